Context: an optimization exercise on an open-source flow, tuned for small area and a short achievable clock period. The choices shown serve that exercise and are no tape-out recipe. Where RTL was checked, it was by simulation tests only, not by an equivalence proof against the original. Runs are listed by start time; runs that overlapped did not see each other's results, and the first one shown may already differ from the original design. The series may have gaps, and a smaller design here may also do less where the tests do not look. Only the layout flow was run in runs 2 to 5 and 9; the RTL was not checked for function there. No activity file was given, so power comes from the tool's default toggle rates.

==> flow/run.sh <==
#!/bin/bash
# synth_recipe.tcl (not shown) runs the flow's synth.tcl, then flattens the netlist and writes it again
# the make line also repeats each setting of config.mk as NAME=value (left out here)
make -C /OpenROAD-flow-scripts/flow DESIGN_CONFIG=/design/flow/config.mk WORK_HOME=/design/flow/orfs CLKGATE_MAP_FILE= SYNTH_SCRIPT=/design/flow/synth_recipe.tcl finish
==> flow/config.mk <==
export PLATFORM = sky130hd
export DESIGN_NAME = cap_bounds_decoder
export DESIGN_NICKNAME = cap_bounds_decoder
export VERILOG_FILES = /design/flow/design.v
export SDC_FILE = /design/flow/constraint.sdc
export NUM_CORES = 4
export LEC_CHECK = 0
export CAP_MARGIN = 20
export CORE_MARGIN = 2
export CORE_UTILIZATION = 40
export SLEW_MARGIN = 20
==> flow/constraint.sdc <==
create_clock -name core_clock -period 26.0 [get_ports {clk}]
set_input_delay 5.2000 -clock core_clock [delete_from_list [all_inputs] [get_ports {clk}]]
set_output_delay 5.2000 -clock core_clock [all_outputs]
set_load 0.01 [all_outputs]
==> flow/design.v <==
module capdec_bounds (
    input  wire [2:0]   ver,
    input  wire [128:0] cap,
    output wire [5:0]   exponent,
    output wire [63:0]  base,
    output wire [64:0]  limit,
    output wire [63:0]  repb,
    output wire [64:0]  rept
);
    wire       mw14      = (ver == 3'd0) || (ver == 3'd1);
    wire [4:0] mw        = mw14 ? 5'd14 : 5'd16;
    wire       ie_int    = (ver <= 3'd2);    
    wire       exp_inv   = (ver >= 3'd3);
    wire [5:0] exp_clamp = mw14 ? 6'd52 : 6'd50;
    wire [5:0] max_exp   = exp_clamp;
    wire       guard     = !mw14;
    wire       sext_addr = (ver >= 3'd4);
    wire       flip_en   = (ver >= 3'd3);
    wire       sat_en    = (ver == 3'd5);
    wire        ie_bit = mw14 ? cap[90] : cap[94];
    wire [15:0] bf     = mw14 ? {2'b00, cap[77:64]} : cap[79:64];
    wire [13:0] tf     = mw14 ? {2'b00, cap[89:78]} : cap[93:80];
    wire        internal = (ie_bit == ie_int);
    wire [5:0] e6    = {tf[2:0], bf[2:0]};
    wire [5:0] e_raw = !internal ? 6'd0 : exp_inv ? ~e6 : e6;
    wire [5:0] exp_c = (e_raw > exp_clamp) ? exp_clamp : e_raw;
    assign exponent = exp_c;
    wire [15:0] B   = internal ? {bf[15:3], 3'b000} : bf;
    wire [13:0] Tlo = internal ? {tf[13:3], 3'b000} : tf;
    wire [13:0] b_low = mw14 ? {2'b00, B[11:0]} : B[13:0];
    wire        carry = (Tlo < b_low);
    wire [1:0]  b_top = mw14 ? B[13:12] : B[15:14];
    wire [1:0]  ttop  = b_top + {1'b0, carry} + {1'b0, internal};
    wire [15:0] T     = mw14 ? {2'b00, ttop, Tlo[11:0]} : {ttop, Tlo};
    wire [64:0] base0  = {49'd0, B} << exp_c;
    wire [64:0] limit0 = {49'd0, T} << exp_c;
    wire [63:0] a = sext_addr ? {{8{cap[55]}}, cap[55:0]} : cap[63:0];
    wire [6:0] k  = {1'b0, exp_c} + {2'b00, mw};
    wire [2:0] A3 = a >> (k - 7'd3);
    wire [2:0] B3 = mw14 ? B[13:11] : B[15:13];
    wire [2:0] T3 = mw14 ? T[13:11] : T[15:13];
    wire [2:0] R3 = B3 - 3'd1;
    wire aHi = (A3 < R3);
    wire bHi = (B3 < R3);
    wire tHi = (T3 < R3);
    wire [64:0] cb = {64'd0, bHi} - {64'd0, aHi};
    wire [64:0] ct = {64'd0, tHi} - {64'd0, aHi};
    wire        apply5 = !guard || (k <= 7'd63);
    wire [64:0] atop   = {1'b0, a} >> k;
    wire [64:0] base1  = apply5 ? (((atop + cb) << k) + base0)  : base0;
    wire [64:0] limit1 = apply5 ? (((atop + ct) << k) + limit0) : limit0;
    wire [1:0] hi_diff = limit1[64:63] - {1'b0, base1[63]};
    wire       flip    = flip_en && (exp_c < max_exp - 6'd1) && (hi_diff > 2'd1);
    wire [64:0] limit3 = flip ? (limit1 ^ {1'b1, 64'd0}) : limit1;
    wire sat = sat_en && (e_raw >= 6'd51);
    assign base  = sat ? 64'd0 : base1[63:0];
    assign limit = sat ? {1'b1, 64'd0} : limit3;
    wire        full_win = (exp_c > max_exp - 6'd2);
    wire [6:0]  s        = {1'b0, exp_c} + {2'b00, mw} - 7'd3;
    wire [63:0] q        = base >> s;
    wire [63:0] r        = q - 64'd1;
    wire [63:0] repb_w   = r << s;
    wire [64:0] span     = 65'd1 << k;
    assign repb = full_win ? 64'd0 : repb_w;
    assign rept = full_win ? {1'b1, 64'd0} : ({1'b0, repb_w} + span);
endmodule
module capdec_core (
    input  wire [2:0]   ver,
    input  wire [128:0] cap,
    output wire         err,
    output wire         tag,
    output wire [17:0]  perms,
    output wire [18:0]  otype,
    output wire         ie,
    output wire [15:0]  bottom,
    output wire [13:0]  top,
    output wire [7:0]   flags,
    output wire [63:0]  value,
    output wire [63:0]  base,
    output wire [64:0]  limit,
    output wire [5:0]   exponent,
    output wire [63:0]  repb,
    output wire [64:0]  rept
);
    wire mw14 = (ver == 3'd0) || (ver == 3'd1);
    assign err    = (ver > 3'd5);
    assign tag    = cap[128];
    assign perms  = cap[127:110];
    assign flags  = cap[63:56];
    assign value  = cap[63:0];
    assign otype  = mw14 ? cap[109:91] : {4'd0, cap[109:95]};
    assign ie     = mw14 ? cap[90] : cap[94];
    assign bottom = mw14 ? {2'd0, cap[77:64]} : cap[79:64];
    assign top    = mw14 ? {2'd0, cap[89:78]} : cap[93:80];
    capdec_bounds u_bounds (
        .ver(ver), .cap(cap), .exponent(exponent), .base(base), .limit(limit),
        .repb(repb), .rept(rept));
endmodule
module cap_bounds_decoder (
    input  wire         clk,
    input  wire         rst,
    input  wire         in_valid,
    input  wire [2:0]   in_ver,
    input  wire [128:0] in_cap,
    output reg          out_valid,
    output reg          out_err,
    output reg          out_tag,
    output reg  [17:0]  out_perms,
    output reg  [18:0]  out_otype,
    output reg          out_ie,
    output reg  [15:0]  out_bottom,
    output reg  [13:0]  out_top,
    output reg  [7:0]   out_flags,
    output reg  [63:0]  out_value,
    output reg  [63:0]  out_base,
    output reg  [64:0]  out_limit,
    output reg  [5:0]   out_exponent,
    output reg  [63:0]  out_repb,
    output reg  [64:0]  out_rept
);
    reg         s1_valid;
    reg [2:0]   s1_ver;
    reg [128:0] s1_cap;
    always @(posedge clk) begin
        if (rst) begin
            s1_valid <= 1'b0;
        end else begin
            s1_valid <= in_valid;
        end
        if (in_valid) begin
            s1_ver <= in_ver;
            s1_cap <= in_cap;
        end
    end
    wire        d_err, d_tag, d_ie;
    wire [17:0] d_perms;
    wire [18:0] d_otype;
    wire [15:0] d_bottom;
    wire [13:0] d_top;
    wire [7:0]  d_flags;
    wire [63:0] d_value, d_base, d_repb;
    wire [64:0] d_limit, d_rept;
    wire [5:0]  d_exponent;
    capdec_core u_core (
        .ver(s1_ver), .cap(s1_cap),
        .err(d_err), .tag(d_tag), .perms(d_perms), .otype(d_otype), .ie(d_ie),
        .bottom(d_bottom), .top(d_top), .flags(d_flags), .value(d_value),
        .base(d_base), .limit(d_limit), .exponent(d_exponent),
        .repb(d_repb), .rept(d_rept));
    always @(posedge clk) begin
        if (rst) begin
            out_valid <= 1'b0;
        end else begin
            out_valid <= s1_valid;
        end
        if (s1_valid) begin
            out_err      <= d_err;
            out_tag      <= d_tag;
            out_perms    <= d_perms;
            out_otype    <= d_otype;
            out_ie       <= d_ie;
            out_bottom   <= d_bottom;
            out_top      <= d_top;
            out_flags    <= d_flags;
            out_value    <= d_value;
            out_base     <= d_base;
            out_limit    <= d_limit;
            out_exponent <= d_exponent;
            out_repb     <= d_repb;
            out_rept     <= d_rept;
        end
    end
endmodule
==> impl_metrics.toml, run 1 <==
[route]
post-route-drc-count = 0
wl_per_cell_um = 32.6
ant_nets = 0
via_per_inst = 6.69
via_count = 78000
drt-initial-drc-count = 11700
firstDrtPassIters = 8
finalWirelength_mm = 380

[place]
post_dp_cell_area_um2 = 78700
dp_hpwl_mm = 307
portBuffers = 541
gp_congestion = 1.07

[worst_setup_path]
worstSetupPathType = "flip-flop to flip-flop"
setup.worst_path.start = "s1_ver[1]$_DFFE_PP_"
r2r-end = "out_rept[63]$_SDFFCE_PN0P_"
worstSetupStartpointType = "flip-flop"
crit_end = "out_rept[63]$_SDFFCE_PN0P_"
critPathCaptureType = "flip-flop"
max_stage_delay_ps = 820
path_common_cell = "buf_4"
rr_startpoint = "s1_ver[1]$_DFFE_PP_"
cpMaxStageDelayCell = "fa_4"
worstRegToRegCells = 94
worstPathArrival_ps = 25420
path_max_fanout = 41
critPathRequiredTime_ps = 26430
r2r_slack_ps = 1010

[sta]
fin_tns_setup_ps = 0
worst_pin_slew_ps = 1310
hold_viol_final = 0
fmax_mhz = 40.0
skew_ps = 35.4
slew_viol_final = 0
setup_viol_count_final = 0
maxSlewHeadroom = 0.124
min_period_ps = 24990
rsz0062_at_grt = "false"
period_share = 0.961

[finish]
nFillCells = 16500
final_layout_size_suffix_gt1_frac = 0.121
layout.nets = 9893
syn2layout_area_growth_pct = 20.6
final_cell_area_um2 = 80800

[clocking]
cts-root-buf = "clkbuf_16"
hold_buffers = 0
cts_sinks = 532
cts_tree = "done"
clk_pin_slew_ps = 80
worstSkewPairLatency_ps = 730
numCtsBuffers = 58
htree_levels = 2
clock_path_buffers = 3

[logic_synthesis]
synth.area.top_cells = "edfxtp_1 (24%), mux2i_1 (7.6%), nor2_1 (7.0%), ha_1 (6.7%), nand2_1 (5.4%)"
synth_top_area_share = 0.237
yosysUniqueCellTypes = 118
postSynthCellCount = 8659
synth_top_cell_by_area = "edfxtp_1"
synthArstFlopShare = 0
yosys.cell_count.top_type = "nor2_1"
synth_flop_cell = "edfxtp_1"
avgSynthCellArea_um2 = 7.74
synth_edf_count = 530
ys_seq_area_frac = 0.238
synthTopCellsByCount = "nor2_1 (1258), nand2_1 (966), a21oi_1 (688)"
yosys_warnings = 1
ys_seq_elements = 532
syn_area_um2 = 67000

[die]
core.rowCount = 150
die_w_um = 413
io_pins = 542
start_util = 0.402
die_y_um = 413
core_um2 = 167000
dieArea_um2 = 171000

[run]
drv_cap = 0

[global_routing]
grt_pass1_vias = 71200
grt-ovfl-total = 0
grt_first_pass_wirelength_mm = 529
grt_max_degree = 224
grt_usage = 0.426
antenna_found_initial = 35

[hold_path]
hp-class = "flip-flop to flip-flop"
min_from = "s1_cap[114]$_DFFE_PP_"

[run_status]
status = "finished clean"
[registers in the layout, summed over array words and instances, names as in the netlist, 3 cells and up]
signal,flops
out_base,64
out_bottom,16
out_exponent,6
out_flags,8
out_limit,65
out_otype,19
out_perms,18
out_repb,64
out_rept,65
out_top,14
out_value,56
s1_cap,129
s1_ver,3
[repair_timing]
item	in CTS	in global routing
setup buffers	0	2
resized for setup	0	6
endpoints found under the setup margin	0	14
endpoints found under the hold margin	0	0
[routing by layer]
layer / track usage / share of wire / vias up
met5: 0 / 0.00054 / -
met4: 0.224 / 0.062 / 18
met3: 0.113 / 0.11 / 964
met2: 0.623 / 0.42 / 5089
met1: 0.570 / 0.41 / 37900
li1: - / - / 34000
[critical path: cells and delay by family, from the launching register on]
family / cells / cell delay [ps]
AO/OA/AOI/OAI: 46 / 11500
XOR/XNOR: 2 / 620
adder cells (fa/ha/maj): 8 / 3180
buffers and inverters: 15 / 3280
flip-flops: 1 / 590
multiplexers: 5 / 2330
AND/OR/NAND/NOR: 18 / 3030
[area by class of cell]
| class | instances | area (µm²) | share of cell area |
|---|---|---|---|
| Multi-Input combinational cell | 7372 | 48500 | 0.601 |
| Sequential cell | 532 | 16000 | 0.197 |
| Timing Repair Buffer | 1259 | 10900 | 0.135 |
| Tap cell | 2204 | 2760 | 0.0341 |
| Clock buffer | 69 | 1500 | 0.0186 |
| Inverter | 166 | 648 | 0.00802 |
| Clock inverter | 38 | 407 | 0.00503 |
| Antenna cell | 27 | 67.6 | 0.000836 |
[per-stage QoR]
stage / hold slack, ps / instances / util / worst slack [ps]
final: 416 / 11700 / 0.484 / 1010
after global routing: 425 / 11600 / 0.484 / 137
after CTS: 417 / 11600 / 0.483 / 896
after detailed placement: 405 / 11500 / 0.472 / 1010
after global placement: 401 / 11500 / 0.472 / 1090
after floorplan: 400 / 8659 / - / 14.4
[cells in the final DEF, fill, tap and decap left out, types with 58 or more instances in the layout]
cell type / count
mux2_2: 64
xnor2_1: 167
o21a_1: 86
nor2_1: 1245
clkbuf_16: 58
and3_1: 73
inv_1: 154
nand4_1: 85
and2_1: 134
nand2b_1: 91
o211ai_1: 121
a21o_1: 202
mux2i_1: 508
a21oi_1: 683
clkdlybuf4s50_1: 540
a31oi_1: 88
nor3_1: 235
o22ai_1: 107
xor2_1: 111
nand2_1: 963
ha_1: 357
or3_1: 76
edfxtp_1: 530
o21ai_0: 484
nand3_1: 183
a211oi_1: 173
buf_4: 708
mux4_2: 80
[worst min-delay path by stage]
stage,endpoint,slack [ps],cells past startpoint
after floorplan,out_perms[0]$_DFFE_PP_,400,0
after global placement,out_perms[4]$_DFFE_PP_,400,0
after detailed placement,out_perms[14]$_DFFE_PP_,400,0
after CTS,out_perms[4]$_DFFE_PP_,420,0
after global routing,out_perms[5]$_DFFE_PP_,430,0
final,out_perms[4]$_DFFE_PP_,420,0
[cells by family (layout without fill, tap and decap cells)]
group	Yosys count	count (layout)	synth area share
XOR/XNOR	289	289	0.0380
AND/OR/NAND/NOR	3348	3348	0.226
adder cells (fa/ha/maj)	369	369	0.0698
other	0	27	0
buffers and inverters	755	1532	0.0436
multiplexers	657	657	0.114
AO/OA/AOI/OAI	2709	2709	0.270
flip-flops	532	532	0.238
Power of run 1 is left out: the tool's default activity adds up to more than one toggle a clock period on the data nets, which glitch-free logic cannot reach.
==> inputs of run 2 (changes only) <==
==> flow/design.v (replaced) <==
module capdec_bounds (
    input  wire [2:0]   ver,
    input  wire [128:0] cap,
    output wire [5:0]   exponent,
    output wire [63:0]  base,
    output wire [64:0]  limit,
    output wire [63:0]  repb,
    output wire [64:0]  rept
);
    wire mw14    = ~ver[2] & ~ver[1];           
    wire inv     = ver[2] | (ver[1] & ver[0]);   
    wire sext    = ver[2];                       
    wire sat_en  = ver[2] & ver[0];              
    wire        ie_bit   = mw14 ? cap[90] : cap[94];
    wire        internal = ie_bit ^ inv;
    wire [15:0] bf = mw14 ? {2'b00, cap[77:64]} : cap[79:64];
    wire [13:0] tf = mw14 ? {2'b00, cap[89:78]} : cap[93:80];
    wire [5:0] e6    = {tf[2:0], bf[2:0]};
    wire [5:0] e_raw = internal ? (e6 ^ {6{inv}}) : 6'd0;
    wire [5:0] clamp = mw14 ? 6'd52 : 6'd50;
    wire [5:0] exp_c = (e_raw > clamp) ? clamp : e_raw;
    assign exponent = exp_c;
    wire [15:0] B   = internal ? {bf[15:3], 3'b000} : bf;
    wire [13:0] Tlo = internal ? {tf[13:3], 3'b000} : tf;
    wire [13:0] b_low = mw14 ? {2'b00, B[11:0]} : B[13:0];
    wire        carry = (Tlo < b_low);
    wire [1:0]  b_top = mw14 ? B[13:12] : B[15:14];
    wire [1:0]  ttop  = b_top + {1'b0, carry} + {1'b0, internal};
    wire [15:0] T     = mw14 ? {2'b00, ttop, Tlo[11:0]} : {ttop, Tlo};
    wire [63:0] a = sext ? {{8{cap[55]}}, cap[55:0]} : cap[63:0];
    wire [6:0] k  = {1'b0, exp_c} + (mw14 ? 7'd14 : 7'd16);
    wire [63:0] ash = a >> (k - 7'd3);
    wire [2:0] A3 = ash[2:0];
    wire [2:0] B3 = mw14 ? B[13:11] : B[15:13];
    wire [2:0] T3 = mw14 ? T[13:11] : T[15:13];
    wire [2:0] R3 = B3 - 3'd1;
    wire aHi = (A3 < R3);
    wire tHi = (T3 < R3);
    wire bz  = (B3 == 3'd0);
    wire apply5 = mw14 | ~k[6];
    wire b_inc = apply5 & bz & ~aHi;
    wire b_dec = apply5 & ~bz & aHi;
    wire t_inc = apply5 & tHi & ~aHi;
    wire t_dec = apply5 & ~tHi & aHi;
    wire [64:0] hi = {65{1'b1}} << k;
    wire [64:0] ax = {1'b0, a};
    wire [64:0] c, b;
    assign c[0] = 1'b1;
    assign b[0] = 1'b1;
    genvar i;
    generate
        for (i = 1; i <= 64; i = i + 1) begin : g_chain
            assign c[i] = &(ax[i-1:0] | ~hi[i-1:0]);
            assign b[i] = &(~ax[i-1:0] | ~hi[i-1:0]);
        end
    endgenerate
    wire [15:0] B16 = mw14 ? {2'b00, B[13:0]} : B;
    wire [64:0] Bsh = {49'd0, B16} << exp_c;
    wire [64:0] Tsh = {49'd0, T} << exp_c;
    wire [64:0] up_b = ax ^ ({65{b_inc}} & c) ^ ({65{b_dec}} & b);
    wire [64:0] up_t = ax ^ ({65{t_inc}} & c) ^ ({65{t_dec}} & b);
    wire [64:0] base_p  = (hi & up_b) | Bsh;
    wire [64:0] limit_p = (hi & up_t) | Tsh;
    wire cond = base_p[63] ? ~(limit_p[64] ^ limit_p[63]) : limit_p[64];
    wire flip = inv & (exp_c < 6'd49) & cond;
    wire sat = sat_en & (e_raw >= 6'd51);
    assign base  = sat ? 64'd0 : base_p[63:0];
    assign limit = sat ? {1'b1, 64'd0} : {limit_p[64] ^ flip, limit_p[63:0]};
    wire        full_win = mw14 ? (exp_c > 6'd50) : (exp_c > 6'd48);
    wire [64:0] r3sh = {62'd0, R3} << (k - 7'd3);
    wire [64:0] up_rb = ax ^ ({65{aHi}} & b);
    wire [64:0] up_rt = ax ^ ({65{~aHi}} & c);
    wire [64:0] repb_w = (hi & up_rb) | r3sh;
    wire [64:0] rept_w = {aHi ? b[64] : c[64], (hi[63:0] & up_rt[63:0]) | r3sh[63:0]};
    assign repb = full_win ? 64'd0 : repb_w[63:0];
    assign rept = full_win ? {1'b1, 64'd0} : rept_w;
endmodule
module capdec_core (
    input  wire [2:0]   ver,
    input  wire [128:0] cap,
    output wire         err,
    output wire         tag,
    output wire [17:0]  perms,
    output wire [18:0]  otype,
    output wire         ie,
    output wire [15:0]  bottom,
    output wire [13:0]  top,
    output wire [7:0]   flags,
    output wire [63:0]  value,
    output wire [63:0]  base,
    output wire [64:0]  limit,
    output wire [5:0]   exponent,
    output wire [63:0]  repb,
    output wire [64:0]  rept
);
    wire mw14 = (ver == 3'd0) || (ver == 3'd1);
    assign err    = (ver > 3'd5);
    assign tag    = cap[128];
    assign perms  = cap[127:110];
    assign flags  = cap[63:56];
    assign value  = cap[63:0];
    assign otype  = mw14 ? cap[109:91] : {4'd0, cap[109:95]};
    assign ie     = mw14 ? cap[90] : cap[94];
    assign bottom = mw14 ? {2'd0, cap[77:64]} : cap[79:64];
    assign top    = mw14 ? {2'd0, cap[89:78]} : cap[93:80];
    capdec_bounds u_bounds (
        .ver(ver), .cap(cap), .exponent(exponent), .base(base), .limit(limit),
        .repb(repb), .rept(rept));
endmodule
module cap_bounds_decoder (
    input  wire         clk,
    input  wire         rst,
    input  wire         in_valid,
    input  wire [2:0]   in_ver,
    input  wire [128:0] in_cap,
    output reg          out_valid,
    output wire         out_err,
    output wire         out_tag,
    output wire [17:0]  out_perms,
    output wire [18:0]  out_otype,
    output wire         out_ie,
    output wire [15:0]  out_bottom,
    output wire [13:0]  out_top,
    output wire [7:0]   out_flags,
    output wire [63:0]  out_value,
    output wire [63:0]  out_base,
    output wire [64:0]  out_limit,
    output wire [5:0]   out_exponent,
    output wire [63:0]  out_repb,
    output wire [64:0]  out_rept
);
    reg [2:0]   s1_ver;
    reg [128:0] s1_cap;
    always @(posedge clk) begin
        if (rst) out_valid <= 1'b0;
        else     out_valid <= in_valid;
        s1_ver <= in_ver;
        s1_cap <= in_cap;
    end
    capdec_core u_core (
        .ver(s1_ver), .cap(s1_cap),
        .err(out_err), .tag(out_tag), .perms(out_perms), .otype(out_otype), .ie(out_ie),
        .bottom(out_bottom), .top(out_top), .flags(out_flags), .value(out_value),
        .base(out_base), .limit(out_limit), .exponent(out_exponent),
        .repb(out_repb), .rept(out_rept));
endmodule
==> impl_metrics.toml, run 2 <==
[run_status]
status = "finished clean"

[route]
firstDrtPassIters = 9
ant_nets = 0
via_per_inst = 7.07
via_count = 26800
drt-initial-drc-count = 5028
wl_per_cell_um = 34.8
post-route-drc-count = 0
finalWirelength_mm = 132

[place]
dp_hpwl_mm = 102
post_dp_cell_area_um2 = 24700
gp_congestion = 1.09
portBuffers = 541

[pwr]
power.density_nw_per_um2 = 82.8
p_leak_nw = 9.52
vdd_drop_max_mv = 0.0759
power.total_mw = 2.10

[worst_setup_path]
max_stage_delay_ps = 1080
worstPathArrival_ps = 13240
worstSetupStartpointType = "flip-flop"
cpMaxStageDelayCell = "nor4_4"
path_common_cell = "a211oi_1"
worstSetupPathType = "flip-flop to primary output"
critPathRequiredTime_ps = 20800
path_max_fanout = 34
critPathCaptureType = "primary output"

[logic_synthesis]
postSynthCellCount = 2842
ys_seq_area_frac = 0.137
yosys_warnings = 1
avgSynthCellArea_um2 = 6.84
synthTopCellsByCount = "nand2_1 (440), nor2_1 (282), a21oi_1 (205)"
synth_flop_cell = "dfxtp_1"
ys_seq_elements = 133
synth_edf_count = 0
synthArstFlopShare = 0
yosysUniqueCellTypes = 112
syn_area_um2 = 19500
synth_top_area_share = 0.137
synth_top_cell_by_area = "dfxtp_1"
yosys.cell_count.top_type = "nand2_1"
synth.area.top_cells = "dfxtp_1 (14%), nand2_1 (8.5%), xnor2_1 (7.7%), nor2_1 (5.4%), a21oi_1 (5.3%)"

[clocking]
clk_pin_slew_ps = 110
post_cts_buffers = 0
clock_path_buffers = 2
cts_tree = "done"
cts-root-buf = "clkbuf_16"
htree_levels = 4
hold_buffers = 0
cts_sinks = 133
ctsResizeCount = 0
numCtsBuffers = 17

[hold_path]
min_path_cells = 1
hp-class = "primary input to flip-flop"

[sta]
worst_pin_slew_ps = 1400
rsz0062_at_grt = "false"
period_share = 0.709
fmax_mhz = 54.2
slew_viol_final = 0
fin_tns_setup_ps = 0
min_period_ps = 18440
maxSlewHeadroom = 0.0677
hold_viol_final = 0
setup_viol_count_final = 0

[die]
die_w_um = 225
die_y_um = 225
core.rowCount = 80
dieArea_um2 = 50400
core_um2 = 47800
start_util = 0.407
io_pins = 542

[run]
drv_cap = 0

[finish]
layout.nets = 3323
layout_common_cells = "clkdlybuf4s50_1 (541), nand2_1 (439), nor2_1 (281), a21oi_1 (204), xnor2_1 (171)"
final_cell_area_um2 = 25300
layout_commonest_cell = "clkdlybuf4s50_1"
reg_top3 = "s1_cap: 129 flops, s1_ver: 3 flops, out_valid: 1 flops"
final_layout_size_suffix_gt1_frac = 0.0775
syn2layout_area_growth_pct = 30.0
largest-register = "s1_cap"
nFillCells = 4697
largest_register_ffs = 129

[global_routing]
antenna_found_initial = 10
grt_pass1_vias = 24600
grt_usage = 0.501
grt_first_pass_wirelength_mm = 182
grt_max_degree = 55
grt-ovfl-total = 0
==> run 2: changes by cell type after synthesis, sizes merged, moves of 335 or more <==
cell,before,now
nor2,1260,284
mux2i,512,68
a21oi,690,207
ha,361,26
o21ai,513,152
nand2,967,442
edfxtp,530,0
==> run 2: layout make-up <==
| class | count | area (µm²) | area share |
|---|---|---|---|
| antenna | 7 | 17.5 | 0.000692 |
| clock buffer | 18 | 439 | 0.0174 |
| clock inverter | 14 | 156 | 0.00618 |
| inverter | 62 | 234 | 0.00925 |
| multi-input combinational | 2315 | 14900 | 0.590 |
| sequential | 133 | 2660 | 0.105 |
| tap | 615 | 769 | 0.0304 |
| timing repair buffer | 631 | 6090 | 0.241 |
==> run 2: metal layers <==
metal / vias to the layer above / wire length (µm) / GRT usage
met2: 2705 / 51900 / 0.703
met3: 656 / 20800 / 0.209
li1: 10900 / - / -
met5: - / 66 / 0
met4: 8 / 11000 / 0.332
met1: 12600 / 48100 / 0.624
==> run 2: stage by stage <==
step                hold WS (ps)  std cells  utilization  setup slack, ps
finish                      5110       3795        0.529             7560
global route                5120       3790        0.528             7240
floorplan                   5230       2842            -            11460
global placement            5650       3754        0.515             9110
detailed placement          5650       3754        0.515             8560
CTS                         5100       3786        0.528             8070
==> run 2: worst max-delay path: cells and delay by family, from the launching register on <==
kind	cells	cell delay (ps)
XOR/XNOR	2	1110
multiplexers	1	690
AO/OA/AOI/OAI	14	3670
adder cells (fa/ha/maj)	3	1360
buffers and inverters	5	2020
flip-flops	1	710
AND/OR/NAND/NOR	8	3140
==> run 2: worst paths after layout <==
| path | from | to | slack [ps] |
|---|---|---|---|
| worst max-delay path | s1_ver[1]$_DFF_P_ | out_limit[50] | 7560 |
| worst min-delay path | in_cap[27] | s1_cap[27]$_DFF_P_ | 5110 |
==> run 2: cell families after synthesis <==
family,share of synthesized area
AOI/OAI and AO/OA,0.293
muxes,0.0778
xor gates and xnor gates,0.115
adders and majority gates,0.0193
and+or+nand+nor,0.257
DFF,0.137
buffers and inverters,0.102
==> run 2: where the power goes <==
part / internal [mW] / switching (mW) / total (mW)
sequential: 0.215 / 0.0264 / 0.241
combinational: 0.574 / 1.01 / 1.58
clock: 0.139 / 0.134 / 0.273
==> inputs of run 3 (changes only) <==
==> flow/design.v (replaced) <==
module capdec_front (
    input  wire [2:0]   ver,
    input  wire [128:0] cap,
    output wire [5:0]   exp_c,
    output wire         internal,
    output wire [1:0]   ttop,
    output wire         aHi,
    output wire         eb,
    output wire         et,
    output wire         sat,
    output wire         full_win,
    output wire         flip_ok,
    output wire         guard64,
    output wire [8:2]   klt,
    output wire [8:1]   keq,
    output wire [6:0]   kle
);
    wire mw14   = ~ver[2] & ~ver[1];
    wire inv    = ver[2] | (ver[1] & ver[0]);
    wire sext   = ver[2];
    wire sat_en = ver[2] & ver[0];
    wire        ie_bit = mw14 ? cap[90] : cap[94];
    assign      internal = ie_bit ^ inv;
    wire [15:0] bf = mw14 ? {2'b00, cap[77:64]} : cap[79:64];
    wire [13:0] tf = mw14 ? {2'b00, cap[89:78]} : cap[93:80];
    wire [5:0] e6x   = {tf[2:0], bf[2:0]} ^ {6{inv}};
    wire [5:0] e_raw = internal ? e6x : 6'd0;
    wire [5:0] clamp = mw14 ? 6'd52 : 6'd50;
    assign exp_c    = (e_raw > clamp) ? clamp : e_raw;
    assign sat      = sat_en & internal & (e6x >= 6'd51);
    assign full_win = mw14 ? (exp_c > 6'd50) : (exp_c > 6'd48);
    wire [15:0] B   = internal ? {bf[15:3], 3'b000} : bf;
    wire [13:0] Tlo = internal ? {tf[13:3], 3'b000} : tf;
    wire [13:0] b_low = mw14 ? {2'b00, B[11:0]} : B[13:0];
    wire        carry = (Tlo < b_low);
    wire [1:0]  b_top = mw14 ? B[13:12] : B[15:14];
    assign ttop = b_top + {1'b0, carry} + {1'b0, internal};
    wire [63:0] a   = sext ? {{8{cap[55]}}, cap[55:0]} : cap[63:0];
    reg [2:0] a3_14 [0:63];
    reg [2:0] a3_16 [0:63];
    integer n;
    always @* begin
        for (n = 0; n < 64; n = n + 1) begin
            a3_14[n] = (n >= 52) ? {2'b00, a[63]} : {n + 13 <= 63 ? a[n + 13] : 1'b0,
                                                      n + 12 <= 63 ? a[n + 12] : 1'b0, a[n + 11]};
            a3_16[n] = (n >= 50) ? {2'b00, a[63]} : {n + 15 <= 63 ? a[n + 15] : 1'b0,
                                                      n + 14 <= 63 ? a[n + 14] : 1'b0, a[n + 13]};
        end
    end
    wire [2:0] A3 = !internal ? (mw14 ? a[13:11] : a[15:13]) :
                    mw14 ? a3_14[e6x] : a3_16[e6x];
    wire [6:0] k = {1'b0, exp_c} + (mw14 ? 7'd14 : 7'd16);
    genvar g;
    generate
        for (g = 2; g <= 8; g = g + 1) begin : g_klt
            assign klt[g] = (k[6:3] < g);
        end
        for (g = 1; g <= 8; g = g + 1) begin : g_keq
            assign keq[g] = (k[6:3] == g);
        end
        for (g = 0; g <= 6; g = g + 1) begin : g_kle
            assign kle[g] = (k[2:0] <= g);
        end
    endgenerate
    assign flip_ok = inv & (exp_c < 6'd49);
    assign guard64 = ~mw14 & (exp_c == 6'd48);
    wire [2:0] B3 = mw14 ? B[13:11] : B[15:13];
    wire [2:0] T3 = mw14 ? {ttop, Tlo[11]} : {ttop, Tlo[13]};
    wire [2:0] R3 = B3 - 3'd1;
    assign aHi = (A3 < R3);
    wire   tHi = (T3 < R3);
    wire   bz  = (B3 == 3'd0);
    assign eb  = aHi ^ bz;
    assign et  = aHi ^ tHi;
endmodule
module capdec_bounds (
    input  wire [2:0]   ver,
    input  wire [128:0] cap,
    input  wire [5:0]   exp_c,
    input  wire         internal,
    input  wire [1:0]   ttop,
    input  wire         aHi,
    input  wire         eb,
    input  wire         et,
    input  wire         sat,
    input  wire         full_win,
    input  wire         flip_ok,
    input  wire         guard64,
    input  wire [8:2]   klt,
    input  wire [8:1]   keq,
    input  wire [6:0]   kle,
    output wire [63:0]  base,
    output wire [64:0]  limit,
    output wire [63:0]  repb,
    output wire [64:0]  rept
);
    wire mw14 = ~ver[2] & ~ver[1];
    wire sext = ver[2];
    wire [15:0] bf = mw14 ? {2'b00, cap[77:64]} : cap[79:64];
    wire [13:0] tf = mw14 ? {2'b00, cap[89:78]} : cap[93:80];
    wire [15:0] B   = internal ? {bf[15:3], 3'b000} : bf;
    wire [13:0] Tlo = internal ? {tf[13:3], 3'b000} : tf;
    wire [15:0] T   = mw14 ? {2'b00, ttop, Tlo[11:0]} : {ttop, Tlo};
    wire [2:0]  B3  = mw14 ? B[13:11] : B[15:13];
    wire [2:0]  R3  = B3 - 3'd1;
    wire [64:0] hi;
    genvar i;
    generate
        for (i = 0; i <= 64; i = i + 1) begin : g_hi
            if (i < 8)            assign hi[i] = 1'b0;
            else if (i < 16)      assign hi[i] = keq[i >> 3] & ((i & 7) == 7 ? 1'b1 : kle[i & 7]);
            else if ((i & 7) == 7) assign hi[i] = klt[i >> 3] | keq[i >> 3];
            else                  assign hi[i] = klt[i >> 3] | (keq[i >> 3] & kle[i & 7]);
        end
    endgenerate
    wire [63:0] a  = sext ? {{8{cap[55]}}, cap[55:0]} : cap[63:0];
    wire [64:0] ax = {1'b0, a};
    wire [63:0] p = a | ~hi[63:0];
    wire [63:0] q = ~a | ~hi[63:0];
    wire [63:0] pp [0:6];
    wire [63:0] qq [0:6];
    assign pp[0] = p;
    assign qq[0] = q;
    genvar l;
    generate
        for (l = 0; l < 6; l = l + 1) begin : g_lvl
            for (i = 0; i < 64; i = i + 1) begin : g_bit
                if (i & (1 << l)) begin
                    assign pp[l+1][i] = pp[l][i] & pp[l][(i >> l << l) - 1];
                    assign qq[l+1][i] = qq[l][i] & qq[l][(i >> l << l) - 1];
                end else begin
                    assign pp[l+1][i] = pp[l][i];
                    assign qq[l+1][i] = qq[l][i];
                end
            end
        end
    endgenerate
    wire [64:0] c  = {pp[6], 1'b1} & hi;
    wire [64:0] b  = {qq[6], 1'b1} & hi;
    wire [64:0] ah = ax & hi;
    wire [64:0] m  = aHi ? b : c;
    wire [15:0] B16 = mw14 ? {2'b00, B[13:0]} : B;
    wire [64:0] Bs  = {49'd0, B16 & {16{~sat}}} << exp_c;
    wire [64:0] Ts  = {49'd0, T & {16{~sat}}} << exp_c;
    wire [15:0] R16 = mw14 ? {2'b00, R3, 11'd0} : {R3, 13'd0};
    wire [64:0] Rs  = {49'd0, R16 & {16{~full_win}}} << exp_c;
    wire [64:0] base_p  = (ah ^ ({65{eb}} & m)) | Bs;
    wire [64:0] limit_u = ah ^ ({65{et}} & m);
    wire [64:0] limit_p = {limit_u[64] & ~guard64, limit_u[63:0]} | Ts;
    wire cond = base_p[63] ? ~(limit_p[64] ^ limit_p[63]) : limit_p[64];
    wire flip = flip_ok & cond;
    assign base  = base_p[63:0];
    assign limit = {(limit_p[64] ^ flip) | sat, limit_p[63:0]};
    assign repb = ah[63:0] ^ ({64{aHi}} & b[63:0]) | Rs[63:0];
    assign rept = {m[64] | full_win, ah[63:0] ^ ({64{~aHi}} & c[63:0]) | Rs[63:0]};
endmodule
module capdec_core (
    input  wire [2:0]   ver,
    input  wire [128:0] cap,
    input  wire [5:0]   exp_c,
    input  wire         internal,
    input  wire [1:0]   ttop,
    input  wire         aHi,
    input  wire         eb,
    input  wire         et,
    input  wire         sat,
    input  wire         full_win,
    input  wire         flip_ok,
    input  wire         guard64,
    input  wire [8:2]   klt,
    input  wire [8:1]   keq,
    input  wire [6:0]   kle,
    output wire         err,
    output wire         tag,
    output wire [17:0]  perms,
    output wire [18:0]  otype,
    output wire         ie,
    output wire [15:0]  bottom,
    output wire [13:0]  top,
    output wire [7:0]   flags,
    output wire [63:0]  value,
    output wire [63:0]  base,
    output wire [64:0]  limit,
    output wire [5:0]   exponent,
    output wire [63:0]  repb,
    output wire [64:0]  rept
);
    wire mw14 = ~ver[2] & ~ver[1];
    assign err      = ver[2] & ver[1];
    assign tag      = cap[128];
    assign perms    = cap[127:110];
    assign flags    = cap[63:56];
    assign value    = cap[63:0];
    assign otype    = mw14 ? cap[109:91] : {4'd0, cap[109:95]};
    assign ie       = mw14 ? cap[90] : cap[94];
    assign bottom   = mw14 ? {2'd0, cap[77:64]} : cap[79:64];
    assign top      = mw14 ? {2'd0, cap[89:78]} : cap[93:80];
    assign exponent = exp_c;
    capdec_bounds u_bounds (
        .ver(ver), .cap(cap), .exp_c(exp_c), .internal(internal), .ttop(ttop),
        .aHi(aHi), .eb(eb), .et(et), .sat(sat), .full_win(full_win),
        .flip_ok(flip_ok), .guard64(guard64), .klt(klt), .keq(keq), .kle(kle),
        .base(base), .limit(limit), .repb(repb), .rept(rept));
endmodule
module cap_bounds_decoder (
    input  wire         clk,
    input  wire         rst,
    input  wire         in_valid,
    input  wire [2:0]   in_ver,
    input  wire [128:0] in_cap,
    output reg          out_valid,
    output wire         out_err,
    output wire         out_tag,
    output wire [17:0]  out_perms,
    output wire [18:0]  out_otype,
    output wire         out_ie,
    output wire [15:0]  out_bottom,
    output wire [13:0]  out_top,
    output wire [7:0]   out_flags,
    output wire [63:0]  out_value,
    output wire [63:0]  out_base,
    output wire [64:0]  out_limit,
    output wire [5:0]   out_exponent,
    output wire [63:0]  out_repb,
    output wire [64:0]  out_rept
);
    wire [5:0] f_exp;
    wire [1:0] f_ttop;
    wire       f_internal, f_aHi, f_eb, f_et, f_sat, f_full_win, f_flip_ok, f_guard64;
    wire [8:2] f_klt;
    wire [8:1] f_keq;
    wire [6:0] f_kle;
    capdec_front u_front (
        .ver(in_ver), .cap(in_cap), .exp_c(f_exp), .internal(f_internal), .ttop(f_ttop),
        .aHi(f_aHi), .eb(f_eb), .et(f_et), .sat(f_sat), .full_win(f_full_win),
        .flip_ok(f_flip_ok), .guard64(f_guard64), .klt(f_klt), .keq(f_keq), .kle(f_kle));
    reg [2:0]   s1_ver;
    reg [128:0] s1_cap;
    reg [5:0]   s1_exp;
    reg [1:0]   s1_ttop;
    reg         s1_internal, s1_aHi, s1_eb, s1_et, s1_sat, s1_full_win, s1_flip_ok, s1_guard64;
    reg [8:2]   s1_klt;
    reg [8:1]   s1_keq;
    reg [6:0]   s1_kle;
    always @(posedge clk) begin
        if (rst) out_valid <= 1'b0;
        else     out_valid <= in_valid;
        s1_ver      <= in_ver;
        s1_cap      <= in_cap;
        s1_exp      <= f_exp;
        s1_ttop     <= f_ttop;
        s1_internal <= f_internal;
        s1_aHi      <= f_aHi;
        s1_eb       <= f_eb;
        s1_et       <= f_et;
        s1_sat      <= f_sat;
        s1_full_win <= f_full_win;
        s1_flip_ok  <= f_flip_ok;
        s1_guard64  <= f_guard64;
        s1_klt      <= f_klt;
        s1_keq      <= f_keq;
        s1_kle      <= f_kle;
    end
    capdec_core u_core (
        .ver(s1_ver), .cap(s1_cap), .exp_c(s1_exp), .internal(s1_internal), .ttop(s1_ttop),
        .aHi(s1_aHi), .eb(s1_eb), .et(s1_et), .sat(s1_sat), .full_win(s1_full_win),
        .flip_ok(s1_flip_ok), .guard64(s1_guard64), .klt(s1_klt), .keq(s1_keq), .kle(s1_kle),
        .err(out_err), .tag(out_tag), .perms(out_perms), .otype(out_otype), .ie(out_ie),
        .bottom(out_bottom), .top(out_top), .flags(out_flags), .value(out_value),
        .base(out_base), .limit(out_limit), .exponent(out_exponent),
        .repb(out_repb), .rept(out_rept));
endmodule
==> flow/flow/run.sh (new file) <==
#!/bin/bash
# Standard ORFS flow (standard.sh), with two changes in how the
# layout is made; it is still laid out and signed off at the design's clock
# period and constraints:
#  - ports are buffered with plain buf_1 cells,
#  - timing repair up to and including CTS aims at a setup margin of
#    17 ns; later repair (after global routing) at the default margin.
set -uo pipefail
cd "$(dirname "$0")/.."
export BUFFER_PORTS_ARGS="-buffer_cell sky130_fd_sc_hd__buf_1"

SETUP_SLACK_MARGIN=17 bash standard.sh cts > flow_to_cts.log 2>&1 || exit 1
bash standard.sh finish > flow_finish.log 2>&1
==> flow/standard.sh (new file) <==
#!/bin/bash
# synth_recipe.tcl (not shown) runs the flow's synth.tcl, then flattens the netlist and writes it again
# the make line also repeats each setting of config.mk as NAME=value (left out here)
make -C /OpenROAD-flow-scripts/flow DESIGN_CONFIG=/design/flow/config.mk WORK_HOME=/design/flow/orfs CLKGATE_MAP_FILE= SYNTH_SCRIPT=/design/flow/synth_recipe.tcl "${@:-finish}"
removed: flow/run.sh
==> impl_metrics.toml, run 3 <==
[finish]
layout_commonest_cell = "buf_1"
final_layout_size_suffix_gt1_frac = 0.128
syn2layout_area_growth_pct = 17.2
layout_common_cells = "buf_1 (518), nand2_1 (453), o21ai_0 (224), nor2_1 (173), dfxtp_1 (133)"
largest-register = "s1_cap"
largest_register_ffs = 129
layoutNonFillerInstCount = 3760
nFillCells = 4937
layout.nets = 3289
reg_top3 = "s1_cap: 129 flops, s1_keq: 8 flops"

[die]
start_util = 0.406
core_um2 = 47800
die_y_um = 224
io_pins = 542
core.rowCount = 80
die_w_um = 224
dieArea_um2 = 50300

[logic_synthesis]
postSynthCellCount = 2788
synth_flop_cell = "dfxtp_1"
yosysUniqueCellTypes = 114
syn_area_um2 = 19400
avgSynthCellArea_um2 = 6.96
ys_seq_area_frac = 0.175
synthTopCellsByCount = "nand2_1 (457), o21ai_0 (232), nor2_1 (179)"
yosys.cell_count.top_type = "nand2_1"
synthArstFlopShare = 0
synth_edf_count = 0
synth_top_cell_by_area = "dfxtp_1"
yosys_warnings = 5
synth_top_area_share = 0.175
synth.area.top_cells = "dfxtp_1 (18%), nand2_1 (8.8%), xnor2_1 (6.1%), o21ai_0 (6.0%), buf_4 (5.0%)"
ys_seq_elements = 170

[sta]
worst_pin_slew_ps = 1180
postLayoutSetupSlackWorst_ps = 16670
setup_viol_count_final = 0
maxSlewHeadroom = 0.211
hold_viol_final = 0
slew_viol_final = 0
min_period_ps = 9330
fin_tns_setup_ps = 0
fmax_mhz = 107
rsz0062_at_grt = "false"
fin_worst_hold_slack_ps = 4790
period_share = 0.359

[route]
finalWirelength_mm = 119
wl_per_cell_um = 31.6
drt-initial-drc-count = 4081
via_per_inst = 6.71
ant_nets = 0
post-route-drc-count = 0
firstDrtPassIters = 8
via_count = 25200

[global_routing]
grt_pass1_vias = 23000
antenna_found_initial = 3
grt_usage = 0.454
grt-ovfl-total = 0
grt_max_degree = 59
grt_first_pass_wirelength_mm = 165

[pwr]
swShare = 0.540
vdd_drop_max_mv = 0.0706
p_leak_nw = 8.35
p_clk_frac = 0.172
p_seq_frac = 0.207
power.total_mw = 1.67
p_sw_uw = 901
combinationalPowerShare = 0.621
power.density_nw_per_um2 = 73.3
internal_power_uw = 768

[clocking]
clk_pin_slew_ps = 90
htree_levels = 4
cts-root-buf = "clkbuf_16"
numCtsBuffers = 17
clock_path_buffers = 2
cts_tree = "done"
cts_sinks = 170

[run]
drv_cap = 0

[worst_setup_path]
path_max_fanout = 17
critPathCaptureType = "primary output"
setup.worst_path.start = "s1_ver[2]$_DFF_P_"
crit_end = "out_rept[60]"
worstPathArrival_ps = 4130
worstSetupPathType = "flip-flop to primary output"
worstSetupStartpointType = "flip-flop"
critPathRequiredTime_ps = 20800

[run_status]
status = "finished clean"

[place]
gp_congestion = 1.10
placedCellCount = 3670
portBuffers = 525
place_ws_ps = 15310
dp_hpwl_mm = 90.1

[hold_path]
hp-class = "primary input to flip-flop"
## run 3: cell count changes after synthesis, moves of 18 or more
cell / previous run / this run
nor3_1: 68 / 35
xnor2_1: 171 / 136
a22o_1: 17 / 43
nand3_1: 69 / 92
nor2_1: 282 / 179
mux2i_1: 68 / 50
clkbuf_1: 142 / 116
buf_4: 108 / 129
dfxtp_1: 133 / 170
o21ai_0: 129 / 232
a21oi_1: 205 / 150
nor4_1: 31 / 13
mux4_2: 32 / 9
## run 3: layout make-up
cell class,instances,area [µm²],area share
inverter,72,292,0.0128
timing repair inverter,1,7.51,0.000330
sequential,170,3450,0.152
clock buffer,17,425,0.0187
antenna,6,15.0,0.000660
clock inverter,15,204,0.00896
multi-input combinational,2228,14600,0.644
timing repair buffer,636,2940,0.129
tap,615,769,0.0338
## run 3: metrics by stage
stage,util,area [µm²]
final,0.476,22800
after global routing,0.475,22700
after CTS,0.475,22700
after detailed placement,0.437,20900
after global placement,0.437,20900
after floorplan,-,19600
## run 3: cell families (layout without fill, tap and decap cells)
logic type,count (synthesis),after routing,synth area share
AO/OA/AOI/OAI,902,904,0.315
XOR/XNOR,220,220,0.0992
adder cells (fa/ha/maj),28,28,0.0188
buffers and inverters,409,741,0.111
flip-flops,170,170,0.175
multiplexers,79,79,0.0478
other,1,22,0.000193
AND/OR/NAND/NOR,979,981,0.233
## run 3: power by group through the flow
stage	sequential [mW]	combinational [mW]	clock (mW)
3_3_place_gp	0.343	0.928	0
6_report	0.346	1.04	0.286
2_1_floorplan	0.302	0.620	0
4_1_cts	0.341	0.991	0.288
3_5_place_dp	0.343	0.930	0
5_1_grt	0.346	1.08	0.298
## run 3: worst min path at each step
stage	startpoint	endpoint	cells past startpoint
after detailed placement	in_cap[122]	s1_cap[122]$_DFF_P_	1
after floorplan	in_cap[0]	s1_cap[0]$_DFF_P_	0
after CTS	in_cap[118]	s1_cap[118]$_DFF_P_	1
after global routing	in_cap[118]	s1_cap[118]$_DFF_P_	1
final	in_cap[8]	s1_cap[8]$_DFF_P_	1
after global placement	in_cap[96]	s1_cap[96]$_DFF_P_	1
## run 3: repair_timing
item	4_1_cts	5_1_grt
setup buffers	45	0
hold buffers	0	0
setup endpoints to repair	234	0
resized for setup	195	0
## run 3: layer usage
metal / part of all wire / track usage / vias up
met5: 0 / 0 / -
met4: 0.090 / 0.341 / 0
met3: 0.12 / 0.114 / 501
met2: 0.42 / 0.674 / 2092
met1: 0.37 / 0.566 / 12000
li1: - / - / 10700
## run 3: worst max-delay path, cell delays in order (launching register included)
cell     delay (ps)
dfxtp_4         530
or2_4           350
nand2_1         150
inv_1           100
a21oi_1          50
ha_1            230
nor2_1          140
xnor2_1         160
a22oi_1         110
nor2_1          190
mux2i_1         190
o22ai_1         960
nand2_1         180
o21ai_0         120
buf_1           180
==> inputs of run 4 (changes only) <==
==> flow/flow/run.sh (replaced) <==
#!/bin/bash
# Standard ORFS flow (standard.sh), with two changes in how the
# layout is made; it is still laid out and signed off at the design's clock
# period and constraints:
#  - ports are buffered with plain buf_1 cells,
#  - timing repair up to and including CTS aims at a setup margin of
#    18.5 ns; later repair (after global routing) at the default margin.
set -uo pipefail
cd "$(dirname "$0")/.."
export BUFFER_PORTS_ARGS="-buffer_cell sky130_fd_sc_hd__buf_1"

SETUP_SLACK_MARGIN=18.5 bash standard.sh cts > flow_to_cts.log 2>&1 || exit 1
bash standard.sh finish > flow_finish.log 2>&1
==> impl_metrics.toml, run 4 <==
[finish]
layout_common_cells = "nand2_1 (397), buf_1 (325), buf_4 (299), buf_2 (176), nor2_1 (132)"
largest-register = "s1_cap"
largest_register_ffs = 129
final_cell_area_um2 = 30300
final_layout_size_suffix_gt1_frac = 0.418
reg_top3 = "s1_cap: 129 flops, s1_keq: 8 flops"
layoutNonFillerInstCount = 4080
layout_commonest_cell = "nand2_1"
layout.nets = 3609
syn2layout_area_growth_pct = 55.8

[die]
dieArea_um2 = 50300
io_pins = 542
core.rowCount = 80
start_util = 0.406
die_y_um = 224
die_w_um = 224
core_um2 = 47800

[worst_setup_path]
cpMaxStageDelayCell = "dfxtp_2"
worstPathArrival_ps = 3750
path_cells = "o21ai_2 > o221ai_1 > a2111oi_4 > buf_4 > nand3_4 > a21o_4 > or2_4 > a221oi_2 > nand2_1 > xnor2_2 > a221o_1 > buf_2"
worstSetupPathType = "flip-flop to primary output"
path_max_fanout = 17
critPathCaptureType = "primary output"
max_stage_delay_ps = 500
critPathRequiredTime_ps = 20800
worstSetupStartpointType = "flip-flop"

[hold_path]
hp-class = "primary input to flip-flop"

[global_routing]
grt_usage = 0.515
grt_max_degree = 56
grt_pass1_vias = 27000
grt_first_pass_wirelength_mm = 189
antenna_found_initial = 6
grt-ovfl-total = 0

[place]
post_dp_cell_area_um2 = 22600
placedCellCount = 3672
place_ws_ps = 15500
gp_congestion = 1.07
dp_hpwl_mm = 89.7
portBuffers = 525

[clocking]
clock_path_buffers = 2
hold_buffers = 0
htree_levels = 4
numCtsBuffers = 17
cts_sinks = 170
clk_pin_slew_ps = 80
cts-root-buf = "clkbuf_16"
cts_tree = "done"

[logic_synthesis]
yosys.cell_count.top_type = "nand2_1"
yosysUniqueCellTypes = 114
syn_area_um2 = 19400
synth_top_cell_by_area = "dfxtp_1"
synth_flop_cell = "dfxtp_1"
synthTopCellsByCount = "nand2_1 (457), o21ai_0 (232), nor2_1 (179)"
avgSynthCellArea_um2 = 6.96
yosys_warnings = 5
synth_edf_count = 0
ys_seq_area_frac = 0.175
synth.area.top_cells = "dfxtp_1 (18%), nand2_1 (8.8%), xnor2_1 (6.1%), o21ai_0 (6.0%), buf_4 (5.0%)"
postSynthCellCount = 2788
ys_seq_elements = 170
synth_top_area_share = 0.175
synthArstFlopShare = 0

[sta]
slew_viol_final = 0
postLayoutSetupSlackWorst_ps = 17050
worst_pin_slew_ps = 1070
period_share = 0.344
hold_viol_final = 0
fmax_mhz = 112
rsz0062_at_grt = "false"
min_period_ps = 8950
maxSlewHeadroom = 0.280
setup_viol_count_final = 0
fin_tns_setup_ps = 0

[run_status]
status = "finished clean"

[route]
finalWirelength_mm = 134
ant_nets = 0
post-route-drc-count = 0
drt-initial-drc-count = 4208
via_per_inst = 6.86
via_count = 28000
wl_per_cell_um = 32.8
firstDrtPassIters = 7

[pwr]
power.density_nw_per_um2 = 69.1
vdd_drop_max_mv = 0.0592
p_leak_nw = 12.0
power.total_mw = 2.09

[run]
drv_cap = 0
==> run 4: changes by cell type in the layout (fill, tap and decap cells not counted), sizes merged <==
cell      delta
buf        +306
bufinv       -2
clkinvlp     +8
clkbuf       +2
inv          -4
nor2         -1
bufbuf      +11
==> run 4: worst paths after layout <==
check | startpoint | endpoint | slack, ps | cells after the start
setup / recovery | s1_keq[2]$_DFF_P_ | out_limit[37] | 17050 | 12
hold / removal | in_cap[110] | s1_cap[110]$_DFF_P_ | 4790 | 1
==> run 4: cell families after synthesis <==
family                   Yosys count  synth area share
AND/OR/NAND/NOR                  979             0.233
AO/OA/AOI/OAI                    902             0.315
buffers and inverters            409             0.111
XOR/XNOR                         220            0.0992
flip-flops                       170             0.175
multiplexers                      79            0.0478
adder cells (fa/ha/maj)           28            0.0188
other                              1          0.000193
==> run 4: repair_timing <==
action                                   CTS  global route
endpoints found under the setup margin   268             0
gates resized for setup                 1042             0
setup buffers                            346             0
==> run 4: worst max-delay path: cells and delay by family, from the launching register on <==
family,cells,cell delay [ps]
compound gates,6,1660
xor+xnor,1,210
flops,1,500
simple gates,3,460
buf+inv,2,380
==> run 4: area by class of cell <==
type | instances | area [µm²]
clock buffer | 18 | 429
sequential | 170 | 3510
timing repair inverter | 4 | 28.8
fill | 3999 | 17600
tap | 615 | 769
timing repair buffer | 954 | 6730
inverter | 72 | 327
multi-input combinational | 2227 | 18300
clock inverter | 14 | 156
antenna | 6 | 15.0
==> run 4: layer usage <==
| layer | routed length [µm] | track usage | vias up | part of all wire |
|---|---|---|---|---|
| met5 | 8 | 0 | - | 0.000060 |
| met4 | 13400 | 0.418 | 2 | 0.10 |
| met3 | 17700 | 0.183 | 794 | 0.13 |
| met2 | 56600 | 0.775 | 2539 | 0.42 |
| met1 | 46100 | 0.588 | 13400 | 0.34 |
| li1 | - | - | 11300 | - |
==> run 4: power breakdown <==
part	switching [mW]	internal (mW)	total, mW	leakage (nW)
clock	0.130	0.136	0.266	0.279
combinational	0.889	0.579	1.47	10.3
sequential	0.0704	0.286	0.356	1.44
==> run 4: through the flow <==
stage | hold WS (ps) | util
after floorplan | 5230 | -
after global placement | 5290 | 0.472
after detailed placement | 5290 | 0.472
after CTS | 4770 | 0.632
after global routing | 4780 | 0.632
final | 4790 | 0.632
==> inputs of run 5 (changes only) <==
==> flow/design.v (replaced) <==
module capdec_pre (
    input  wire [2:0]   ver,
    input  wire [128:0] cap,
    output wire         mw14,
    output wire         inv,
    output wire         sext,
    output wire         err,
    output wire         internal,
    output wire [5:0]   exp_c,
    output wire         sat
);
    assign mw14 = ~ver[2] & ~ver[1];
    assign inv  = ver[2] | (ver[1] & ver[0]);
    assign sext = ver[2];
    assign err  = ver[2] & ver[1];
    wire sat_en = ver[2] & ver[0];
    wire ie_bit = mw14 ? cap[90] : cap[94];
    assign internal = ie_bit ^ inv;
    wire [5:0] e6x   = (mw14 ? {cap[80:78], cap[66:64]} : {cap[82:80], cap[66:64]}) ^ {6{inv}};
    wire [5:0] e_raw = internal ? e6x : 6'd0;
    wire [5:0] clamp = mw14 ? 6'd52 : 6'd50;
    assign exp_c = (e_raw > clamp) ? clamp : e_raw;
    assign sat   = sat_en & internal & (e6x >= 6'd51);
endmodule
module capdec_bounds (
    input  wire         mw14,
    input  wire         inv,
    input  wire         sext,
    input  wire         internal,
    input  wire [5:0]   exp_c,
    input  wire         sat,
    input  wire [128:0] cap,
    output wire [63:0]  base,
    output wire [64:0]  limit,
    output wire [63:0]  repb,
    output wire [64:0]  rept
);
    wire [15:0] bf = mw14 ? {2'b00, cap[77:64]} : cap[79:64];
    wire [13:0] tf = mw14 ? {2'b00, cap[89:78]} : cap[93:80];
    wire full_win = mw14 ? (exp_c > 6'd50) : (exp_c > 6'd48);
    wire [15:0] B   = internal ? {bf[15:3], 3'b000} : bf;
    wire [13:0] Tlo = internal ? {tf[13:3], 3'b000} : tf;
    wire [13:0] b_low = mw14 ? {2'b00, B[11:0]} : B[13:0];
    wire        carry = (Tlo < b_low);
    wire [1:0]  b_top = mw14 ? B[13:12] : B[15:14];
    wire [1:0]  ttop  = b_top + {1'b0, carry} + {1'b0, internal};
    wire [15:0] T     = mw14 ? {2'b00, ttop, Tlo[11:0]} : {ttop, Tlo};
    wire [63:0] a  = sext ? {{8{cap[55]}}, cap[55:0]} : cap[63:0];
    wire [64:0] ax = {1'b0, a};
    wire [65:0] a3v = mw14 ? {13'd0, a[63:11]} : {15'd0, a[63:13]};
    wire [65:0] a3s = a3v >> exp_c;
    wire [2:0]  A3  = a3s[2:0];
    wire [2:0]  B3  = mw14 ? B[13:11] : B[15:13];
    wire [2:0]  T3  = mw14 ? T[13:11] : T[15:13];
    wire [2:0]  R3  = B3 - 3'd1;
    wire aHi = (A3 < R3);
    wire tHi = (T3 < R3);
    wire bz  = (B3 == 3'd0);
    wire eb  = aHi ^ bz;
    wire et  = aHi ^ tHi;
    wire [6:0]  k  = {1'b0, exp_c} + (mw14 ? 7'd14 : 7'd16);
    wire [64:0] hi = {65{1'b1}} << k;
    wire [63:0] p = a | ~hi[63:0];
    wire [63:0] q = ~a | ~hi[63:0];
    wire [63:0] pp [0:6];
    wire [63:0] qq [0:6];
    assign pp[0] = p;
    assign qq[0] = q;
    genvar i, l;
    generate
        for (l = 0; l < 6; l = l + 1) begin : g_lvl
            for (i = 0; i < 64; i = i + 1) begin : g_bit
                if (i & (1 << l)) begin
                    assign pp[l+1][i] = pp[l][i] & pp[l][(i >> l << l) - 1];
                    assign qq[l+1][i] = qq[l][i] & qq[l][(i >> l << l) - 1];
                end else begin
                    assign pp[l+1][i] = pp[l][i];
                    assign qq[l+1][i] = qq[l][i];
                end
            end
        end
    endgenerate
    wire [64:0] c  = {pp[6], 1'b1} & hi;
    wire [64:0] b  = {qq[6], 1'b1} & hi;
    wire [64:0] ah = ax & hi;
    wire [64:0] m  = aHi ? b : c;
    wire guard64 = ~mw14 & (exp_c == 6'd48);
    wire [15:0] B16 = mw14 ? {2'b00, B[13:0]} : B;
    wire [64:0] Bs  = {49'd0, B16 & {16{~sat}}} << exp_c;
    wire [64:0] Ts  = {49'd0, T & {16{~sat}}} << exp_c;
    wire [15:0] R16 = mw14 ? {2'b00, R3, 11'd0} : {R3, 13'd0};
    wire [64:0] Rs  = {49'd0, R16 & {16{~full_win}}} << exp_c;
    wire [64:0] base_p  = (ah ^ ({65{eb}} & m)) | Bs;
    wire [64:0] limit_u = ah ^ ({65{et}} & m);
    wire [64:0] limit_p = {limit_u[64] & ~guard64, limit_u[63:0]} | Ts;
    wire cond = base_p[63] ? ~(limit_p[64] ^ limit_p[63]) : limit_p[64];
    wire flip = inv & (exp_c < 6'd49) & cond;
    assign base  = base_p[63:0];
    assign limit = {(limit_p[64] ^ flip) | sat, limit_p[63:0]};
    assign repb = ah[63:0] ^ ({64{aHi}} & b[63:0]) | Rs[63:0];
    assign rept = {m[64] | full_win, ah[63:0] ^ ({64{~aHi}} & c[63:0]) | Rs[63:0]};
endmodule
module capdec_core (
    input  wire         mw14,
    input  wire         inv,
    input  wire         sext,
    input  wire         err_in,
    input  wire         internal,
    input  wire [5:0]   exp_c,
    input  wire         sat,
    input  wire [128:0] cap,
    output wire         err,
    output wire         tag,
    output wire [17:0]  perms,
    output wire [18:0]  otype,
    output wire         ie,
    output wire [15:0]  bottom,
    output wire [13:0]  top,
    output wire [7:0]   flags,
    output wire [63:0]  value,
    output wire [63:0]  base,
    output wire [64:0]  limit,
    output wire [5:0]   exponent,
    output wire [63:0]  repb,
    output wire [64:0]  rept
);
    assign err      = err_in;
    assign tag      = cap[128];
    assign perms    = cap[127:110];
    assign flags    = cap[63:56];
    assign value    = cap[63:0];
    assign otype    = mw14 ? cap[109:91] : {4'd0, cap[109:95]};
    assign ie       = mw14 ? cap[90] : cap[94];
    assign bottom   = mw14 ? {2'd0, cap[77:64]} : cap[79:64];
    assign top      = mw14 ? {2'd0, cap[89:78]} : cap[93:80];
    assign exponent = exp_c;
    capdec_bounds u_bounds (
        .mw14(mw14), .inv(inv), .sext(sext), .internal(internal), .exp_c(exp_c), .sat(sat),
        .cap(cap), .base(base), .limit(limit), .repb(repb), .rept(rept));
endmodule
module cap_bounds_decoder (
    input  wire         clk,
    input  wire         rst,
    input  wire         in_valid,
    input  wire [2:0]   in_ver,
    input  wire [128:0] in_cap,
    output reg          out_valid,
    output reg          out_err,
    output reg          out_tag,
    output reg  [17:0]  out_perms,
    output reg  [18:0]  out_otype,
    output reg          out_ie,
    output reg  [15:0]  out_bottom,
    output reg  [13:0]  out_top,
    output reg  [7:0]   out_flags,
    output reg  [63:0]  out_value,
    output reg  [63:0]  out_base,
    output reg  [64:0]  out_limit,
    output reg  [5:0]   out_exponent,
    output reg  [63:0]  out_repb,
    output reg  [64:0]  out_rept
);
    wire       p_mw14, p_inv, p_sext, p_err, p_internal, p_sat;
    wire [5:0] p_exp;
    capdec_pre u_pre (
        .ver(in_ver), .cap(in_cap), .mw14(p_mw14), .inv(p_inv), .sext(p_sext), .err(p_err),
        .internal(p_internal), .exp_c(p_exp), .sat(p_sat));
    reg         s1_valid;
    reg [128:0] s1_cap;
    reg         s1_mw14, s1_inv, s1_sext, s1_err, s1_internal, s1_sat;
    reg [5:0]   s1_exp;
    always @(posedge clk) begin
        if (rst) s1_valid <= 1'b0;
        else     s1_valid <= in_valid;
        s1_cap      <= in_cap;
        s1_mw14     <= p_mw14;
        s1_inv      <= p_inv;
        s1_sext     <= p_sext;
        s1_err      <= p_err;
        s1_internal <= p_internal;
        s1_sat      <= p_sat;
        s1_exp      <= p_exp;
    end
    wire        d_err, d_tag, d_ie;
    wire [17:0] d_perms;
    wire [18:0] d_otype;
    wire [15:0] d_bottom;
    wire [13:0] d_top;
    wire [7:0]  d_flags;
    wire [63:0] d_value, d_base, d_repb;
    wire [64:0] d_limit, d_rept;
    wire [5:0]  d_exponent;
    capdec_core u_core (
        .mw14(s1_mw14), .inv(s1_inv), .sext(s1_sext), .err_in(s1_err),
        .internal(s1_internal), .exp_c(s1_exp), .sat(s1_sat), .cap(s1_cap),
        .err(d_err), .tag(d_tag), .perms(d_perms), .otype(d_otype), .ie(d_ie),
        .bottom(d_bottom), .top(d_top), .flags(d_flags), .value(d_value),
        .base(d_base), .limit(d_limit), .exponent(d_exponent),
        .repb(d_repb), .rept(d_rept));
    always @(posedge clk) begin
        if (rst) out_valid <= 1'b0;
        else     out_valid <= s1_valid;
        out_err      <= d_err;
        out_tag      <= d_tag;
        out_perms    <= d_perms;
        out_otype    <= d_otype;
        out_ie       <= d_ie;
        out_bottom   <= d_bottom;
        out_top      <= d_top;
        out_flags    <= d_flags;
        out_value    <= d_value;
        out_base     <= d_base;
        out_limit    <= d_limit;
        out_exponent <= d_exponent;
        out_repb     <= d_repb;
        out_rept     <= d_rept;
    end
endmodule
==> flow/flow/run.sh (replaced) <==
#!/bin/bash
# Standard ORFS flow (standard.sh), with two changes in how the
# layout is made; it is still laid out and signed off at the design's clock
# period and constraints:
#  - ports are buffered with plain buf_1 cells,
#  - timing repair up to and including CTS aims at a setup margin of
#    19.5 ns; later repair (after global routing) at the default margin.
set -uo pipefail
cd "$(dirname "$0")/.."
export BUFFER_PORTS_ARGS="-buffer_cell sky130_fd_sc_hd__buf_1"

SETUP_SLACK_MARGIN=19.5 bash standard.sh cts > flow_to_cts.log 2>&1 || exit 1
bash standard.sh finish > flow_finish.log 2>&1
==> impl_metrics.toml, run 5 <==
[global_routing]
top_usage_layer = "met2"
grt-ovfl-total = 0
grt_usage = 0.347
grt_max_degree = 69
grt_first_pass_wirelength_mm = 170
met3_usage = 0.104
antenna_found_initial = 5
grt.met2_usage = 0.510
grtUsageMet1 = 0.453
grt_pass1_vias = 24000

[die]
dieArea_um2 = 67900
start_util = 0.402
die_y_um = 260
core_um2 = 65400
die_w_um = 260
core.rowCount = 94
io_pins = 542

[hold_path]
hold_end = "out_perms[5]$_DFF_P_"
min_from = "s1_cap[115]$_DFF_P_"
hp-class = "flip-flop to flip-flop"
min_path_cells = 0

[worst_setup_path]
rr_startpoint = "s1_mw14$_DFF_P_"
worstPathArrival_ps = 7260
worstSetupStartpointType = "flip-flop"
critPathRequiredTime_ps = 26470
r2r_slack_ps = 19210
worstRegToRegCells = 16
critPathCaptureType = "flip-flop"
worstSetupPathType = "flip-flop to flip-flop"
path_max_fanout = 31
r2r-end = "out_limit[64]$_DFF_P_"

[place]
gp_congestion = 1.10
place_ws_ps = 18240
portBuffers = 541
post_dp_cell_area_um2 = 29000
dp_hpwl_mm = 93.1

[sta]
skew_ps = 38.3
fin_tns_setup_ps = 0
min_period_ps = 6790
setup_viol_count_final = 0
fmax_mhz = 147
hold_viol_final = 0
period_share = 0.261
slew_viol_final = 0
postLayoutSetupSlackWorst_ps = 19210
maxSlewHeadroom = 0.125
worst_pin_slew_ps = 1300
rsz0062_at_grt = "false"

[run_status]
status = "finished clean"

[finish]
layout_commonest_cell = "buf_1"
syn2layout_area_growth_pct = 17.9
largest-register = "s1_cap"
multi_input_area_um2 = 14400
reg_top3 = "s1_cap: 129 flops, out_limit: 65 flops, out_rept: 65 flops"
layout.nets = 3605
antenna_cells = 0
final_layout_size_suffix_gt1_frac = 0.0923
final_util = 0.475
largest_register_ffs = 129
nFillCells = 6551
register_area_um2 = 10800
final_cell_area_um2 = 31000
layout_common_cells = "buf_1 (539), dfxtp_1 (536), nand2_1 (353), nor2_1 (246), o21ai_0 (233)"

[logic_synthesis]
synth_top_cell_by_area = "dfxtp_1"
yosysUniqueCellTypes = 98
synth_flop_cell = "dfxtp_1"
synth_top_area_share = 0.412
syn_area_um2 = 26300
synthArstFlopShare = 0
synth.area.top_cells = "dfxtp_1 (41%), xnor2_1 (5.8%), nand2_1 (5.0%), o21ai_0 (4.5%), nor2_1 (3.5%)"
postSynthCellCount = 3001
synthTopCellsByCount = "dfxtp_1 (541), nand2_1 (354), nor2_1 (247)"
avgSynthCellArea_um2 = 8.77
ys_seq_elements = 541
ys_seq_area_frac = 0.412
yosys_warnings = 2
synth_edf_count = 0
yosys.cell_count.top_type = "dfxtp_1"

[clocking]
worstSkewPairLatency_ps = 630
cts_tree = "done"
clk_pin_slew_ps = 60
cts-root-buf = "clkbuf_16"
cts_sinks = 541
clock_path_buffers = 3
htree_levels = 2
numCtsBuffers = 56

[route]
drt-initial-drc-count = 4270
wl_per_cell_um = 28.2
via_count = 26300
ant_nets = 0
finalWirelength_mm = 123
post-route-drc-count = 0
via_per_inst = 6.03
firstDrtPassIters = 9

[pwr]
p_seq_frac = 0.328
combinationalPowerShare = 0.428
power.density_nw_per_um2 = 104
p_clk_frac = 0.244
internal_power_mw = 1.82
p_leak_nw = 11.7
vdd_drop_max_mv = 0.0698
swShare = 0.438
p_sw_mw = 1.42
power.total_mw = 3.23

[run]
drv_cap = 0
==> run 5: cell count changes in the layout (fill, tap and decap cells not counted), moves of 114 or more <==
cell,previous run,this run
buf_1,325,539
buf_2,176,0
buf_4,299,57
dfxtp_1,113,536
nor2_1,132,246
o21ai_0,58,233
==> run 5: how the worst max path moves through the flow <==
stage,startpoint,endpoint,slack [ps],depth (start not counted)
3_5_place_dp,in_ver[2],s1_exp[2]$_DFF_P_,18240,10
6_report,s1_mw14$_DFF_P_,out_limit[64]$_DFF_P_,19210,16
4_1_cts,in_ver[1],s1_exp[2]$_DFF_P_,19410,11
3_3_place_gp,in_ver[2],s1_exp[2]$_DFF_P_,18260,10
5_1_grt,s1_exp[0]$_SDFF_PP0_,out_limit[64]$_DFF_P_,18990,24
2_1_floorplan,in_ver[2],s1_exp[2]$_DFF_P_,18790,11
==> run 5: repair_timing <==
action | 4_1_cts | 5_1_grt
setup buffers | 10 | 0
setup endpoints to repair | 163 | 0
hold buffers | 0 | 0
hold endpoints to repair | 0 | 0
resized for setup | 32 | 0
==> run 5: metrics by stage <==
step           instances  hold WS (ps)
6_report            4352           325
5_1_grt             4352           330
4_1_cts             4352           324
3_5_place_dp        4238           312
3_3_place_gp        4237           310
2_1_floorplan       3001           310
==> run 5: worst max-delay path: stages (launching register included) <==
cell      delay (ps)
dfxtp_4          710
inv_1            140
buf_4            280
fa_1             800
nor3b_1          260
buf_4            200
nor2_1           520
a21oi_1          250
a32oi_1          500
nor4bb_1         620
nor4bb_1         470
buf_4            360
nand4_4          350
nor4b_4          560
nor4_1            90
nor3_1           320
o221ai_2         140
==> run 5: routing by layer <==
metal / vias up / routed length, µm
li1: 11600 / -
met1: 12400 / 47800
met2: 1896 / 51500
met3: 415 / 15300
met4: 0 / 8050
met5: - / 0
==> run 5: logic make-up after synthesis <==
logic type,count (synthesis),share of synthesized area
AO/OA/AOI/OAI,805,0.198
XOR/XNOR,254,0.0845
adder cells (fa/ha/maj),27,0.0134
buffers and inverters,288,0.0470
flip-flops,541,0.412
multiplexers,173,0.0825
AND/OR/NAND/NOR,913,0.163
==> run 5: final cells by class <==
class,instances,share of cell area
Tap cell,864,0.0348
Sequential cell,541,0.349
Timing Repair Buffer,605,0.0833
Clock inverter,35,0.0107
Clock buffer,68,0.0483
Inverter,66,0.00814
Multi-Input combinational cell,2173,0.465
==> run 5: power groups by stage <==
stage                     registers [mW]  logic (mW)  clock network [mW]
final                               1.06        1.38               0.790
after global routing                1.07        1.43               0.836
after CTS                           1.06        1.33               0.804
after detailed placement            1.08        1.30                   0
after global placement              1.08        1.30                   0
after floorplan                     1.10       0.732                   0
==> inputs of run 6 (changes only) <==
--- a/flow/design.v
+++ b/flow/design.v
@@ -6,7 +6,8 @@
     output wire         sext,
     output wire         err,
     output wire         internal,
-    output wire [5:0]   exp_c,
+    output wire [5:0]   e_raw,
+    output wire         over,
     output wire         sat
 );
     assign mw14 = ~ver[2] & ~ver[1];
@@ -17,9 +18,8 @@
     wire ie_bit = mw14 ? cap[90] : cap[94];
     assign internal = ie_bit ^ inv;
     wire [5:0] e6x   = (mw14 ? {cap[80:78], cap[66:64]} : {cap[82:80], cap[66:64]}) ^ {6{inv}};
-    wire [5:0] e_raw = internal ? e6x : 6'd0;
-    wire [5:0] clamp = mw14 ? 6'd52 : 6'd50;
-    assign exp_c = (e_raw > clamp) ? clamp : e_raw;
+    assign e_raw = internal ? e6x : 6'd0;
+    assign over  = internal & (mw14 ? (e6x > 6'd52) : (e6x > 6'd50));
     assign sat   = sat_en & internal & (e6x >= 6'd51);
 endmodule
 module capdec_bounds (
@@ -106,7 +106,8 @@
     input  wire         sext,
     input  wire         err_in,
     input  wire         internal,
-    input  wire [5:0]   exp_c,
+    input  wire [5:0]   e_raw,
+    input  wire         over,
     input  wire         sat,
     input  wire [128:0] cap,
     output wire         err,
@@ -133,6 +134,7 @@
     assign ie       = mw14 ? cap[90] : cap[94];
     assign bottom   = mw14 ? {2'd0, cap[77:64]} : cap[79:64];
     assign top      = mw14 ? {2'd0, cap[89:78]} : cap[93:80];
+    wire [5:0] exp_c = over ? (mw14 ? 6'd52 : 6'd50) : e_raw;
     assign exponent = exp_c;
     capdec_bounds u_bounds (
         .mw14(mw14), .inv(inv), .sext(sext), .internal(internal), .exp_c(exp_c), .sat(sat),
@@ -160,15 +162,15 @@
     output reg  [63:0]  out_repb,
     output reg  [64:0]  out_rept
 );
-    wire       p_mw14, p_inv, p_sext, p_err, p_internal, p_sat;
-    wire [5:0] p_exp;
+    wire       p_mw14, p_inv, p_sext, p_err, p_internal, p_over, p_sat;
+    wire [5:0] p_e_raw;
     capdec_pre u_pre (
         .ver(in_ver), .cap(in_cap), .mw14(p_mw14), .inv(p_inv), .sext(p_sext), .err(p_err),
-        .internal(p_internal), .exp_c(p_exp), .sat(p_sat));
+        .internal(p_internal), .e_raw(p_e_raw), .over(p_over), .sat(p_sat));
     reg         s1_valid;
     reg [128:0] s1_cap;
-    reg         s1_mw14, s1_inv, s1_sext, s1_err, s1_internal, s1_sat;
-    reg [5:0]   s1_exp;
+    reg         s1_mw14, s1_inv, s1_sext, s1_err, s1_internal, s1_over, s1_sat;
+    reg [5:0]   s1_e_raw;
     always @(posedge clk) begin
         if (rst) s1_valid <= 1'b0;
         else     s1_valid <= in_valid;
@@ -179,7 +181,8 @@
         s1_err      <= p_err;
         s1_internal <= p_internal;
         s1_sat      <= p_sat;
-        s1_exp      <= p_exp;
+        s1_e_raw    <= p_e_raw;
+        s1_over     <= p_over;
     end
     wire        d_err, d_tag, d_ie;
     wire [17:0] d_perms;
@@ -192,7 +195,7 @@
     wire [5:0]  d_exponent;
     capdec_core u_core (
         .mw14(s1_mw14), .inv(s1_inv), .sext(s1_sext), .err_in(s1_err),
-        .internal(s1_internal), .exp_c(s1_exp), .sat(s1_sat), .cap(s1_cap),
+        .internal(s1_internal), .e_raw(s1_e_raw), .over(s1_over), .sat(s1_sat), .cap(s1_cap),
         .err(d_err), .tag(d_tag), .perms(d_perms), .otype(d_otype), .ie(d_ie),
         .bottom(d_bottom), .top(d_top), .flags(d_flags), .value(d_value),
         .base(d_base), .limit(d_limit), .exponent(d_exponent),
==> flow/flow/run.sh (replaced) <==
#!/bin/bash
# Layout flow: standard.sh, with these changes in how the layout is
# made; it is still laid out and signed off at the design's clock period
# and constraints:
#  - synthesis uses flow/synth_area.tcl (see there; registers as standard),
#  - ports are buffered with plain buf_1 cells,
#  - timing repair up to and including CTS aims at a setup margin of
#    19.6 ns; later repair (after global routing) at the default margin.
# Each step's full output is in the log named below and in orfs/logs.
set -uo pipefail
cd "$(dirname "$0")/.."
W=$PWD
export BUFFER_PORTS_ARGS="-buffer_cell sky130_fd_sc_hd__buf_1"
sed "s#SYNTH_SCRIPT=[^ ]*#SYNTH_SCRIPT=$W/flow/synth_area.tcl#" standard.sh > flow_synth.sh
bash flow_synth.sh synth > flow_synth.log 2>&1 || exit 1
SETUP_SLACK_MARGIN=19.6 bash standard.sh cts > flow_to_cts.log 2>&1 || exit 1
bash standard.sh finish > flow_finish.log 2>&1
==> flow/flow/synth_area.tcl (new file) <==
# The standard synthesis (synth_recipe.tcl: ORFS synth.tcl without the fsm
# and share passes, then flattened and renamed), with two changes that only
# touch the combinational mapping (flip-flops are mapped exactly as there):
#  - no full/half-adder extraction (ADDER_MAP_FILE empty),
#  - ABC maps with its default script instead of ORFS's speed script.
proc synth {args} { yosys synth -nofsm -noshare {*}$args }
set ::env(ADDER_MAP_FILE) ""
proc abc {args} {
  set keep {}
  set skip 0
  foreach a $args {
    if {$skip} { set skip 0; continue }
    if {$a eq "-script" || $a eq "-D"} { set skip 1; continue }
    lappend keep $a
  }
  yosys abc {*}$keep
}
source $::env(SCRIPTS_DIR)/synth.tcl
# left out here: clear keep_hierarchy, flatten, clean up, hide names made inside functions, write 1_2_yosys.v
--- a/flow/config.mk
+++ b/flow/config.mk
@@ -7,5 +7,7 @@
 export LEC_CHECK = 0
 export CAP_MARGIN = 20
 export CORE_MARGIN = 2
-export CORE_UTILIZATION = 40
+export CORE_UTILIZATION = 55
+export CTS_BUF_LIST = sky130_fd_sc_hd__clkbuf_8
+export CTS_CLUSTER_SIZE = 30
 export SLEW_MARGIN = 20
==> impl_metrics.toml, run 6 <==
[run_status]
status = "finished clean"

[logic_synthesis]
synthArstFlopShare = 0
postSynthCellCount = 2607
yosysUniqueCellTypes = 91
synthTopCellsByCount = "dfxtp_1 (542), nand2_1 (385), nor2_1 (304)"
synth.area.top_cells = "dfxtp_1 (48%), nand2_1 (6.5%), o21ai_0 (5.3%), nor2_1 (5.1%), mux2i_1 (3.9%)"
ys_seq_elements = 542
yosys.cell_count.top_type = "dfxtp_1"
synth_top_cell_by_area = "dfxtp_1"
synth_edf_count = 0
synth_top_area_share = 0.485
synth_flop_cell = "dfxtp_1"
ys_seq_area_frac = 0.485
yosys_warnings = 2
syn_area_um2 = 22400
avgSynthCellArea_um2 = 8.58

[worst_setup_path]
rr_startpoint = "s1_over$_DFF_P_"
setup.worst_path.start = "s1_over$_DFF_P_"
critPathRequiredTime_ps = 26630
path_max_fanout = 48
critPathCaptureType = "flip-flop"
worstPathArrival_ps = 7420
worstSetupStartpointType = "flip-flop"
worstSetupPathType = "flip-flop to flip-flop"

[sta]
fin_tns_setup_ps = 0
setup_viol_count_final = 0
hold_viol_final = 0
rsz0062_at_grt = "false"
worst_pin_slew_ps = 1270
min_period_ps = 6790
skew_ps = 40.2
postLayoutSetupSlackWorst_ps = 19210
fmax_mhz = 147
maxSlewHeadroom = 0.151
slew_viol_final = 0
period_share = 0.261

[clocking]
cts_tree = "done"
hold_buffers = 0
clock_path_buffers = 3
cts-root-buf = "clkbuf_8"
htree_levels = 3
cts_sinks = 542
numCtsBuffers = 81
clk_pin_slew_ps = 70
worstSkewPairLatency_ps = 700

[hold_path]
min_from = "s1_err$_DFF_P_"
hp-class = "flip-flop to flip-flop"

[die]
die_y_um = 206
die_w_um = 206
core_um2 = 39900
start_util = 0.561
io_pins = 542
dieArea_um2 = 42300
core.rowCount = 73

[global_routing]
grt-ovfl-total = 0
antenna_found_initial = 7
grt_usage = 0.474
grt_max_degree = 72
grt_pass1_vias = 23100
grt_first_pass_wirelength_mm = 147

[route]
wl_met3_mm = 13.5
routed-wl-met2_mm = 45.6
post-route-drc-count = 0
wl_per_cell_um = 27.6
ant_nets = 0
routed.top_layer = "met5"
firstDrtPassIters = 7
met1_length_mm = 36.0
via_per_inst = 6.44
drt-initial-drc-count = 3574
via_count = 24200
finalWirelength_mm = 104

[finish]
reg_top3 = "s1_cap: 129 flops, out_limit: 65 flops, out_rept: 65 flops"
final_layout_size_suffix_gt1_frac = 0.114
layout_common_cells = "dfxtp_1 (531), buf_1 (472), nand2_1 (382), nor2_1 (298), o21ai_0 (231)"
syn2layout_area_growth_pct = 21.2
largest-register = "s1_cap"
layout.nets = 3300
layout_commonest_cell = "dfxtp_1"
nFillCells = 3053
final_util = 0.679
layoutNonFillerInstCount = 3753
largest_register_ffs = 129

[place]
gp_congestion = 1.08
placedCellCount = 3583
portBuffers = 541
place_ws_ps = 17750
dp_hpwl_mm = 75.4

[pwr]
vdd_drop_max_mv = 0.0669
p_leak_nw = 11.0
power.density_nw_per_um2 = 105

[run]
drv_cap = 0
[run 6: cell types whose count changed after synthesis, moves of 27 or more]
| cell | before | now |
|---|---|---|
| nand2_1 | 354 | 385 |
| mux4_2 | 30 | 3 |
| xnor2_1 | 174 | 48 |
| xor2_1 | 80 | 20 |
| nor2_1 | 247 | 304 |
| buf_2 | 44 | 13 |
| o22ai_1 | 89 | 33 |
[run 6: final cells by class]
class,count,area [µm²],share of cell area
Tap cell,525,657,0.0242
Clock inverter,41,240,0.00886
Timing Repair Buffer,596,2750,0.102
Multi-Input combinational cell,1904,11000,0.407
Sequential cell,542,10900,0.401
Clock buffer,100,1380,0.0508
Inverter,40,169,0.00623
Antenna cell,5,12.5,0.000462
[run 6: what timing repair did]
item,CTS,global route
setup buffers,20,0
endpoints found under the setup margin,201,0
hold endpoints to repair,0,0
resized for setup,136,0
[run 6: critical path, stage by stage (launching register included)]
cell       delay (ps)
dfxtp_4           460
nor2_2             60
buf_4             290
inv_2             180
buf_12            260
nor2_1             80
buf_4             240
a31oi_1           440
nor2_1             70
nor4_1            480
o2111ai_1         230
nor4_1            550
nand4b_1          320
nor4_4            390
o211ai_1          170
buf_4             230
nor3_1            560
nand2_1           170
nor2_1            250
nand2_1           140
nor3_1            290
o21ai_0           260
or3_1             400
nand3_1            90
[run 6: power by group]
part,leakage [nW],internal [mW],switching [mW]
Sequential,4.56,0.976,0.0710
Combinational,5.46,0.301,0.805
Clock,0.938,0.367,0.326
Total,11.0,1.64,1.20
[run 6: cell families after synthesis]
| kind of cell | count (synthesis) | share of synthesized area |
|---|---|---|
| buffers and inverters | 182 | 0.0336 |
| XOR/XNOR | 68 | 0.0266 |
| flip-flops | 542 | 0.485 |
| multiplexers | 138 | 0.0660 |
| other | 1 | 0.000168 |
| AND/OR/NAND/NOR | 1005 | 0.205 |
| AO/OA/AOI/OAI | 670 | 0.183 |
| adder cells (fa/ha/maj) | 1 | 0.000447 |
[run 6: path summary, 6_finish.rpt]
check,end,slack [ps],depth (start not counted)
min reg2reg,out_err$_DFF_P_,320,0
min,out_err$_DFF_P_,320,0
max reg2reg,out_base[46]$_DFF_P_,19210,23
max,out_base[46]$_DFF_P_,19210,23
[run 6: routing by layer]
layer  vias up  global-route usage
met4         2               0.358
li1      10300                   -
met5         -                   0
met2      2046               0.728
met3       573               0.161
met1     11300               0.545
[run 6: stage by stage]
stage / hold slack [ps] / cell area (µm²) / power [mW]
6_report: 321 / 27100 / 2.85
3_5_place_dp: 312 / 24800 / 2.05
5_1_grt: 331 / 27100 / 2.92
4_1_cts: 322 / 27100 / 2.77
3_3_place_gp: 309 / 24800 / 2.03
2_1_floorplan: 310 / 22500 / 1.61
==> inputs of run 7 (changes only) <==
--- a/flow/config.mk
+++ b/flow/config.mk
@@ -7,7 +7,5 @@
 export LEC_CHECK = 0
 export CAP_MARGIN = 20
 export CORE_MARGIN = 2
-export CORE_UTILIZATION = 55
-export CTS_BUF_LIST = sky130_fd_sc_hd__clkbuf_8
-export CTS_CLUSTER_SIZE = 30
+export CORE_UTILIZATION = 40
 export SLEW_MARGIN = 20
==> impl_metrics.toml, run 7 <==
[run_status]
status = "finished clean"

[route]
post-route-drc-count = 0
via_per_inst = 5.77
wl_per_cell_um = 26.3
via_count = 22600
finalWirelength_mm = 103
drt-initial-drc-count = 2509
ant_nets = 0
firstDrtPassIters = 7

[sta]
setup_viol_count_final = 0
postLayoutSetupSlackWorst_ps = 19380
min_period_ps = 6620
fmax_mhz = 151
maxSlewHeadroom = 0.238
rsz0062_at_grt = "false"
slew_viol_final = 0
fin_tns_setup_ps = 0
skew_ps = 18.7
worst_pin_slew_ps = 1130
period_share = 0.255
hold_viol_final = 0

[place]
gp_congestion = 1.02
post_dp_cell_area_um2 = 25100
place_ws_ps = 17860
dp_hpwl_mm = 80.1
portBuffers = 541

[clocking]
cts_sinks = 542
numCtsBuffers = 52
hold_buffers = 0
clock_path_buffers = 3
worstSkewPairLatency_ps = 610
cts-root-buf = "clkbuf_16"
clk_pin_slew_ps = 60
cts_tree = "done"
htree_levels = 2

[global_routing]
grt-ovfl-total = 0
antenna_found_initial = 2
grt_max_degree = 72
grt_usage = 0.343
grt_first_pass_wirelength_mm = 145
grt_pass1_vias = 21400

[worst_setup_path]
path_max_fanout = 16
worstPathArrival_ps = 7170
critPathRequiredTime_ps = 26550
critPathCaptureType = "flip-flop"
worstSetupStartpointType = "flip-flop"
worstSetupPathType = "flip-flop to flip-flop"

[die]
die_y_um = 241
die_w_um = 241
start_util = 0.405
core_um2 = 55200
dieArea_um2 = 57800
io_pins = 542
core.rowCount = 86

[logic_synthesis]
synth_top_cell_by_area = "dfxtp_1"
yosysUniqueCellTypes = 91
ys_seq_area_frac = 0.485
ys_seq_elements = 542
synth.area.top_cells = "dfxtp_1 (48%), nand2_1 (6.5%), o21ai_0 (5.3%), nor2_1 (5.1%), mux2i_1 (3.9%)"
synthArstFlopShare = 0
synth_top_area_share = 0.485
synth_flop_cell = "dfxtp_1"
yosys_warnings = 2
postSynthCellCount = 2607
synth_edf_count = 0
syn_area_um2 = 22400
synthTopCellsByCount = "dfxtp_1 (542), nand2_1 (385), nor2_1 (304)"
yosys.cell_count.top_type = "dfxtp_1"
avgSynthCellArea_um2 = 8.58

[finish]
layout_commonest_cell = "buf_1"
final_cell_area_um2 = 27500
final_layout_size_suffix_gt1_frac = 0.0824
nFillCells = 5441
reg_top3 = "s1_cap: 129 flops, out_limit: 65 flops, out_rept: 65 flops"
largest-register = "s1_cap"
layout_common_cells = "buf_1 (540), dfxtp_1 (534), nand2_1 (384), nor2_1 (296), o21ai_0 (233)"
layout.nets = 3268
largest_register_ffs = 129
final_util = 0.498
syn2layout_area_growth_pct = 22.8

[pwr]
p_leak_nw = 10.6
combinationalPowerShare = 0.379
p_seq_frac = 0.360
internal_power_mw = 1.72
power.density_nw_per_um2 = 106
p_sw_mw = 1.18
swShare = 0.407
p_clk_frac = 0.261
vdd_drop_max_mv = 0.0678

[run]
drv_cap = 0

[hold_path]
hp-class = "flip-flop to flip-flop"
[run 7: cell counts after synthesis]
Identical to the previous run, type by type.
[run 7: worst paths after layout]
kind | slack, ps | from | to | cells past startpoint
min reg2reg | 320 | s1_cap[126]$_DFF_P_ | out_perms[16]$_DFF_P_ | 0
max reg2reg | 19380 | s1_mw14$_DFF_P_ | out_base[62]$_DFF_P_ | 21
max | 19380 | s1_mw14$_DFF_P_ | out_base[62]$_DFF_P_ | 21
min | 320 | s1_cap[126]$_DFF_P_ | out_perms[16]$_DFF_P_ | 0
[run 7: kinds of logic after synthesis]
group,Yosys count,share of synthesized area
compound gates,670,0.183
xor+xnor,68,0.0266
fa+ha+maj,1,0.000447
buf+inv,182,0.0336
flops,542,0.485
mux,138,0.0660
other cells,1,0.000168
simple gates,1005,0.205
[run 7: per-layer routing]
layer / GRT usage / wire length [µm] / up-vias
met3: 0.0729 / 10300 / 276
met5: 0 / 0 / -
met4: 0.177 / 5530 / 0
li1: - / - / 10200
met2: 0.539 / 46000 / 1376
met1: 0.444 / 41300 / 10700
[run 7: cell type report]
| type | instances | area (µm²) | share of cell area |
|---|---|---|---|
| multi-input combinational | 1904 | 11100 | 0.403 |
| sequential | 542 | 10900 | 0.396 |
| timing repair buffer | 592 | 2650 | 0.0966 |
| clock buffer | 78 | 1550 | 0.0564 |
| tap | 748 | 936 | 0.0341 |
| clock inverter | 12 | 198 | 0.00720 |
| inverter | 40 | 189 | 0.00688 |
| timing repair inverter | 1 | 6.26 | 0.000228 |
| antenna | 1 | 2.50 | 0.0000911 |
[run 7: power groups by stage]
stage	clock network, mW	logic, mW	registers [mW]
finish	0.759	1.10	1.04
global route	0.809	1.15	1.06
CTS	0.774	1.07	1.05
detailed placement	0	1.03	1.06
global placement	0	1.03	1.06
floorplan	0	0.512	1.10
[run 7: what timing repair did]
item                                    CTS  global route
setup buffers                            16             0
endpoints found under the setup margin   95             0
gates resized for setup                  74             0
hold endpoints to repair                  0             0
[run 7: per-stage QoR]
step / hold slack (ps) / cells / power, mW
5_1_grt: 332 / 3917 / 3.01
4_1_cts: 324 / 3917 / 2.88
2_1_floorplan: 310 / 2628 / 1.61
3_5_place_dp: 312 / 3806 / 2.10
6_report: 323 / 3918 / 2.90
3_3_place_gp: 310 / 3805 / 2.09
[run 7: worst max-delay path, stage by stage, from the launching register on]
cell and delay (ps):
dfxtp_4 400, clkinv_1 370, nand2_1 380, nand4_1 410, o31ai_1 180, a21oi_1 280, nand4b_4 140, nand4b_4 210
nand4b_4 230, and4b_1 320, nand4_1 260, or4_4 610, or3_4 390, nor4_4 330, nand4b_2 240, or3_4 460
nor4_4 200, buf_12 180, nand4_1 250, o31ai_1 420, a32oi_1 170, nand2_1 110
==> inputs of run 8 (changes only) <==
--- a/flow/design.v
+++ b/flow/design.v
@@ -58,15 +58,25 @@
     wire bz  = (B3 == 3'd0);
     wire eb  = aHi ^ bz;
     wire et  = aHi ^ tHi;
-    wire [6:0]  k  = {1'b0, exp_c} + (mw14 ? 7'd14 : 7'd16);
-    wire [64:0] hi = {65{1'b1}} << k;
+    wire [63:0] th;
+    wire [64:0] hi;
+    genvar i, l;
+    generate
+        for (i = 0; i < 64; i = i + 1) begin : g_th
+            assign th[i] = (exp_c <= i);
+        end
+        for (i = 0; i <= 64; i = i + 1) begin : g_hi
+            if (i < 14)      assign hi[i] = 1'b0;
+            else if (i < 16) assign hi[i] = mw14 & th[i-14];
+            else             assign hi[i] = mw14 ? th[i-14] : th[i-16];
+        end
+    endgenerate
     wire [63:0] p = a | ~hi[63:0];
     wire [63:0] q = ~a | ~hi[63:0];
     wire [63:0] pp [0:6];
     wire [63:0] qq [0:6];
     assign pp[0] = p;
     assign qq[0] = q;
-    genvar i, l;
     generate
         for (l = 0; l < 6; l = l + 1) begin : g_lvl
             for (i = 0; i < 64; i = i + 1) begin : g_bit
--- a/flow/flow/run.sh
+++ b/flow/flow/run.sh
@@ -5,7 +5,7 @@
 #  - synthesis uses flow/synth_area.tcl (see there; registers as standard),
 #  - ports are buffered with plain buf_1 cells,
 #  - timing repair up to and including CTS aims at a setup margin of
-#    19.6 ns; later repair (after global routing) at the default margin.
+#    19.6 ns; later repair (after global routing) at 0 ns.
 # Each step's full output is in the log named below and in orfs/logs.
 set -uo pipefail
 cd "$(dirname "$0")/.."
@@ -14,4 +14,4 @@
 sed "s#SYNTH_SCRIPT=[^ ]*#SYNTH_SCRIPT=$W/flow/synth_area.tcl#" standard.sh > flow_synth.sh
 bash flow_synth.sh synth > flow_synth.log 2>&1 || exit 1
 SETUP_SLACK_MARGIN=19.6 bash standard.sh cts > flow_to_cts.log 2>&1 || exit 1
-bash standard.sh finish > flow_finish.log 2>&1
+SETUP_SLACK_MARGIN=0 bash standard.sh finish > flow_finish.log 2>&1
==> impl_metrics.toml, run 8 <==
[place]
post_dp_cell_area_um2 = 25300
dp_hpwl_mm = 79.0
placedCellCount = 3799
place_ws_ps = 18820
portBuffers = 519
gp_congestion = 1.03

[finish]
largest_register_ffs = 129
final_layout_size_suffix_gt1_frac = 0.0901
reg_top3 = "s1_cap: 129 flops, out_limit: 65 flops, out_base: 64 flops"
layout_common_cells = "buf_1 (517), dfxtp_1 (513), nand2_1 (361), nor2_1 (253), o21ai_0 (211)"
largest-register = "s1_cap"
layout.nets = 3233
nFillCells = 5593
layoutNonFillerInstCount = 3897
syn2layout_area_growth_pct = 19.6
layout_commonest_cell = "buf_1"
final_cell_area_um2 = 27100

[route]
ant_nets = 0
drt-initial-drc-count = 2491
via_per_inst = 5.78
post-route-drc-count = 0
firstDrtPassIters = 6
wl_per_cell_um = 26.3
finalWirelength_mm = 102
via_count = 22500

[hold_path]
min_path_cells = 0
min_from = "s1_cap[8]$_DFF_P_"
hold_end = "out_value[8]$_DFF_P_"
hp-class = "flip-flop to flip-flop"

[global_routing]
grt_max_degree = 76
grt-ovfl-total = 0
grt_first_pass_wirelength_mm = 146
grt_pass1_vias = 21300
grt_usage = 0.336
antenna_found_initial = 1

[clocking]
htree_levels = 2
cts_tree = "done"
worstSkewPairLatency_ps = 630
cts-root-buf = "clkbuf_16"
clk_pin_slew_ps = 70
clock_path_buffers = 3
numCtsBuffers = 51
cts_sinks = 517

[sta]
period_share = 0.252
rsz0062_at_grt = "false"
skew_ps = 40.5
postLayoutSetupSlackWorst_ps = 19440
fin_worst_hold_slack_ps = 326
min_period_ps = 6560
maxSlewHeadroom = 0.180
hold_viol_final = 0
fin_tns_setup_ps = 0
fmax_mhz = 152
worst_pin_slew_ps = 1220
setup_viol_count_final = 0
slew_viol_final = 0

[die]
start_util = 0.403
core.rowCount = 87
dieArea_um2 = 58600
io_pins = 542
die_w_um = 242
core_um2 = 56200
die_y_um = 242

[worst_setup_path]
worstSetupPathType = "flip-flop to flip-flop"
rr_startpoint = "s1_e_raw[5]$_SDFF_PN0_"
r2r-end = "out_limit[64]$_DFF_P_"
worstRegToRegCells = 18
worstSetupStartpointType = "flip-flop"
critPathRequiredTime_ps = 26540
worstPathArrival_ps = 7110
critPathCaptureType = "flip-flop"
r2r_slack_ps = 19440
path_max_fanout = 46

[logic_synthesis]
synth_top_area_share = 0.457
yosys_warnings = 2
synth_flop_cell = "dfxtp_1"
synth_top_cell_by_area = "dfxtp_1"
synthTopCellsByCount = "dfxtp_1 (517), nand2_1 (362), nor2_1 (258)"
syn_area_um2 = 22700
ys_seq_area_frac = 0.457
postSynthCellCount = 2636
synthArstFlopShare = 0
synth.area.top_cells = "dfxtp_1 (46%), nand2_1 (6.0%), o21ai_0 (4.7%), nor2_1 (4.3%), mux2i_1 (4.2%)"
yosys.cell_count.top_type = "dfxtp_1"
yosysUniqueCellTypes = 98
synth_edf_count = 0
ys_seq_elements = 517
avgSynthCellArea_um2 = 8.60

[pwr]
vdd_drop_max_mv = 0.0607
p_leak_nw = 10.5
power.density_nw_per_um2 = 103

[run]
drv_cap = 0

[run_status]
status = "finished clean"
==> run 8: changes by cell type after synthesis, sizes merged, moves of 9 or more <==
cell,change
o22ai,+23
mux2,+18
nor2,-45
dfxtp,-25
o21ai,-26
a21oi,-16
nand2,-26
buf,+35
and2,-19
a22oi,+9
nor4,+9
nand2b,+17
==> run 8: stage by stage <==
step / util / power [mW]
2_1_floorplan: - / 1.56
3_3_place_gp: 0.450 / 2.03
3_5_place_dp: 0.450 / 2.03
4_1_cts: 0.482 / 2.78
5_1_grt: 0.482 / 2.90
6_report: 0.482 / 2.79
==> run 8: kinds of logic after synthesis <==
family                    count (synthesis)  share of synthesized area
xor gates and xnor gates                 72                     0.0278
DFF                                     517                      0.457
and+or+nand+nor                         973                      0.204
other                                     1                   0.000165
muxes                                   160                     0.0744
buffers and inverters                   232                     0.0467
AOI/OAI and AO/OA                       681                      0.190
==> run 8: layer usage <==
metal  vias up  global-route usage  part of all wire
met5         -                   0                 0
met4         0               0.181             0.059
met3       274              0.0737             0.092
met2      1264               0.529              0.45
met1     10800               0.429              0.40
li1      10200                   -                 -
==> run 8: timing repair <==
action                                  4_1_cts  5_1_grt
gates resized for setup                      13        0
hold buffers                                  0        0
setup buffers                                 2        0
endpoints found under the setup margin       67        0
hold endpoints to repair                      0        0
==> run 8: power breakdown <==
part           total (mW)  internal, mW  switching [mW]
clock network       0.742         0.428           0.314
registers           0.992         0.927          0.0644
logic                1.06         0.288           0.772
==> run 8: critical path: stages (launching register included) <==
cell and delay [ps]:
dfxtp_1 700, nor2_4 60, buf_4 350, clkinv_2 520, nor2_1 270, a211oi_1 630, o32a_2 310, nand4_1 170
and4b_1 400, nand4_1 180, nand4b_4 320, or4_4 660, nor4_4 580, nor3b_4 390, o21a_2 230, a32o_1 170
a21oi_1 50, o41a_1 310, o21ai_1 130
==> run 8: cell type report <==
class                   count  area [µm²]  share of cell area
repair buffers            569        2350              0.0868
flip-flops and latches    517       10400               0.382
clock buffers              74        1470              0.0543
inverters                  51         193             0.00711
clock inverters            21         250             0.00923
diodes                      1        2.50           0.0000923
multi-input cells        1908       11500               0.425
well taps                 756         946              0.0349
==> run 8: how the worst max path moves through the flow <==
stage,start,endpoint
finish,s1_e_raw[5]$_SDFF_PN0_,out_limit[64]$_DFF_P_
global route,s1_e_raw[5]$_SDFF_PN0_,out_limit[64]$_DFF_P_
CTS,out_base[60]$_DFF_P_,out_base[60]
detailed placement,s1_mw14$_DFF_P_,out_limit[61]$_DFF_P_
global placement,s1_mw14$_DFF_P_,out_limit[57]$_DFF_P_
floorplan,in_ver[2],s1_over$_DFF_P_
==> inputs of run 9 (changes only) <==
--- a/flow/design.v
+++ b/flow/design.v
@@ -47,9 +47,8 @@
     wire [15:0] T     = mw14 ? {2'b00, ttop, Tlo[11:0]} : {ttop, Tlo};
     wire [63:0] a  = sext ? {{8{cap[55]}}, cap[55:0]} : cap[63:0];
     wire [64:0] ax = {1'b0, a};
-    wire [65:0] a3v = mw14 ? {13'd0, a[63:11]} : {15'd0, a[63:13]};
-    wire [65:0] a3s = a3v >> exp_c;
-    wire [2:0]  A3  = a3s[2:0];
+    wire [52:0] a3s = a[63:11] >> exp_c;
+    wire [2:0]  A3  = mw14 ? a3s[2:0] : a3s[4:2];
     wire [2:0]  B3  = mw14 ? B[13:11] : B[15:13];
     wire [2:0]  T3  = mw14 ? T[13:11] : T[15:13];
     wire [2:0]  R3  = B3 - 3'd1;
@@ -100,15 +99,16 @@
     wire [64:0] Ts  = {49'd0, T & {16{~sat}}} << exp_c;
     wire [15:0] R16 = mw14 ? {2'b00, R3, 11'd0} : {R3, 13'd0};
     wire [64:0] Rs  = {49'd0, R16 & {16{~full_win}}} << exp_c;
-    wire [64:0] base_p  = (ah ^ ({65{eb}} & m)) | Bs;
-    wire [64:0] limit_u = ah ^ ({65{et}} & m);
+    wire [64:0] d       = ah ^ m;
+    wire [64:0] base_p  = (eb ? d : ah) | Bs;
+    wire [64:0] limit_u = et ? d : ah;
     wire [64:0] limit_p = {limit_u[64] & ~guard64, limit_u[63:0]} | Ts;
     wire cond = base_p[63] ? ~(limit_p[64] ^ limit_p[63]) : limit_p[64];
     wire flip = inv & (exp_c < 6'd49) & cond;
     assign base  = base_p[63:0];
     assign limit = {(limit_p[64] ^ flip) | sat, limit_p[63:0]};
-    assign repb = ah[63:0] ^ ({64{aHi}} & b[63:0]) | Rs[63:0];
-    assign rept = {m[64] | full_win, ah[63:0] ^ ({64{~aHi}} & c[63:0]) | Rs[63:0]};
+    assign repb = (aHi ? d[63:0] : ah[63:0]) | Rs[63:0];
+    assign rept = {m[64] | full_win, (aHi ? ah[63:0] : d[63:0]) | Rs[63:0]};
 endmodule
 module capdec_core (
     input  wire         mw14,
==> flow/flow/run.sh (replaced) <==
#!/bin/bash
# Layout flow: standard.sh, with these changes in how the layout is
# made; it is still laid out and signed off at the design's clock period
# and constraints:
#  - synthesis uses flow/synth_area.tcl (see there; registers as standard),
#  - ports are buffered with plain buf_1 cells,
#  - timing repair up to and including CTS aims at a setup margin of
#    19.7 ns; later repair (after global routing) at 19.5 ns.
# Each step's full output is in the log named below and in orfs/logs.
set -uo pipefail
cd "$(dirname "$0")/.."
W=$PWD
export BUFFER_PORTS_ARGS="-buffer_cell sky130_fd_sc_hd__buf_1"
sed "s#SYNTH_SCRIPT=[^ ]*#SYNTH_SCRIPT=$W/flow/synth_area.tcl#" standard.sh > flow_synth.sh
bash flow_synth.sh synth > flow_synth.log 2>&1 || exit 1
SETUP_SLACK_MARGIN=19.7 bash standard.sh cts > flow_to_cts.log 2>&1 || exit 1
SETUP_SLACK_MARGIN=19.5 bash standard.sh finish > flow_finish.log 2>&1
==> impl_metrics.toml, run 9 <==
[run_status]
status = "finished clean"

[place]
post_dp_cell_area_um2 = 24000
placedCellCount = 3558
dp_hpwl_mm = 79.3
portBuffers = 519
place_ws_ps = 16380
gp_congestion = 1.03

[route]
post-route-drc-count = 0
via_per_inst = 5.99
via_count = 22800
firstDrtPassIters = 7
drt-initial-drc-count = 3094
wl_per_cell_um = 28.8
ant_nets = 0
finalWirelength_mm = 110

[global_routing]
grt_pass1_vias = 21000
grt_usage = 0.372
grt_max_degree = 104
antenna_found_initial = 1
grt-ovfl-total = 0
grt_first_pass_wirelength_mm = 151

[worst_setup_path]
worstSetupStartpointType = "flip-flop"
critPathRequiredTime_ps = 26490
path_max_fanout = 7
max_stage_delay_ps = 470
worst-path-buf-inv = 13
cpMaxStageDelayCell = "a2111oi_4"
worstSetupPathType = "flip-flop to flip-flop"
critPathCaptureType = "flip-flop"
worstPathArrival_ps = 8560
cp_top_family = "simple AND/OR/NAND/NOR gates"
path_common_cell = "buf_6"

[sta]
worst_pin_slew_ps = 1230
hold_viol_final = 0
fin_tns_setup_ps = 0
slew_viol_final = 0
setup_viol_count_final = 0
postLayoutSetupSlackWorst_ps = 17930
fin_worst_hold_slack_ps = 326
fmax_mhz = 124
skew_ps = 25.2
rsz0062_at_grt = "true"
min_period_ps = 8070
period_share = 0.310
maxSlewHeadroom = 0.174

[clocking]
numCtsBuffers = 50
clk_pin_slew_ps = 70
htree_levels = 2
cts_sinks = 517
worstSkewPairLatency_ps = 610
cts_tree = "done"
cts-root-buf = "clkbuf_16"
clock_path_buffers = 3

[die]
die_y_um = 236
dieArea_um2 = 55700
core.rowCount = 85
start_util = 0.403
io_pins = 542
die_w_um = 236
core_um2 = 53500

[logic_synthesis]
synth_flop_cell = "dfxtp_1"
synth_top_area_share = 0.481
synthTopCellsByCount = "dfxtp_1 (517), nand2_1 (388), nor2_1 (224)"
yosys_warnings = 2
synth.area.top_cells = "dfxtp_1 (48%), nand2_1 (6.8%), mux2i_1 (5.2%), nor2_1 (3.9%), o211ai_1 (3.5%)"
yosysUniqueCellTypes = 81
avgSynthCellArea_um2 = 8.71
synth_top_cell_by_area = "dfxtp_1"
syn_area_um2 = 21500
synthArstFlopShare = 0
postSynthCellCount = 2471
synth_edf_count = 0
yosys.cell_count.top_type = "dfxtp_1"
ys_seq_elements = 517
ys_seq_area_frac = 0.481

[finish]
final_layout_size_suffix_gt1_frac = 0.228
nFillCells = 4931
layout_commonest_cell = "dfxtp_1"
largest-register = "s1_cap"
largest_register_ffs = 129
final_cell_area_um2 = 28900
reg_top3 = "s1_cap: 129 flops, out_limit: 65 flops, out_base: 64 flops"
layout.nets = 3198
layout_common_cells = "dfxtp_1 (465), nand2_1 (367), buf_1 (360), nor2_1 (207), buf_2 (136)"
syn2layout_area_growth_pct = 34.4
layoutNonFillerInstCount = 3801

[pwr]
p_seq_frac = 0.328
p_sw_mw = 1.40
power.density_nw_per_um2 = 115
vdd_drop_max_mv = 0.0868
swShare = 0.420
p_leak_nw = 11.7
combinationalPowerShare = 0.439
internal_power_mw = 1.92
p_clk_frac = 0.233

[run]
drv_cap = 0

[hold_path]
hp-class = "flip-flop to flip-flop"
## run 9: per-stage QoR
stage | utilization | power [mW]
after global routing | 0.541 | 3.42
final | 0.541 | 3.32
after global placement | 0.448 | 2.30
after detailed placement | 0.448 | 2.31
after floorplan | - | 1.77
after CTS | 0.528 | 3.24
## run 9: power by group through the flow
stage	Sequential (mW)	Clock, mW	Combinational, mW
floorplan	1.14	0	0.630
global placement	1.09	0	1.21
detailed placement	1.10	0	1.21
CTS	1.09	0.784	1.37
global route	1.10	0.816	1.50
finish	1.09	0.775	1.46
## run 9: what timing repair did
action	in CTS	in global routing
pin swaps	65	57
hold buffers	0	0
setup buffers	100	30
gates resized for setup	463	86
gates cloned	17	1
setup endpoints to repair	336	99
## run 9: worst register-to-register path, delay by kind of cell (launching register included)
| family | cells | cell delay, ps |
|---|---|---|
| multiplexers | 1 | 360 |
| AO/OA/AOI/OAI | 10 | 2210 |
| flip-flops | 1 | 380 |
| buffers and inverters | 13 | 1670 |
| AND/OR/NAND/NOR | 15 | 3320 |
## run 9: cell type report
| type | count | area [µm²] | area share |
|---|---|---|---|
| multi-input cells | 1737 | 11300 | 0.392 |
| diodes | 1 | 2.50 | 0.0000865 |
| inverters | 57 | 233 | 0.00804 |
| clock inverters | 28 | 394 | 0.0136 |
| well taps | 696 | 871 | 0.0301 |
| clock buffers | 65 | 1380 | 0.0476 |
| repair buffers | 700 | 4280 | 0.148 |
| flip-flops and latches | 517 | 10400 | 0.361 |
## run 9: logic make-up (layout without fill, tap and decap cells)
logic type	count (synthesis)	in the layout	share of synthesized area
compound gates	681	682	0.209
other cells	1	23	0.000174
flops	517	517	0.481
xor+xnor	17	17	0.00691
buf+inv	242	850	0.0510
mux	142	142	0.0678
fa+ha+maj	1	1	0.000465
simple gates	870	873	0.184
## run 9: worst paths after layout
| check | start | end | slack, ps | cells after the start |
|---|---|---|---|---|
| hold / removal | s1_cap[7]$_DFF_P_ | out_value[7]$_DFF_P_ | 330 | 0 |
| setup reg to reg | s1_over$_DFF_P_ | out_limit[54]$_DFF_P_ | 17930 | 39 |
| setup / recovery | s1_over$_DFF_P_ | out_limit[54]$_DFF_P_ | 17930 | 39 |
| hold reg to reg | s1_cap[7]$_DFF_P_ | out_value[7]$_DFF_P_ | 330 | 0 |
## run 9: routing by layer
metal  track usage  wire length (µm)  vias to the layer above
met2         0.550             45900                     1724
met4         0.217              7540                        0
met3        0.0740             11600                      367
li1              -                 -                     9962
met5             0                 0                        -
met1         0.505             44500                    10700
==> inputs of run 10 (changes only) <==
--- a/flow/design.v
+++ b/flow/design.v
@@ -47,8 +47,9 @@
     wire [15:0] T     = mw14 ? {2'b00, ttop, Tlo[11:0]} : {ttop, Tlo};
     wire [63:0] a  = sext ? {{8{cap[55]}}, cap[55:0]} : cap[63:0];
     wire [64:0] ax = {1'b0, a};
-    wire [52:0] a3s = a[63:11] >> exp_c;
-    wire [2:0]  A3  = mw14 ? a3s[2:0] : a3s[4:2];
+    wire [65:0] a3v = mw14 ? {13'd0, a[63:11]} : {15'd0, a[63:13]};
+    wire [65:0] a3s = a3v >> exp_c;
+    wire [2:0]  A3  = a3s[2:0];
     wire [2:0]  B3  = mw14 ? B[13:11] : B[15:13];
     wire [2:0]  T3  = mw14 ? T[13:11] : T[15:13];
     wire [2:0]  R3  = B3 - 3'd1;
@@ -99,16 +100,15 @@
     wire [64:0] Ts  = {49'd0, T & {16{~sat}}} << exp_c;
     wire [15:0] R16 = mw14 ? {2'b00, R3, 11'd0} : {R3, 13'd0};
     wire [64:0] Rs  = {49'd0, R16 & {16{~full_win}}} << exp_c;
-    wire [64:0] d       = ah ^ m;
-    wire [64:0] base_p  = (eb ? d : ah) | Bs;
-    wire [64:0] limit_u = et ? d : ah;
+    wire [64:0] base_p  = (ah ^ ({65{eb}} & m)) | Bs;
+    wire [64:0] limit_u = ah ^ ({65{et}} & m);
     wire [64:0] limit_p = {limit_u[64] & ~guard64, limit_u[63:0]} | Ts;
     wire cond = base_p[63] ? ~(limit_p[64] ^ limit_p[63]) : limit_p[64];
     wire flip = inv & (exp_c < 6'd49) & cond;
     assign base  = base_p[63:0];
     assign limit = {(limit_p[64] ^ flip) | sat, limit_p[63:0]};
-    assign repb = (aHi ? d[63:0] : ah[63:0]) | Rs[63:0];
-    assign rept = {m[64] | full_win, (aHi ? ah[63:0] : d[63:0]) | Rs[63:0]};
+    assign repb = ah[63:0] ^ ({64{aHi}} & b[63:0]) | Rs[63:0];
+    assign rept = {m[64] | full_win, ah[63:0] ^ ({64{~aHi}} & c[63:0]) | Rs[63:0]};
 endmodule
 module capdec_core (
     input  wire         mw14,
==> impl_metrics.toml, run 10 <==
[worst_setup_path]
worstSetupPathType = "flip-flop to flip-flop"
worstSetupStartpointType = "flip-flop"
path_max_fanout = 53
critPathCaptureType = "flip-flop"
critPathRequiredTime_ps = 26470
worstPathArrival_ps = 6790

[clocking]
numCtsBuffers = 50
clk_pin_slew_ps = 60
clock_path_buffers = 3
worstSkewPairLatency_ps = 610
cts-root-buf = "clkbuf_16"
htree_levels = 2
cts_tree = "done"
hold_buffers = 0
cts_sinks = 517

[die]
core_um2 = 56200
die_w_um = 242
die_y_um = 242
start_util = 0.403
dieArea_um2 = 58600
core.rowCount = 87
io_pins = 542

[global_routing]
grt_first_pass_wirelength_mm = 151
grt-ovfl-total = 0
grt_pass1_vias = 21600
antenna_found_initial = 1
grt_usage = 0.348
grt_max_degree = 76

[logic_synthesis]
syn_area_um2 = 22700
synth.area.top_cells = "dfxtp_1 (46%), nand2_1 (6.0%), o21ai_0 (4.7%), nor2_1 (4.3%), mux2i_1 (4.2%)"
synth_edf_count = 0
synthArstFlopShare = 0
ys_seq_elements = 517
synth_top_cell_by_area = "dfxtp_1"
ys_seq_area_frac = 0.457
synthTopCellsByCount = "dfxtp_1 (517), nand2_1 (362), nor2_1 (258)"
yosys_warnings = 2
yosysUniqueCellTypes = 98
postSynthCellCount = 2636
synth_flop_cell = "dfxtp_1"
yosys.cell_count.top_type = "dfxtp_1"
avgSynthCellArea_um2 = 8.60
synth_top_area_share = 0.457

[sta]
min_period_ps = 6320
rsz0062_at_grt = "false"
fmax_mhz = 158
slew_viol_final = 0
skew_ps = 24.9
hold_viol_final = 0
setup_viol_count_final = 0
fin_tns_setup_ps = 0
fin_worst_hold_slack_ps = 325
worst_pin_slew_ps = 1290
maxSlewHeadroom = 0.130
period_share = 0.243

[route]
firstDrtPassIters = 6
finalWirelength_mm = 106
ant_nets = 0
drt-initial-drc-count = 2456
via_per_inst = 5.83
via_count = 22800
post-route-drc-count = 0
wl_per_cell_um = 27.2

[hold_path]
hp-class = "flip-flop to flip-flop"

[run_status]
status = "finished clean"

[place]
gp_congestion = 0.998
post_dp_cell_area_um2 = 25300
portBuffers = 519
dp_hpwl_mm = 82.0

[finish]
layout_commonest_cell = "dfxtp_1"
reg_top3 = "s1_cap: 129 flops, out_limit: 65 flops, out_base: 64 flops"
layout_common_cells = "dfxtp_1 (488), buf_1 (373), nand2_1 (361), nor2_1 (253), o21ai_0 (210)"
syn2layout_area_growth_pct = 21.2
layout.nets = 3239
final_layout_size_suffix_gt1_frac = 0.148
largest_register_ffs = 129
nFillCells = 5563
final_cell_area_um2 = 27500
largest-register = "s1_cap"

[pwr]
power.density_nw_per_um2 = 103
power.total_mw = 2.82
vdd_drop_max_mv = 0.0530
p_leak_nw = 11.1

[run]
drv_cap = 0
## run 10: cell types whose count changed in the layout (fill, tap and decap cells not counted), sizes merged, moves of 26 or more
cell / change
o211ai: -50
o21ai: +74
nand2: -29
xnor2: +33
nor2: +34
buf: -117
mux2: +34
a221o: -26
## run 10: final timing paths
path / from / end / cells after the start / slack, ps
setup reg to reg: s1_over$_DFF_P_ / out_base[36]$_DFF_P_ / 20 / 19680
hold / removal: s1_cap[122]$_DFF_P_ / out_perms[12]$_DFF_P_ / 0 / 320
hold reg to reg: s1_cap[122]$_DFF_P_ / out_perms[12]$_DFF_P_ / 0 / 320
setup / recovery: s1_over$_DFF_P_ / out_base[36]$_DFF_P_ / 20 / 19680
## run 10: metrics by stage
step	utilization	setup slack, ps	instances
2_1_floorplan	-	19710	2657
3_3_place_gp	0.451	19010	3803
3_5_place_dp	0.451	18860	3803
4_1_cts	0.488	19580	3896
5_1_grt	0.489	19500	3900
6_report	0.489	19680	3902
## run 10: critical path, stage by stage (launching register included)
cell       delay, ps
dfxtp_1          310
buf_4            380
mux2i_4          310
buf_8            340
inv_2             60
buf_6            250
nand3_1          240
a21oi_1          190
a2111oi_4        440
nor4b_2          430
or4b_4           550
nor4_4           230
nor4b_4          340
buf_4            200
and2_0           130
buf_4            250
nor4b_2          540
nand2_1          200
a22oi_1          260
nand2_1          110
a211o_1          320
## run 10: layout make-up
cell class                      count  area (µm²)  area share
Timing Repair Buffer              576        2680      0.0976
Inverter                           51         196     0.00715
Tap cell                          756         946      0.0344
Clock inverter                     28         303      0.0110
Multi-Input combinational cell   1908       11600       0.421
Clock buffer                       64        1380      0.0501
Sequential cell                   517       10400       0.378
Antenna cell                        2        5.00    0.000182
## run 10: per-layer routing
layer	up-vias	wire, µm	track usage
met2	1339	47000	0.544
met4	0	5800	0.177
li1	10300	-	-
met1	10900	44100	0.457
met5	-	0	0
met3	253	9410	0.0696
## run 10: kinds of logic after synthesis
logic type | share of synthesized area
XOR/XNOR | 0.0278
buffers and inverters | 0.0467
other | 0.000165
flip-flops | 0.457
AO/OA/AOI/OAI | 0.190
multiplexers | 0.0744
AND/OR/NAND/NOR | 0.204
## run 10: what timing repair did
action | CTS | global route
setup buffers | 1 | 4
resized for setup | 202 | 7
hold endpoints to repair | 0 | 0
pin swaps | 1 | 1
cloned | 0 | 0
setup endpoints to repair | 201 | 24
## run 10: where the power goes
group	total, mW	switching, mW	internal, mW
sequential	0.989	0.0602	0.929
combinational	1.10	0.788	0.308
clock	0.739	0.312	0.427
total	2.82	1.16	1.66
==> inputs of run 11 (changes only) <==
==> flow/flow/run.sh (replaced) <==
#!/bin/bash
# Layout flow: standard.sh, with these changes in how the layout is
# made; it is still laid out and signed off at the design's clock period
# and constraints:
#  - synthesis uses flow/synth_area.tcl (see there; registers as standard),
#  - ports are buffered with plain buf_1 cells,
#  - timing repair up to and including CTS aims at a setup margin of
#    19.8 ns; later repair (after global routing) at 19.65 ns.
# Each step's full output is in the log named below and in orfs/logs.
set -uo pipefail
cd "$(dirname "$0")/.."
W=$PWD
export BUFFER_PORTS_ARGS="-buffer_cell sky130_fd_sc_hd__buf_1"
sed "s#SYNTH_SCRIPT=[^ ]*#SYNTH_SCRIPT=$W/flow/synth_area.tcl#" standard.sh > flow_synth.sh
bash flow_synth.sh synth > flow_synth.log 2>&1 || exit 1
SETUP_SLACK_MARGIN=19.8 bash standard.sh cts > flow_to_cts.log 2>&1 || exit 1
SETUP_SLACK_MARGIN=19.65 bash standard.sh finish > flow_finish.log 2>&1
--- a/flow/config.mk
+++ b/flow/config.mk
@@ -7,5 +7,5 @@
 export LEC_CHECK = 0
 export CAP_MARGIN = 20
 export CORE_MARGIN = 2
-export CORE_UTILIZATION = 40
+export CORE_UTILIZATION = 50
 export SLEW_MARGIN = 20
==> impl_metrics.toml, run 11 <==
[clocking]
hold_buffers = 0
numCtsBuffers = 48
cts-root-buf = "clkbuf_16"
worstSkewPairLatency_ps = 630
clock_path_buffers = 3
cts_tree = "done"
htree_levels = 2
cts_sinks = 517
clk_pin_slew_ps = 60

[die]
die_w_um = 217
dieArea_um2 = 47000
die_y_um = 217
io_pins = 542
start_util = 0.503
core.rowCount = 78
core_um2 = 45100

[logic_synthesis]
ys_seq_elements = 517
ys_seq_area_frac = 0.457
avgSynthCellArea_um2 = 8.60
synth_top_cell_by_area = "dfxtp_1"
synth_top_area_share = 0.457
postSynthCellCount = 2636
syn_area_um2 = 22700
yosys.cell_count.top_type = "dfxtp_1"
synth_edf_count = 0
synthArstFlopShare = 0
yosysUniqueCellTypes = 98
synth.area.top_cells = "dfxtp_1 (46%), nand2_1 (6.0%), o21ai_0 (4.7%), nor2_1 (4.3%), mux2i_1 (4.2%)"
synthTopCellsByCount = "dfxtp_1 (517), nand2_1 (362), nor2_1 (258)"
yosys_warnings = 2
synth_flop_cell = "dfxtp_1"

[finish]
nFillCells = 3449
layout.nets = 3235
final_layout_size_suffix_gt1_frac = 0.265
reg_top3 = "s1_cap: 129 flops, out_limit: 65 flops, out_base: 64 flops"
final_util = 0.638
largest_register_ffs = 129
multi_input_area_um2 = 11600
syn2layout_area_growth_pct = 26.9
layout_common_cells = "nand2_1 (361), dfxtp_1 (358), nor2_1 (251), buf_2 (218), o21ai_0 (208)"
largest-register = "s1_cap"
layoutNonFillerInstCount = 3738
register_area_um2 = 10600
layout_commonest_cell = "nand2_1"

[sta]
slew_viol_final = 0
period_share = 0.244
fmax_mhz = 158
skew_ps = 39.7
maxSlewHeadroom = 0.118
setup_viol_count_final = 0
fin_tns_setup_ps = 0
hold_viol_final = 0
rsz0062_at_grt = "true"
min_period_ps = 6330
worst_pin_slew_ps = 1310
fin_worst_hold_slack_ps = 326

[worst_setup_path]
worst-path-buf-inv = 1
path_max_fanout = 5
max_stage_delay_ps = 320
cpMaxStageDelayCell = "mux2i_2"
critPathRequiredTime_ps = 26540
path_cells = "buf_1 > nor2_4 > mux2i_2 > xnor2_1 > nand2_1 > o31ai_2 > o21ai_1 > nor2_1"
cp_top_family = "simple AND/OR/NAND/NOR gates"
worstSetupStartpointType = "primary input"
worstRegToRegCells = 20
rr_startpoint = "s1_over$_DFF_P_"
r2r-end = "out_limit[64]$_DFF_P_"
critPathCaptureType = "flip-flop"
r2r_slack_ps = 19720
worstSetupPathType = "primary input to flip-flop"
worstPathArrival_ps = 6870

[pwr]
power.density_nw_per_um2 = 103
vdd_drop_max_mv = 0.0890
power.total_mw = 2.96
p_leak_nw = 12.1

[route]
wl_per_cell_um = 29.2
drt-initial-drc-count = 3055
post-route-drc-count = 0
via_per_inst = 6.46
finalWirelength_mm = 109
ant_nets = 0
firstDrtPassIters = 9
via_count = 24200

[hold_path]
min_path_cells = 0
hold_end = "out_perms[11]$_DFF_P_"
hp-class = "flip-flop to flip-flop"
min_from = "s1_cap[121]$_DFF_P_"

[global_routing]
grt_first_pass_wirelength_mm = 155
antenna_found_initial = 3
grt_max_degree = 79
grt-ovfl-total = 0
grt_usage = 0.444
grt_pass1_vias = 23300

[run]
drv_cap = 0

[place]
gp_congestion = 1.04
dp_hpwl_mm = 77.5
portBuffers = 519
placedCellCount = 3637

[run_status]
status = "finished clean"
## run 11: changes by cell type in the layout (fill, tap and decap cells not counted), sizes merged
cell,previous run,this run
clkinv,19,17
clkinvlp,3,1
inv,52,51
buf,576,572
diode,2,1
bufinv,5,7
## run 11: metrics by stage
stage          area, µm²  setup slack (ps)
2_1_floorplan      22800             19740
3_3_place_gp       25100             18950
3_5_place_dp       25100             19040
4_1_cts            28600             19680
5_1_grt            28800             19580
6_report           28800             19670
## run 11: power breakdown
part	leakage, nW	internal, mW	switching (mW)
sequential	4.36	0.939	0.0789
clock	0.832	0.433	0.324
combinational	6.92	0.390	0.799
total	12.1	1.76	1.20
## run 11: worst max-delay path by stage
stage | start | endpoint | slack (ps) | cells after the start
floorplan | in_ver[1] | s1_over$_DFF_P_ | 19740 | 7
global placement | s1_mw14$_DFF_P_ | out_limit[57]$_DFF_P_ | 18950 | 16
detailed placement | s1_mw14$_DFF_P_ | out_base[59]$_DFF_P_ | 19040 | 16
CTS | out_value[58]$_DFF_P_ | out_flags[2] | 19680 | 1
global route | s1_over$_DFF_P_ | out_limit[64]$_DFF_P_ | 19580 | 21
finish | in_ver[2] | s1_over$_DFF_P_ | 19670 | 8
## run 11: routing by layer
layer	share of wire	global-route usage	vias to the layer above
met4	0.078	0.294	2
met2	0.45	0.708	2057
li1	-	-	10200
met3	0.11	0.107	531
met1	0.36	0.534	11300
met5	0.00010	0	-
## run 11: cells by family (layout without fill, tap and decap cells)
group                     count (synthesis)  after routing  share of synthesized area
buffers and inverters                   232            712                     0.0467
xor gates and xnor gates                 72             72                     0.0278
muxes                                   160            160                     0.0744
and+or+nand+nor                         973            973                      0.204
AOI/OAI and AO/OA                       681            681                      0.190
DFF                                     517            517                      0.457
other                                     1             23                   0.000165
## run 11: timing repair
item	CTS	global route
setup buffers	3	10
gates cloned	0	0
endpoints found under the setup margin	469	37
pin swaps	2	4
gates resized for setup	728	28
## run 11: final cells by class
| class | instances | area share |
|---|---|---|
| inverters | 51 | 0.00674 |
| well taps | 600 | 0.0261 |
| clock inverters | 25 | 0.0132 |
| flip-flops and latches | 517 | 0.367 |
| clock buffers | 62 | 0.0457 |
| multi-input cells | 1908 | 0.404 |
| repair buffers | 574 | 0.138 |
| diodes | 1 | 0.0000870 |
==> inputs of run 12 (changes only) <==
==> flow/flow/run.sh (replaced) <==
#!/bin/bash
# Layout flow: standard.sh, with these changes in how the layout is
# made; it is still laid out and signed off at the design's clock period
# and constraints:
#  - synthesis uses flow/synth_area.tcl (see there; registers as standard),
#  - ports are buffered with plain buf_1 cells,
#  - timing repair up to and including CTS aims at a setup margin of
#    19.7 ns; later repair (after global routing) at 19.5 ns.
# Each step's full output is in the log named below and in orfs/logs.
set -uo pipefail
cd "$(dirname "$0")/.."
W=$PWD
export BUFFER_PORTS_ARGS="-buffer_cell sky130_fd_sc_hd__buf_1"
sed "s#SYNTH_SCRIPT=[^ ]*#SYNTH_SCRIPT=$W/flow/synth_area.tcl#" standard.sh > flow_synth.sh
bash flow_synth.sh synth > flow_synth.log 2>&1 || exit 1
SETUP_SLACK_MARGIN=19.7 bash standard.sh cts > flow_to_cts.log 2>&1 || exit 1
SETUP_SLACK_MARGIN=19.5 bash standard.sh finish > flow_finish.log 2>&1
==> impl_metrics.toml, run 12 <==
[run_status]
status = "finished clean"

[logic_synthesis]
synthArstFlopShare = 0
synth_top_cell_by_area = "dfxtp_1"
synth_flop_cell = "dfxtp_1"
synthTopCellsByCount = "dfxtp_1 (517), nand2_1 (362), nor2_1 (258)"
synth_edf_count = 0
avgSynthCellArea_um2 = 8.60
synth.area.top_cells = "dfxtp_1 (46%), nand2_1 (6.0%), o21ai_0 (4.7%), nor2_1 (4.3%), mux2i_1 (4.2%)"
yosys_warnings = 2
syn_area_um2 = 22700
postSynthCellCount = 2636
synth_top_area_share = 0.457
ys_seq_area_frac = 0.457
yosys.cell_count.top_type = "dfxtp_1"
ys_seq_elements = 517
yosysUniqueCellTypes = 98

[sta]
hold_viol_final = 0
rsz0062_at_grt = "true"
fmax_mhz = 156
slew_viol_final = 0
fin_tns_setup_ps = 0
setup_viol_count_final = 0
min_period_ps = 6410
worst_pin_slew_ps = 1220
postLayoutSetupSlackWorst_ps = 19590
skew_ps = 15.5
maxSlewHeadroom = 0.180
period_share = 0.247
fin_worst_hold_slack_ps = 327

[worst_setup_path]
r2r_slack_ps = 19590
cp_top_family = "simple AND/OR/NAND/NOR gates"
worstSetupStartpointType = "flip-flop"
path_cells = "buf_4 > nand2b_1 > buf_4 > clkinv_1 > buf_4 > nor4_2 > nor4_2 > nand3b_1 > nand4b_1 > nand4b_4 > and4b_1 > nand4_1 > or4_4 > nor4_4 > nor3b_4 > o21a_2 > a32o_1 > a21oi_1 > o41a_1 > o21ai_1"
path_common_cell = "buf_4"
worstPathArrival_ps = 6940
critPathCaptureType = "flip-flop"
max_stage_delay_ps = 720
path_max_fanout = 42
worst-path-buf-inv = 4
cpMaxStageDelayCell = "or4_4"
worstSetupPathType = "flip-flop to flip-flop"
critPathRequiredTime_ps = 26520

[die]
core_um2 = 45100
die_w_um = 217
io_pins = 542
core.rowCount = 78
start_util = 0.503
die_y_um = 217
dieArea_um2 = 47000

[finish]
final_layout_size_suffix_gt1_frac = 0.113
reg_top3 = "s1_cap: 129 flops, out_limit: 65 flops, out_base: 64 flops"
layoutNonFillerInstCount = 3737
nFillCells = 3854
layout_common_cells = "dfxtp_1 (506), buf_1 (463), nand2_1 (361), nor2_1 (253), o21ai_0 (211)"
layout_commonest_cell = "dfxtp_1"
largest-register = "s1_cap"
layout.nets = 3233
largest_register_ffs = 129
final_cell_area_um2 = 27200
final_util = 0.602
syn2layout_area_growth_pct = 19.8

[global_routing]
grt_usage = 0.414
grt_first_pass_wirelength_mm = 144
antenna_found_initial = 1
grt_max_degree = 79
grt-ovfl-total = 0
grt_pass1_vias = 22100

[clocking]
cts_sinks = 517
numCtsBuffers = 48
cts_tree = "done"
clk_pin_slew_ps = 70
hold_buffers = 0
htree_levels = 2
cts-root-buf = "clkbuf_16"
worstSkewPairLatency_ps = 600
clock_path_buffers = 3

[route]
wl_per_cell_um = 27.2
post-route-drc-count = 0
ant_nets = 0
firstDrtPassIters = 9
via_per_inst = 6.23
drt-initial-drc-count = 2972
finalWirelength_mm = 102
via_count = 23300

[place]
dp_hpwl_mm = 74.8
gp_congestion = 0.997
place_ws_ps = 18870
placedCellCount = 3643
post_dp_cell_area_um2 = 25100
portBuffers = 519

[run]
drv_cap = 0

[pwr]
power.density_nw_per_um2 = 105
power.total_mw = 2.86
p_leak_nw = 10.8
vdd_drop_max_mv = 0.0880

[hold_path]
hp-class = "flip-flop to flip-flop"
## run 12: power by group
part	switching [mW]	internal (mW)	total, mW
logic	0.783	0.294	1.08
registers	0.0623	0.927	0.990
clock network	0.317	0.475	0.792
total	1.16	1.70	2.86
## run 12: cells by family (layout without fill, tap and decap cells)
family                 Yosys count  after routing  synth area share
multiplexers                   160            160            0.0744
AND/OR/NAND/NOR                973            973             0.204
buffers and inverters          232            711            0.0467
AO/OA/AOI/OAI                  681            681             0.190
other                            1             23          0.000165
XOR/XNOR                        72             72            0.0278
flip-flops                     517            517             0.457
## run 12: worst paths after layout
check	startpoint	endpoint	depth (start not counted)
worst max-delay path	s1_over$_DFF_P_	out_limit[64]$_DFF_P_	20
worst min-delay path	s1_cap[4]$_DFF_P_	out_value[4]$_DFF_P_	0
worst max register to register	s1_over$_DFF_P_	out_limit[64]$_DFF_P_	20
worst min register to register	s1_cap[4]$_DFF_P_	out_value[4]$_DFF_P_	0
## run 12: final cells by class
class                      instances  area [µm²]  area share
antenna                            1        2.50   0.0000921
clock buffer                      57        1350      0.0497
clock inverter                    31         462      0.0170
inverter                          51         193     0.00710
multi-input combinational       1908       11600       0.425
sequential                       517       10400       0.382
tap                              600         751      0.0276
timing repair buffer             572        2480      0.0914
## run 12: layer usage
metal	GRT usage	wire length, µm
met5	0	0
met3	0.0906	10400
met1	0.520	39200
met4	0.226	6020
met2	0.663	45900
## run 12: what timing repair did
action,4_1_cts,5_1_grt
setup endpoints to repair,139,33
pin swaps,0,1
setup buffers,1,4
cloned,0,0
resized for setup,77,14
==> inputs of run 13 (changes only) <==
==> flow/flow/abc_area_map.script (new file) <==
strash
dch
map -a
topo
==> flow/flow/synth_area.tcl (replaced) <==
# The standard synthesis (synth_recipe.tcl: ORFS synth.tcl without the fsm
# and share passes, then flattened and renamed), with two changes that only
# touch the combinational mapping (flip-flops are mapped exactly as there):
#  - no full/half-adder extraction (ADDER_MAP_FILE empty),
#  - ABC maps with flow/abc_area_map.script (area-oriented mapping)
#    instead of ORFS's speed script.
set ::abc_map_script [file join [file dirname [file normalize [info script]]] abc_area_map.script]
proc synth {args} { yosys synth -nofsm -noshare {*}$args }
set ::env(ADDER_MAP_FILE) ""
proc abc {args} {
  set keep {}
  set skip 0
  foreach a $args {
    if {$skip} { set skip 0; continue }
    if {$a eq "-script" || $a eq "-D"} { set skip 1; continue }
    lappend keep $a
  }
  yosys abc -script $::abc_map_script {*}$keep
}
source $::env(SCRIPTS_DIR)/synth.tcl
# left out here: clear keep_hierarchy, flatten, clean up, hide names made inside functions, write 1_2_yosys.v
--- a/flow/config.mk
+++ b/flow/config.mk
@@ -7,5 +7,5 @@
 export LEC_CHECK = 0
 export CAP_MARGIN = 20
 export CORE_MARGIN = 2
-export CORE_UTILIZATION = 50
+export CORE_UTILIZATION = 40
 export SLEW_MARGIN = 20
==> impl_metrics.toml, run 13 <==
[die]
dieArea_um2 = 56300
die_y_um = 237
core.rowCount = 85
core_um2 = 53800
io_pins = 542
start_util = 0.404
die_w_um = 237

[clocking]
clk_pin_slew_ps = 70
cts-root-buf = "clkbuf_16"
cts_tree = "done"
numCtsBuffers = 50
cts_sinks = 517
clock_path_buffers = 3
htree_levels = 2
worstSkewPairLatency_ps = 610

[pwr]
internal_power_mw = 1.57
power.total_mw = 2.62
power.density_nw_per_um2 = 95.1
vdd_drop_max_mv = 0.0687
combinationalPowerShare = 0.354
swShare = 0.401
p_clk_frac = 0.281
p_seq_frac = 0.365
p_leak_nw = 10.9
p_sw_mw = 1.05

[global_routing]
grt_pass1_vias = 22000
grt_usage = 0.349
grt-ovfl-total = 0
antenna_found_initial = 7
grt_max_degree = 92
grt_first_pass_wirelength_mm = 146

[logic_synthesis]
avgSynthCellArea_um2 = 7.35
yosysUniqueCellTypes = 40
synthArstFlopShare = 0
synth_edf_count = 0
ys_seq_area_frac = 0.476
ys_seq_elements = 517
syn_area_um2 = 21800
synth_top_area_share = 0.476
yosys_warnings = 2
synthTopCellsByCount = "nand2_1 (666), dfxtp_1 (517), nor2_1 (383)"
synth_flop_cell = "dfxtp_1"
synth_top_cell_by_area = "dfxtp_1"
yosys.cell_count.top_type = "nand2_1"
synth.area.top_cells = "dfxtp_1 (48%), nand2_1 (11%), o21ai_0 (8.6%), nor2_1 (6.6%), clkinv_1 (6.4%)"
postSynthCellCount = 2962

[hold_path]
hp-class = "flip-flop to flip-flop"

[finish]
syn2layout_area_growth_pct = 26.7
largest-register = "s1_cap"
layout_commonest_cell = "nand2_1"
nFillCells = 5428
largest_register_ffs = 129
layout.nets = 3728
final_layout_size_suffix_gt1_frac = 0.119
layout_common_cells = "nand2_1 (664), dfxtp_1 (496), buf_1 (385), o21ai_0 (363), nor2_1 (342)"
multi_input_area_um2 = 10200
register_area_um2 = 10400
reg_top3 = "s1_cap: 129 flops, out_limit: 65 flops, out_base: 64 flops"

[route]
post-route-drc-count = 0
ant_nets = 0
via_per_inst = 5.53
firstDrtPassIters = 6
wl_per_cell_um = 23.6
finalWirelength_mm = 102
via_count = 24000
drt-initial-drc-count = 3187

[sta]
maxSlewHeadroom = 0.147
setup_viol_count_final = 0
hold_viol_final = 0
fmax_mhz = 157
fin_tns_setup_ps = 0
skew_ps = 27.7
period_share = 0.245
slew_viol_final = 0
min_period_ps = 6370
rsz0062_at_grt = "true"
worst_pin_slew_ps = 1270
fin_worst_hold_slack_ps = 326

[place]
gp_congestion = 1.06
portBuffers = 519
dp_hpwl_mm = 75.4

[worst_setup_path]
critPathCaptureType = "flip-flop"
worstPathArrival_ps = 6840
path_max_fanout = 91
worstSetupStartpointType = "flip-flop"
worstSetupPathType = "flip-flop to flip-flop"
critPathRequiredTime_ps = 26460

[run_status]
status = "finished clean"

[run]
drv_cap = 0
==> run 13: cell count changes after synthesis, sizes merged, moves of 29 or more <==
cell | before | now
clkinv | 4 | 370
nand2 | 362 | 666
o21ai | 218 | 376
nor2 | 260 | 383
clkbuf | 104 | 0
mux2i | 95 | 1
mux2 | 65 | 0
nand3 | 58 | 111
inv | 47 | 0
buf | 77 | 33
xnor2 | 48 | 5
a21oi | 142 | 109
nand2b | 32 | 0
o221ai | 9 | 38
==> run 13: area by class of cell <==
class,instances,area share
flip-flops and latches,517,0.376
clock inverters,31,0.0113
repair buffers,585,0.102
repair inverters,5,0.00222
clock buffers,63,0.0497
diodes,2,0.000181
well taps,696,0.0316
multi-input cells,2064,0.369
inverters,370,0.0577
==> run 13: per-stage QoR <==
step | area [µm²] | util | worst slack (ps) | std cells
6_report | 27600 | 0.513 | 19630 | 4333
3_5_place_dp | 24900 | 0.463 | 17780 | 4196
2_1_floorplan | 22100 | - | 19370 | 2983
3_3_place_gp | 24900 | 0.463 | 17760 | 4196
4_1_cts | 27300 | 0.507 | 19670 | 4315
5_1_grt | 27600 | 0.512 | 19420 | 4331
==> run 13: cells by family after synthesis <==
logic type                 count (synthesis)  synth area share
buffers and inverters                    403            0.0752
other                                      1          0.000172
muxes                                      1          0.000460
DFF                                      517             0.476
and+or+nand+nor                         1262             0.232
AOI/OAI and AO/OA                        747             0.204
adders and majority gates                  1          0.000460
xor gates and xnor gates                  30            0.0121
==> run 13: per-layer routing <==
layer,part of all wire,vias up,global-route usage
li1,-,11200,-
met1,0.41,11000,0.462
met2,0.42,1496,0.523
met3,0.11,298,0.0946
met4,0.056,6,0.177
met5,0.00064,-,0
==> run 13: power groups by stage <==
stage	Clock [mW]	Sequential, mW	Combinational (mW)
after floorplan	0	1.02	0.406
after detailed placement	0	0.975	0.838
after CTS	0.751	0.959	0.881
after global placement	0	0.973	0.846
after global routing	0.785	0.967	0.974
final	0.738	0.958	0.928
==> run 13: worst paths after layout <==
| path | from | slack, ps | endpoint | cells past startpoint |
|---|---|---|---|---|
| max reg2reg | s1_mw14$_DFF_P_ | 19630 | out_limit[64]$_DFF_P_ | 25 |
| max | s1_mw14$_DFF_P_ | 19630 | out_limit[64]$_DFF_P_ | 25 |
| min reg2reg | s1_cap[115]$_DFF_P_ | 330 | out_perms[5]$_DFF_P_ | 0 |
| min | s1_cap[115]$_DFF_P_ | 330 | out_perms[5]$_DFF_P_ | 0 |
==> run 13: what timing repair did <==
action	4_1_cts	5_1_grt
setup buffers	19	14
gates resized for setup	213	45
cloned	6	2
hold buffers	0	0
endpoints found under the setup margin	282	57
pin swaps	12	10
==> run 13: worst max-delay path: stages (launching register included) <==
cell and delay (ps):
dfxtp_4 430, buf_4 370, buf_12 380, nand2_1 190
o21ai_0 130, clkinv_1 170, o21ai_0 450, o221ai_1 270
nand2_1 120, nand3_1 90, o21ai_0 290, nor2_1 100
clkinv_1 60, o2111ai_1 110, nand2_2 130, buf_6 360
clkinv_2 90, buf_4 280, nand2_1 130, nand2_2 300
inv_4 350, buf_4 480, nand2_1 130, xor2_1 160
a31oi_1 350, o31ai_1 150
==> inputs of run 14 (changes only) <==
--- a/flow/design.v
+++ b/flow/design.v
@@ -6,8 +6,7 @@
     output wire         sext,
     output wire         err,
     output wire         internal,
-    output wire [5:0]   e_raw,
-    output wire         over,
+    output wire [5:0]   exp_c,
     output wire         sat
 );
     assign mw14 = ~ver[2] & ~ver[1];
@@ -18,8 +17,9 @@
     wire ie_bit = mw14 ? cap[90] : cap[94];
     assign internal = ie_bit ^ inv;
     wire [5:0] e6x   = (mw14 ? {cap[80:78], cap[66:64]} : {cap[82:80], cap[66:64]}) ^ {6{inv}};
-    assign e_raw = internal ? e6x : 6'd0;
-    assign over  = internal & (mw14 ? (e6x > 6'd52) : (e6x > 6'd50));
+    wire [5:0] e_raw = internal ? e6x : 6'd0;
+    wire       over  = internal & (mw14 ? (e6x > 6'd52) : (e6x > 6'd50));
+    assign exp_c = over ? (mw14 ? 6'd52 : 6'd50) : e_raw;
     assign sat   = sat_en & internal & (e6x >= 6'd51);
 endmodule
 module capdec_bounds (
@@ -116,8 +116,7 @@
     input  wire         sext,
     input  wire         err_in,
     input  wire         internal,
-    input  wire [5:0]   e_raw,
-    input  wire         over,
+    input  wire [5:0]   exp_c,
     input  wire         sat,
     input  wire [128:0] cap,
     output wire         err,
@@ -144,7 +143,6 @@
     assign ie       = mw14 ? cap[90] : cap[94];
     assign bottom   = mw14 ? {2'd0, cap[77:64]} : cap[79:64];
     assign top      = mw14 ? {2'd0, cap[89:78]} : cap[93:80];
-    wire [5:0] exp_c = over ? (mw14 ? 6'd52 : 6'd50) : e_raw;
     assign exponent = exp_c;
     capdec_bounds u_bounds (
         .mw14(mw14), .inv(inv), .sext(sext), .internal(internal), .exp_c(exp_c), .sat(sat),
@@ -172,15 +170,15 @@
     output reg  [63:0]  out_repb,
     output reg  [64:0]  out_rept
 );
-    wire       p_mw14, p_inv, p_sext, p_err, p_internal, p_over, p_sat;
-    wire [5:0] p_e_raw;
+    wire       p_mw14, p_inv, p_sext, p_err, p_internal, p_sat;
+    wire [5:0] p_exp;
     capdec_pre u_pre (
         .ver(in_ver), .cap(in_cap), .mw14(p_mw14), .inv(p_inv), .sext(p_sext), .err(p_err),
-        .internal(p_internal), .e_raw(p_e_raw), .over(p_over), .sat(p_sat));
+        .internal(p_internal), .exp_c(p_exp), .sat(p_sat));
     reg         s1_valid;
     reg [128:0] s1_cap;
-    reg         s1_mw14, s1_inv, s1_sext, s1_err, s1_internal, s1_over, s1_sat;
-    reg [5:0]   s1_e_raw;
+    reg         s1_mw14, s1_inv, s1_sext, s1_err, s1_internal, s1_sat;
+    reg [5:0]   s1_exp;
     always @(posedge clk) begin
         if (rst) s1_valid <= 1'b0;
         else     s1_valid <= in_valid;
@@ -191,8 +189,7 @@
         s1_err      <= p_err;
         s1_internal <= p_internal;
         s1_sat      <= p_sat;
-        s1_e_raw    <= p_e_raw;
-        s1_over     <= p_over;
+        s1_exp      <= p_exp;
     end
     wire        d_err, d_tag, d_ie;
     wire [17:0] d_perms;
@@ -205,7 +202,7 @@
     wire [5:0]  d_exponent;
     capdec_core u_core (
         .mw14(s1_mw14), .inv(s1_inv), .sext(s1_sext), .err_in(s1_err),
-        .internal(s1_internal), .e_raw(s1_e_raw), .over(s1_over), .sat(s1_sat), .cap(s1_cap),
+        .internal(s1_internal), .exp_c(s1_exp), .sat(s1_sat), .cap(s1_cap),
         .err(d_err), .tag(d_tag), .perms(d_perms), .otype(d_otype), .ie(d_ie),
         .bottom(d_bottom), .top(d_top), .flags(d_flags), .value(d_value),
         .base(d_base), .limit(d_limit), .exponent(d_exponent),
==> flow/flow/run.sh (replaced) <==
#!/bin/bash
# Layout flow: standard.sh, with these changes in how the layout is
# made; it is still laid out and signed off at the design's clock period
# and constraints:
#  - synthesis uses flow/synth_area.tcl (see there; registers as standard),
#  - ports are buffered with plain buf_1 cells,
#  - timing repair up to and including CTS aims at a setup margin of
#    19.6 ns; later repair (after global routing) at 19.45 ns.
# Each step's full output is in the log named below and in orfs/logs.
set -uo pipefail
cd "$(dirname "$0")/.."
W=$PWD
export BUFFER_PORTS_ARGS="-buffer_cell sky130_fd_sc_hd__buf_1"
sed "s#SYNTH_SCRIPT=[^ ]*#SYNTH_SCRIPT=$W/flow/synth_area.tcl#" standard.sh > flow_synth.sh
bash flow_synth.sh synth > flow_synth.log 2>&1 || exit 1
SETUP_SLACK_MARGIN=19.6 bash standard.sh cts > flow_to_cts.log 2>&1 || exit 1
SETUP_SLACK_MARGIN=19.45 bash standard.sh finish > flow_finish.log 2>&1
==> flow/flow/synth_area.tcl (replaced) <==
# The standard synthesis (synth_recipe.tcl: ORFS synth.tcl without the fsm
# and share passes, then flattened and renamed), with two changes that only
# touch the combinational mapping (flip-flops are mapped exactly as there):
#  - no full/half-adder extraction (ADDER_MAP_FILE empty),
#  - ABC maps with its default script instead of ORFS's speed script.
proc synth {args} { yosys synth -nofsm -noshare {*}$args }
set ::env(ADDER_MAP_FILE) ""
proc abc {args} {
  set keep {}
  set skip 0
  foreach a $args {
    if {$skip} { set skip 0; continue }
    if {$a eq "-script" || $a eq "-D"} { set skip 1; continue }
    lappend keep $a
  }
  yosys abc {*}$keep
}
source $::env(SCRIPTS_DIR)/synth.tcl
# left out here: clear keep_hierarchy, flatten, clean up, hide names made inside functions, write 1_2_yosys.v
removed: flow/flow/abc_area_map.script
==> impl_metrics.toml, run 14 <==
[finish]
layout_commonest_cell = "buf_1"
layout.nets = 3183
largest_register_ffs = 129
antenna_cells = 0
nFillCells = 5543
syn2layout_area_growth_pct = 19.9
reg_top3 = "s1_cap: 129 flops, out_limit: 65 flops, out_base: 64 flops"
final_layout_size_suffix_gt1_frac = 0.0956
final_util = 0.484
largest-register = "s1_cap"
layout_common_cells = "buf_1 (516), dfxtp_1 (509), nand2_1 (379), nor2_1 (230), o21ai_0 (175)"

[die]
core.rowCount = 87
die_w_um = 242
start_util = 0.404
io_pins = 542
dieArea_um2 = 58700
core_um2 = 56300
die_y_um = 242

[clocking]
cts-root-buf = "clkbuf_16"
worstSkewPairLatency_ps = 600
clk_pin_slew_ps = 60
numCtsBuffers = 50
cts_tree = "done"
htree_levels = 2
clock_path_buffers = 3
cts_sinks = 516

[route]
firstDrtPassIters = 8
via_count = 22600
post-route-drc-count = 0
wl_per_cell_um = 27.2
via_per_inst = 5.87
drt-initial-drc-count = 2447
ant_nets = 0
finalWirelength_mm = 104

[logic_synthesis]
avgSynthCellArea_um2 = 8.80
synthArstFlopShare = 0
postSynthCellCount = 2582
synth.area.top_cells = "dfxtp_1 (45%), nand2_1 (6.3%), o21ai_0 (3.9%), nor2_1 (3.8%), mux2i_1 (3.3%)"
ys_seq_elements = 516
synth_top_cell_by_area = "dfxtp_1"
yosysUniqueCellTypes = 102
synth_top_area_share = 0.455
syn_area_um2 = 22700
synthTopCellsByCount = "dfxtp_1 (516), nand2_1 (379), nor2_1 (232)"
yosys.cell_count.top_type = "dfxtp_1"
ys_seq_area_frac = 0.455
yosys_warnings = 2
synth_edf_count = 0
synth_flop_cell = "dfxtp_1"

[worst_setup_path]
cp_top_family = "simple AND/OR/NAND/NOR gates"
critPathCaptureType = "flip-flop"
r2r-end = "out_limit[64]$_DFF_P_"
crit_end = "out_limit[64]$_DFF_P_"
worstSetupStartpointType = "flip-flop"
worst-path-buf-inv = 4
r2r_slack_ps = 19560
cpMaxStageDelayCell = "dfxtp_2"
critPathRequiredTime_ps = 26440
setup.worst_path.start = "s1_exp[5]$_SDFF_PP1_"
path_max_fanout = 57
worstSetupPathType = "flip-flop to flip-flop"
cp.depth = 17
worstRegToRegCells = 17
worstPathArrival_ps = 6890
path_cells = "buf_6 > inv_2 > buf_4 > nand2_1 > a41o_1 > o311ai_0 > o21ai_0 > o21ai_0 > maj3_1 > buf_4 > nor4_4 > nand3_2 > o41ai_2 > nand2_1 > xnor2_1 > o21a_1 > o221ai_1"
max_stage_delay_ps = 750
rr_startpoint = "s1_exp[5]$_SDFF_PP1_"

[hold_path]
hp-class = "flip-flop to flip-flop"

[sta]
hold_viol_final = 0
period_share = 0.248
maxSlewHeadroom = 0.156
fmax_mhz = 155
rsz0062_at_grt = "false"
slew_viol_final = 0
worst_pin_slew_ps = 1250
skew_ps = 24.5
fin_tns_setup_ps = 0
fin_worst_hold_slack_ps = 326
setup_viol_count_final = 0
min_period_ps = 6440

[pwr]
vdd_drop_max_mv = 0.0554
p_clk_frac = 0.284
power.density_nw_per_um2 = 99.1
swShare = 0.392
internal_power_mw = 1.64
p_sw_mw = 1.06
p_seq_frac = 0.363
combinationalPowerShare = 0.353
p_leak_nw = 10.4

[global_routing]
grt_pass1_vias = 21500
grt-ovfl-total = 0
grt_first_pass_wirelength_mm = 147
grt_max_degree = 75
grt_usage = 0.340
antenna_found_initial = 3

[place]
gp_congestion = 1.03
dp_hpwl_mm = 80.0
portBuffers = 519

[run_status]
status = "finished clean"

[run]
drv_cap = 0
==> run 14: changes by cell type in the layout (fill, tap and decap cells not counted), moves of 65 or more <==
cell / previous run / this run
nor2_1: 342 / 230
clkinv_1: 336 / 1
xnor2_1: 5 / 70
mux2i_1: 1 / 76
buf_2: 126 / 3
nand2_1: 664 / 379
buf_1: 385 / 516
o21ai_0: 363 / 175
==> run 14: logic make-up after synthesis <==
logic type | count (synthesis) | synth area share
and+or+nand+nor | 932 | 0.189
AOI/OAI and AO/OA | 662 | 0.195
DFF | 516 | 0.455
buffers and inverters | 232 | 0.0476
muxes | 156 | 0.0816
xor gates and xnor gates | 80 | 0.0308
adders and majority gates | 3 | 0.00132
other | 1 | 0.000165
==> run 14: metrics by stage <==
stage / power, mW / instances / setup slack (ps) / instance area (µm²)
floorplan: 1.48 / 2603 / 19220 / 22800
global placement: 1.90 / 3744 / 18890 / 25200
detailed placement: 1.90 / 3744 / 18880 / 25300
CTS: 2.68 / 3841 / 19560 / 27200
global route: 2.79 / 3843 / 19480 / 27200
finish: 2.70 / 3843 / 19560 / 27200
==> run 14: worst min path at each step <==
stage / start / to / slack (ps) / depth (start not counted)
global placement: s1_cap[114]$_DFF_P_ / out_perms[4]$_DFF_P_ / 310 / 0
finish: s1_cap[123]$_DFF_P_ / out_perms[13]$_DFF_P_ / 330 / 0
CTS: s1_cap[123]$_DFF_P_ / out_perms[13]$_DFF_P_ / 330 / 0
floorplan: s1_err$_DFF_P_ / out_err$_DFF_P_ / 310 / 0
detailed placement: s1_cap[123]$_DFF_P_ / out_perms[13]$_DFF_P_ / 310 / 0
global route: s1_cap[110]$_DFF_P_ / out_perms[0]$_DFF_P_ / 330 / 0
==> run 14: power by group through the flow <==
stage | Combinational, mW | Clock, mW | Sequential [mW]
global placement | 0.906 | 0 | 0.996
finish | 0.953 | 0.767 | 0.980
detailed placement | 0.906 | 0 | 0.998
CTS | 0.913 | 0.783 | 0.981
global route | 0.987 | 0.816 | 0.990
floorplan | 0.464 | 0 | 1.02
==> run 14: what timing repair did <==
action / 4_1_cts / 5_1_grt
pin swaps: 3 / 2
setup buffers: 5 / 2
setup endpoints to repair: 44 / 18
gates cloned: 1 / 0
hold buffers: 0 / 0
resized for setup: 7 / 9
==> run 14: routing by layer <==
layer	vias to the layer above	GRT usage	wire [µm]
met4	2	0.187	6210
met2	1399	0.525	45700
met3	270	0.0831	10400
li1	10100	-	-
met5	-	0	14
met1	10800	0.437	42100
==> run 14: area by class of cell <==
| class | instances | area (µm²) | share of cell area |
|---|---|---|---|
| clock buffers | 64 | 1410 | 0.0519 |
| clock inverters | 27 | 374 | 0.0137 |
| inverters | 52 | 198 | 0.00725 |
| multi-input cells | 1855 | 11500 | 0.423 |
| flip-flops and latches | 516 | 10300 | 0.380 |
| well taps | 756 | 946 | 0.0347 |
| repair buffers | 573 | 2450 | 0.0899 |
==> inputs of run 15 (changes only) <==
==> flow/flow/run.sh (replaced) <==
#!/bin/bash
# Layout flow: standard.sh, with these changes in how the layout is
# made; it is still laid out and signed off at the design's clock period
# and constraints:
#  - synthesis uses flow/synth_area.tcl (see there; registers as standard),
#  - ports are buffered with plain buf_1 cells,
#  - timing repair up to and including CTS aims at a setup margin of
#    19.7 ns; later repair (after global routing) at 19.5 ns.
# Each step's full output is in the log named below and in orfs/logs.
set -uo pipefail
cd "$(dirname "$0")/.."
W=$PWD
export BUFFER_PORTS_ARGS="-buffer_cell sky130_fd_sc_hd__buf_1"
sed "s#SYNTH_SCRIPT=[^ ]*#SYNTH_SCRIPT=$W/flow/synth_area.tcl#" standard.sh > flow_synth.sh
bash flow_synth.sh synth > flow_synth.log 2>&1 || exit 1
SETUP_SLACK_MARGIN=19.7 bash standard.sh cts > flow_to_cts.log 2>&1 || exit 1
SETUP_SLACK_MARGIN=19.5 bash standard.sh finish > flow_finish.log 2>&1
==> impl_metrics.toml, run 15 <==
[logic_synthesis]
synth_top_cell_by_area = "dfxtp_1"
yosysUniqueCellTypes = 102
avgSynthCellArea_um2 = 8.80
synth_fa_ha_area_frac = 0.00132
synthSimpleGateAreaFrac = 0.189
postSynthCellCount = 2582
synth.area.top_cells = "dfxtp_1 (45%), nand2_1 (6.3%), o21ai_0 (3.9%), nor2_1 (3.8%), mux2i_1 (3.3%)"
synthMuxAreaShare = 0.0816
synth_top_area_share = 0.455
yosys_warnings = 2
synth-xor-area-share = 0.0308
synth_edf_count = 0
ys_seq_area_frac = 0.455
ys_seq_elements = 516
yosys.cell_count.top_type = "dfxtp_1"
synth_comb_area_leader = "compound AO/OA/AOI/OAI gates"
syn_area_um2 = 22700
synthTopCellsByCount = "dfxtp_1 (516), nand2_1 (379), nor2_1 (232)"
synthArstFlopShare = 0
synth_compound_area_frac = 0.195
synth_flop_cell = "dfxtp_1"

[die]
core.rowCount = 87
start_util = 0.404
dieArea_um2 = 58700
core_um2 = 56300
io_pins = 542
die_w_um = 242
die_y_um = 242

[worst_setup_path]
worst-path-buf-inv = 2
cpMaxStageDelayCell = "nor4_1"
worstSetupPathType = "primary input to flip-flop"
critPathRequiredTime_ps = 26480
cp_top_family = "simple AND/OR/NAND/NOR gates"
path_max_fanout = 5
rr_startpoint = "s1_exp[3]$_SDFF_PP0_"
worstPathArrival_ps = 6830
worstSetupStartpointType = "primary input"
critPathCaptureType = "flip-flop"
max_stage_delay_ps = 300
setup.worst_path.start = "in_ver[2]"
path_cells = "buf_6 > or2_4 > inv_4 > mux2i_1 > xnor2_1 > nor4_1 > o21ai_1 > and2_1 > a32o_1"

[global_routing]
grtUsageMet1 = 0.438
met3_usage = 0.0820
grt-ovfl-total = 0
antenna_found_initial = 3
top_usage_layer = "met2"
grt.met2_usage = 0.528
grt_usage = 0.341
grt_pass1_vias = 21600
grt_max_degree = 75
grt_first_pass_wirelength_mm = 148

[sta]
fmax_mhz = 158
maxSlewHeadroom = 0.153
min_period_ps = 6340
hold_viol_final = 0
rsz0062_at_grt = "false"
period_share = 0.244
worst_pin_slew_ps = 1260
fin_tns_setup_ps = 0
setup_viol_count_final = 0
slew_viol_final = 0
skew_ps = 27.1
postLayoutSetupSlackWorst_ps = 19660

[place]
portBuffers = 519
gp_congestion = 1.03
place_ws_ps = 18880
post_dp_cell_area_um2 = 25300
dp_hpwl_mm = 80.0

[finish]
layout.nets = 3187
layout_commonest_cell = "dfxtp_1"
final_util = 0.488
layout_common_cells = "dfxtp_1 (493), buf_1 (404), nand2_1 (379), nor2_1 (230), o21ai_0 (175)"
antenna_cells = 0
largest_register_ffs = 129
reg_top3 = "s1_cap: 129 flops, out_limit: 65 flops, out_base: 64 flops"
nFillCells = 5523
syn2layout_area_growth_pct = 21.0
final_cell_area_um2 = 27500
final_layout_size_suffix_gt1_frac = 0.138
largest-register = "s1_cap"

[route]
wl_per_cell_um = 27.2
via_count = 22600
finalWirelength_mm = 105
firstDrtPassIters = 8
via_per_inst = 5.88
post-route-drc-count = 0
drt-initial-drc-count = 2381
ant_nets = 0

[clocking]
cts_tree = "done"
worstSkewPairLatency_ps = 600
cts_sinks = 516
clk_pin_slew_ps = 60
htree_levels = 2
clock_path_buffers = 3
cts-root-buf = "clkbuf_16"
numCtsBuffers = 50

[hold_path]
hp-class = "flip-flop to flip-flop"
min_from = "s1_cap[123]$_DFF_P_"

[run_status]
status = "finished clean"

[pwr]
vdd_drop_max_mv = 0.0553
power.density_nw_per_um2 = 98.7
p_leak_nw = 10.8

[run]
drv_cap = 0
[run 15: cell types whose count changed in the layout (fill, tap and decap cells not counted), sizes merged]
cell  before  now
buf      572  576
[run 15: layout make-up]
class,count,area [µm²],area share
clock buffers,64,1410,0.0514
clock inverters,27,374,0.0136
inverters,52,198,0.00719
multi-input cells,1855,11500,0.419
flip-flops and latches,516,10400,0.377
well taps,756,946,0.0344
repair buffers,577,2660,0.0969
[run 15: path summary, 6_finish.rpt]
check	slack, ps	end	cells past startpoint
worst max register to register	19720	out_limit[57]$_DFF_P_	19
worst max-delay path	19660	s1_exp[1]$_DFF_P_	9
worst min-delay path	330	out_perms[13]$_DFF_P_	0
worst min register to register	330	out_perms[13]$_DFF_P_	0
[run 15: cells by family (layout without fill, tap and decap cells)]
group           after synthesis  after routing
compound gates              662            662
xor+xnor                     80             80
fa+ha+maj                     3              3
buf+inv                     232            720
flops                       516            516
mux                         156            156
other cells                   1             22
simple gates                932            932
[run 15: worst reg2reg max path: cells and delay by family (launching register included)]
kind / cells / cell delay (ps)
buffers and inverters: 4 / 1320
AND/OR/NAND/NOR: 9 / 2850
XOR/XNOR: 1 / 140
flip-flops: 1 / 310
AO/OA/AOI/OAI: 5 / 1530
[run 15: layer usage]
layer	vias up	part of all wire	routed length (µm)
met1	10800	0.40	42200
met4	4	0.059	6190
li1	10100	-	-
met5	-	0.00027	28
met2	1421	0.44	45700
met3	281	0.10	10400
[run 15: where the power goes]
| part | switching (mW) | internal [mW] |
|---|---|---|
| Sequential | 0.0677 | 0.913 |
| Combinational | 0.688 | 0.275 |
| Clock | 0.303 | 0.465 |
[run 15: what timing repair did]
| item | 4_1_cts | 5_1_grt |
|---|---|---|
| setup endpoints to repair | 169 | 12 |
| resized for setup | 150 | 8 |
| cloned | 1 | 0 |
| setup buffers | 8 | 3 |
| pin swaps | 7 | 2 |
| hold buffers | 0 | 0 |
[run 15: stage by stage]
stage / total power, mW / hold slack, ps / instances
6_report: 2.71 / 326 / 3847
5_1_grt: 2.80 / 331 / 3847
4_1_cts: 2.69 / 326 / 3844
3_5_place_dp: 1.90 / 312 / 3744
3_3_place_gp: 1.90 / 310 / 3744
2_1_floorplan: 1.48 / 310 / 2603

[separate check: timing with driven ports]
Ports are ideal in the flow. The routed layouts listed here were re-timed in OpenROAD. Step 1 (the two cells are an assumption about what drives the block):
set clk [get_ports {clk}]
set_driving_cell -lib_cell sky130_fd_sc_hd__clkbuf_16 $clk
set_driving_cell -lib_cell sky130_fd_sc_hd__buf_2 [delete_from_list [all_inputs] $clk]
Step 2, shift: input delay + t, output delay - t, t = (earliest + latest rising clock arrival at the registers) / 2. This alone moves slack from input paths to output paths. a / b / c = ideal ports / drivers / drivers and shift; a / b = the first two.
run	t (ns)	slack for setup (ns)	worst setup path after step 2	cell pins on the clock port's net
run 1	0.808	1.015 / 1.015 / 1.015	register to register	1
run 2	0.569	7.555 / 7.493 / 8.062	register to output	1
run 3	0.538	16.669 / 16.613 / 16.375	input to register	1
run 4	0.537	17.048 / 16.995 / 16.810	input to register	1
run 5	0.678	19.211 / 19.211 / 18.656	input to register	1
run 6	0.734	19.208 / 19.208 / 19.006	input to register	1
run 7	0.655	19.376 / 19.376 / 19.085	input to register	1
run 8	0.669	19.437 / 19.437 / 19.227	input to register	1
run 9	0.663	17.931 / 17.931 / 17.931	register to register	1
run 10	0.653	19.683 / 19.639 / 19.288	input to register	1
run 11	0.675	19.665 / 19.611 / 19.016	input to register	1
run 12	0.647	19.587 / 19.587 / 19.219	input to register	1
run 13	0.668	19.627 / 19.627 / 19.213	input to register	1
run 14	0.652	19.557 / 19.557 / 18.962	input to register	1
run 15	0.651	19.655 / 19.658 / 19.036	input to register	1
After both steps every run listed still meets setup and hold. For run 11, which loses most, drivers alone change the setup slack by -0.054 ns; drivers and shift together by -0.649 ns.
